Context: an optimization exercise on an open-source flow, tuned for small area. The choices shown serve that exercise and are no tape-out recipe.
Where RTL was checked, it was by simulation tests only, not by an equivalence proof against the original.
Runs are listed by start time; runs that overlapped did not see each other's results, and the first one shown may already differ from the original design.
Some runs may be left out. An edit can pass the tests and still lose a function that they never use.
For runs 4, 11, 13, 15 and 18, only the layout was checked, not whether the RTL still works.
Power and IR drop assume default switching activity.

==> config.mk <==
export PLATFORM = sky130hd
export DESIGN_NAME = osdp_frame_core
export DESIGN_NICKNAME = osdp_frame_core
export VERILOG_FILES = /design/flow/design.v
export SDC_FILE = /design/flow/constraint.sdc
export NUM_CORES = 4
export LEC_CHECK = 0
export CAP_MARGIN = 20
export CORE_MARGIN = 2
export CORE_UTILIZATION = 40
export SLEW_MARGIN = 20
==> constraint.sdc <==
create_clock -name core_clock -period 5.0 [get_ports {clk}]
set_input_delay 1.0000 -clock core_clock [delete_from_list [all_inputs] [get_ports {clk}]]
set_output_delay 1.0000 -clock core_clock [all_outputs]
set_load 0.01 [all_outputs]
==> design.v <==
module osdp_crc16_byte (
    input  wire [15:0] crc_in,
    input  wire [7:0]  data,
    output reg  [15:0] crc_out
);
    integer i;
    always @* begin
        crc_out = crc_in ^ {data, 8'h00};
        for (i = 0; i < 8; i = i + 1) begin
            if (crc_out[15])
                crc_out = {crc_out[14:0], 1'b0} ^ 16'h1021;
            else
                crc_out = {crc_out[14:0], 1'b0};
        end
    end
endmodule
module osdp_frame_core (
    input  wire        clk,
    input  wire        rst,             
    input  wire        rx_valid,
    input  wire [7:0]  rx_data,
    input  wire        rx_error,
    output wire        rx_ready,
    output wire        buf_we,
    output wire [10:0] buf_addr,
    output wire [7:0]  buf_wdata,
    output reg  [7:0]  addr,
    output reg  [15:0] len,
    output reg  [7:0]  ctrl,
    output reg  [7:0]  cmd,
    output reg  [15:0] trailer,
    output reg         crc_mode,
    output reg         valid,
    output reg         poll_ack,
    output reg         frame_ready,
    output reg  [2:0]  status,
    output reg         mcause,
    output reg         frame_done,
    output reg         malformed,
    output reg         transport_fault
);
    localparam integer CRC_BIT = 2;
    localparam [7:0]  SOM       = 8'h53;
    localparam [15:0] LEN_MIN   = 16'd7;
    localparam [15:0] LEN_MAX   = 16'd1440;
    localparam [15:0] CRC_SOM   = 16'h8B66;
    localparam [2:0] PH_HUNT    = 3'd0;
    localparam [2:0] PH_HEADER  = 3'd1;
    localparam [2:0] PH_PAYLOAD = 3'd2;
    localparam [2:0] PH_TRAILER = 3'd3;
    localparam [2:0] PH_FAULT   = 3'd4;
    localparam [2:0] ST_NONE      = 3'd0;
    localparam [2:0] ST_VALID     = 3'd1;
    localparam [2:0] ST_MISMATCH  = 3'd2;
    localparam [2:0] ST_MALFORMED = 3'd3;
    localparam [2:0] ST_TRANSPORT = 3'd4;
    reg [2:0]  phase;
    reg [10:0] idx;
    reg [7:0]  sum;
    reg [15:0] crc;
    reg [7:0]  last_payload;    
    wire [15:0] crc_next;
    osdp_crc16_byte u_crc (
        .crc_in  (crc),
        .data    (rx_data),
        .crc_out (crc_next)
    );
    assign rx_ready = (phase != PH_FAULT);
    wire   take     = !rst && !rx_error && rx_valid && rx_ready;
    assign buf_we    = take && (phase != PH_HUNT || rx_data == SOM);
    assign buf_addr  = idx;
    assign buf_wdata = rx_data;
    wire len_bad   = (len < LEN_MIN) || (len > LEN_MAX);
    wire crc_len7  = (len == LEN_MIN) && crc_mode;
    wire [15:0] idx16     = {5'd0, idx};
    wire [7:0]  chk_value = ~sum + 8'd1;
    wire [15:0] expected  = crc_mode ? crc : {8'h00, chk_value};
    wire [15:0] received  = crc_mode ? {rx_data, last_payload} : {8'h00, rx_data};
    wire        match     = (expected == received);
    always @(posedge clk) begin
        if (rst) begin
            phase           <= PH_HUNT;
            idx             <= 11'd0;
            sum             <= 8'h00;
            crc             <= 16'h0000;
            last_payload    <= 8'h00;
            addr            <= 8'h00;
            len             <= 16'h0000;
            ctrl            <= 8'h00;
            cmd             <= 8'h00;
            trailer         <= 16'h0000;
            crc_mode        <= 1'b0;
            valid           <= 1'b0;
            poll_ack        <= 1'b0;
            frame_ready     <= 1'b0;
            status          <= ST_NONE;
            mcause          <= 1'b0;
            frame_done      <= 1'b0;
            malformed       <= 1'b0;
            transport_fault <= 1'b0;
        end else begin
            frame_done      <= 1'b0;
            malformed       <= 1'b0;
            transport_fault <= 1'b0;
            if (rx_error) begin
                if (phase != PH_FAULT) begin
                    phase           <= PH_FAULT;
                    status          <= ST_TRANSPORT;
                    transport_fault <= 1'b1;
                end
            end else if (take) begin
                case (phase)
                    PH_HUNT: begin
                        if (rx_data == SOM) begin
                            phase       <= PH_HEADER;
                            idx         <= 11'd1;
                            frame_ready <= 1'b0;
                            status      <= ST_NONE;
                            sum         <= SOM;
                            crc         <= CRC_SOM;
                        end
                    end
                    PH_HEADER: begin
                        sum <= sum + rx_data;
                        crc <= crc_next;
                        idx <= idx + 11'd1;
                        case (idx)
                            11'd1: addr       <= rx_data;
                            11'd2: len[7:0]   <= rx_data;
                            11'd3: len[15:8]  <= rx_data;
                            11'd4: begin
                                ctrl     <= rx_data;
                                crc_mode <= rx_data[CRC_BIT];
                            end
                            default: begin
                                cmd      <= rx_data;
                                poll_ack <= (rx_data == 8'h40) || (rx_data == 8'h60);
                                if (len_bad || crc_len7) begin
                                    phase     <= PH_HUNT;
                                    idx       <= 11'd0;
                                    status    <= ST_MALFORMED;
                                    mcause    <= !len_bad;
                                    malformed <= 1'b1;
                                end else if (len == LEN_MIN) begin
                                    phase <= PH_TRAILER;
                                end else begin
                                    phase <= PH_PAYLOAD;
                                end
                            end
                        endcase
                    end
                    PH_PAYLOAD: begin
                        sum          <= sum + rx_data;
                        last_payload <= rx_data;
                        if (idx16 <= len - 16'd3)
                            crc <= crc_next;
                        if (idx16 == len - 16'd2)
                            phase <= PH_TRAILER;
                        idx <= idx + 11'd1;
                    end
                    PH_TRAILER: begin
                        trailer     <= received;
                        valid       <= match;
                        frame_ready <= 1'b1;
                        status      <= match ? ST_VALID : ST_MISMATCH;
                        frame_done  <= 1'b1;
                        phase       <= PH_HUNT;
                        idx         <= 11'd0;
                    end
                    default: ;
                endcase
            end
        end
    end
endmodule
==> run.sh <==
#!/bin/bash
# synth_recipe.tcl (not shown) runs the flow's synth.tcl, then flattens the netlist and writes it again
# the make line also repeats each setting of config.mk as NAME=value (left out here)
make -C /OpenROAD-flow-scripts/flow DESIGN_CONFIG=/design/flow/config.mk WORK_HOME=/design/flow/orfs CLKGATE_MAP_FILE= SYNTH_SCRIPT=/design/flow/synth_recipe.tcl finish
==> flow_summary.ini, run 1 <==
[place]
hpwl_um = 14100
io_buffers = 99
gp_congestion = 0.925
placed_area_mm2 = 0.00759

[yosys]
syn_avg_cell_area_um2 = 8.45
synth_cells = 768
syn_nets = 808
synthArstFlopShare_pct = 0
synth.area.top_cells = dfxtp_1, mux2i_1, xnor2_1
synth_edf_count = 0
synth-seq-cells = 112
yosys_warnings = 2
yosysTopAreaCellShare_pct = 34.5
syn_area_mm2 = 0.00649
yosysTopAreaCell = dfxtp_1
yosys.cell_types.count = 72
synth_ff_type = dfxtp_1
ys_seq_area_share_pct = 34.5

[critical_path]
cp-start-kind = input pin
required_ns = 4.00
critical_path_class = input pin to output pin
end_kind = output pin
timing.rr.start = len[1]$_SDFFE_PP0P_
rrSetupSlack_ns = 1.10
cp-startpoint = rx_data[7]
rr_worst_depth = 13
r2r_end = crc[6]$_SDFFE_PP0P_
cp.arrival_ns = 3.21
crit_fanout = 4
endpoint = buf_we

[die]
initial_core_util_pct = 40.9
dieArea_mm2 = 0.0173
rows = 46
io_pins = 100
die_h_um = 131
die_x_um = 131
core-area_mm2 = 0.0159

[outcome]
outcome = timing/DRC/antenna clean

[route]
wl_per_cell_um = 19.0
vias = 5974
drt_iter0_drc = 407
firstDrtPassIters = 5
wl_um = 20000
viasPerCell = 5.66
drc_errors = 0
ant_nets = 0

[cts]
htreeDepth = 3
cts_tree = done
post_cts_resize_count = 0
ctsLongestPathBuffers = 2
cts_made_buffers = 9
cts_root_buf = clkbuf_16
clock-sinks = 112
cts-hold-fix-buffers = 0
clk_latency_ns = 0.37
post-cts-setup-buffers = 0
clkTransAtPathRegs_ns = 0.07

[final_layout]
layout.nets = 873
drive_gt1_share_pct = 5.73
syn_to_final_growth_pct = 21.5
final_common_cell = dfxtp_1
fillCellCount = 1513
final_cell_mix = dfxtp_1, clkdlybuf4s50_1, nor2_1, xnor2_1, nand2_1
design_area_mm2 = 0.00789

[sta]
slew_violations = 0
worstMarginPinSlew_ns = 0.942
rsz0062_at_grt = false
max_freq_mhz = 238
setup_violations = 0
fin_setup_tns_ns = 0
finalCritPeriodShare_pct = 84.2
period_minus_slack_ns = 4.21
max-slew-margin-rel_pct = 37.0
hold_viol_final = 0
fin_worst_skew_ns = 0.0116

[job]
maxCapViolCount = 0

[global_routing]
grt_usage_pct = 22.7
gr-total-overflow = 0
grt_pass1_vias = 5694
antenna_found_initial = 1
grt_pass1_wl_um = 31400
grt_start_max_net_pins = 86

[power]
combPwrFrac_pct = 9.1
switching_share_pct = 26.7
leakage_nw = 2.83
seq_power_share_pct = 50.1
irDropWorstVdd_v = 0.000275
p_switching_w = 0.000483
pwr-share-clk_pct = 40.7
powerDensity_mw_per_mm2 = 229
internal_power_w = 0.00133

[hold_path]
worstHoldPathType = flop to flop
==> final cells by class <==
class	instances	area (um^2)	share of cell area, %
multi-input combinational	573	3890	49.3
clock inverter	6	56.3	0.714
tap	216	270	3.43
antenna	1	2.50	0.0317
sequential	112	2240	28.4
clock buffer	10	239	3.03
timing repair buffer	114	1100	13.9
inverter	23	86.3	1.09
==> worst max-delay path: stages <==
cell,delay (ns)
clkdlybuf4s50_1,0.42
or4b_1,0.57
or2_1,0.31
o21a_1,0.18
nor3b_1,0.17
clkdlybuf4s50_1,0.56
==> registers in the layout, summed over array words and instances, names as in the netlist <==
signal / count
crc: 16
len: 16
trailer: 16
idx: 11
addr: 8
cmd: 8
ctrl: 8
last_payload: 8
sum: 8
phase: 3
status: 3
frame_done: 1
frame_ready: 1
malformed: 1
mcause: 1
poll_ack: 1
transport_fault: 1
valid: 1
==> metal layers <==
layer  vias up  routed length, um  track usage [%]
met2       221               9490             37.8
met3        20               1430             6.37
met4         0                343             6.64
li1       2858                  -                -
met1      2875               8760             28.6
met5         -                  0                0
==> kinds of logic (layout without fill, tap and decap cells) <==
family / Yosys count / count (layout) / synth area share, %
AOI/OAI and AO/OA: 158 / 158 / 16.6
and+or+nand+nor: 267 / 267 / 20.7
other: 0 / 1 / 0
adders and majority gates: 28 / 28 / 5.51
DFF: 112 / 112 / 34.5
muxes: 49 / 49 / 7.55
xor gates and xnor gates: 71 / 71 / 9.58
buffers and inverters: 83 / 153 / 5.53
==> power by group through the flow <==
stage / sequential [W] / clock, W / combinational, W
global placement: 0.000928 / 0 / 0.000161
finish: 0.000907 / 0.000737 / 0.000165
detailed placement: 0.000928 / 0 / 0.000163
floorplan: 0.000923 / 0 / 0.000107
CTS: 0.000907 / 0.000756 / 0.000164
global route: 0.000908 / 0.000791 / 0.000178
==> synthesized netlist by cell type, types with 5 or more instances <==
cell type,number
a211oi_1,16
a21oi_1,36
a311oi_1,5
a31oi_1,14
and2_1,6
and3_1,9
buf_1,7
buf_2,5
buf_4,9
clkbuf_1,38
dfxtp_1,112
ha_1,27
inv_1,21
mux2i_1,49
nand2_1,50
nand2b_1,8
nand3_1,22
nand4_1,13
nor2_1,91
nor2b_1,6
nor3_1,17
nor4_1,10
o211ai_1,9
o21a_1,5
o21ai_0,26
o21ai_1,5
or2_2,5
xnor2_1,52
xor2_1,19
==> worst min path at each step <==
| stage | cells after the start | end | start |
|---|---|---|---|
| after global placement | 2 | trailer[11]$_SDFFE_PP0P_ | trailer[11]$_SDFFE_PP0P_ |
| after floorplan | 2 | last_payload[0]$_SDFFE_PP0P_ | last_payload[0]$_SDFFE_PP0P_ |
| after CTS | 2 | trailer[14]$_SDFFE_PP0P_ | trailer[14]$_SDFFE_PP0P_ |
| final | 1 | status[2]$_SDFFE_PP0P_ | status[2]$_SDFFE_PP0P_ |
| after detailed placement | 1 | status[2]$_SDFFE_PP0P_ | status[2]$_SDFFE_PP0P_ |
| after global routing | 2 | trailer[14]$_SDFFE_PP0P_ | trailer[14]$_SDFFE_PP0P_ |
==> through the flow <==
| stage | util [%] | setup WS, ns | instances | total power (W) | hold slack, ns |
|---|---|---|---|---|---|
| 2_1_floorplan | - | 1.61 | 768 | 0.00103 | 0.461 |
| 3_3_place_gp | 47.8 | 0.763 | 1038 | 0.00109 | 0.441 |
| 3_5_place_dp | 47.8 | 0.773 | 1038 | 0.00109 | 0.445 |
| 4_1_cts | 49.6 | 0.770 | 1054 | 0.00183 | 0.462 |
| 5_1_grt | 49.6 | 0.676 | 1054 | 0.00188 | 0.488 |
| 6_report | 49.6 | 0.791 | 1055 | 0.00181 | 0.455 |
==> inputs of run 2 (changes only) <==
==> design.v (replaced) <==
module osdp_crc16_byte (
    input  wire [15:0] crc_in,
    input  wire [7:0]  data,
    output reg  [15:0] crc_out
);
    integer i;
    always @* begin
        crc_out = crc_in ^ {data, 8'h00};
        for (i = 0; i < 8; i = i + 1) begin
            if (crc_out[15])
                crc_out = {crc_out[14:0], 1'b0} ^ 16'h1021;
            else
                crc_out = {crc_out[14:0], 1'b0};
        end
    end
endmodule
module osdp_frame_core (
    input  wire        clk,
    input  wire        rst,             
    input  wire        rx_valid,
    input  wire [7:0]  rx_data,
    input  wire        rx_error,
    output wire        rx_ready,
    output wire        buf_we,
    output wire [10:0] buf_addr,
    output wire [7:0]  buf_wdata,
    output reg  [7:0]  addr,
    output reg  [15:0] len,
    output reg  [7:0]  ctrl,
    output reg  [7:0]  cmd,
    output reg  [15:0] trailer,
    output wire        crc_mode,
    output reg         valid,
    output wire        poll_ack,
    output wire        frame_ready,
    output wire [2:0]  status,
    output reg         mcause,
    output reg         frame_done,
    output reg         malformed,
    output reg         transport_fault
);
    localparam [7:0]  SOM     = 8'h53;
    localparam [15:0] CRC_SOM = 16'h8B66;
    reg [10:0] idx;        
    reg [7:0]  aux;        
    reg [15:0] crc;
    reg        last;       
    reg        fault;
    reg        held;       
    reg        bad_hdr;    
    assign crc_mode    = ctrl[2];
    assign poll_ack    = !cmd[7] && cmd[6] && (cmd[4:0] == 5'd0);
    assign frame_ready = held;
    assign status      = fault   ? 3'd4 :
                         bad_hdr ? 3'd3 :
                         held    ? {1'b0, !valid, valid} : 3'd0;
    assign rx_ready = !fault;
    wire take  = !rst && !rx_error && rx_valid && !fault;
    wire hunt  = (idx == 11'd0);
    wire som   = (rx_data == SOM);
    assign buf_we    = take && (!hunt || som);
    assign buf_addr  = idx;
    assign buf_wdata = rx_data;
    wire hdr   = (idx[10:3] == 8'd0);
    wire pre5  = hdr && (idx[2:0] < 3'd5);       
    wire at5   = hdr && (idx[2:0] == 3'd5);
    wire [10:0] idx1 = idx + 11'd1;
    wire [10:0] idx2 = idx + 11'd2;
    wire pen   = (idx2 == len[10:0]);            
    wire len_bad = (len[15:3] == 13'd0 && len[2:0] != 3'd7) ||
                   (len > 16'd1440);
    wire len7crc = (len == 16'd7) && ctrl[2];
    wire hdr_bad = len_bad || len7crc;
    wire fin   = take && last;
    wire malf  = take && at5 && hdr_bad;
    wire [15:0] crc_upd;
    osdp_crc16_byte u_crc (
        .crc_in  (crc),
        .data    (rx_data),
        .crc_out (crc_upd)
    );
    wire aux_rx = hunt || (ctrl[2] && !pre5);
    wire [7:0] sum_next = (aux & {8{!aux_rx}}) + rx_data;
    wire crc_match = (crc_upd[7:0] == 8'h00) && (crc_upd[15:8] == aux);
    wire sum_match = (sum_next == 8'h00);
    wire match     = ctrl[2] ? crc_match : sum_match;
    always @(posedge clk) begin
        if (rst || fin || malf)
            idx <= 11'd0;
        else if (buf_we)
            idx <= idx1;
        if (buf_we) begin
            aux <= sum_next;
            if (hunt || pre5 || !pen)
                crc <= hunt ? CRC_SOM : crc_upd;
        end
        if (rst || fin)
            last <= 1'b0;
        else if (take && !hunt && !pre5)
            last <= pen && !hdr_bad;
        if (rst) begin
            addr <= 8'h00;
            len  <= 16'h0000;
            ctrl <= 8'h00;
            cmd  <= 8'h00;
        end else if (take && hdr) begin
            case (idx[2:0])
                3'd1: addr      <= rx_data;
                3'd2: len[7:0]  <= rx_data;
                3'd3: len[15:8] <= rx_data;
                3'd4: ctrl      <= rx_data;
                3'd5: cmd       <= rx_data;
                default: ;
            endcase
        end
        if (rst) begin
            trailer <= 16'h0000;
            valid   <= 1'b0;
        end else if (fin) begin
            trailer <= ctrl[2] ? {rx_data, aux} : {8'h00, rx_data};
            valid   <= match;
        end
        if (rst)
            mcause <= 1'b0;
        else if (malf)
            mcause <= !len_bad;
        if (rst)
            fault <= 1'b0;
        else if (rx_error)
            fault <= 1'b1;
        if (rst || (take && hunt && som))
            held <= 1'b0;
        else if (fin)
            held <= 1'b1;
        if (rst || (take && hunt && som))
            bad_hdr <= 1'b0;
        else if (malf)
            bad_hdr <= 1'b1;
        frame_done      <= !rst && fin;
        malformed       <= !rst && malf;
        transport_fault <= !rst && rx_error && !fault;
    end
endmodule
==> flow_summary.ini, run 2 <==
[final_layout]
layout.nets = 657
final_common_cell = clkdlybuf4s50_1
syn_to_final_growth_pct = 27.4
num_antenna_cells = 0
finalNonFillerCells = 806
drive_gt1_share_pct = 6.94
final_cell_mix = clkdlybuf4s50_1, dfxtp_1, nor2_1, nand2_1, xnor2_1
top_regs = crc x16, len x16, trailer x16
multi_input_area_mm2 = 0.00263
fillCellCount = 1172
seq_area_mm2 = 0.00224

[hold_path]
worstHoldPathType = flop to flop

[route]
viasPerCell = 5.22
drc_errors = 0
ant_nets = 0
firstDrtPassIters = 5
vias = 4206
drt_iter0_drc = 285
wl_per_cell_um = 17.7
wl_um = 14300

[sta]
period_minus_slack_ns = 4.02
fin_worst_skew_ns = 0.00660
slew_violations = 0
rsz0062_at_grt = false
finalCritPeriodShare_pct = 80.3
fin_setup_tns_ns = 0
setup_violations = 0
hold_viol_final = 0
max-slew-margin-rel_pct = 36.9
whs_ns = 0.470
setup_ws_ns = 0.984
max_freq_mhz = 249
worstMarginPinSlew_ns = 0.922

[job]
maxCapViolCount = 0

[cts]
post-cts-setup-buffers = 0
clock-sinks = 100
cts_root_buf = clkbuf_16
clkTransAtPathRegs_ns = 0.07
clk_latency_ns = 0.34
ctsLongestPathBuffers = 2
cts-hold-fix-buffers = 0
cts_tree = done
cts_made_buffers = 9
post_cts_resize_count = 0
htreeDepth = 3

[place]
place_ws_ns = 0.987
hpwl_um = 10100
io_buffers = 99
place_inst = 791
gp_congestion = 0.842

[outcome]
outcome = timing/DRC/antenna clean

[critical_path]
required_ns = 4.00
cp-start-kind = input pin
cp.arrival_ns = 3.02
critical_path_class = input pin to output pin
crit_fanout = 2
end_kind = output pin

[yosys]
synthArstFlopShare_pct = 0
synth_ff_type = dfxtp_1
synth.area.top_cells = dfxtp_1, edfxtp_1, xnor2_1
yosys.cell_types.count = 53
yosysTopAreaCellShare_pct = 29.6
yosysTopAreaCell = dfxtp_1
syn_area_mm2 = 0.00513
synth_edf_count = 24
ys_seq_area_share_pct = 43.7
yosys_warnings = 2
synth-seq-cells = 100
synth_most_common_cell = dfxtp_1
yosys-top-cells-count = dfxtp_1, nor2_1, nand2_1, xnor2_1, mux2i_1
syn_nets = 576
synth_cells = 549
syn_avg_cell_area_um2 = 9.35

[global_routing]
grt_pass1_vias = 4033
grt_pass1_wl_um = 22000
grt_usage_pct = 21.3
antenna_found_initial = 0
grt_start_max_net_pins = 47
gr-total-overflow = 0

[die]
io_pins = 100
dieArea_mm2 = 0.0138
initial_core_util_pct = 40.8
core-area_mm2 = 0.0126
die_x_um = 117
die_h_um = 117
rows = 41

[power]
irDropWorstVdd_v = 0.000122
powerDensity_mw_per_mm2 = 257
leakage_nw = 2.55
## run 2: cell count changes after synthesis, sizes merged, moves of 11 or more
| cell | before | now |
|---|---|---|
| dfxtp | 112 | 76 |
| nor2 | 91 | 66 |
| edfxtp | 0 | 24 |
| mux2i | 49 | 32 |
| o21ai | 31 | 14 |
| clkbuf | 38 | 23 |
| ha | 27 | 14 |
| nand3b | 3 | 16 |
| nand3 | 22 | 34 |
| a211oi | 16 | 5 |
| a31oi | 14 | 3 |
| xnor2 | 52 | 41 |
## run 2: final cells by class
cell class                 instances  share of cell area, %
clock buffer                      14                   4.86
clock inverter                     1                  0.134
inverter                          12                  0.689
multi-input combinational        395                   40.2
sequential                       100                   34.3
tap                              172                   3.29
timing repair buffer             112                   16.6
## run 2: cell families after synthesis
logic type / after synthesis / synth area share [%]
adder cells (fa/ha/maj): 15 / 3.80
AND/OR/NAND/NOR: 221 / 21.5
flip-flops: 100 / 43.7
multiplexers: 32 / 6.24
buffers and inverters: 54 / 5.14
AO/OA/AOI/OAI: 64 / 7.90
XOR/XNOR: 63 / 11.7
## run 2: through the flow
step	power, W	area [um^2]	util, %
after floorplan	0.000912	5130	-
after global placement	0.000949	6210	49.4
after detailed placement	0.000950	6210	49.4
after CTS	0.00169	6540	52.0
after global routing	0.00173	6540	52.0
final	0.00168	6540	52.0
## run 2: worst paths after layout
kind                                           from             endpoint  slack (ns)  cells past startpoint
worst max register to register  idx[0]$_SDFFE_PP0P_   valid$_SDFFE_PP0P_        1.16                     12
worst min register to register  cmd[3]$_SDFFE_PP0P_  cmd[3]$_SDFFE_PP0P_        0.47                      2
worst max-delay path                     rx_data[7]               buf_we        0.98                      5
worst min-delay path            cmd[3]$_SDFFE_PP0P_  cmd[3]$_SDFFE_PP0P_        0.47                      2
## run 2: report_power, final
group / switching [W] / total (W) / leakage, nW / internal, W
Combinational: 0.0000603 / 0.000105 / 1.55 / 0.0000450
Clock: 0.000309 / 0.000750 / 0.160 / 0.000441
Sequential: 0.00000182 / 0.000827 / 0.831 / 0.000825
## run 2: worst max-delay path, stage by stage
cell	delay (ns)
clkdlybuf4s50_1	0.50
or4_1	0.58
nor2_1	0.16
o21a_1	0.20
clkdlybuf4s50_1	0.57
## run 2: layer usage
metal | up-vias | wire length (um) | GRT usage, %
li1 | 2038 | - | -
met1 | 2016 | 6800 | 30.5
met2 | 134 | 6440 | 32.6
met3 | 18 | 784 | 3.50
met4 | 0 | 242 | 7.29
met5 | - | 0 | 0
==> inputs of run 3 (changes only) <==
==> flow/run.sh (new file) <==
#!/bin/bash
# Standard ORFS layout; the only change is the cell that buffer_ports puts on
# each input and output port (the smallest buffer instead of the default).
set -euo pipefail
export BUFFER_PORTS_ARGS="-buffer_cell sky130_fd_sc_hd__buf_1"
bash standard.sh > standard_flow.log 2>&1
==> standard.sh (new file) <==
#!/bin/bash
# synth_recipe.tcl (not shown) runs the flow's synth.tcl, then flattens the netlist and writes it again
# the make line also repeats each setting of config.mk as NAME=value (left out here)
make -C /OpenROAD-flow-scripts/flow DESIGN_CONFIG=/design/flow/config.mk WORK_HOME=/design/flow/orfs CLKGATE_MAP_FILE= SYNTH_SCRIPT=/design/flow/synth_recipe.tcl "${@:-finish}"
removed: run.sh
==> flow_summary.ini, run 3 <==
[critical_path]
path_cells = inv_1 > ha_1 > nand2b_1 > or3_1 > and3_1 > ha_1 > inv_1 > fa_1 > inv_1 > or4_1 > or4_1 > o41ai_2
r2r_end = valid$_SDFFE_PP0P_
rrSetupSlack_ns = 1.18
timing.critical_path.mode_cell = inv_1
rr_worst_depth = 12
crit_fanout = 17
cp-start-kind = flop
critical-path-slowest-cell = dfxtp_1
required_ns = 5.26
timing.rr.start = idx[0]$_SDFFE_PP0P_
critical_path_class = flop to flop
cp.arrival_ns = 4.08
end_kind = flop
max_stage_delay_ns = 0.59

[global_routing]
grt_pass1_wl_um = 21900
gr-total-overflow = 0
grt_pass1_vias = 4105
grt_usage_pct = 21.2
grt_start_max_net_pins = 51
antenna_found_initial = 0

[yosys]
syn_avg_cell_area_um2 = 9.35
syn_nets = 576
synth_most_common_cell = dfxtp_1
yosysTopAreaCell = dfxtp_1
yosys-top-cells-count = dfxtp_1, nor2_1, nand2_1, xnor2_1, mux2i_1
yosys_warnings = 2
yosysTopAreaCellShare_pct = 29.6
ys_seq_area_share_pct = 43.7
synthArstFlopShare_pct = 0
synth_edf_count = 24
synth-seq-cells = 100
yosys.cell_types.count = 53
synth_cells = 549
syn_area_mm2 = 0.00513
synth_ff_type = dfxtp_1
synth.area.top_cells = dfxtp_1, edfxtp_1, xnor2_1

[cts]
htreeDepth = 3
cts_tree = done
cts_root_buf = clkbuf_16
clkTransAtPathRegs_ns = 0.07
clk_latency_ns = 0.36
ctsLongestPathBuffers = 2
post-cts-setup-buffers = 0
clock-sinks = 100
cts-hold-fix-buffers = 0
cts_made_buffers = 9
post_cts_resize_count = 0

[final_layout]
drive_gt1_share_pct = 7.23
syn_to_final_growth_pct = 15.2
finalNonFillerCells = 808
top_regs = crc x16, len x16, trailer x16
final_cell_mix = buf_1, dfxtp_1, nor2_1, nand2_1, xnor2_1
layout.nets = 658
final_common_cell = buf_1
num_antenna_cells = 0
design_area_mm2 = 0.00591

[die]
die_h_um = 117
die_x_um = 117
dieArea_mm2 = 0.0138
io_pins = 100
rows = 41
initial_core_util_pct = 40.8
core-area_mm2 = 0.0126

[place]
place_inst = 792
placed_area_mm2 = 0.00561
hpwl_um = 9970
io_buffers = 99
gp_congestion = 0.875

[sta]
setup_violations = 0
worstMarginPinSlew_ns = 0.901
whs_ns = 0.464
rsz0062_at_grt = false
fin_worst_skew_ns = 0.0115
period_minus_slack_ns = 3.82
finalCritPeriodShare_pct = 76.4
max_freq_mhz = 262
hold_viol_final = 0
slew_violations = 0
max-slew-margin-rel_pct = 39.6
fin_setup_tns_ns = 0

[route]
viasPerCell = 5.19
drt_iter0_drc = 253
drc_errors = 0
wl_um = 14000
vias = 4193
wl_per_cell_um = 17.4
ant_nets = 0
firstDrtPassIters = 4

[hold_path]
hp-start = cmd[6]$_SDFFE_PP0P_
worst_hold_path.num_cells = 2
hold_path_end = cmd[6]$_SDFFE_PP0P_
worstHoldPathType = flop to flop

[power]
irDropWorstVdd_v = 0.000170
leakage_nw = 2.31
powerDensity_mw_per_mm2 = 276

[outcome]
outcome = timing/DRC/antenna clean

[job]
maxCapViolCount = 0
-- run 3: cell counts after synthesis --
No cell type changed its count.
-- run 3: how the worst max path moves through the flow --
stage,from,to,slack (ns),cells past startpoint
after floorplan,idx[0]$_SDFFE_PP0P_,valid$_SDFFE_PP0P_,1.47,13
after global placement,idx[0]$_SDFFE_PP0P_,valid$_SDFFE_PP0P_,1.36,12
after detailed placement,idx[0]$_SDFFE_PP0P_,valid$_SDFFE_PP0P_,1.20,12
after CTS,idx[0]$_SDFFE_PP0P_,valid$_SDFFE_PP0P_,1.18,12
after global routing,idx[0]$_SDFFE_PP0P_,valid$_SDFFE_PP0P_,0.94,12
final,idx[0]$_SDFFE_PP0P_,valid$_SDFFE_PP0P_,1.18,12
-- run 3: through the flow --
| stage | power (W) | utilization [%] | setup slack [ns] |
|---|---|---|---|
| 6_report | 0.00163 | 47.0 | 1.18 |
| 5_1_grt | 0.00168 | 47.0 | 0.936 |
| 4_1_cts | 0.00164 | 47.0 | 1.18 |
| 3_5_place_dp | 0.000941 | 44.6 | 1.20 |
| 3_3_place_gp | 0.000940 | 44.6 | 1.36 |
| 2_1_floorplan | 0.000912 | - | 1.47 |
-- run 3: per-layer routing --
metal  wire [um]  GRT usage [%]
met1        6490           28.7
met2        6490           34.3
met3         783           4.27
met4         259           6.12
met5           0              0
-- run 3: cell families (layout without fill, tap and decap cells) --
family | after synthesis | after routing | share of synthesized area, %
and+or+nand+nor | 221 | 221 | 21.5
xor gates and xnor gates | 63 | 63 | 11.7
muxes | 32 | 32 | 6.24
DFF | 100 | 100 | 43.7
AOI/OAI and AO/OA | 64 | 64 | 7.90
buffers and inverters | 54 | 141 | 5.14
adders and majority gates | 15 | 15 | 3.80
-- run 3: cell type report --
cell class,instances,area (um^2)
Fill cell,1239,6660
Multi-Input combinational cell,395,2630
Sequential cell,100,2240
Timing Repair Buffer,113,478
Clock buffer,11,264
Tap cell,172,215
Inverter,12,45.0
Clock inverter,5,41.3
-- run 3: where the power goes --
part | internal (W) | switching (W) | leakage, nW
Clock | 0.000387 | 0.000320 | 0.151
Combinational | 0.0000344 | 0.0000615 | 1.33
Sequential | 0.000825 | 0.00000186 | 0.831
Total | 0.00125 | 0.000383 | 2.31
-- run 3: critical path, delay by kind of cell (launching register included) --
family / cells / cell delay (ns)
AOI/OAI and AO/OA: 1 / 0.21
adders and majority gates: 3 / 0.91
buffers and inverters: 3 / 0.25
DFF: 1 / 0.59
and+or+nand+nor: 5 / 1.78
==> inputs of run 4 (changes only) <==
--- a/design.v
+++ b/design.v
@@ -65,6 +65,15 @@
     wire pre5  = hdr && (idx[2:0] < 3'd5);       
     wire at5   = hdr && (idx[2:0] == 3'd5);
-    wire [10:0] idx1 = idx + 11'd1;
-    wire [10:0] idx2 = idx + 11'd2;
+    wire [10:0] cy2;                   
+    assign cy2[0] = 1'b0;
+    assign cy2[1] = 1'b1;
+    genvar g;
+    generate
+        for (g = 2; g < 11; g = g + 1) begin : g_cy
+            assign cy2[g] = cy2[g-1] & idx[g-1];
+        end
+    endgenerate
+    wire [10:0] idx1 = {idx[10:1] ^ (cy2[10:1] & {10{idx[0]}}), !idx[0]};
+    wire [10:0] idx2 = {idx[10:1] ^ cy2[10:1], idx[0]};
     wire pen   = (idx2 == len[10:0]);            
     wire len_bad = (len[15:3] == 13'd0 && len[2:0] != 3'd7) ||
@@ -85,4 +94,6 @@
     wire sum_match = (sum_next == 8'h00);
     wire match     = ctrl[2] ? crc_match : sum_match;
+    wire [7:0] rxm  = rx_data & {8{!rst}};
+    wire [7:0] auxm = aux & {8{!rst}};
     always @(posedge clk) begin
         if (rst || fin || malf)
@@ -99,25 +110,12 @@
         else if (take && !hunt && !pre5)
             last <= pen && !hdr_bad;
-        if (rst) begin
-            addr <= 8'h00;
-            len  <= 16'h0000;
-            ctrl <= 8'h00;
-            cmd  <= 8'h00;
-        end else if (take && hdr) begin
-            case (idx[2:0])
-                3'd1: addr      <= rx_data;
-                3'd2: len[7:0]  <= rx_data;
-                3'd3: len[15:8] <= rx_data;
-                3'd4: ctrl      <= rx_data;
-                3'd5: cmd       <= rx_data;
-                default: ;
-            endcase
-        end
-        if (rst) begin
-            trailer <= 16'h0000;
-            valid   <= 1'b0;
-        end else if (fin) begin
-            trailer <= ctrl[2] ? {rx_data, aux} : {8'h00, rx_data};
-            valid   <= match;
+        if (rst || (take && hdr && idx[2:0] == 3'd1)) addr      <= rxm;
+        if (rst || (take && hdr && idx[2:0] == 3'd2)) len[7:0]  <= rxm;
+        if (rst || (take && hdr && idx[2:0] == 3'd3)) len[15:8] <= rxm;
+        if (rst || (take && hdr && idx[2:0] == 3'd4)) ctrl      <= rxm;
+        if (rst || (take && hdr && idx[2:0] == 3'd5)) cmd       <= rxm;
+        if (rst || fin) begin
+            trailer <= {rxm & {8{ctrl[2]}}, ctrl[2] ? auxm : rxm};
+            valid   <= match && !rst;
         end
         if (rst)
--- a/config.mk
+++ b/config.mk
@@ -9,3 +9,4 @@
 export CORE_MARGIN = 2
 export CORE_UTILIZATION = 40
+export CTS_BUF_LIST = sky130_fd_sc_hd__clkbuf_8
 export SLEW_MARGIN = 20
==> flow_summary.ini, run 4 <==
[critical_path]
critical-path-slowest-cell = dfxtp_1
end_kind = flop
timing.rr.start = idx[0]$_SDFFE_PP0P_
crit_fanout = 17
cp-start-kind = flop
critPathTopFamily = simple AND/OR/NAND/NOR gates
max_stage_delay_ns = 0.54
endpoint = valid$_DFFE_PP_
required_ns = 5.22
critical_path_class = flop to flop
path_cells = inv_1 > ha_1 > nand2b_1 > or3_1 > and3_2 > ha_1 > inv_1 > fa_1 > inv_1 > or4_1 > or4_1 > o32ai_2
cp-startpoint = idx[0]$_SDFFE_PP0P_
rrSetupSlack_ns = 1.18
cp.depth = 12
critPathBufInv = 3
r2r_end = valid$_DFFE_PP_
cp.arrival_ns = 4.05
timing.critical_path.mode_cell = inv_1
rr_worst_depth = 12

[die]
core-area_mm2 = 0.0119
initial_core_util_pct = 40.7
io_pins = 100
die_x_um = 114
dieArea_mm2 = 0.0130
die_h_um = 114
rows = 40

[cts]
clkTransAtPathRegs_ns = 0.10
post-cts-setup-buffers = 0
cts-hold-fix-buffers = 0
ctsLongestPathBuffers = 2
clock-sinks = 100
cts_tree = done
clk_latency_ns = 0.39
cts_root_buf = clkbuf_8
cts_made_buffers = 9
post_cts_resize_count = 0
htreeDepth = 3

[sta]
hold_viol_final = 0
max-slew-margin-rel_pct = 45.1
setup_violations = 0
worstMarginPinSlew_ns = 0.822
max_freq_mhz = 262
slew_violations = 0
finalCritPeriodShare_pct = 76.5
rsz0062_at_grt = false
fin_worst_skew_ns = 0.0143
period_minus_slack_ns = 3.82
whs_ns = 0.488
fin_setup_tns_ns = 0

[final_layout]
num_antenna_cells = 0
top_regs = crc x16, len x16, trailer x16
layout.nets = 519
final_cell_mix = buf_1, edfxtp_1, nor2_1, xor2_1, xnor2_1
syn_to_final_growth_pct = 14.0
final_common_cell = buf_1
finalNonFillerCells = 637
fillCellCount = 1105
design_area_mm2 = 0.00553
drive_gt1_share_pct = 7.96
post-route-util_pct = 46.4

[global_routing]
antenna_found_initial = 0
gr-total-overflow = 0
grt_usage_pct = 18.2
grt_pass1_wl_um = 17800
grt_start_max_net_pins = 32
grt_pass1_vias = 3171

[place]
gp_congestion = 0.905
place_inst = 621
hpwl_um = 8390
placed_area_mm2 = 0.00532
io_buffers = 99

[yosys]
syn_avg_cell_area_um2 = 12.5
synth_most_common_cell = edfxtp_1
ys_seq_area_share_pct = 58.0
yosys.cell_types.count = 51
synth.area.top_cells = edfxtp_1, dfxtp_1, xor2_1
synth-seq-cells = 100
synthArstFlopShare_pct = 0
syn_nets = 423
synth_ff_type = edfxtp_1
yosysTopAreaCell = edfxtp_1
synth_cells = 389
yosys-top-cells-count = edfxtp_1, nor2_1, xor2_1, xnor2_1, ha_1
yosys_warnings = 2
synth_edf_count = 81
syn_area_mm2 = 0.00485
yosysTopAreaCellShare_pct = 50.2

[route]
ant_nets = 0
wl_per_cell_um = 17.7
wl_um = 11300
drt_iter0_drc = 298
firstDrtPassIters = 4
viasPerCell = 5.17
vias = 3296
drc_errors = 0

[power]
pwr-share-clk_pct = 33.3
switching_share_pct = 26.0
p_switching_w = 0.000429
combPwrFrac_pct = 9.0
seq_power_share_pct = 57.7
leakage_nw = 2.04
powerDensity_mw_per_mm2 = 299
irDropWorstVdd_v = 0.000198
internal_power_w = 0.00122

[hold_path]
worstHoldPathType = flop to flop

[outcome]
outcome = timing/DRC/antenna clean

[job]
maxCapViolCount = 0
==> run 4: changes by cell type after synthesis, moves of 16 or more <==
cell | previous run | this run
dfxtp_1 | 76 | 19
edfxtp_1 | 24 | 81
nand2_1 | 55 | 20
nand3_1 | 31 | 5
mux2i_1 | 32 | 9
nor2_1 | 66 | 46
clkbuf_1 | 23 | 4
a21oi_1 | 26 | 9
nand3b_1 | 16 | 0
xnor2_1 | 40 | 24
==> run 4: worst min-delay path by stage <==
stage | start | end | slack [ns] | depth (start not counted)
after floorplan | last$_SDFFE_PP0P_ | last$_SDFFE_PP0P_ | 0.44 | 2
after global placement | last$_SDFFE_PP0P_ | last$_SDFFE_PP0P_ | 0.46 | 2
after detailed placement | last$_SDFFE_PP0P_ | last$_SDFFE_PP0P_ | 0.46 | 2
after CTS | last$_SDFFE_PP0P_ | last$_SDFFE_PP0P_ | 0.48 | 2
after global routing | last$_SDFFE_PP0P_ | last$_SDFFE_PP0P_ | 0.52 | 2
final | last$_SDFFE_PP0P_ | last$_SDFFE_PP0P_ | 0.49 | 2
==> run 4: cells by family (layout without fill, tap and decap cells) <==
| logic type | count (synthesis) | after routing | synth area share (%) |
|---|---|---|---|
| xor gates and xnor gates | 58 | 58 | 10.8 |
| muxes | 9 | 9 | 1.86 |
| adders and majority gates | 22 | 22 | 5.83 |
| and+or+nand+nor | 134 | 134 | 14.5 |
| DFF | 100 | 100 | 58.0 |
| buffers and inverters | 28 | 129 | 3.05 |
| AOI/OAI and AO/OA | 38 | 38 | 5.91 |
==> run 4: stage by stage <==
stage	power, W	setup slack [ns]
after global placement	0.00112	1.24
final	0.00165	1.18
after CTS	0.00166	1.20
after floorplan	0.00106	1.25
after global routing	0.00171	0.947
after detailed placement	0.00112	1.25
==> run 4: power groups by stage <==
stage / registers [W] / logic [W] / clock network, W
2_1_floorplan: 0.000985 / 0.0000788 / 0
3_3_place_gp: 0.000971 / 0.000149 / 0
3_5_place_dp: 0.000972 / 0.000149 / 0
4_1_cts: 0.000953 / 0.000150 / 0.000563
5_1_grt: 0.000956 / 0.000164 / 0.000594
6_report: 0.000952 / 0.000148 / 0.000550
==> run 4: layer usage <==
metal	share of wire [%]	track usage, %	up-vias
met3	5.8	4.71	16
met2	44	26.3	106
met5	0	0	-
li1	-	-	1575
met4	2.1	7.97	0
met1	48	26.0	1599
==> run 4: cell type report <==
cell class | count | area (um^2) | share of cell area (%)
flip-flops and latches | 100 | 2810 | 50.9
multi-input cells | 261 | 1890 | 34.1
repair buffers | 103 | 402 | 7.27
well taps | 147 | 184 | 3.33
clock buffers | 9 | 124 | 2.24
clock inverters | 7 | 81.3 | 1.47
inverters | 10 | 37.5 | 0.679
==> run 4: worst register-to-register path: stages (launching register included) <==
cell      delay [ns]
dfxtp_1         0.54
inv_1           0.15
ha_1            0.24
nand2b_1        0.12
or3_1           0.48
and3_2          0.28
ha_1            0.19
inv_1           0.06
fa_1            0.48
inv_1           0.05
or4_1           0.41
or4_1           0.45
o32ai_2         0.21
==> inputs of run 5 (changes only) <==
--- a/design.v
+++ b/design.v
@@ -2,16 +2,10 @@
     input  wire [15:0] crc_in,
     input  wire [7:0]  data,
-    output reg  [15:0] crc_out
+    output wire [15:0] crc_out,
+    output wire [7:0]  x
 );
-    integer i;
-    always @* begin
-        crc_out = crc_in ^ {data, 8'h00};
-        for (i = 0; i < 8; i = i + 1) begin
-            if (crc_out[15])
-                crc_out = {crc_out[14:0], 1'b0} ^ 16'h1021;
-            else
-                crc_out = {crc_out[14:0], 1'b0};
-        end
-    end
+    assign x = crc_in[15:8] ^ data;
+    wire [7:0] y = {x[7:4], x[3:0] ^ x[7:4]};
+    assign crc_out = {crc_in[7:0], 8'h00} ^ {y[3:0], 12'h000} ^ {3'b000, y, 5'b00000} ^ {8'h00, y};
 endmodule
 module osdp_frame_core (
@@ -84,12 +78,14 @@
     wire malf  = take && at5 && hdr_bad;
     wire [15:0] crc_upd;
+    wire [7:0]  crc_x;
     osdp_crc16_byte u_crc (
         .crc_in  (crc),
         .data    (rx_data),
-        .crc_out (crc_upd)
+        .crc_out (crc_upd),
+        .x       (crc_x)
     );
     wire aux_rx = hunt || (ctrl[2] && !pre5);
     wire [7:0] sum_next = (aux & {8{!aux_rx}}) + rx_data;
-    wire crc_match = (crc_upd[7:0] == 8'h00) && (crc_upd[15:8] == aux);
+    wire crc_match = (crc_x == 8'h00) && (crc[7:0] == aux);
     wire sum_match = (sum_next == 8'h00);
     wire match     = ctrl[2] ? crc_match : sum_match;
==> flow/run.sh (replaced) <==
#!/bin/bash
set -euo pipefail
export BUFFER_PORTS_ARGS="-buffer_cell sky130_fd_sc_hd__buf_1"
export CTS_ARGS="-sink_clustering_enable -repair_clock_nets -sink_clustering_size 50 -buf_list sky130_fd_sc_hd__clkbuf_16 -dont_use_dummy_load"
bash standard.sh > standard_flow.log 2>&1
--- a/config.mk
+++ b/config.mk
@@ -9,4 +9,3 @@
 export CORE_MARGIN = 2
 export CORE_UTILIZATION = 40
-export CTS_BUF_LIST = sky130_fd_sc_hd__clkbuf_8
 export SLEW_MARGIN = 20
==> flow_summary.ini, run 5 <==
[global_routing]
grt.busiest_layer = met2
grtUsageMet2_pct = 28.4
grt_pass1_vias = 3257
grt_pass1_wl_um = 17900
antenna_found_initial = 0
grt.met1_usage_pct = 24.7
gr-total-overflow = 0
grt_start_max_net_pins = 34
grt_usage_pct = 18.0
use_met3_pct = 2.79

[final_layout]
top_regs = crc x16, len x16, trailer x16
drive_gt1_share_pct = 5.60
seq_area_mm2 = 0.00281
multi_input_area_mm2 = 0.00193
final_cell_mix = buf_1, edfxtp_1, xnor2_1, nor2_1, ha_1
layout.nets = 536
final_common_cell = buf_1
fillCellCount = 1128
syn_to_final_growth_pct = 14.2
num_antenna_cells = 0

[critical_path]
cp.arrival_ns = 3.87
crit_fanout = 20
timing.rr.start = idx[0]$_SDFFE_PP0P_
rr_worst_depth = 14
r2r_end = valid$_DFFE_PP_
required_ns = 5.16
rrSetupSlack_ns = 1.30
critical_path_class = flop to flop
cp-start-kind = flop
end_kind = flop

[hold_path]
hold_path_end = last$_SDFFE_PP0P_
worst_hold_path.num_cells = 2
worstHoldPathType = flop to flop
hp-start = last$_SDFFE_PP0P_

[yosys]
yosys-top-cells-count = edfxtp_1, xnor2_1, nor2_1, ha_1, inv_1
syn_area_mm2 = 0.00493
syn_avg_cell_area_um2 = 12.1
synth_ff_type = edfxtp_1
synth-seq-cells = 100
synth_most_common_cell = edfxtp_1
ys_seq_area_share_pct = 57.0
synth_cells = 407
yosysTopAreaCell = edfxtp_1
synth_edf_count = 81
yosysTopAreaCellShare_pct = 49.3
synthArstFlopShare_pct = 0
synth.area.top_cells = edfxtp_1, dfxtp_1, xnor2_1
syn_nets = 441
yosys.cell_types.count = 56
yosys_warnings = 1

[cts]
cts_root_buf = clkbuf_16
post-cts-setup-buffers = 0
clock-sinks = 100
clkTransAtPathRegs_ns = 0.06
cts-hold-fix-buffers = 0
cts_made_buffers = 9
ctsLongestPathBuffers = 2
post_cts_resize_count = 0
clk_latency_ns = 0.34
cts_tree = done
htreeDepth = 3

[power]
leakage_nw = 2.00
irDropWorstVdd_v = 0.000155
powerDensity_mw_per_mm2 = 301

[sta]
max_freq_mhz = 270
fin_setup_tns_ns = 0
worstMarginPinSlew_ns = 0.666
max-slew-margin-rel_pct = 55.6
fin_worst_skew_ns = 0.0144
rsz0062_at_grt = false
hold_viol_final = 0
period_minus_slack_ns = 3.70
setup_ws_ns = 1.30
finalCritPeriodShare_pct = 74.1
slew_violations = 0
setup_violations = 0

[route]
drc_errors = 0
viasPerCell = 5.25
wl_um = 11700
vias = 3395
drt_iter0_drc = 267
firstDrtPassIters = 4
ant_nets = 0
wl_per_cell_um = 18.0

[job]
maxCapViolCount = 0

[die]
rows = 40
die_x_um = 115
io_pins = 100
core-area_mm2 = 0.0120
die_h_um = 115
dieArea_mm2 = 0.0132
initial_core_util_pct = 41.1

[place]
gp_congestion = 0.867
hpwl_um = 8650
io_buffers = 99
place_ws_ns = 1.29

[outcome]
outcome = timing/DRC/antenna clean
## run 5: cell count changes in the layout (fill, tap and decap cells not counted), sizes merged, moves of 8 or more
cell / before / now
or3: 2 / 10
o21ai: 3 / 12
xnor2: 26 / 37
xor2: 32 / 9
nor2: 46 / 36
nand2: 20 / 11
## run 5: how the worst max path moves through the flow
stage	startpoint	to	slack, ns	cells after the start
global placement	idx[0]$_SDFFE_PP0P_	valid$_DFFE_PP_	1.46	14
finish	idx[0]$_SDFFE_PP0P_	valid$_DFFE_PP_	1.30	14
CTS	idx[0]$_SDFFE_PP0P_	valid$_DFFE_PP_	1.28	14
detailed placement	idx[0]$_SDFFE_PP0P_	valid$_DFFE_PP_	1.29	14
global route	idx[0]$_SDFFE_PP0P_	valid$_DFFE_PP_	1.09	14
floorplan	idx[2]$_SDFFE_PP0P_	crc[0]$_SDFFCE_PP0P_	0.99	12
## run 5: logic make-up (layout without fill, tap and decap cells)
kind of cell / after synthesis / in the layout / share of synthesized area [%]
AO/OA/AOI/OAI: 58 / 58 / 7.99
XOR/XNOR: 46 / 46 / 8.17
AND/OR/NAND/NOR: 132 / 132 / 15.3
multiplexers: 9 / 9 / 1.83
adder cells (fa/ha/maj): 22 / 22 / 5.73
flip-flops: 100 / 100 / 57.0
buffers and inverters: 40 / 133 / 3.93
## run 5: stage by stage
stage / power, W / instances / area, um^2 / hold WS, ns / utilization, %
after global placement: 0.00113 / 638 / 5410 / 0.464 / 45.0
final: 0.00170 / 647 / 5630 / 0.492 / 46.9
after global routing: 0.00176 / 647 / 5630 / 0.531 / 46.9
after CTS: 0.00171 / 647 / 5630 / 0.498 / 46.9
after floorplan: 0.00107 / 407 / 4930 / 0.441 / -
after detailed placement: 0.00113 / 638 / 5410 / 0.488 / 45.0
## run 5: cell type report
type,instances,share of cell area (%)
Multi-Input combinational cell,267,34.2
Tap cell,147,3.27
Sequential cell,100,49.9
Clock buffer,9,4.00
Inverter,20,1.33
Timing Repair Buffer,104,7.26
## run 5: where the power goes
| group | leakage, nW | switching (W) | internal [W] |
|---|---|---|---|
| Combinational | 0.926 | 0.0000970 | 0.0000520 |
| Sequential | 0.959 | 0.0000248 | 0.000937 |
| Clock | 0.111 | 0.000268 | 0.000318 |
| Total | 2.00 | 0.000390 | 0.00131 |
## run 5: critical path, stage by stage, from the launching register on
cell	delay [ns]
dfxtp_1	0.51
inv_1	0.11
ha_1	0.23
nor2b_1	0.16
nand3_1	0.09
buf_4	0.22
and3_1	0.18
ha_1	0.20
inv_1	0.07
fa_1	0.41
nand2b_1	0.18
a21o_1	0.17
a211o_1	0.26
or4_1	0.52
o31ai_1	0.21
## run 5: metal layers
layer | wire [um] | up-vias
met5 | 0 | -
met4 | 176 | 0
met3 | 622 | 14
met2 | 5500 | 114
met1 | 5370 | 1610
li1 | - | 1657
==> inputs of run 6 (changes only) <==
==> flow/run.sh (replaced) <==
#!/bin/bash
set -euo pipefail
export BUFFER_PORTS_ARGS="-buffer_cell sky130_fd_sc_hd__buf_1"
export CTS_ARGS="-sink_clustering_enable -repair_clock_nets -sink_clustering_size 25 -buf_list sky130_fd_sc_hd__clkbuf_8 -dont_use_dummy_load"
export RECOVER_POWER=100
bash standard.sh > standard_flow.log 2>&1
==> flow_summary.ini, run 6 <==
[outcome]
outcome = timing/DRC/antenna clean

[route]
viasPerCell = 5.27
wl_per_cell_um = 18.1
ant_nets = 0
vias = 3407
firstDrtPassIters = 4
wl_met2_um = 5570
wl_met3_um = 517
wl_um = 11700
m1WireLength_um = 5450
drc_errors = 0
routed.top_layer = met4
drt_iter0_drc = 268

[die]
die_h_um = 115
core-area_mm2 = 0.0120
rows = 40
dieArea_mm2 = 0.0132
initial_core_util_pct = 41.1
io_pins = 100
die_x_um = 115

[hold_path]
worstHoldPathType = flop to flop

[final_layout]
design_area_mm2 = 0.00549
drive_gt1_share_pct = 3.60
finalNonFillerCells = 647
fillCellCount = 1155
layout.nets = 536
final_common_cell = buf_1
final_cell_mix = buf_1, edfxtp_1, xnor2_1, nor2_1, ha_1
syn_to_final_growth_pct = 11.3
num_antenna_cells = 0
top_regs = crc x16, len x16, trailer x16

[critical_path]
cp-start-kind = input pin
crit_fanout = 33
required_ns = 5.04
cp.arrival_ns = 3.95
critical-path-slowest-cell = nor4b_1
timing.critical_path.mode_cell = clkbuf_1
end_kind = flop
critical_path_class = input pin to flop
path_cells = buf_1 > clkbuf_1 > nor4b_1 > o21a_1 > clkbuf_1 > a21boi_0 > buf_4
max_stage_delay_ns = 0.85

[global_routing]
grt_pass1_wl_um = 17900
grt_usage_pct = 17.9
grt_pass1_vias = 3268
gr-total-overflow = 0
antenna_found_initial = 0
grt_start_max_net_pins = 34

[yosys]
yosys_warnings = 1
synth_most_common_cell = edfxtp_1
ys_seq_area_share_pct = 57.0
synth_cells = 407
yosysTopAreaCellShare_pct = 49.3
syn_nets = 441
synth_ff_type = edfxtp_1
yosys-top-cells-count = edfxtp_1, xnor2_1, nor2_1, ha_1, inv_1
synthArstFlopShare_pct = 0
synth.area.top_cells = edfxtp_1, dfxtp_1, xnor2_1
yosys.cell_types.count = 56
synth_edf_count = 81
syn_avg_cell_area_um2 = 12.1
yosysTopAreaCell = edfxtp_1
syn_area_mm2 = 0.00493
synth-seq-cells = 100

[sta]
fin_setup_tns_ns = 0
max-slew-margin-rel_pct = 5.63
slew_violations = 0
setup_violations = 0
fin_worst_skew_ns = 0.0252
rsz0062_at_grt = false
max_freq_mhz = 256
period_minus_slack_ns = 3.90
whs_ns = 0.494
hold_viol_final = 0
worstMarginPinSlew_ns = 1.42
finalCritPeriodShare_pct = 78.1

[cts]
cts_made_buffers = 9
htreeDepth = 3
clkTransAtPathRegs_ns = 0.08
post_cts_resize_count = 0
post-cts-setup-buffers = 0
clock-sinks = 100
cts-hold-fix-buffers = 0
cts_root_buf = clkbuf_8
ctsLongestPathBuffers = 2
cts_tree = done
clk_latency_ns = 0.36

[place]
hpwl_um = 8650
placed_area_mm2 = 0.00541
place_inst = 638
io_buffers = 99
gp_congestion = 0.867

[job]
maxCapViolCount = 0

[power]
leakage_nw = 1.93
irDropWorstVdd_v = 0.0000927
powerDensity_mw_per_mm2 = 277
## run 6: cell types whose count changed in the layout (fill, tap and decap cells not counted), moves of 4 or more
cell	delta
and2_0	+4
and2_1	-4
clkbuf_8	+9
clkbuf_16	-9
buf_1	-7
clkbuf_1	+10
## run 6: area by class of cell
class	count	area (um^2)	share of cell area (%)
sequential	100	2810	51.2
multi-input combinational	267	1900	34.5
timing repair buffer	104	398	7.25
tap	147	184	3.35
clock buffer	9	124	2.26
inverter	20	75.1	1.37
## run 6: stage by stage
stage | utilization (%) | setup slack [ns] | power [W]
4_1_cts | 46.1 | 1.29 | 0.00153
6_report | 45.7 | 1.10 | 0.00152
2_1_floorplan | - | 0.987 | 0.00107
3_5_place_dp | 45.0 | 1.29 | 0.00113
5_1_grt | 45.7 | 0.728 | 0.00157
3_3_place_gp | 45.0 | 1.46 | 0.00113
## run 6: cells by family (layout without fill, tap and decap cells)
group                      after synthesis  after routing  share of synthesized area, %
AOI/OAI and AO/OA                       58             58                          7.99
xor gates and xnor gates                46             46                          8.17
adders and majority gates               22             22                          5.73
buffers and inverters                   40            133                          3.93
DFF                                    100            100                          57.0
muxes                                    9              9                          1.83
and+or+nand+nor                        132            132                          15.3
## run 6: routing by layer
metal	GRT usage, %	vias up
li1	-	1655
met2	28.5	101
met3	2.64	12
met4	7.39	0
met5	0	-
met1	24.6	1639
## run 6: worst max-delay path, delay by kind of cell
kind	cells	cell delay (ns)
buffers and inverters	4	1.53
AND/OR/NAND/NOR	1	0.85
AO/OA/AOI/OAI	2	0.56
## run 6: final timing paths
check / depth (start not counted) / slack, ns / from / to
setup / recovery: 7 / 1.10 / rst / crc[5]$_SDFFCE_PP1P_
hold reg to reg: 2 / 0.49 / last$_SDFFE_PP0P_ / last$_SDFFE_PP0P_
hold / removal: 2 / 0.49 / last$_SDFFE_PP0P_ / last$_SDFFE_PP0P_
setup reg to reg: 14 / 1.26 / idx[0]$_SDFFE_PP0P_ / valid$_DFFE_PP_
## run 6: where the power goes
part	internal [W]	total (W)	switching [W]
logic	0.0000504	0.000147	0.0000965
registers	0.000935	0.000960	0.0000246
clock network	0.000162	0.000413	0.000250
==> inputs of run 7 (changes only) <==
--- a/flow/run.sh
+++ b/flow/run.sh
@@ -1,3 +1,10 @@
 #!/bin/bash
+# The standard ORFS layout (standard.sh, standard synthesis unchanged) with
+# three layout settings passed through the environment:
+#  * buffer_ports puts the smallest buffer (buf_1) on each input and output port;
+#  * clock tree built from clkbuf_8 cells, without dummy loads;
+#  * after global routing, non-critical cells are downsized (RECOVER_POWER).
+# The whole make run's output is kept in standard_flow.log; ORFS keeps each
+# step's log under orfs/logs/.
 set -euo pipefail
 export BUFFER_PORTS_ARGS="-buffer_cell sky130_fd_sc_hd__buf_1"
==> flow_summary.ini, run 7 <==
[yosys]
yosys_warnings = 1
yosysTopAreaCellShare_pct = 49.3
synth_edf_count = 81
syn_avg_cell_area_um2 = 12.1
ys_seq_area_share_pct = 57.0
synthArstFlopShare_pct = 0
synth.area.top_cells = edfxtp_1, dfxtp_1, xnor2_1
yosys-top-cells-count = edfxtp_1, xnor2_1, nor2_1, ha_1, inv_1
synth_ff_type = edfxtp_1
syn_nets = 441
synth_most_common_cell = edfxtp_1
syn_area_mm2 = 0.00493
yosys.cell_types.count = 56
synth-seq-cells = 100
synth_cells = 407
yosysTopAreaCell = edfxtp_1

[critical_path]
end_kind = flop
crit_fanout = 33
rrSetupSlack_ns = 1.26
critical_path_class = input pin to flop
timing.critical_path.mode_cell = clkbuf_1
max_stage_delay_ns = 0.85
critical-path-slowest-cell = nor4b_1
required_ns = 5.04
cp-start-kind = input pin
path_cells = buf_1 > clkbuf_1 > nor4b_1 > o21a_1 > clkbuf_1 > a21boi_0 > buf_4
cp.arrival_ns = 3.95

[final_layout]
final_cell_mix = buf_1, edfxtp_1, xnor2_1, nor2_1, ha_1
top_regs = crc x16, len x16, trailer x16
syn_to_final_growth_pct = 11.3
final_common_cell = buf_1
drive_gt1_share_pct = 3.60
layout.nets = 536
design_area_mm2 = 0.00549
num_antenna_cells = 0

[global_routing]
grt_pass1_vias = 3268
grt_start_max_net_pins = 34
grt_pass1_wl_um = 17900
antenna_found_initial = 0
grt_usage_pct = 17.9
gr-total-overflow = 0

[job]
maxCapViolCount = 0

[cts]
cts_root_buf = clkbuf_8
cts-hold-fix-buffers = 0
ctsLongestPathBuffers = 2
clkTransAtPathRegs_ns = 0.08
post_cts_resize_count = 0
htreeDepth = 3
clk_latency_ns = 0.36
clock-sinks = 100
cts_made_buffers = 9
post-cts-setup-buffers = 0
cts_tree = done

[sta]
fin_worst_skew_ns = 0.0252
setup_ws_ns = 1.10
whs_ns = 0.494
finalCritPeriodShare_pct = 78.1
rsz0062_at_grt = false
hold_viol_final = 0
slew_violations = 0
max_freq_mhz = 256
period_minus_slack_ns = 3.90
worstMarginPinSlew_ns = 1.42
setup_violations = 0
fin_setup_tns_ns = 0
max-slew-margin-rel_pct = 5.63

[die]
initial_core_util_pct = 41.1
dieArea_mm2 = 0.0132
die_h_um = 115
core-area_mm2 = 0.0120
io_pins = 100
die_x_um = 115
rows = 40

[route]
drc_errors = 0
vias = 3407
drt_iter0_drc = 268
viasPerCell = 5.27
ant_nets = 0
wl_um = 11700
firstDrtPassIters = 4
wl_per_cell_um = 18.1

[outcome]
outcome = timing/DRC/antenna clean

[place]
place_ws_ns = 1.29
gp_congestion = 0.867
io_buffers = 99
hpwl_um = 8650
placed_area_mm2 = 0.00541

[power]
irDropWorstVdd_v = 0.0000927
leakage_nw = 1.93
powerDensity_mw_per_mm2 = 277

[hold_path]
worstHoldPathType = flop to flop
[run 7: cell counts in the layout (fill, tap and decap cells not counted)]
No cell type changed its count.
[run 7: layer usage]
layer	part of all wire [%]	GRT usage, %	vias up	wire length (um)
met1	47	24.6	1639	5450
met5	0	0	-	0
met4	1.4	7.39	0	165
li1	-	-	1655	-
met3	4.4	2.64	12	517
met2	48	28.5	101	5570
[run 7: layout make-up]
class / instances / area, um^2
flip-flops and latches: 100 / 2810
repair buffers: 104 / 398
multi-input cells: 267 / 1900
fillers: 1155 / 6520
inverters: 20 / 75.1
well taps: 147 / 184
clock buffers: 9 / 124
[run 7: worst paths after layout]
| check | start | to | depth (start not counted) |
|---|---|---|---|
| worst max-delay path | rst | crc[5]$_SDFFCE_PP1P_ | 7 |
| worst min-delay path | last$_SDFFE_PP0P_ | last$_SDFFE_PP0P_ | 2 |
| worst max register to register | idx[0]$_SDFFE_PP0P_ | valid$_DFFE_PP_ | 14 |
| worst min register to register | last$_SDFFE_PP0P_ | last$_SDFFE_PP0P_ | 2 |
[run 7: cell families (layout without fill, tap and decap cells)]
logic type               count (synthesis)  in the layout  synth area share [%]
AND/OR/NAND/NOR                        132            132                  15.3
flip-flops                             100            100                  57.0
AO/OA/AOI/OAI                           58             58                  7.99
XOR/XNOR                                46             46                  8.17
buffers and inverters                   40            133                  3.93
adder cells (fa/ha/maj)                 22             22                  5.73
multiplexers                             9              9                  1.83
[run 7: report_power, final]
part / internal, W / switching [W]
logic: 0.0000504 / 0.0000965
clock network: 0.000162 / 0.000250
registers: 0.000935 / 0.0000246
total: 0.00115 / 0.000371
[run 7: per-stage QoR]
step / utilization [%] / total power [W] / instances
2_1_floorplan: - / 0.00107 / 407
3_3_place_gp: 45.0 / 0.00113 / 638
3_5_place_dp: 45.0 / 0.00113 / 638
4_1_cts: 46.1 / 0.00153 / 647
5_1_grt: 45.7 / 0.00157 / 647
6_report: 45.7 / 0.00152 / 647
[run 7: worst max-delay path, delay by kind of cell]
kind                   cells  cell delay [ns]
AO/OA/AOI/OAI              2             0.56
AND/OR/NAND/NOR            1             0.85
buffers and inverters      4             1.53
==> inputs of run 8 (changes only) <==
==> flow/run.sh (replaced) <==
#!/bin/bash
set -euo pipefail
export BUFFER_PORTS_ARGS="-buffer_cell sky130_fd_sc_hd__buf_1"
export CTS_ARGS="-sink_clustering_enable -repair_clock_nets -sink_clustering_size 25 -sink_buffer_max_cap_derate 1.0 -buf_list sky130_fd_sc_hd__clkbuf_8 -dont_use_dummy_load"
export RECOVER_POWER=100
bash standard.sh > standard_flow.log 2>&1
==> flow_summary.ini, run 8 <==
[yosys]
yosys_warnings = 1
yosys.cell_types.count = 56
ys_seq_area_share_pct = 57.0
synth.area.top_cells = edfxtp_1, dfxtp_1, xnor2_1
yosys-top-cells-count = edfxtp_1, xnor2_1, nor2_1, ha_1, inv_1
synth_cells = 407
yosysTopAreaCellShare_pct = 49.3
synth_ff_type = edfxtp_1
synthArstFlopShare_pct = 0
yosysTopAreaCell = edfxtp_1
synth_edf_count = 81
syn_nets = 441
synth_most_common_cell = edfxtp_1
syn_avg_cell_area_um2 = 12.1
synth-seq-cells = 100
syn_area_mm2 = 0.00493

[place]
gp_congestion = 0.867
io_buffers = 99
hpwl_um = 8650
placed_area_mm2 = 0.00541
place_ws_ns = 1.29

[final_layout]
drive_gt1_share_pct = 3.60
top_regs = crc x16, len x16, trailer x16
final_common_cell = buf_1
design_area_mm2 = 0.00549
fillCellCount = 1155
final_cell_mix = buf_1, edfxtp_1, xnor2_1, nor2_1, ha_1
syn_to_final_growth_pct = 11.3
post-route-util_pct = 45.7
num_antenna_cells = 0
layout.nets = 536

[critical_path]
max_stage_delay_ns = 0.85
timing.critical_path.mode_cell = clkbuf_1
critical-path-slowest-cell = nor4b_1
required_ns = 5.04
cp-start-kind = input pin
cp.arrival_ns = 3.95
end_kind = flop
path_cells = buf_1 > clkbuf_1 > nor4b_1 > o21a_1 > clkbuf_1 > a21boi_0 > buf_4
crit_fanout = 33
critical_path_class = input pin to flop

[sta]
setup_violations = 0
setup_ws_ns = 1.10
finalCritPeriodShare_pct = 78.1
period_minus_slack_ns = 3.90
max-slew-margin-rel_pct = 5.63
hold_viol_final = 0
fin_worst_skew_ns = 0.0252
slew_violations = 0
max_freq_mhz = 256
fin_setup_tns_ns = 0
rsz0062_at_grt = false
worstMarginPinSlew_ns = 1.42

[die]
rows = 40
core-area_mm2 = 0.0120
die_x_um = 115
initial_core_util_pct = 41.1
die_h_um = 115
dieArea_mm2 = 0.0132
io_pins = 100

[job]
maxCapViolCount = 0

[cts]
clkTransAtPathRegs_ns = 0.08
htreeDepth = 3
clk_latency_ns = 0.36
cts_root_buf = clkbuf_8
post_cts_resize_count = 0
clock-sinks = 100
cts_made_buffers = 9
ctsLongestPathBuffers = 2
cts_tree = done
cts-hold-fix-buffers = 0
post-cts-setup-buffers = 0

[global_routing]
grt_start_max_net_pins = 34
gr-total-overflow = 0
grt_pass1_wl_um = 17900
antenna_found_initial = 0
grt_usage_pct = 17.9
grt_pass1_vias = 3268

[power]
pwr-share-clk_pct = 27.1
seq_power_share_pct = 63.2
leakage_nw = 1.93
powerDensity_mw_per_mm2 = 277
p_switching_w = 0.000371
internal_power_w = 0.00115
switching_share_pct = 24.4
irDropWorstVdd_v = 0.0000927
combPwrFrac_pct = 9.7

[route]
ant_nets = 0
drt_iter0_drc = 268
vias = 3407
wl_met3_um = 517
viasPerCell = 5.27
wl_um = 11700
wl_met2_um = 5570
m1WireLength_um = 5450
drc_errors = 0
firstDrtPassIters = 4
wl_per_cell_um = 18.1
routed.top_layer = met4

[hold_path]
worstHoldPathType = flop to flop

[outcome]
outcome = timing/DRC/antenna clean
## run 8: per-layer routing
layer  track usage [%]  vias to the layer above
met5                 0                        -
met4              7.39                        0
met3              2.64                       12
met2              28.5                      101
met1              24.6                     1639
li1                  -                     1655
## run 8: final cells by class
type	instances	area (um^2)	share of cell area, %
Clock buffer	9	124	2.26
Inverter	20	75.1	1.37
Multi-Input combinational cell	267	1900	34.5
Sequential cell	100	2810	51.2
Tap cell	147	184	3.35
Timing Repair Buffer	104	398	7.25
## run 8: stage by stage
stage	total power [W]	hold slack, ns	instances
2_1_floorplan	0.00107	0.441	407
4_1_cts	0.00153	0.500	647
5_1_grt	0.00157	0.535	647
6_report	0.00152	0.494	647
3_5_place_dp	0.00113	0.488	638
3_3_place_gp	0.00113	0.464	638
## run 8: cells by family (layout without fill, tap and decap cells)
logic type	count (synthesis)	after routing	synth area share, %
compound gates	58	58	7.99
xor+xnor	46	46	8.17
fa+ha+maj	22	22	5.73
buf+inv	40	133	3.93
flops	100	100	57.0
mux	9	9	1.83
simple gates	132	132	15.3
## run 8: worst paths after layout
kind	from	endpoint	slack, ns	depth (start not counted)
worst max-delay path	rst	crc[5]$_SDFFCE_PP1P_	1.10	7
worst min-delay path	last$_SDFFE_PP0P_	last$_SDFFE_PP0P_	0.49	2
worst max register to register	idx[0]$_SDFFE_PP0P_	valid$_DFFE_PP_	1.26	14
worst min register to register	last$_SDFFE_PP0P_	last$_SDFFE_PP0P_	0.49	2
## run 8: power by group through the flow
stage / registers (W) / logic, W / clock network [W]
after floorplan: 0.000989 / 0.0000810 / 0
after global placement: 0.000979 / 0.000149 / 0
after detailed placement: 0.000979 / 0.000150 / 0
after CTS: 0.000961 / 0.000151 / 0.000418
after global routing: 0.000965 / 0.000162 / 0.000448
final: 0.000960 / 0.000147 / 0.000413
## run 8: critical path: cells and delay by family
kind                   cells  cell delay [ns]
AO/OA/AOI/OAI              2             0.56
AND/OR/NAND/NOR            1             0.85
buffers and inverters      4             1.53
==> inputs of run 9 (changes only) <==
==> flow/run.sh (replaced) <==
#!/bin/bash
set -euo pipefail
export BUFFER_PORTS_ARGS="-buffer_cell sky130_fd_sc_hd__buf_1"
export CTS_ARGS="-sink_clustering_enable -repair_clock_nets -sink_clustering_size 50 -sink_clustering_max_diameter 200 -buf_list sky130_fd_sc_hd__clkbuf_8 -dont_use_dummy_load"
export RECOVER_POWER=100
bash standard.sh > standard_flow.log 2>&1
==> flow_summary.ini, run 9 <==
[global_routing]
grt_usage_pct = 17.9
grt_pass1_vias = 3268
grt_pass1_wl_um = 17900
antenna_found_initial = 0
grt_start_max_net_pins = 34
gr-total-overflow = 0

[route]
drc_errors = 0
vias = 3407
firstDrtPassIters = 4
wl_per_cell_um = 18.1
viasPerCell = 5.27
ant_nets = 0
drt_iter0_drc = 268
wl_um = 11700

[hold_path]
worstHoldPathType = flop to flop
hp-start = last$_SDFFE_PP0P_

[sta]
fin_setup_tns_ns = 0
rsz0062_at_grt = false
period_minus_slack_ns = 3.90
hold_viol_final = 0
slew_violations = 0
worstMarginPinSlew_ns = 1.42
finalCritPeriodShare_pct = 78.1
max_freq_mhz = 256
max-slew-margin-rel_pct = 5.63
fin_worst_skew_ns = 0.0252
setup_violations = 0

[final_layout]
seq_area_mm2 = 0.00281
final_cell_mix = buf_1, edfxtp_1, xnor2_1, nor2_1, ha_1
fillCellCount = 1155
multi_input_area_mm2 = 0.00190
syn_to_final_growth_pct = 11.3
top_regs = crc x16, len x16, trailer x16
final_common_cell = buf_1
num_antenna_cells = 0
drive_gt1_share_pct = 3.60
layout.nets = 536
finalNonFillerCells = 647

[cts]
cts_made_buffers = 9
htreeDepth = 3
clkTransAtPathRegs_ns = 0.08
clock-sinks = 100
cts_root_buf = clkbuf_8
ctsLongestPathBuffers = 2
clk_latency_ns = 0.36
cts-hold-fix-buffers = 0
post-cts-setup-buffers = 0
post_cts_resize_count = 0
cts_tree = done

[yosys]
synth_edf_count = 81
ys_seq_area_share_pct = 57.0
syn_area_mm2 = 0.00493
syn_avg_cell_area_um2 = 12.1
synth-seq-cells = 100
yosys_warnings = 1
yosys.cell_types.count = 56
yosys-top-cells-count = edfxtp_1, xnor2_1, nor2_1, ha_1, inv_1
syn_nets = 441
synth_cells = 407
synth_most_common_cell = edfxtp_1
synth_ff_type = edfxtp_1
yosysTopAreaCell = edfxtp_1
yosysTopAreaCellShare_pct = 49.3
synth.area.top_cells = edfxtp_1, dfxtp_1, xnor2_1
synthArstFlopShare_pct = 0

[place]
gp_congestion = 0.867
hpwl_um = 8650
place_inst = 638
io_buffers = 99

[critical_path]
critical_path_class = input pin to flop
required_ns = 5.04
cp-startpoint = rst
timing.rr.start = idx[0]$_SDFFE_PP0P_
end_kind = flop
crit_fanout = 33
cp.arrival_ns = 3.95
cp-start-kind = input pin

[die]
dieArea_mm2 = 0.0132
initial_core_util_pct = 41.1
die_h_um = 115
die_x_um = 115
rows = 40
io_pins = 100
core-area_mm2 = 0.0120

[power]
leakage_nw = 1.93
powerDensity_mw_per_mm2 = 277
irDropWorstVdd_v = 0.0000927

[outcome]
outcome = timing/DRC/antenna clean

[job]
maxCapViolCount = 0
run 9: critical path: stages:
cell and delay [ns]:
buf_1 0.07, clkbuf_1 0.54, nor4b_1 0.85, o21a_1 0.27, clkbuf_1 0.64, a21boi_0 0.29
buf_4 0.28
run 9: layout make-up:
cell class,count,area share [%]
sequential,100,51.2
timing repair buffer,104,7.25
inverter,20,1.37
tap,147,3.35
multi-input combinational,267,34.5
clock buffer,9,2.26
run 9: kinds of logic (layout without fill, tap and decap cells):
kind of cell    Yosys count  after routing  share of synthesized area (%)
fa+ha+maj                22             22                           5.73
mux                       9              9                           1.83
flops                   100            100                           57.0
simple gates            132            132                           15.3
xor+xnor                 46             46                           8.17
buf+inv                  40            133                           3.93
compound gates           58             58                           7.99
run 9: layer usage:
metal | global-route usage (%) | wire (um) | vias up
li1 | - | - | 1655
met3 | 2.64 | 517 | 12
met5 | 0 | 0 | -
met2 | 28.5 | 5570 | 101
met1 | 24.6 | 5450 | 1639
met4 | 7.39 | 165 | 0
run 9: per-stage QoR:
step,utilization (%),power [W],cell area (um^2),worst slack [ns],hold slack [ns]
after floorplan,-,0.00107,4930,0.987,0.441
after global placement,45.0,0.00113,5410,1.46,0.464
after detailed placement,45.0,0.00113,5410,1.29,0.488
after CTS,46.1,0.00153,5530,1.29,0.500
after global routing,45.7,0.00157,5490,0.728,0.535
final,45.7,0.00152,5490,1.10,0.494
run 9: path summary, 6_finish.rpt:
path | end | slack (ns) | cells after the start
worst max-delay path | crc[5]$_SDFFCE_PP1P_ | 1.10 | 7
worst min register to register | last$_SDFFE_PP0P_ | 0.49 | 2
worst max register to register | valid$_DFFE_PP_ | 1.26 | 14
worst min-delay path | last$_SDFFE_PP0P_ | 0.49 | 2
run 9: report_power, final:
part	internal (W)	switching [W]
Clock	0.000162	0.000250
Combinational	0.0000504	0.0000965
Sequential	0.000935	0.0000246
Total	0.00115	0.000371
==> inputs of run 10 (changes only) <==
==> flow/run.sh (replaced) <==
#!/bin/bash
set -euo pipefail
export BUFFER_PORTS_ARGS="-buffer_cell sky130_fd_sc_hd__buf_1"
export CTS_ARGS="-repair_clock_nets -buf_list sky130_fd_sc_hd__clkbuf_8 -dont_use_dummy_load"
export RECOVER_POWER=100
bash standard.sh > standard_flow.log 2>&1
==> flow_summary.ini, run 10 <==
[global_routing]
grt_usage_pct = 17.9
grt_pass1_vias = 3268
antenna_found_initial = 0
gr-total-overflow = 0
grt_pass1_wl_um = 17900
grt_start_max_net_pins = 34

[cts]
ctsLongestPathBuffers = 2
cts_made_buffers = 9
post-cts-setup-buffers = 0
cts-hold-fix-buffers = 0
cts_root_buf = clkbuf_8
post_cts_resize_count = 0
cts_tree = done
clkTransAtPathRegs_ns = 0.08
clock-sinks = 100
htreeDepth = 3
clk_latency_ns = 0.36

[sta]
worstMarginPinSlew_ns = 1.42
finalCritPeriodShare_pct = 78.1
fin_worst_skew_ns = 0.0252
setup_violations = 0
fin_setup_tns_ns = 0
max-slew-margin-rel_pct = 5.63
period_minus_slack_ns = 3.90
setup_ws_ns = 1.10
hold_viol_final = 0
rsz0062_at_grt = false
max_freq_mhz = 256
slew_violations = 0

[yosys]
yosysTopAreaCell = edfxtp_1
yosysTopAreaCellShare_pct = 49.3
syn_nets = 441
synthArstFlopShare_pct = 0
syn_area_mm2 = 0.00493
synth_edf_count = 81
synth_ff_type = edfxtp_1
synth_most_common_cell = edfxtp_1
synth-seq-cells = 100
syn_avg_cell_area_um2 = 12.1
yosys-top-cells-count = edfxtp_1, xnor2_1, nor2_1, ha_1, inv_1
synth_cells = 407
yosys_warnings = 1
ys_seq_area_share_pct = 57.0
yosys.cell_types.count = 56
synth.area.top_cells = edfxtp_1, dfxtp_1, xnor2_1

[final_layout]
fillCellCount = 1155
post-route-util_pct = 45.7
syn_to_final_growth_pct = 11.3
final_common_cell = buf_1
finalNonFillerCells = 647
final_cell_mix = buf_1, edfxtp_1, xnor2_1, nor2_1, ha_1
multi_input_area_mm2 = 0.00190
top_regs = crc x16, len x16, trailer x16
drive_gt1_share_pct = 3.60
layout.nets = 536
num_antenna_cells = 0
seq_area_mm2 = 0.00281

[place]
place_ws_ns = 1.29
place_inst = 638
gp_congestion = 0.867
io_buffers = 99
hpwl_um = 8650

[die]
initial_core_util_pct = 41.1
dieArea_mm2 = 0.0132
rows = 40
core-area_mm2 = 0.0120
io_pins = 100
die_h_um = 115
die_x_um = 115

[power]
irDropWorstVdd_v = 0.0000927
finalPower_w = 0.00152
leakage_nw = 1.93
powerDensity_mw_per_mm2 = 277

[critical_path]
critical_path_class = input pin to flop
cp.arrival_ns = 3.95
max_stage_delay_ns = 0.85
rr_worst_depth = 14
critPathBufInv = 4
end_kind = flop
timing.critical_path.mode_cell = clkbuf_1
crit_fanout = 33
required_ns = 5.04
cp-start-kind = input pin
critPathTopFamily = buffers and inverters
cp.depth = 7
path_cells = buf_1 > clkbuf_1 > nor4b_1 > o21a_1 > clkbuf_1 > a21boi_0 > buf_4
critical-path-slowest-cell = nor4b_1

[route]
wl_per_cell_um = 18.1
viasPerCell = 5.27
ant_nets = 0
drt_iter0_drc = 268
vias = 3407
drc_errors = 0
firstDrtPassIters = 4
wl_um = 11700

[hold_path]
worstHoldPathType = flop to flop
worst_hold_path.num_cells = 2

[outcome]
outcome = timing/DRC/antenna clean

[job]
maxCapViolCount = 0
==> run 10: cell counts in the layout (fill, tap and decap cells not counted) <==
No cell type changed its count.
==> run 10: cell type report <==
class | instances | area share (%)
sequential | 100 | 51.2
multi-input combinational | 267 | 34.5
timing repair buffer | 104 | 7.25
tap | 147 | 3.35
clock buffer | 9 | 2.26
inverter | 20 | 1.37
==> run 10: worst min-delay path: cells and delay by family, from the launching register on <==
kind,cells,cell delay [ns]
flops,1,0.33
simple gates,1,0.06
compound gates,1,0.05
==> run 10: metal layers <==
layer / global-route usage [%] / up-vias / part of all wire, % / wire length (um)
met5: 0 / - / 0 / 0
met4: 7.39 / 0 / 1.4 / 165
met3: 2.64 / 12 / 4.4 / 517
met2: 28.5 / 101 / 48 / 5570
met1: 24.6 / 1639 / 47 / 5450
li1: - / 1655 / - / -
==> run 10: final timing paths <==
path                            slack (ns)                    to           startpoint
worst min register to register        0.49     last$_SDFFE_PP0P_    last$_SDFFE_PP0P_
worst max-delay path                  1.10  crc[5]$_SDFFCE_PP1P_                  rst
worst max register to register        1.26       valid$_DFFE_PP_  idx[0]$_SDFFE_PP0P_
worst min-delay path                  0.49     last$_SDFFE_PP0P_    last$_SDFFE_PP0P_
==> run 10: cell families (layout without fill, tap and decap cells) <==
kind of cell | count (synthesis) | after routing | synth area share (%)
flops | 100 | 100 | 57.0
buf+inv | 40 | 133 | 3.93
simple gates | 132 | 132 | 15.3
compound gates | 58 | 58 | 7.99
xor+xnor | 46 | 46 | 8.17
mux | 9 | 9 | 1.83
fa+ha+maj | 22 | 22 | 5.73
==> run 10: metrics by stage <==
stage	instance area [um^2]	hold WS [ns]
final	5490	0.494
after global routing	5490	0.535
after CTS	5530	0.500
after detailed placement	5410	0.488
after global placement	5410	0.464
after floorplan	4930	0.441
==> run 10: power by group <==
group | leakage (nW) | switching [W] | internal, W
sequential | 0.959 | 0.0000246 | 0.000935
clock | 0.0647 | 0.000250 | 0.000162
combinational | 0.901 | 0.0000965 | 0.0000504
total | 1.93 | 0.000371 | 0.00115
==> inputs of run 11 (changes only) <==
--- a/design.v
+++ b/design.v
@@ -30,7 +30,7 @@
     output wire [2:0]  status,
     output reg         mcause,
-    output reg         frame_done,
-    output reg         malformed,
-    output reg         transport_fault
+    output wire        frame_done,
+    output wire        malformed,
+    output wire        transport_fault
 );
     localparam [7:0]  SOM     = 8'h53;
@@ -43,4 +43,8 @@
     reg        held;       
     reg        bad_hdr;    
+    reg        pulse;      
+    assign frame_done      = pulse && held && !fault;
+    assign malformed       = pulse && bad_hdr && !fault;
+    assign transport_fault = pulse && fault;
     assign crc_mode    = ctrl[2];
     assign poll_ack    = !cmd[7] && cmd[6] && (cmd[4:0] == 5'd0);
@@ -131,7 +135,5 @@
         else if (malf)
             bad_hdr <= 1'b1;
-        frame_done      <= !rst && fin;
-        malformed       <= !rst && malf;
-        transport_fault <= !rst && rx_error && !fault;
+        pulse <= !rst && (fin || malf || (rx_error && !fault));
     end
 endmodule
==> flow/run.sh (replaced) <==
#!/bin/bash
# The standard ORFS layout (standard.sh, standard synthesis unchanged) with
# three layout settings passed through the environment:
#  * buffer_ports puts the smallest buffer (buf_1) on each input and output port;
#  * clock tree built from clkbuf_8 cells, without dummy loads;
#  * after global routing, non-critical cells are downsized (RECOVER_POWER).
# The whole make run's output is kept in standard_flow.log; ORFS keeps each
# step's log under orfs/logs/.
set -euo pipefail
export BUFFER_PORTS_ARGS="-buffer_cell sky130_fd_sc_hd__buf_1"
export CTS_ARGS="-sink_clustering_enable -repair_clock_nets -sink_clustering_size 25 -buf_list sky130_fd_sc_hd__clkbuf_8 -dont_use_dummy_load"
export RECOVER_POWER=100
bash standard.sh > standard_flow.log 2>&1
==> flow_summary.ini, run 11 <==
[yosys]
synth_cells = 388
synth_ff_type = edfxtp_1
syn_area_mm2 = 0.00482
ys_seq_area_share_pct = 57.6
synth-seq-cells = 98
yosys.cell_types.count = 47
yosys-top-cells-count = edfxtp_1, nor2_1, xnor2_1, ha_1
yosysTopAreaCellShare_pct = 50.5
synthArstFlopShare_pct = 0
synth.area.top_cells = edfxtp_1, dfxtp_1, xnor2_1
synth_edf_count = 81
syn_nets = 422
yosysTopAreaCell = edfxtp_1
synth_most_common_cell = edfxtp_1
syn_avg_cell_area_um2 = 12.4
yosys_warnings = 1

[cts]
ctsLongestPathBuffers = 2
cts_made_buffers = 9
post_cts_resize_count = 0
cts-hold-fix-buffers = 0
htreeDepth = 3
post-cts-setup-buffers = 0
cts_root_buf = clkbuf_8
clock-sinks = 98
clk_latency_ns = 0.38
cts_tree = done
clkTransAtPathRegs_ns = 0.09

[global_routing]
grt_pass1_wl_um = 17500
gr-total-overflow = 0
grt.met1_usage_pct = 25.1
grtUsageMet2_pct = 28.3
grt_start_max_net_pins = 33
grt_pass1_vias = 3101
grt.busiest_layer = met2
antenna_found_initial = 0
use_met3_pct = 3.35
grt_usage_pct = 18.2

[hold_path]
worst_hold_path.num_cells = 2
hp-start = last$_SDFFE_PP0P_
worstHoldPathType = flop to flop

[route]
wl_um = 11500
drt_iter0_drc = 228
drc_errors = 0
wl_per_cell_um = 18.3
firstDrtPassIters = 5
vias = 3273
ant_nets = 0
viasPerCell = 5.20

[sta]
fin_setup_tns_ns = 0
max-slew-margin-rel_pct = 7.09
fin_worst_skew_ns = 0.0177
whs_ns = 0.494
finalCritPeriodShare_pct = 83.2
setup_violations = 0
period_minus_slack_ns = 4.16
worstMarginPinSlew_ns = 1.39
rsz0062_at_grt = false
hold_viol_final = 0
slew_violations = 0
max_freq_mhz = 240

[critical_path]
required_ns = 5.16
rr_worst_depth = 12
timing.critical_path.mode_cell = inv_1
critical_path_class = flop to flop
cp.arrival_ns = 4.32
cp-start-kind = flop
timing.rr.start = idx[0]$_SDFFE_PP0P_
crit_fanout = 18
cp-startpoint = idx[0]$_SDFFE_PP0P_
max_stage_delay_ns = 0.53
path_cells = inv_1 > ha_1 > nor2b_1 > nand3_1 > and3_1 > ha_1 > inv_1 > fa_1 > inv_1 > or4_1 > or4_1 > o41ai_1
critical-path-slowest-cell = nand3_1
end_kind = flop

[power]
irDropWorstVdd_v = 0.0000941
finalPower_w = 0.00148
leakage_nw = 1.93
powerDensity_mw_per_mm2 = 275

[die]
initial_core_util_pct = 40.6
die_x_um = 114
dieArea_mm2 = 0.0129
rows = 40
io_pins = 100
core-area_mm2 = 0.0119
die_h_um = 114

[final_layout]
final_common_cell = buf_1
syn_to_final_growth_pct = 11.7
post-route-util_pct = 45.4
layout.nets = 519
fillCellCount = 1132
final_cell_mix = buf_1, edfxtp_1, nor2_1, xnor2_1, ha_1
seq_area_mm2 = 0.00277
multi_input_area_mm2 = 0.00188
drive_gt1_share_pct = 3.31
num_antenna_cells = 0
top_regs = crc x16, len x16, trailer x16

[place]
gp_congestion = 0.899
hpwl_um = 8470
io_buffers = 99

[outcome]
outcome = timing/DRC/antenna clean

[job]
maxCapViolCount = 0
==> run 11: changes by cell type in the layout (fill, tap and decap cells not counted), sizes merged, moves of 6 or more <==
cell	delta
o21ai	-6
nor2	+7
nor4	-6
xor2	+12
inv	-10
nand2	+9
or3	-10
==> run 11: critical path: cells and delay by family (launching register included) <==
| kind | cells | cell delay (ns) |
|---|---|---|
| AND/OR/NAND/NOR | 5 | 1.87 |
| adder cells (fa/ha/maj) | 3 | 0.93 |
| flip-flops | 1 | 0.52 |
| AO/OA/AOI/OAI | 1 | 0.33 |
| buffers and inverters | 3 | 0.29 |
==> run 11: final cells by class <==
cell class,instances,share of cell area [%]
Multi-Input combinational cell,263,34.9
Clock buffer,9,2.30
Sequential cell,98,51.5
Timing Repair Buffer,103,7.19
Tap cell,147,3.42
Inverter,10,0.698
==> run 11: where the power goes <==
| group | internal, W | total (W) | switching, W |
|---|---|---|---|
| logic | 0.0000446 | 0.000132 | 0.0000872 |
| registers | 0.000914 | 0.000933 | 0.0000197 |
| clock network | 0.000162 | 0.000412 | 0.000251 |
==> run 11: logic make-up (layout without fill, tap and decap cells) <==
group           count (synthesis)  after routing  synth area share (%)
simple gates                  139            139                  15.8
flops                          98             98                  57.6
buf+inv                        27            122                  3.01
xor+xnor                       57             57                  10.5
compound gates                 37             37                  5.56
mux                             8              8                  1.66
fa+ha+maj                      22             22                  5.87
==> run 11: worst paths after layout <==
kind | endpoint | slack (ns)
setup reg to reg | valid$_DFFE_PP_ | 0.84
setup / recovery | valid$_DFFE_PP_ | 0.84
hold / removal | last$_SDFFE_PP0P_ | 0.49
hold reg to reg | last$_SDFFE_PP0P_ | 0.49
==> run 11: through the flow <==
step / cell area [um^2] / worst slack [ns] / std cells
global route: 5380 / 0.558 / 630
global placement: 5290 / 1.22 / 621
floorplan: 4820 / 1.66 / 388
CTS: 5420 / 1.17 / 630
detailed placement: 5290 / 1.22 / 621
finish: 5380 / 0.842 / 630
==> run 11: metal layers <==
layer	share of wire, %	wire length (um)
met2	47	5410
met3	5.0	575
met5	0	0
met1	46	5230
met4	2.5	282
==> inputs of run 12 (changes only) <==
--- a/design.v
+++ b/design.v
@@ -30,7 +30,7 @@
     output wire [2:0]  status,
     output reg         mcause,
-    output wire        frame_done,
-    output wire        malformed,
-    output wire        transport_fault
+    output reg         frame_done,
+    output reg         malformed,
+    output reg         transport_fault
 );
     localparam [7:0]  SOM     = 8'h53;
@@ -43,8 +43,4 @@
     reg        held;       
     reg        bad_hdr;    
-    reg        pulse;      
-    assign frame_done      = pulse && held && !fault;
-    assign malformed       = pulse && bad_hdr && !fault;
-    assign transport_fault = pulse && fault;
     assign crc_mode    = ctrl[2];
     assign poll_ack    = !cmd[7] && cmd[6] && (cmd[4:0] == 5'd0);
@@ -135,5 +131,7 @@
         else if (malf)
             bad_hdr <= 1'b1;
-        pulse <= !rst && (fin || malf || (rx_error && !fault));
+        frame_done      <= !rst && fin;
+        malformed       <= !rst && malf;
+        transport_fault <= !rst && rx_error && !fault;
     end
 endmodule
--- a/config.mk
+++ b/config.mk
@@ -6,4 +6,5 @@
 export NUM_CORES = 4
 export LEC_CHECK = 0
+export ABC_AREA = 1
 export CAP_MARGIN = 20
 export CORE_MARGIN = 2
==> flow_summary.ini, run 12 <==
[place]
io_buffers = 99
place_inst = 755
hpwl_um = 9280
gp_congestion = 0.868
placed_area_mm2 = 0.00553

[cts]
cts_root_buf = clkbuf_8
cts-hold-fix-buffers = 0
clkTransAtPathRegs_ns = 0.08
clk_latency_ns = 0.39
cts_made_buffers = 9
htreeDepth = 3
post-cts-setup-buffers = 0
post_cts_resize_count = 0
clock-sinks = 100
cts_tree = done
ctsLongestPathBuffers = 2

[final_layout]
layout.nets = 628
drive_gt1_share_pct = 3.55
num_antenna_cells = 0
design_area_mm2 = 0.00561
fillCellCount = 1229
finalNonFillerCells = 764
top_regs = crc x16, len x16, trailer x16
syn_to_final_growth_pct = 11.2
final_common_cell = buf_1
multi_input_area_mm2 = 0.00184
final_cell_mix = buf_1, edfxtp_1, nand2_1, inv_1, nor2_1
seq_area_mm2 = 0.00281

[global_routing]
grt_pass1_wl_um = 19300
gr-total-overflow = 0
antenna_found_initial = 0
grt_usage_pct = 19.4
grt_pass1_vias = 3624
grt_start_max_net_pins = 23

[route]
drc_errors = 0
ant_nets = 0
wl_um = 12500
drt_iter0_drc = 265
wl_per_cell_um = 16.3
vias = 3804
firstDrtPassIters = 4
viasPerCell = 4.98

[power]
p_switching_w = 0.000384
combPwrFrac_pct = 9.3
internal_power_w = 0.00114
powerDensity_mw_per_mm2 = 272
leakage_nw = 2.18
irDropWorstVdd_v = 0.000122
switching_share_pct = 25.2
pwr-share-clk_pct = 27.7
seq_power_share_pct = 63.0

[critical_path]
cp.arrival_ns = 3.01
timing.rr.start = idx[1]$_SDFFE_PP0P_
cp-start-kind = input pin
rrSetupSlack_ns = 1.08
rr_worst_depth = 13
end_kind = output pin
r2r_end = crc[5]$_SDFFCE_PP1P_
required_ns = 4.00
crit_fanout = 22
critical_path_class = input pin to output pin

[yosys]
yosysTopAreaCellShare_pct = 48.2
synth_cells = 501
synth.area.top_cells = edfxtp_1, dfxtp_1, nand2_1
syn_avg_cell_area_um2 = 10.1
yosys_warnings = 1
synthArstFlopShare_pct = 0
ys_seq_area_share_pct = 55.7
yosys.cell_types.count = 37
synth_ff_type = edfxtp_1
syn_nets = 535
syn_area_mm2 = 0.00505
yosys-top-cells-count = edfxtp_1, nand2_1, inv_1, nor2_1, a21oi_1
yosysTopAreaCell = edfxtp_1
synth_most_common_cell = edfxtp_1
synth-seq-cells = 100
synth_edf_count = 81

[sta]
hold_viol_final = 0
fin_setup_tns_ns = 0
rsz0062_at_grt = false
max-slew-margin-rel_pct = 17.4
max_freq_mhz = 249
slew_violations = 0
whs_ns = 0.478
worstMarginPinSlew_ns = 1.23
period_minus_slack_ns = 4.01
setup_violations = 0
fin_worst_skew_ns = 0.0312
finalCritPeriodShare_pct = 80.2

[die]
core-area_mm2 = 0.0125
die_x_um = 116
io_pins = 100
rows = 41
dieArea_mm2 = 0.0135
die_h_um = 116
initial_core_util_pct = 40.5

[job]
maxCapViolCount = 0

[outcome]
outcome = timing/DRC/antenna clean

[hold_path]
hp-start = last$_SDFFE_PP0P_
worstHoldPathType = flop to flop
worst_hold_path.num_cells = 2
hold_path_end = last$_SDFFE_PP0P_
-- run 12: cell count changes after synthesis, moves of 6 or more --
cell     delta
nand2_1    +58
inv_1      +50
a21oi_1    +24
xnor2_1    -17
nand3_1    +16
and3_1     -12
and2_1     -10
nor2_1      +9
nor2b_1     -9
mux2i_1     -8
or4_1       -8
nand4_1     +6
o21ai_0     +6
-- run 12: worst max-delay path by stage --
stage / startpoint / end / slack [ns] / depth (start not counted)
after global routing: rst / crc[11]$_SDFFCE_PP1P_ / 0.71 / 10
after floorplan: idx[1]$_SDFFE_PP0P_ / crc[0]$_SDFFCE_PP0P_ / 1.38 / 12
final: rst / buf_we / 0.99 / 8
after CTS: idx[0]$_SDFFE_PP0P_ / buf_we / 1.45 / 8
after global placement: rx_data[6] / buf_we / 1.49 / 6
after detailed placement: rst / buf_we / 1.47 / 8
-- run 12: worst max-delay path, cell delays in order --
cell and delay (ns):
buf_1 0.07, clkbuf_1 0.70, inv_2 0.30, nand4_1 0.18, inv_1 0.11, nand3_1 0.13, nand2_2 0.29, buf_1 0.22
-- run 12: layout make-up --
class                           count  area share [%]
Tap cell                          172            3.83
Inverter                           63            4.21
Timing Repair Buffer              102            6.82
Sequential cell                   100            50.1
Multi-Input combinational cell    318            32.8
Clock buffer                        9            2.21
-- run 12: kinds of logic (layout without fill, tap and decap cells) --
group / count (synthesis) / in the layout / share of synthesized area [%]
and+or+nand+nor: 198 / 198 / 17.6
xor gates and xnor gates: 43 / 43 / 7.76
AOI/OAI and AO/OA: 55 / 55 / 5.97
DFF: 100 / 100 / 55.7
buffers and inverters: 83 / 174 / 7.39
adders and majority gates: 22 / 22 / 5.60
-- run 12: power groups by stage --
stage	Clock, W	Sequential [W]	Combinational [W]
after CTS	0.000430	0.000959	0.000146
final	0.000422	0.000960	0.000143
after floorplan	0	0.000987	0.0000787
after detailed placement	0	0.000978	0.000145
after global placement	0	0.000978	0.000144
after global routing	0.000460	0.000964	0.000160
-- run 12: per-stage QoR --
| step | total power [W] | utilization [%] | setup slack [ns] |
|---|---|---|---|
| detailed placement | 0.00112 | 44.3 | 1.47 |
| floorplan | 0.00107 | - | 1.38 |
| global route | 0.00158 | 45.0 | 0.706 |
| finish | 0.00152 | 45.0 | 0.989 |
| global placement | 0.00112 | 44.3 | 1.49 |
| CTS | 0.00154 | 45.3 | 1.45 |
-- run 12: metal layers --
metal / up-vias / part of all wire (%) / track usage [%]
li1: 1846 / - / -
met1: 1811 / 45 / 25.7
met2: 125 / 48 / 31.9
met3: 22 / 4.9 / 3.01
met4: 0 / 1.8 / 8.10
met5: - / 0 / 0
==> inputs of run 13 (changes only) <==
--- a/design.v
+++ b/design.v
@@ -30,7 +30,7 @@
     output wire [2:0]  status,
     output reg         mcause,
-    output reg         frame_done,
-    output reg         malformed,
-    output reg         transport_fault
+    output wire        frame_done,
+    output wire        malformed,
+    output wire        transport_fault
 );
     localparam [7:0]  SOM     = 8'h53;
@@ -43,4 +43,8 @@
     reg        held;       
     reg        bad_hdr;    
+    reg        pulse;      
+    assign frame_done      = pulse && held && !fault;
+    assign malformed       = pulse && bad_hdr && !fault;
+    assign transport_fault = pulse && fault;
     assign crc_mode    = ctrl[2];
     assign poll_ack    = !cmd[7] && cmd[6] && (cmd[4:0] == 5'd0);
@@ -86,10 +90,21 @@
     );
     wire aux_rx = hunt || (ctrl[2] && !pre5);
-    wire [7:0] sum_next = (aux & {8{!aux_rx}}) + rx_data;
+    wire [7:0] sum_a = aux & {8{!aux_rx}};
+    wire [8:0] sum_c;
+    wire [7:0] sum_next;
+    assign sum_c[0] = 1'b0;
+    genvar k;
+    generate
+        for (k = 0; k < 8; k = k + 1) begin : g_sum
+            assign sum_next[k] = sum_a[k] ^ rx_data[k] ^ sum_c[k];
+            assign sum_c[k+1]  = (sum_a[k] & rx_data[k]) | (sum_a[k] & sum_c[k]) |
+                                 (rx_data[k] & sum_c[k]);
+        end
+    endgenerate
     wire crc_match = (crc_x == 8'h00) && (crc[7:0] == aux);
     wire sum_match = (sum_next == 8'h00);
     wire match     = ctrl[2] ? crc_match : sum_match;
     wire [7:0] rxm  = rx_data & {8{!rst}};
-    wire [7:0] auxm = aux & {8{!rst}};
+    wire       crc_keep = ctrl[2] && !rst;
     always @(posedge clk) begin
         if (rst || fin || malf)
@@ -112,5 +127,5 @@
         if (rst || (take && hdr && idx[2:0] == 3'd5)) cmd       <= rxm;
         if (rst || fin) begin
-            trailer <= {rxm & {8{ctrl[2]}}, ctrl[2] ? auxm : rxm};
+            trailer <= {rxm & {8{ctrl[2]}}, crc_keep ? aux : rxm};
             valid   <= match && !rst;
         end
@@ -131,7 +146,5 @@
         else if (malf)
             bad_hdr <= 1'b1;
-        frame_done      <= !rst && fin;
-        malformed       <= !rst && malf;
-        transport_fault <= !rst && rx_error && !fault;
+        pulse <= !rst && (fin || malf || (rx_error && !fault));
     end
 endmodule
--- a/config.mk
+++ b/config.mk
@@ -6,7 +6,6 @@
 export NUM_CORES = 4
 export LEC_CHECK = 0
-export ABC_AREA = 1
 export CAP_MARGIN = 20
-export CORE_MARGIN = 2
-export CORE_UTILIZATION = 40
+export CORE_AREA = 2 2 113.055 113.055
+export DIE_AREA = 0 0 115.055 115.055
 export SLEW_MARGIN = 20
==> flow_summary.ini, run 13 <==
[hold_path]
worstHoldPathType = flop to flop
hold_path_end = bad_hdr$_SDFFE_PP0P_
hp-start = bad_hdr$_SDFFE_PP0P_
worst_hold_path.num_cells = 2

[sta]
max-slew-margin-rel_pct = 6.59
slew_violations = 0
period_minus_slack_ns = 4.75
rsz0062_at_grt = false
finalCritPeriodShare_pct = 94.9
worstMarginPinSlew_ns = 1.40
max_freq_mhz = 211
fin_worst_skew_ns = 0.0355
hold_viol_final = 0
fin_setup_tns_ns = 0
setup_violations = 0

[final_layout]
multi_input_area_mm2 = 0.00178
layout.nets = 505
drive_gt1_share_pct = 3.83
fillCellCount = 1185
post-route-util_pct = 44.4
seq_area_mm2 = 0.00277
num_antenna_cells = 0
top_regs = crc x16, len x16, trailer x16
final_cell_mix = buf_1, edfxtp_1, nor2_1, xnor2_1, dfxtp_1
syn_to_final_growth_pct = 12.2
final_common_cell = buf_1

[route]
vias = 3279
drc_errors = 0
viasPerCell = 5.31
ant_nets = 0
drt_iter0_drc = 221
wl_um = 11900
firstDrtPassIters = 4
wl_per_cell_um = 19.3

[yosys]
synth-seq-cells = 98
synth_comb_area_leader = simple AND/OR/NAND/NOR gates
synthArstFlopShare_pct = 0
syn_nets = 406
yosys_warnings = 1
synth_ff_type = edfxtp_1
yosysTopAreaCell = edfxtp_1
synth-compound-area-share_pct = 6.19
syn_area_mm2 = 0.00475
synth_xor_area_share_pct = 8.66
synth_most_common_cell = edfxtp_1
synth_adder_area_share_pct = 6.48
synth_simple_gate_area_share_pct = 14.6
yosysTopAreaCellShare_pct = 51.2
yosys-top-cells-count = edfxtp_1, nor2_1, xnor2_1, and2_1, dfxtp_1
synth_mux_area_share_pct = 1.90
synth_cells = 373
synth.area.top_cells = edfxtp_1, dfxtp_1, xnor2_1
synth_edf_count = 81
syn_avg_cell_area_um2 = 12.7
ys_seq_area_share_pct = 58.3
yosys.cell_types.count = 47

[die]
die_x_um = 115
core-area_mm2 = 0.0120
io_pins = 100
die_h_um = 115
dieArea_mm2 = 0.0132
initial_core_util_pct = 39.6
rows = 40

[power]
powerDensity_mw_per_mm2 = 278
leakage_nw = 1.86
irDropWorstVdd_v = 0.000119

[cts]
cts_root_buf = clkbuf_8
ctsLongestPathBuffers = 2
cts_tree = done
clkTransAtPathRegs_ns = 0.09
cts-hold-fix-buffers = 0
post-cts-setup-buffers = 0
post_cts_resize_count = 0
clock-sinks = 98
clk_latency_ns = 0.38
cts_made_buffers = 9
htreeDepth = 3

[global_routing]
grtUsageMet2_pct = 28.1
grt_start_max_net_pins = 33
grt.met1_usage_pct = 25.8
grt_pass1_wl_um = 18000
use_met3_pct = 4.01
grt_pass1_vias = 3185
grt_usage_pct = 18.3
antenna_found_initial = 0
gr-total-overflow = 0
grt.busiest_layer = met2

[critical_path]
end_kind = flop
critical_path_class = flop to flop
r2r_end = valid$_DFFE_PP_
required_ns = 5.11
rr_worst_depth = 14
cp.arrival_ns = 4.86
cp-start-kind = flop
timing.rr.start = idx[6]$_SDFFE_PP0P_
cp-startpoint = idx[6]$_SDFFE_PP0P_
rrSetupSlack_ns = 0.25
crit_fanout = 6

[outcome]
outcome = timing/DRC/antenna clean

[job]
maxCapViolCount = 0

[place]
io_buffers = 99
gp_congestion = 0.872
hpwl_um = 8760
==> run 13: cells by family after synthesis <==
family,Yosys count
xor+xnor,47
compound gates,40
flops,98
simple gates,123
mux,9
buf+inv,35
fa+ha+maj,21
==> run 13: worst max-delay path, stage by stage, from the launching register on <==
cell and delay (ns):
dfxtp_1 0.35, or4_4 0.60, nor3_4 0.21, nor2_1 0.11
and2_0 0.17, ha_1 0.19, fa_1 0.38, fa_1 0.40
fa_1 0.39, fa_1 0.41, fa_1 0.39, fa_1 0.39
xnor2_1 0.15, xnor2_1 0.22, o22ai_1 0.13
==> run 13: through the flow <==
stage	power (W)	area (um^2)	hold slack [ns]	worst slack [ns]	instances
3_5_place_dp	0.00110	5260	0.531	0.202	608
6_report	0.00148	5330	0.544	0.253	617
2_1_floorplan	0.00104	4750	0.502	0.342	373
5_1_grt	0.00153	5330	0.618	0.0410	617
3_3_place_gp	0.00110	5260	0.533	0.349	608
4_1_cts	0.00150	5380	0.547	0.179	617
==> run 13: worst max-delay path by stage <==
stage / endpoint / slack [ns] / cells after the start
global route: valid$_DFFE_PP_ / 0.04 / 14
global placement: valid$_DFFE_PP_ / 0.35 / 14
CTS: valid$_DFFE_PP_ / 0.18 / 14
finish: valid$_DFFE_PP_ / 0.25 / 14
detailed placement: valid$_DFFE_PP_ / 0.20 / 14
floorplan: valid$_DFFE_PP_ / 0.34 / 15
==> run 13: where the power goes <==
group	total, W	internal, W	switching, W
Sequential	0.000938	0.000916	0.0000215
Clock	0.000410	0.000162	0.000248
Combinational	0.000137	0.0000450	0.0000923
Total	0.00148	0.00112	0.000362
==> run 13: cell type report <==
type	count	area share, %
Clock buffer	9	2.32
Inverter	14	0.985
Multi-Input combinational cell	240	33.4
Sequential cell	98	52.0
Tap cell	147	3.45
Timing Repair Buffer	109	7.81
==> run 13: layer usage <==
layer  part of all wire, %  vias to the layer above
met5                     0                        -
met4                   1.7                        0
met3                   4.8                       15
met2                    47                      101
met1                    47                     1626
li1                      -                     1537
==> inputs of run 14 (changes only) <==
--- a/design.v
+++ b/design.v
@@ -39,5 +39,4 @@
     reg [7:0]  aux;        
     reg [15:0] crc;
-    reg        last;       
     reg        fault;
     reg        held;       
@@ -79,5 +78,5 @@
     wire len7crc = (len == 16'd7) && ctrl[2];
     wire hdr_bad = len_bad || len7crc;
-    wire fin   = take && last;
+    wire fin   = take && pulse && !hunt;
     wire malf  = take && at5 && hdr_bad;
     wire [15:0] crc_upd;
@@ -117,8 +116,4 @@
                 crc <= hunt ? CRC_SOM : crc_upd;
         end
-        if (rst || fin)
-            last <= 1'b0;
-        else if (take && !hunt && !pre5)
-            last <= pen && !hdr_bad;
         if (rst || (take && hdr && idx[2:0] == 3'd1)) addr      <= rxm;
         if (rst || (take && hdr && idx[2:0] == 3'd2)) len[7:0]  <= rxm;
@@ -146,5 +141,10 @@
         else if (malf)
             bad_hdr <= 1'b1;
-        pulse <= !rst && (fin || malf || (rx_error && !fault));
+        if (rst || fault || (hunt && !rx_error))
+            pulse <= 1'b0;
+        else if (rx_error)
+            pulse <= 1'b1;
+        else if (take)
+            pulse <= pulse || (at5 && hdr_bad) || (!pre5 && pen);
     end
 endmodule
==> flow_summary.ini, run 14 <==
[yosys]
synth_ff_type = edfxtp_1
syn_nets = 395
yosysTopAreaCell = edfxtp_1
synth_most_common_cell = edfxtp_1
yosysTopAreaCellShare_pct = 51.2
synth.area.top_cells = edfxtp_1, dfxtp_1, xor2_1
synth-seq-cells = 97
yosys.cell_types.count = 49
syn_avg_cell_area_um2 = 13.1
synthArstFlopShare_pct = 0
ys_seq_area_share_pct = 57.9
syn_area_mm2 = 0.00475
yosys_warnings = 1
synth_cells = 362
yosys-top-cells-count = edfxtp_1, nor2_1, xor2_1, xnor2_1, and2_1
synth_edf_count = 81

[sta]
slew_violations = 0
worstMarginPinSlew_ns = 1.39
finalCritPeriodShare_pct = 91.9
setup_violations = 0
max-slew-margin-rel_pct = 7.39
period_minus_slack_ns = 4.60
fin_worst_skew_ns = 0.0389
hold_viol_final = 0
whs_ns = 0.492
fin_setup_tns_ns = 0
rsz0062_at_grt = false
max_freq_mhz = 218

[final_layout]
final_cell_mix = buf_1, edfxtp_1, nor2_1, xor2_1, xnor2_1
drive_gt1_share_pct = 4.15
fillCellCount = 1137
num_antenna_cells = 0
seq_area_mm2 = 0.00275
top_regs = crc x16, len x16, trailer x16
syn_to_final_growth_pct = 12.0
final_common_cell = buf_1
layout.nets = 493
multi_input_area_mm2 = 0.00182

[power]
irDropWorstVdd_v = 0.000152
leakage_nw = 1.90
powerDensity_mw_per_mm2 = 280
finalPower_w = 0.00149

[die]
core-area_mm2 = 0.0120
dieArea_mm2 = 0.0132
io_pins = 100
rows = 40
die_x_um = 115
initial_core_util_pct = 39.6
die_h_um = 115

[route]
drc_errors = 0
firstDrtPassIters = 4
wl_um = 11300
viasPerCell = 5.19
wl_per_cell_um = 18.7
vias = 3138
drt_iter0_drc = 198
ant_nets = 0

[global_routing]
gr-total-overflow = 0
grt_usage_pct = 17.8
grt_pass1_wl_um = 17500
antenna_found_initial = 0
use_met3_pct = 4.32
grt_start_max_net_pins = 31
grt.busiest_layer = met2
grt.met1_usage_pct = 24.0
grt_pass1_vias = 3141
grtUsageMet2_pct = 27.6

[cts]
clock-sinks = 97
cts_made_buffers = 9
cts_tree = done
cts-hold-fix-buffers = 0
htreeDepth = 3
clkTransAtPathRegs_ns = 0.09
clk_latency_ns = 0.38
ctsLongestPathBuffers = 2
post-cts-setup-buffers = 0
post_cts_resize_count = 0
cts_root_buf = clkbuf_8

[outcome]
outcome = timing/DRC/antenna clean

[place]
gp_congestion = 0.858
hpwl_um = 8340
io_buffers = 99

[critical_path]
critPathTopFamily = adder cells
critPathBufInv = 0
critical_path_class = flop to flop
max_stage_delay_ns = 0.40
crit_fanout = 7
required_ns = 5.10
cp-startpoint = idx[10]$_SDFFE_PP0P_
cp.arrival_ns = 4.70
path_cells = nor4_4 > and4_1 > a21oi_1 > and2_0 > ha_1 > fa_1 > fa_1 > fa_1 > fa_1 > fa_1 > fa_1 > xnor2_1 > xnor2_1 > o22ai_1
timing.critical_path.mode_cell = fa_1
cp-start-kind = flop
critical-path-slowest-cell = fa_1
timing.rr.start = idx[10]$_SDFFE_PP0P_
end_kind = flop

[job]
maxCapViolCount = 0

[hold_path]
worstHoldPathType = flop to flop
hp-start = bad_hdr$_SDFFE_PP0P_
[run 14: through the flow]
step	util (%)	setup slack [ns]	cells	cell area [um^2]
2_1_floorplan	-	0.382	362	4750
6_report	44.3	0.404	605	5320
3_5_place_dp	43.7	0.400	596	5250
5_1_grt	44.3	0.165	605	5320
4_1_cts	44.7	0.374	605	5370
3_3_place_gp	43.7	0.497	596	5250
[run 14: where the power goes]
| group | leakage, nW | internal, W | switching, W |
|---|---|---|---|
| Clock | 0.0647 | 0.000162 | 0.000248 |
| Sequential | 0.938 | 0.000912 | 0.0000225 |
| Combinational | 0.896 | 0.0000479 | 0.0000968 |
[run 14: metal layers]
layer  vias up  share of wire [%]
met5         -                  0
met4         0                1.9
met3        16                5.2
met2        90                 47
met1      1557                 46
li1       1475                  -
[run 14: layout make-up]
class | count | area share [%]
Tap cell | 147 | 3.46
Multi-Input combinational cell | 236 | 34.2
Inverter | 8 | 0.564
Sequential cell | 97 | 51.7
Clock buffer | 9 | 2.33
Timing Repair Buffer | 108 | 7.76
[run 14: logic make-up (layout without fill, tap and decap cells)]
group | Yosys count | after routing | share of synthesized area, %
fa+ha+maj | 21 | 21 | 6.48
flops | 97 | 97 | 57.9
mux | 9 | 9 | 1.90
buf+inv | 29 | 125 | 3.32
compound gates | 36 | 36 | 5.98
simple gates | 115 | 115 | 14.2
xor+xnor | 55 | 55 | 10.1
[run 14: worst min-delay path: cells and delay by family, from the launching register on]
kind,cells,cell delay [ns]
DFF,1,0.32
buffers and inverters,1,0.07
AOI/OAI and AO/OA,1,0.06
[run 14: final timing paths]
path / to / slack, ns / cells after the start
worst min register to register: bad_hdr$_SDFFE_PP0P_ / 0.49 / 2
worst min-delay path: bad_hdr$_SDFFE_PP0P_ / 0.49 / 2
worst max-delay path: valid$_DFFE_PP_ / 0.40 / 14
worst max register to register: valid$_DFFE_PP_ / 0.40 / 14
==> inputs of run 15 (changes only) <==
--- a/design.v
+++ b/design.v
@@ -104,11 +104,10 @@
     wire sum_match = (sum_next == 8'h00);
     wire match     = ctrl[2] ? crc_match : sum_match;
+    wire idx_clr = rst || fin || malf;
     wire [7:0] rxm  = rx_data & {8{!rst}};
     wire       crc_keep = ctrl[2] && !rst;
     always @(posedge clk) begin
-        if (rst || fin || malf)
-            idx <= 11'd0;
-        else if (buf_we)
-            idx <= idx1;
+        if (idx_clr || buf_we)
+            idx <= idx1 & {11{!idx_clr}};
         if (buf_we) begin
             aux <= sum_next;
==> flow_summary.ini, run 15 <==
[sta]
hold_viol_final = 0
worstMarginPinSlew_ns = 1.37
fin_setup_tns_ns = 0
setup_violations = 0
setup_ws_ns = 0.299
slew_violations = 0
max-slew-margin-rel_pct = 8.38
rsz0062_at_grt = false
max_freq_mhz = 213
finalCritPeriodShare_pct = 94.0
period_minus_slack_ns = 4.70
fin_worst_skew_ns = 0.0252
whs_ns = 0.488

[cts]
htreeDepth = 3
ctsLongestPathBuffers = 2
clk_latency_ns = 0.36
post-cts-setup-buffers = 0
clock-sinks = 97
post_cts_resize_count = 0
clkTransAtPathRegs_ns = 0.08
cts_tree = done
cts-hold-fix-buffers = 0
cts_made_buffers = 9
cts_root_buf = clkbuf_8

[power]
leakage_nw = 1.89
finalPower_w = 0.00167
irDropWorstVdd_v = 0.000174
powerDensity_mw_per_mm2 = 312

[global_routing]
grt_start_max_net_pins = 31
antenna_found_initial = 0
gr-total-overflow = 0
grt_usage_pct = 17.2
grt_pass1_vias = 3136
grt_pass1_wl_um = 17200

[die]
dieArea_mm2 = 0.0132
die_h_um = 115
core-area_mm2 = 0.0120
initial_core_util_pct = 39.7
rows = 40
die_x_um = 115
io_pins = 100

[critical_path]
critPathTopFamily = adder cells
required_ns = 5.10
end_kind = flop
critPathBufInv = 0
critical_path_class = flop to flop
critical-path-slowest-cell = edfxtp_1
cp-start-kind = flop
crit_fanout = 7
timing.critical_path.mode_cell = fa_1
max_stage_delay_ns = 0.48
cp.arrival_ns = 4.80
path_cells = nor4_4 > and4_1 > a21oi_1 > and2_0 > ha_1 > fa_1 > fa_1 > fa_1 > fa_1 > fa_1 > fa_1 > xnor2_1 > xnor2_1 > o22ai_1

[yosys]
yosys-top-cells-count = edfxtp_1, nor2_1, xnor2_1, xor2_1, nand2_1
synthArstFlopShare_pct = 0
synth_cells = 357
syn_nets = 390
yosys.cell_types.count = 49
synth-seq-cells = 97
synth.area.top_cells = edfxtp_1, xnor2_1, xor2_1
yosysTopAreaCell = edfxtp_1
yosys_warnings = 1
synth_edf_count = 92
synth_ff_type = edfxtp_1
synth_most_common_cell = edfxtp_1
syn_area_mm2 = 0.00477
syn_avg_cell_area_um2 = 13.4
yosysTopAreaCellShare_pct = 57.9
ys_seq_area_share_pct = 60.0

[route]
firstDrtPassIters = 4
ant_nets = 0
vias = 3076
wl_um = 10900
viasPerCell = 5.09
wl_per_cell_um = 18.0
drc_errors = 0
drt_iter0_drc = 214

[hold_path]
worstHoldPathType = flop to flop

[final_layout]
final_common_cell = buf_1
post-route-util_pct = 44.5
syn_to_final_growth_pct = 12.0
num_antenna_cells = 0
drive_gt1_share_pct = 4.16
top_regs = crc x16, len x16, trailer x16
final_cell_mix = buf_1, edfxtp_1, nor2_1, xnor2_1, xor2_1
layout.nets = 492

[place]
gp_congestion = 0.824
place_ws_ns = 0.333
hpwl_um = 8050
io_buffers = 99

[outcome]
outcome = timing/DRC/antenna clean

[job]
maxCapViolCount = 0
==> run 15: changes by cell type in the layout (fill, tap and decap cells not counted), sizes merged, moves of 3 or more <==
cell     delta
dfxtp      -11
xnor2       +6
nand2       +9
o2111ai     -8
a21oi       -3
edfxtp     +11
xor2        -6
==> run 15: report_power, final <==
group	switching, W	total [W]	internal (W)
clock network	0.000245	0.000407	0.000162
logic	0.000161	0.000260	0.0000991
registers	0.0000417	0.00100	0.000960
total	0.000448	0.00167	0.00122
==> run 15: cell families (layout without fill, tap and decap cells) <==
family                     count (synthesis)  count (layout)  synth area share, %
and+or+nand+nor                          126             126                 15.3
DFF                                       97              97                 60.0
xor gates and xnor gates                  55              55                 10.1
buffers and inverters                     26             126                 2.86
AOI/OAI and AO/OA                         24              24                 3.65
adders and majority gates                 21              21                 6.45
muxes                                      8               8                 1.68
==> run 15: stage by stage <==
stage | area (um^2) | cells
3_5_place_dp | 5290 | 595
5_1_grt | 5340 | 604
6_report | 5340 | 604
3_3_place_gp | 5290 | 595
2_1_floorplan | 4770 | 357
4_1_cts | 5420 | 604
==> run 15: final cells by class <==
| type | instances | area, um^2 |
|---|---|---|
| Fill cell | 1147 | 6670 |
| Sequential cell | 97 | 2860 |
| Multi-Input combinational cell | 234 | 1730 |
| Timing Repair Buffer | 108 | 413 |
| Tap cell | 147 | 184 |
| Clock buffer | 9 | 124 |
| Inverter | 9 | 33.8 |
==> run 15: per-layer routing <==
metal	up-vias	GRT usage, %	routed length, um
met1	1495	25.0	5330
met3	18	4.11	654
li1	1462	-	-
met4	0	7.63	251
met2	101	24.6	4650
met5	-	0	0
==> run 15: final timing paths <==
check        slack [ns]                  end                start  depth (start not counted)
max reg2reg        0.30      valid$_DFFE_PP_     idx[3]$_DFFE_PP_                         14
min                0.49  mcause$_SDFFE_PP0P_  mcause$_SDFFE_PP0P_                          2
max                0.30      valid$_DFFE_PP_     idx[3]$_DFFE_PP_                         14
min reg2reg        0.49  mcause$_SDFFE_PP0P_  mcause$_SDFFE_PP0P_                          2
==> run 15: tightest hold or removal path: stages, from the launching register on <==
cell and delay (ns):
dfxtp_1 0.33, inv_1 0.06, a211oi_2 0.05
==> inputs of run 16 (changes only) <==
--- a/design.v
+++ b/design.v
@@ -104,10 +104,11 @@
     wire sum_match = (sum_next == 8'h00);
     wire match     = ctrl[2] ? crc_match : sum_match;
-    wire idx_clr = rst || fin || malf;
     wire [7:0] rxm  = rx_data & {8{!rst}};
     wire       crc_keep = ctrl[2] && !rst;
     always @(posedge clk) begin
-        if (idx_clr || buf_we)
-            idx <= idx1 & {11{!idx_clr}};
+        if (rst || fin || malf)
+            idx <= 11'd0;
+        else if (buf_we)
+            idx <= idx1;
         if (buf_we) begin
             aux <= sum_next;
--- a/config.mk
+++ b/config.mk
@@ -7,5 +7,5 @@
 export LEC_CHECK = 0
 export CAP_MARGIN = 20
-export CORE_AREA = 2 2 113.055 113.055
-export DIE_AREA = 0 0 115.055 115.055
+export CORE_AREA = 2 2 98 98
+export DIE_AREA = 0 0 100 100
 export SLEW_MARGIN = 20
==> flow_summary.ini, run 16 <==
[outcome]
outcome = timing/DRC/antenna clean

[die]
io_pins = 100
dieArea_mm2 = 0.0100
rows = 35
die_x_um = 100
core-area_mm2 = 0.00911
initial_core_util_pct = 52.2
die_h_um = 100

[hold_path]
worst_hold_path.num_cells = 2
hold_path_end = bad_hdr$_SDFFE_PP0P_
worstHoldPathType = flop to flop
hp-start = bad_hdr$_SDFFE_PP0P_

[critical_path]
critical-path-slowest-cell = nor4_4
rrSetupSlack_ns = 0.33
critPathTopFamily = adder cells
critPathBufInv = 0
crit_fanout = 7
critical_path_class = flop to flop
end_kind = flop
r2r_end = valid$_DFFE_PP_
max_stage_delay_ns = 0.39
required_ns = 5.08
cp-start-kind = flop
path_cells = nor4_4 > and4_1 > a21oi_1 > and2_0 > ha_1 > fa_1 > fa_1 > fa_1 > fa_1 > fa_1 > fa_1 > xnor2_1 > xnor2_1 > o22ai_1
rr_worst_depth = 14
cp.arrival_ns = 4.75
cp.depth = 14
timing.rr.start = idx[6]$_SDFFE_PP0P_
timing.critical_path.mode_cell = fa_1

[route]
viasPerCell = 5.42
drt_iter0_drc = 192
vias = 3088
firstDrtPassIters = 4
drc_errors = 0
wl_per_cell_um = 18.7
wl_um = 10600
ant_nets = 0

[yosys]
synth_cells = 362
yosys-top-cells-count = edfxtp_1, nor2_1, xor2_1, xnor2_1, and2_1
synthArstFlopShare_pct = 0
yosysTopAreaCell = edfxtp_1
yosysTopAreaCellShare_pct = 51.2
yosys.cell_types.count = 49
yosys_warnings = 1
syn_nets = 395
synth_edf_count = 81
syn_area_mm2 = 0.00475
ys_seq_area_share_pct = 57.9
synth_ff_type = edfxtp_1
synth_most_common_cell = edfxtp_1
synth.area.top_cells = edfxtp_1, dfxtp_1, xor2_1
synth-seq-cells = 97
syn_avg_cell_area_um2 = 13.1

[job]
maxCapViolCount = 0

[global_routing]
grt_usage_pct = 21.8
antenna_found_initial = 0
grt_pass1_vias = 3031
grt_pass1_wl_um = 16400
gr-total-overflow = 0
grt_start_max_net_pins = 30

[cts]
cts_made_buffers = 9
post-cts-setup-buffers = 0
cts-hold-fix-buffers = 0
cts_tree = done
cts_root_buf = clkbuf_8
post_cts_resize_count = 0
ctsLongestPathBuffers = 2
htreeDepth = 3
clkTransAtPathRegs_ns = 0.09
clk_latency_ns = 0.36
clock-sinks = 97

[final_layout]
syn_to_final_growth_pct = 11.3
post-route-util_pct = 58.0
final_cell_mix = buf_1, edfxtp_1, nor2_1, xor2_1, xnor2_1
layout.nets = 494
top_regs = crc x16, len x16, trailer x16
drive_gt1_share_pct = 4.36
fillCellCount = 785
num_antenna_cells = 0
final_common_cell = buf_1

[sta]
max-slew-margin-rel_pct = 14.4
max_freq_mhz = 214
rsz0062_at_grt = false
fin_worst_skew_ns = 0.0241
hold_viol_final = 0
slew_violations = 0
fin_setup_tns_ns = 0
setup_violations = 0
worstMarginPinSlew_ns = 1.28
finalCritPeriodShare_pct = 93.4
period_minus_slack_ns = 4.67
whs_ns = 0.489
setup_ws_ns = 0.331

[power]
leakage_nw = 1.90
powerDensity_mw_per_mm2 = 280
irDropWorstVdd_v = 0.000175

[place]
gp_congestion = 0.814
place_ws_ns = 0.376
hpwl_um = 7780
io_buffers = 99
[run 16: how the worst max path moves through the flow]
stage	startpoint	end	slack, ns
2_1_floorplan	idx[0]$_SDFFE_PP0P_	valid$_DFFE_PP_	0.38
4_1_cts	idx[6]$_SDFFE_PP0P_	valid$_DFFE_PP_	0.35
5_1_grt	idx[6]$_SDFFE_PP0P_	valid$_DFFE_PP_	0.11
6_report	idx[6]$_SDFFE_PP0P_	valid$_DFFE_PP_	0.33
3_3_place_gp	idx[6]$_SDFFE_PP0P_	valid$_DFFE_PP_	0.51
3_5_place_dp	idx[6]$_SDFFE_PP0P_	valid$_DFFE_PP_	0.38
[run 16: stage by stage]
stage,instances,cell area (um^2),power [W]
after global placement,561,5210,0.00110
after floorplan,362,4750,0.00104
after CTS,570,5330,0.00149
after global routing,570,5290,0.00153
final,570,5290,0.00148
after detailed placement,561,5210,0.00110
[run 16: cells by family (layout without fill, tap and decap cells)]
| logic type | Yosys count | count (layout) | synth area share (%) |
|---|---|---|---|
| AOI/OAI and AO/OA | 36 | 36 | 5.98 |
| muxes | 9 | 9 | 1.90 |
| adders and majority gates | 21 | 21 | 6.48 |
| buffers and inverters | 29 | 126 | 3.32 |
| xor gates and xnor gates | 55 | 55 | 10.1 |
| DFF | 97 | 97 | 57.9 |
| and+or+nand+nor | 115 | 115 | 14.2 |
[run 16: where the power goes]
part,switching [W],internal (W)
logic,0.0000960,0.0000480
clock network,0.000241,0.000162
registers,0.0000216,0.000911
[run 16: final cells by class]
| class | count | area (um^2) | share of cell area, % |
|---|---|---|---|
| tap | 111 | 139 | 2.63 |
| sequential | 97 | 2750 | 52.1 |
| clock buffer | 9 | 124 | 2.34 |
| inverter | 8 | 30.0 | 0.568 |
| timing repair buffer | 109 | 420 | 7.95 |
| multi-input combinational | 236 | 1820 | 34.5 |
[run 16: per-layer routing]
metal	part of all wire, %	GRT usage, %	vias to the layer above	routed length [um]
met3	6.5	5.71	12	694
met1	50	33.1	1493	5280
met4	1.3	7.59	0	136
li1	-	-	1477	-
met2	43	30.5	106	4530
met5	0	0	-	0
[run 16: worst register-to-register path: stages (launching register included)]
cell and delay (ns):
dfxtp_1 0.37, nor4_4 0.39, and4_1 0.28, a21oi_1 0.12, and2_0 0.21, ha_1 0.19
fa_1 0.38, fa_1 0.39, fa_1 0.39, fa_1 0.39, fa_1 0.39, fa_1 0.38
xnor2_1 0.14, xnor2_1 0.23, o22ai_1 0.14
==> inputs of run 17 (changes only) <==
--- a/config.mk
+++ b/config.mk
@@ -7,5 +7,5 @@
 export LEC_CHECK = 0
 export CAP_MARGIN = 20
-export CORE_AREA = 2 2 98 98
-export DIE_AREA = 0 0 100 100
+export CORE_AREA = 2 2 104 104
+export DIE_AREA = 0 0 106 106
 export SLEW_MARGIN = 20
==> flow_summary.ini, run 17 <==
[place]
gp_congestion = 0.894
hpwl_um = 8070
io_buffers = 99
placed_area_mm2 = 0.00523
place_inst = 584

[yosys]
synth_ff_type = edfxtp_1
synth.area.top_cells = edfxtp_1, dfxtp_1, xor2_1
synthArstFlopShare_pct = 0
yosysTopAreaCell = edfxtp_1
yosys_warnings = 1
yosys-top-cells-count = edfxtp_1, nor2_1, xor2_1, xnor2_1, and2_1
syn_nets = 395
synth_edf_count = 81
yosys.cell_types.count = 49
synth-seq-cells = 97
syn_avg_cell_area_um2 = 13.1
synth_most_common_cell = edfxtp_1
syn_area_mm2 = 0.00475
synth_cells = 362
yosysTopAreaCellShare_pct = 51.2
ys_seq_area_share_pct = 57.9

[cts]
post-cts-setup-buffers = 0
cts_made_buffers = 9
ctsLongestPathBuffers = 2
clk_latency_ns = 0.37
post_cts_resize_count = 0
clkTransAtPathRegs_ns = 0.08
cts_tree = done
cts_root_buf = clkbuf_8
htreeDepth = 3
cts-hold-fix-buffers = 0
clock-sinks = 97

[critical_path]
cp-start-kind = flop
end_kind = flop
required_ns = 5.11
cp.arrival_ns = 4.75
critical_path_class = flop to flop
rrSetupSlack_ns = 0.36
rr_worst_depth = 14
r2r_end = valid$_DFFE_PP_
timing.rr.start = idx[10]$_SDFFE_PP0P_
crit_fanout = 7

[route]
wl_per_cell_um = 18.7
drt_iter0_drc = 168
drc_errors = 0
vias = 3123
wl_um = 11100
viasPerCell = 5.27
firstDrtPassIters = 4
ant_nets = 0

[final_layout]
finalNonFillerCells = 593
layout.nets = 492
post-route-util_pct = 51.9
design_area_mm2 = 0.00531
final_common_cell = buf_1
fillCellCount = 944
num_antenna_cells = 0
multi_input_area_mm2 = 0.00182
drive_gt1_share_pct = 4.60
top_regs = crc x16, len x16, trailer x16
syn_to_final_growth_pct = 11.9
seq_area_mm2 = 0.00275
final_cell_mix = buf_1, edfxtp_1, nor2_1, xor2_1, xnor2_1

[sta]
fin_worst_skew_ns = 0.0236
setup_violations = 0
max_freq_mhz = 215
worstMarginPinSlew_ns = 1.41
fin_setup_tns_ns = 0
rsz0062_at_grt = false
max-slew-margin-rel_pct = 5.70
finalCritPeriodShare_pct = 92.8
period_minus_slack_ns = 4.64
slew_violations = 0
hold_viol_final = 0

[power]
finalPower_w = 0.00148
powerDensity_mw_per_mm2 = 278
irDropWorstVdd_v = 0.000205
leakage_nw = 1.90

[global_routing]
antenna_found_initial = 0
gr-total-overflow = 0
grt_usage_pct = 20.3
grtUsageMet2_pct = 28.9
grt_pass1_vias = 3048
grt.met1_usage_pct = 29.6
grt_pass1_wl_um = 17000
use_met3_pct = 6.25
grt_start_max_net_pins = 31
grt.busiest_layer = met1

[die]
dieArea_mm2 = 0.0112
die_x_um = 106
rows = 37
core-area_mm2 = 0.0102
initial_core_util_pct = 46.4
die_h_um = 106
io_pins = 100

[job]
maxCapViolCount = 0

[hold_path]
hold_path_end = bad_hdr$_SDFFE_PP0P_
hp-start = bad_hdr$_SDFFE_PP0P_
worstHoldPathType = flop to flop
worst_hold_path.num_cells = 2

[outcome]
outcome = timing/DRC/antenna clean
==> run 17: worst max path at each step <==
stage	start	endpoint	slack [ns]	cells after the start
6_report	idx[10]$_SDFFE_PP0P_	valid$_DFFE_PP_	0.36	14
5_1_grt	idx[10]$_SDFFE_PP0P_	valid$_DFFE_PP_	0.12	14
4_1_cts	idx[10]$_SDFFE_PP0P_	valid$_DFFE_PP_	0.35	14
3_5_place_dp	idx[10]$_SDFFE_PP0P_	valid$_DFFE_PP_	0.37	14
3_3_place_gp	idx[6]$_SDFFE_PP0P_	valid$_DFFE_PP_	0.54	14
2_1_floorplan	idx[0]$_SDFFE_PP0P_	valid$_DFFE_PP_	0.38	17
==> run 17: stage by stage <==
step | hold WS (ns) | setup slack (ns)
global placement | 0.477 | 0.543
finish | 0.496 | 0.359
global route | 0.518 | 0.115
detailed placement | 0.482 | 0.371
floorplan | 0.451 | 0.382
CTS | 0.494 | 0.349
==> run 17: routing by layer <==
| metal | vias up | wire, um |
|---|---|---|
| met2 | 126 | 4700 |
| met5 | - | 0 |
| met4 | 0 | 184 |
| met1 | 1510 | 5340 |
| li1 | 1471 | - |
| met3 | 16 | 875 |
==> run 17: where the power goes <==
part | internal [W] | total [W] | switching [W]
logic | 0.0000479 | 0.000144 | 0.0000966
registers | 0.000911 | 0.000933 | 0.0000220
clock network | 0.000162 | 0.000400 | 0.000238
total | 0.00112 | 0.00148 | 0.000357
==> run 17: cells by family (layout without fill, tap and decap cells) <==
| group | Yosys count | after routing | synth area share [%] |
|---|---|---|---|
| muxes | 9 | 9 | 1.90 |
| adders and majority gates | 21 | 21 | 6.48 |
| buffers and inverters | 29 | 124 | 3.32 |
| AOI/OAI and AO/OA | 36 | 36 | 5.98 |
| DFF | 97 | 97 | 57.9 |
| and+or+nand+nor | 115 | 115 | 14.2 |
| xor gates and xnor gates | 55 | 55 | 10.1 |
==> run 17: area by class of cell <==
class / instances / area share (%)
Clock buffer: 9 / 2.33
Tap cell: 136 / 3.20
Timing Repair Buffer: 107 / 7.77
Inverter: 8 / 0.565
Sequential cell: 97 / 51.8
Multi-Input combinational cell: 236 / 34.3
==> run 17: critical path, cell delays in order, from the launching register on <==
cell,delay (ns)
dfxtp_1,0.38
nor4_4,0.39
and4_1,0.26
a21oi_1,0.11
and2_0,0.21
ha_1,0.20
fa_1,0.38
fa_1,0.39
fa_1,0.39
fa_1,0.39
fa_1,0.40
fa_1,0.39
xnor2_1,0.14
xnor2_1,0.23
o22ai_1,0.12
==> inputs of run 18 (changes only) <==
--- a/design.v
+++ b/design.v
@@ -89,5 +89,5 @@
     );
     wire aux_rx = hunt || (ctrl[2] && !pre5);
-    wire [7:0] sum_a = aux & {8{!aux_rx}};
+    wire [7:0] sum_a = aux;
     wire [8:0] sum_c;
     wire [7:0] sum_next;
@@ -112,5 +112,5 @@
             idx <= idx1;
         if (buf_we) begin
-            aux <= sum_next;
+            aux <= aux_rx ? rx_data : sum_next;
             if (hunt || pre5 || !pen)
                 crc <= hunt ? CRC_SOM : crc_upd;
==> flow/run.sh (replaced) <==
#!/bin/bash
# The standard ORFS layout (standard.sh, standard synthesis unchanged) with
# three layout settings passed through the environment:
#  * buffer_ports puts the smallest buffer (buf_1) on each input and output port;
#  * clock tree built from clkbuf_8 cells, without dummy loads;
# The whole make run's output is kept in standard_flow.log; ORFS keeps each
# step's log under orfs/logs/.
set -euo pipefail
export BUFFER_PORTS_ARGS="-buffer_cell sky130_fd_sc_hd__buf_1"
export CTS_ARGS="-sink_clustering_enable -repair_clock_nets -sink_clustering_size 25 -buf_list sky130_fd_sc_hd__clkbuf_8 -dont_use_dummy_load"
bash standard.sh > standard_flow.log 2>&1
--- a/config.mk
+++ b/config.mk
@@ -7,5 +7,5 @@
 export LEC_CHECK = 0
 export CAP_MARGIN = 20
-export CORE_AREA = 2 2 104 104
-export DIE_AREA = 0 0 106 106
+export CORE_AREA = 2 2 113.055 113.055
+export DIE_AREA = 0 0 115.055 115.055
 export SLEW_MARGIN = 20
==> flow_summary.ini, run 18 <==
[final_layout]
seq_area_mm2 = 0.00275
num_antenna_cells = 0
final_common_cell = buf_1
design_area_mm2 = 0.00535
multi_input_area_mm2 = 0.00185
top_regs = crc x16, len x16, trailer x16
drive_gt1_share_pct = 7.32
fillCellCount = 1139
finalNonFillerCells = 598
final_cell_mix = buf_1, edfxtp_1, nor2_1, xnor2_1, xor2_1
layout.nets = 486
syn_to_final_growth_pct = 12.6

[global_routing]
grt_pass1_vias = 2922
grt_start_max_net_pins = 31
antenna_found_initial = 0
grt_pass1_wl_um = 16600
grt_usage_pct = 16.7
gr-total-overflow = 0

[route]
drc_errors = 0
ant_nets = 0
viasPerCell = 5.16
wl_per_cell_um = 18.4
routed.top_layer = met4
m1WireLength_um = 5360
wl_met2_um = 5060
drt_iter0_drc = 266
vias = 3088
firstDrtPassIters = 4
wl_met3_um = 419
wl_um = 11000

[power]
finalPower_w = 0.00149
irDropWorstVdd_v = 0.000114
powerDensity_mw_per_mm2 = 278
leakage_nw = 1.88

[yosys]
syn_avg_cell_area_um2 = 13.3
yosysTopAreaCell = edfxtp_1
yosysTopAreaCellShare_pct = 51.2
yosys.cell_types.count = 50
synth.area.top_cells = edfxtp_1, dfxtp_1, xnor2_1
syn_area_mm2 = 0.00475
synthArstFlopShare_pct = 0
synth_most_common_cell = edfxtp_1
yosys_warnings = 1
synth_edf_count = 81
ys_seq_area_share_pct = 57.9
synth-seq-cells = 97
synth_cells = 358
syn_nets = 391
yosys-top-cells-count = edfxtp_1, nor2_1, xnor2_1, xor2_1, dfxtp_1
synth_ff_type = edfxtp_1

[cts]
clock-sinks = 97
cts_made_buffers = 9
cts_tree = done
post-cts-setup-buffers = 0
cts_root_buf = clkbuf_8
post_cts_resize_count = 0
cts-hold-fix-buffers = 0
clkTransAtPathRegs_ns = 0.08
clk_latency_ns = 0.36
ctsLongestPathBuffers = 2
htreeDepth = 3

[sta]
max-slew-margin-rel_pct = 39.1
fin_setup_tns_ns = 0
rsz0062_at_grt = false
setup_violations = 0
period_minus_slack_ns = 4.11
fin_worst_skew_ns = 0.0278
hold_viol_final = 0
whs_ns = 0.499
finalCritPeriodShare_pct = 82.1
slew_violations = 0
worstMarginPinSlew_ns = 0.914
max_freq_mhz = 244

[critical_path]
critical_path_class = input pin to flop
rrSetupSlack_ns = 1.23
cp.arrival_ns = 4.29
end_kind = flop
cp-start-kind = input pin
r2r_end = valid$_DFFE_PP_
crit_fanout = 2
rr_worst_depth = 11
required_ns = 5.19
timing.rr.start = aux[0]$_DFFE_PP_

[hold_path]
hold_path_end = bad_hdr$_SDFFE_PP0P_
worst_hold_path.num_cells = 2
worstHoldPathType = flop to flop
hp-start = bad_hdr$_SDFFE_PP0P_

[place]
hpwl_um = 7790
placed_area_mm2 = 0.00523
gp_congestion = 0.796
place_inst = 589
io_buffers = 99

[job]
maxCapViolCount = 0

[die]
core-area_mm2 = 0.0120
io_pins = 100
die_h_um = 115
die_x_um = 115
rows = 40
initial_core_util_pct = 39.6
dieArea_mm2 = 0.0132

[outcome]
outcome = timing/DRC/antenna clean
run 18: changes by cell type in the layout (fill, tap and decap cells not counted), moves of 4 or more:
cell	change
and2_0	-9
buf_1	+7
buf_4	+4
mux2_2	+7
clkbuf_1	-12
run 18: how the worst max path moves through the flow:
| stage | slack [ns] | endpoint | from |
|---|---|---|---|
| after floorplan | 0.85 | valid$_DFFE_PP_ | rx_data[0] |
| after global placement | 0.62 | valid$_DFFE_PP_ | rx_data[0] |
| after detailed placement | 0.56 | aux[7]$_DFFE_PP_ | rx_data[0] |
| after CTS | 0.90 | valid$_DFFE_PP_ | rx_data[0] |
| after global routing | 0.73 | valid$_DFFE_PP_ | rx_data[0] |
| final | 0.89 | valid$_DFFE_PP_ | rx_data[0] |
run 18: per-stage QoR:
step           setup WS (ns)  utilization [%]
2_1_floorplan          0.847                -
3_5_place_dp           0.556             43.5
3_3_place_gp           0.619             43.5
5_1_grt                0.729             44.6
4_1_cts                0.905             44.6
6_report               0.895             44.6
run 18: per-layer routing:
metal / vias to the layer above / track usage [%]
li1: 1477 / -
met1: 1518 / 24.2
met2: 82 / 25.6
met3: 11 / 2.32
met4: 0 / 6.35
met5: - / 0
run 18: worst max-delay path: stages:
cell	delay, ns
buf_1	0.11
ha_1	0.22
fa_1	0.38
fa_1	0.38
fa_1	0.38
fa_1	0.39
fa_1	0.40
fa_1	0.39
xor2_1	0.25
xnor2_1	0.15
nand3_1	0.09
a21oi_1	0.16
run 18: layout make-up:
| class | count | share of cell area [%] |
|---|---|---|
| clock buffer | 9 | 2.31 |
| inverter | 5 | 0.351 |
| multi-input combinational | 234 | 34.5 |
| sequential | 97 | 51.4 |
| tap | 147 | 3.44 |
| timing repair buffer | 106 | 7.93 |
run 18: logic make-up after synthesis:
| family | Yosys count | synth area share [%] |
|---|---|---|
| fa+ha+maj | 21 | 6.48 |
| xor+xnor | 55 | 10.1 |
| compound gates | 36 | 5.42 |
| simple gates | 106 | 13.3 |
| mux | 16 | 3.55 |
| flops | 97 | 57.9 |
| buf+inv | 27 | 3.21 |
run 18: report_power, final:
group          switching, W  leakage, nW  internal (W)
Combinational     0.0000932        0.881     0.0000530
Sequential        0.0000289        0.935      0.000911
Clock              0.000239       0.0647      0.000162
Total              0.000361         1.88       0.00113
==> inputs of run 19 (changes only) <==
--- a/design.v
+++ b/design.v
@@ -89,5 +89,5 @@
     );
     wire aux_rx = hunt || (ctrl[2] && !pre5);
-    wire [7:0] sum_a = aux;
+    wire [7:0] sum_a = aux & {8{!aux_rx}};
     wire [8:0] sum_c;
     wire [7:0] sum_next;
@@ -112,5 +112,5 @@
             idx <= idx1;
         if (buf_we) begin
-            aux <= aux_rx ? rx_data : sum_next;
+            aux <= sum_next;
             if (hunt || pre5 || !pen)
                 crc <= hunt ? CRC_SOM : crc_upd;
==> flow_summary.ini, run 19 <==
[critical_path]
critical-path-slowest-cell = nor4_4
r2r_end = valid$_DFFE_PP_
critPathTopFamily = adder cells
crit_fanout = 7
rrSetupSlack_ns = 0.38
path_cells = nor4_4 > and4_1 > a21oi_1 > and2_1 > ha_1 > fa_1 > fa_1 > fa_1 > fa_1 > fa_1 > fa_1 > xnor2_1 > xnor2_1 > o22ai_1
endpoint = valid$_DFFE_PP_
end_kind = flop
cp.depth = 14
cp-start-kind = flop
max_stage_delay_ns = 0.41
cp.arrival_ns = 4.72
critPathBufInv = 0
cp-startpoint = idx[6]$_SDFFE_PP0P_
rr_worst_depth = 14
critical_path_class = flop to flop
required_ns = 5.10
timing.rr.start = idx[6]$_SDFFE_PP0P_
timing.critical_path.mode_cell = fa_1

[route]
drc_errors = 0
wl_um = 11400
wl_per_cell_um = 18.9
ant_nets = 0
vias = 3165
viasPerCell = 5.23
drt_iter0_drc = 166
firstDrtPassIters = 4

[global_routing]
grtUsageMet2_pct = 27.6
grt_start_max_net_pins = 31
grt.busiest_layer = met2
grt_pass1_vias = 3141
use_met3_pct = 4.32
gr-total-overflow = 0
antenna_found_initial = 0
grt.met1_usage_pct = 24.0
grt_pass1_wl_um = 17500
grt_usage_pct = 17.8

[yosys]
yosysTopAreaCellShare_pct = 51.2
yosys_warnings = 1
synth_ff_type = edfxtp_1
synth-seq-cells = 97
syn_avg_cell_area_um2 = 13.1
syn_nets = 395
synth_most_common_cell = edfxtp_1
ys_seq_area_share_pct = 57.9
syn_area_mm2 = 0.00475
synth_cells = 362
synthArstFlopShare_pct = 0
yosys-top-cells-count = edfxtp_1, nor2_1, xor2_1, xnor2_1, and2_1
yosysTopAreaCell = edfxtp_1
yosys.cell_types.count = 49
synth_edf_count = 81
synth.area.top_cells = edfxtp_1, dfxtp_1, xor2_1

[cts]
cts-hold-fix-buffers = 0
cts_tree = done
ctsLongestPathBuffers = 2
htreeDepth = 3
post_cts_resize_count = 0
clk_latency_ns = 0.38
post-cts-setup-buffers = 0
cts_made_buffers = 9
clock-sinks = 97
clkTransAtPathRegs_ns = 0.08
cts_root_buf = clkbuf_8

[sta]
rsz0062_at_grt = false
finalCritPeriodShare_pct = 92.3
fin_worst_skew_ns = 0.0385
slew_violations = 0
max-slew-margin-rel_pct = 46.0
worstMarginPinSlew_ns = 0.811
max_freq_mhz = 217
hold_viol_final = 0
fin_setup_tns_ns = 0
setup_violations = 0
period_minus_slack_ns = 4.62

[die]
initial_core_util_pct = 39.6
core-area_mm2 = 0.0120
io_pins = 100
rows = 40
dieArea_mm2 = 0.0132
die_x_um = 115
die_h_um = 115

[final_layout]
drive_gt1_share_pct = 6.55
final_common_cell = buf_1
final_cell_mix = buf_1, edfxtp_1, nor2_1, xor2_1, xnor2_1
num_antenna_cells = 0
layout.nets = 493
syn_to_final_growth_pct = 13.0
top_regs = crc x16, len x16, trailer x16

[power]
powerDensity_mw_per_mm2 = 278
leakage_nw = 1.94
finalPower_w = 0.00149
irDropWorstVdd_v = 0.000152

[job]
maxCapViolCount = 0

[outcome]
outcome = timing/DRC/antenna clean

[place]
hpwl_um = 8340
gp_congestion = 0.858
io_buffers = 99

[hold_path]
worstHoldPathType = flop to flop
==> run 19: cell types whose count changed after synthesis, moves of 2 or more <==
cell	change
a211oi_2	+3
nor3_1	+2
o211ai_1	-3
a211oi_1	-2
nand3_1	+2
and2_1	+7
clkbuf_1	+2
nand4b_1	-2
buf_2	-2
nand2b_1	+2
mux2_2	-7
inv_1	+3
==> run 19: kinds of logic after synthesis <==
kind of cell,share of synthesized area [%]
flip-flops,57.9
multiplexers,1.90
XOR/XNOR,10.1
AO/OA/AOI/OAI,5.98
adder cells (fa/ha/maj),6.48
AND/OR/NAND/NOR,14.2
buffers and inverters,3.32
==> run 19: report_power, final <==
part           internal [W]  leakage (nW)  switching, W  total (W)
logic             0.0000502         0.935     0.0000973   0.000147
clock network      0.000162        0.0647      0.000250   0.000412
registers          0.000911         0.938     0.0000227   0.000934
==> run 19: worst reg2reg max path: stages (launching register included) <==
cell,delay [ns]
dfxtp_1,0.37
nor4_4,0.41
and4_1,0.26
a21oi_1,0.11
and2_1,0.21
ha_1,0.19
fa_1,0.38
fa_1,0.39
fa_1,0.40
fa_1,0.40
fa_1,0.39
fa_1,0.39
xnor2_1,0.15
xnor2_1,0.22
o22ai_1,0.11
==> run 19: worst min path at each step <==
| stage | startpoint | endpoint | slack [ns] | cells after the start |
|---|---|---|---|---|
| 2_1_floorplan | bad_hdr$_SDFFE_PP0P_ | bad_hdr$_SDFFE_PP0P_ | 0.45 | 2 |
| 3_3_place_gp | mcause$_SDFFE_PP0P_ | mcause$_SDFFE_PP0P_ | 0.48 | 2 |
| 3_5_place_dp | bad_hdr$_SDFFE_PP0P_ | bad_hdr$_SDFFE_PP0P_ | 0.48 | 2 |
| 4_1_cts | bad_hdr$_SDFFE_PP0P_ | bad_hdr$_SDFFE_PP0P_ | 0.49 | 2 |
| 5_1_grt | bad_hdr$_SDFFE_PP0P_ | bad_hdr$_SDFFE_PP0P_ | 0.53 | 2 |
| 6_report | bad_hdr$_SDFFE_PP0P_ | bad_hdr$_SDFFE_PP0P_ | 0.49 | 2 |
==> run 19: final cells by class <==
type / instances / area (um^2)
timing repair buffer: 108 / 439
clock buffer: 9 / 124
multi-input combinational: 236 / 1840
fill: 1127 / 6640
tap: 147 / 184
inverter: 8 / 30.0
sequential: 97 / 2750
==> run 19: routing by layer <==
layer  up-vias  wire length [um]  part of all wire (%)
met1      1578              5350                    47
met5         -                 0                     0
li1       1479                 -                     -
met4         0               241                   2.1
met3        19               565                   4.9
met2        89              5290                    46
==> run 19: per-stage QoR <==
step           cell area (um^2)  util (%)  std cells  hold WS, ns  setup slack (ns)
5_1_grt                    5370      44.7        605        0.526             0.152
3_5_place_dp               5250      43.7        596        0.483             0.400
6_report                   5370      44.7        605        0.490             0.384
4_1_cts                    5370      44.7        605        0.493             0.374
3_3_place_gp               5250      43.7        596        0.475             0.497
2_1_floorplan              4750         -        362        0.451             0.382

-- separate check: timing with driven ports --
In the flow no input, the clock included, has a driving cell. The finished layouts below were timed again as built, in two steps.
Step 1, drivers: a clkbuf_16 drives clk and a buf_2 each remaining input, both assumed.
Step 2 adds t to the input delays and takes it off the output delays; t is the mean of the earliest and latest rising clock arrival at the registers after step 1. Input paths then give back, and output paths get back, about the clock's delay inside the block.
Three values: no drivers, after step 1, after step 2; two values: the first two.
run	t, ns	setup WS [ns]	latest minus earliest clock arrival (ns)	worst register clock-pin slew, ns	pins driven straight from the clock port
run 1	0.401	0.791 / 0.763 / 0.763	0.011 / 0.012	0.08 / 0.08	1
run 2	0.380	0.984 / 0.957 / 0.957	0.007 / 0.007	0.07 / 0.07	1
run 3	0.391	1.180 / 1.180 / 1.180	0.012 / 0.011	0.07 / 0.07	1
run 4	0.421	1.176 / 1.176 / 1.176	0.014 / 0.015	0.11 / 0.11	1
run 5	0.375	1.297 / 1.297 / 1.297	0.014 / 0.014	0.07 / 0.07	1
run 6	0.386	1.097 / 1.094 / 0.726	0.025 / 0.026	0.10 / 0.10	1
run 7	0.386	1.097 / 1.094 / 0.726	0.025 / 0.026	0.10 / 0.10	1
run 8	0.386	1.097 / 1.094 / 0.726	0.025 / 0.026	0.10 / 0.10	1
run 9	0.386	1.097 / 1.094 / 0.726	0.025 / 0.026	0.10 / 0.10	1
run 10	0.386	1.097 / 1.094 / 0.726	0.025 / 0.026	0.10 / 0.10	1
run 11	0.406	0.842 / 0.842 / 0.842	0.018 / 0.017	0.10 / 0.10	1
run 12	0.409	0.989 / 0.966 / 0.706	0.032 / 0.032	0.11 / 0.11	1
run 13	0.396	0.253 / 0.253 / 0.253	0.035 / 0.035	0.10 / 0.10	1
run 14	0.392	0.404 / 0.404 / 0.334	0.039 / 0.039	0.10 / 0.10	1
run 15	0.385	0.299 / 0.299 / 0.299	0.027 / 0.027	0.10 / 0.10	1
run 16	0.381	0.331 / 0.330 / 0.330	0.025 / 0.025	0.10 / 0.10	1
run 17	0.389	0.359 / 0.358 / 0.268	0.023 / 0.023	0.10 / 0.10	1
run 18	0.386	0.895 / 0.908 / 0.522	0.028 / 0.028	0.10 / 0.10	1
run 19	0.394	0.384 / 0.384 / 0.384	0.038 / 0.039	0.10 / 0.10	1
After both steps setup and hold are still met in every run listed. The setup slack of run 18, which loses most, moves by +0.013 ns with the drivers and by -0.373 ns with both steps.
